Context: an optimization exercise on an open-source flow, tuned for a short achievable clock period and few clock cycles. The choices shown serve that exercise and are no tape-out recipe. Function was checked by simulation only, so behaviour that the tests miss may differ from the original. Order is by start time. A run may have started before the one above it ended, and the first run may already hold edits. The series may have gaps, and a smaller design here may also do less where the tests do not look. Power and IR drop assume default switching activity.

**flow/config.mk**
```make
export PLATFORM = sky130hd
export DESIGN_NAME = adc_seq
export DESIGN_NICKNAME = adc_seq
export VERILOG_FILES = /design/flow/design.v
export SDC_FILE = /design/flow/constraint.sdc
export NUM_CORES = 4
export LEC_CHECK = 0
export CAP_MARGIN = 20
export CORE_MARGIN = 2
export CORE_UTILIZATION = 40
export SLEW_MARGIN = 20
```
**flow/constraint.sdc**
```tcl
create_clock -name core_clock -period 6.0 [get_ports {clk}]
set_input_delay 1.2000 -clock core_clock [delete_from_list [all_inputs] [get_ports {clk}]]
set_output_delay 1.2000 -clock core_clock [all_outputs]
set_load 0.01 [all_outputs]
```
**flow/design.v**
```verilog
module adc_seq_pins (
    input  wire        clk0,
    input  wire [31:0] moder,
    input  wire [15:0] odr,
    output wire [15:0] pin_oe,
    output wire [15:0] pin_out
);
    genvar n;
    generate
        for (n = 0; n < 16; n = n + 1) begin : g_pin
            assign pin_oe[n]  = clk0 & (moder[2*n+1:2*n] == 2'b01);
            assign pin_out[n] = pin_oe[n] & odr[n];
        end
    endgenerate
endmodule
module adc_seq (
    input  wire        clk,
    input  wire        rst,
    input  wire        cmd_valid,
    input  wire [31:0] cmd_word,
    input  wire [31:0] cmd_addr,
    input  wire [31:0] cmd_a,
    input  wire [31:0] cmd_b,
    output wire        ready,
    output wire        rsp_valid,
    output wire [1:0]  rsp_kind,
    output wire [31:0] rsp_data,
    input  wire        rsp_take,
    output wire        busy,
    output wire        fault,
    output wire [2:0]  fault_cause,
    output wire [31:0] fault_info,
    output wire [15:0] pin_oe,
    output wire [15:0] pin_out,
    output wire        conv_start,
    output wire [4:0]  conv_ch,
    output wire        conv_trusted,
    input  wire        conv_done,
    input  wire [11:0] conv_data
);
    localparam [31:0] A_CLK0  = 32'h1000_0000;
    localparam [31:0] A_CLK1  = 32'h1000_0004;
    localparam [31:0] A_MODER = 32'h2000_0000;
    localparam [31:0] A_ODR   = 32'h2000_0014;
    localparam [31:0] A_SR    = 32'h3000_0000;
    localparam [31:0] A_CR    = 32'h3000_0008;
    localparam [31:0] A_SQR   = 32'h3000_0034;
    localparam [31:0] A_DR    = 32'h3000_004C;
    localparam [1:0] R_OK = 2'b01, R_DATA = 2'b10;
    reg        rdy, rspv, flt, bsy;   
    reg        w_init;                
    reg [3:0]  icnt;
    reg        w_conv;                
    reg        w_ok;                  
    reg [1:0]  rsp_k;
    reg [31:0] rsp_d;
    reg [2:0]  fcause;
    reg [31:0] finfo;
    reg        cst;
    reg [4:0]  cch;
    reg        ctr;
    reg [31:0] clk0, clk1, moder, odr, cr, sqr;
    reg [11:0] dr;
    reg        eoc, settled, conv_busy;
    wire       accept = rdy & cmd_valid;
    wire [3:0] op     = cmd_word[3:0];
    wire       rsv0   = (cmd_word[31:9] == 23'd0);
    wire       arg0   = (cmd_word[8:4] == 5'd0);
    wire op_rd  = (op == 4'h1) & rsv0 & arg0;
    wire op_wr  = (op == 4'h2) & rsv0 & arg0;
    wire op_mod = (op == 4'h3) & rsv0 & arg0;
    wire op_pi  = (op == 4'h4) & rsv0 & arg0 & (cmd_a[31:16] == 16'd0);
    wire op_ps  = (op == 4'h5) & rsv0;
    wire op_ai  = (op == 4'h6) & rsv0 & arg0;
    wire op_ar  = (op == 4'h7) & rsv0 & arg0;
    wire legal  = op_rd | op_wr | op_mod | op_pi | op_ps | op_ai | op_ar;
    wire op_w   = op_wr | op_mod;
    wire done  = conv_done & conv_busy & ~cst;
    wire cb_e  = conv_busy & ~done;
    wire eoc_e = eoc | done;
    wire [11:0] dr_e = done ? conv_data : dr;
    wire [31:0] A = cmd_addr;
    wire is_clk0  = (A == A_CLK0);
    wire is_clk1  = (A == A_CLK1);
    wire is_moder = (A == A_MODER);
    wire is_odr   = (A == A_ODR);
    wire is_sr    = (A == A_SR);
    wire is_cr    = (A == A_CR);
    wire is_sqr   = (A == A_SQR);
    wire is_dr    = (A == A_DR);
    wire mapped   = is_clk0 | is_clk1 | is_moder | is_odr | is_sr | is_cr | is_sqr | is_dr;
    wire out_on   = clk0[0];
    wire adc_on   = clk1[8];
    wire clocked  = is_clk0 | is_clk1 | ((is_moder | is_odr) & out_on) |
                    ((is_sr | is_cr | is_sqr | is_dr) & adc_on);
    wire [31:0] keep  = ~cmd_b & {32{op_mod}};
    wire [31:0] wd_clk0  = cmd_a | (clk0  & keep);
    wire [31:0] wd_clk1  = cmd_a | (clk1  & keep);
    wire [31:0] wd_moder = cmd_a | (moder & keep);
    wire [31:0] wd_odr   = cmd_a | (odr   & keep);
    wire [31:0] wd_cr    = cmd_a | (cr    & keep);
    wire [31:0] wd_sqr   = cmd_a | (sqr   & keep);
    reg [2:0] f_rd;
    always @(*) begin
        if (A[1:0] != 2'b00)  f_rd = 3'd2;
        else if (!mapped)     f_rd = 3'd3;
        else if (!clocked)    f_rd = 3'd4;
        else                  f_rd = 3'd0;
    end
    wire disturbs = cb_e & ((is_cr & (wd_cr[30] | ~wd_cr[0])) | is_sqr |
                            (is_clk1 & ~wd_clk1[8]));
    reg [2:0] f_wr;
    always @(*) begin
        if (f_rd != 3'd0)          f_wr = f_rd;
        else if (is_sr | is_dr)    f_wr = 3'd5;
        else if (disturbs)         f_wr = 3'd6;
        else                       f_wr = 3'd0;
    end
    wire w_ok_acc = clocked & ~is_sr & ~is_dr & ~disturbs;   
    wire r_ok_acc = clocked;
    wire g_rd  = accept & op_rd & r_ok_acc;
    wire g_w   = accept & op_w & w_ok_acc;
    wire g_pi  = accept & op_pi;
    wire g_ps  = accept & op_ps & out_on;
    wire g_ai0 = accept & op_ai;                  
    wire g_ai  = accept & op_ai & ~cb_e;          
    wire g_ar  = accept & op_ar & adc_on & ~cb_e;
    wire we_clk0  = g_w & is_clk0;
    wire we_clk1  = g_w & is_clk1;
    wire we_moder = g_w & is_moder;
    wire we_odr   = g_w & is_odr;
    wire we_cr    = g_w & is_cr;
    wire we_sqr   = g_w & is_sqr;
    wire st_w     = we_cr & wd_cr[30] & wd_cr[0];
    wire st_ar    = g_ar & cr[0];
    wire start    = st_w | st_ar;
    wire set_clr  = (we_cr & (cr[0] ^ wd_cr[0])) | (we_clk1 & ~wd_clk1[8]) |
                    (g_ai & ~cr[0]);
    wire trusted  = settled & (sqr[4:0] == 5'd4) & (moder[9:8] == 2'b11);
    reg [31:0] pi_set, pi_clr;
    integer i;
    always @(*) begin
        pi_set = 32'd0;
        pi_clr = 32'd0;
        for (i = 0; i < 16; i = i + 1) begin
            if (cmd_a[i]) begin
                pi_set[2*i]   = 1'b1;
                pi_clr[2*i]   = 1'b1;
                pi_clr[2*i+1] = 1'b1;
            end
        end
    end
    wire [15:0] ps_bit = 16'd1 << cmd_word[7:4];
    wire [15:0] odr_ps = cmd_word[8] ? (odr[15:0] | ps_bit) : (odr[15:0] & ~ps_bit);
    reg [31:0] rdata;
    always @(*) begin
        rdata = 32'd0;
        if (is_clk0)  rdata = rdata | clk0;
        if (is_clk1)  rdata = rdata | clk1;
        if (is_moder) rdata = rdata | moder;
        if (is_odr)   rdata = rdata | odr;
        if (is_sr)    rdata = rdata | {30'd0, eoc_e, 1'b0};
        if (is_cr)    rdata = rdata | cr;
        if (is_sqr)   rdata = rdata | sqr;
        if (is_dr)    rdata = rdata | {20'd0, dr_e};
    end
    wire ar_hang = ~cr[0] & ~eoc_e;
    wire fault_now = ~legal |
                     (op_rd & (f_rd != 3'd0)) |
                     (op_w & (f_wr != 3'd0)) |
                     (op_ps & ~out_on) |
                     (op_ai & cb_e) |
                     (op_ar & (~adc_on | cb_e));
    wire go_busy   = op_ai | (op_ar & (cr[0] | ar_hang)) |
                     (op_w & is_cr & wd_cr[30] & wd_cr[0]);
    reg [2:0] cause_now;
    always @(*) begin
        if (!legal)       cause_now = 3'd1;
        else if (op_rd)   cause_now = f_rd;
        else if (op_w)    cause_now = f_wr;
        else if (op_ps)   cause_now = 3'd4;
        else if (op_ai)   cause_now = 3'd6;
        else              cause_now = adc_on ? 3'd6 : 3'd4;
    end
    wire [31:0] info_now = !legal ? cmd_word :
                           op_ps  ? A_ODR :
                           op_ai  ? A_SQR :
                           op_ar  ? A_CR : cmd_addr;
    wire init_end = w_init & (icnt == 4'd0);
    wire conv_end = w_conv & done;
    always @(posedge clk) begin
        if (rst) begin
            rdy <= 1'b1;
            rspv <= 1'b0;
            flt <= 1'b0;
            bsy <= 1'b0;
            w_init <= 1'b0;
            w_conv <= 1'b0;
            w_ok <= 1'b0;
            icnt <= 4'd0;
            cst <= 1'b0;
        end else begin
            cst <= start;
            if (accept) begin
                rdy <= 1'b0;
                flt <= fault_now;
                rspv <= ~fault_now & ~go_busy;
                bsy <= ~fault_now & go_busy;
                w_init <= ~fault_now & op_ai;
                w_conv <= ~fault_now & op_ar & cr[0];
                w_ok <= ~fault_now & op_w & is_cr & wd_cr[30] & wd_cr[0];
                icnt <= 4'd15;
            end else begin
                if (rspv & rsp_take) begin
                    rspv <= 1'b0;
                    rdy <= 1'b1;
                end
                if (init_end | conv_end | w_ok) begin
                    bsy <= 1'b0;
                    rspv <= 1'b1;
                    w_init <= 1'b0;
                    w_conv <= 1'b0;
                    w_ok <= 1'b0;
                end
                icnt <= icnt - 4'd1;
            end
        end
    end
    always @(posedge clk) begin
        if (accept) begin
            rsp_k  <= (op == 4'h1 || op == 4'h7) ? R_DATA : R_OK;
            rsp_d  <= (op == 4'h1) ? rdata : (op == 4'h7) ? {20'd0, dr_e} : 32'd0;
            fcause <= cause_now;
            finfo  <= info_now;
        end else if (conv_end) begin
            rsp_d  <= {20'd0, conv_data};
        end
        if (start) begin
            cch <= sqr[4:0];
            ctr <= trusted & ~set_clr;
        end
    end
    always @(posedge clk) begin
        if (rst) begin
            clk0 <= 32'd0;
            clk1 <= 32'd0;
            moder <= 32'd0;
            odr <= 32'd0;
            cr <= 32'd0;
            sqr <= 32'd0;
            dr <= 12'd0;
            eoc <= 1'b0;
            settled <= 1'b0;
            conv_busy <= 1'b0;
        end else begin
            if (we_clk0)       clk0 <= wd_clk0;
            else if (g_pi | g_ai0) clk0[0] <= 1'b1;
            if (we_clk1)       clk1 <= wd_clk1;
            else if (g_ai0)    clk1[8] <= 1'b1;
            if (we_moder)      moder <= wd_moder;
            else if (g_pi)     moder <= (moder & ~pi_clr) | pi_set;
            else if (g_ai0)    moder[9:8] <= 2'b11;
            if (we_odr)        odr <= wd_odr;
            else if (g_ps)     odr[15:0] <= odr_ps;
            if (we_sqr)        sqr <= wd_sqr;
            else if (g_ai)     sqr[4:0] <= 5'd4;
            if (we_cr)         cr <= {wd_cr[31], 1'b0, wd_cr[29:0]};
            else if (g_ai)     cr[0] <= 1'b1;
            if (set_clr)       settled <= 1'b0;
            else if (init_end) settled <= 1'b1;
            if (done)          dr <= conv_data;
            if (start) begin
                conv_busy <= 1'b1;
                eoc <= 1'b0;
            end else begin
                if (done) conv_busy <= 1'b0;
                if ((g_rd & is_dr) | (g_ar & ~cr[0]) | conv_end)
                    eoc <= 1'b0;
                else if (done)
                    eoc <= 1'b1;
            end
        end
    end
    assign ready        = rdy;
    assign busy         = bsy;
    assign fault        = flt;
    assign rsp_valid    = rspv;
    assign rsp_kind     = rsp_k & {2{rspv}};
    assign rsp_data     = rsp_d & {32{rspv}};
    assign fault_cause  = fcause & {3{flt}};
    assign fault_info   = finfo & {32{flt}};
    assign conv_start   = cst;
    assign conv_ch      = cch;
    assign conv_trusted = ctr;
    adc_seq_pins u_pins (
        .clk0    (clk0[0]),
        .moder   (moder),
        .odr     (odr[15:0]),
        .pin_oe  (pin_oe),
        .pin_out (pin_out)
    );
endmodule
```
**flow/run.sh**
```bash
#!/bin/bash
# synth_recipe.tcl (not shown) runs the flow's synth.tcl, then flattens the netlist and writes it again
# the make line also repeats each setting of config.mk as NAME=value (left out here)
make -C /OpenROAD-flow-scripts/flow DESIGN_CONFIG=/design/flow/config.mk WORK_HOME=/design/flow/orfs CLKGATE_MAP_FILE= SYNTH_SCRIPT=/design/flow/synth_recipe.tcl finish
```
==> results.py, run 1 <==
metrics = {
    "timing": {
        "hold_viol": 0,
        "fin_crit_ns": 4.628,
        "maxSlewHeadroom_pct": 22.87,
        "fmax_ghz": 0.2161,
        "rsz0062_at_grt": "no",
        "finalWorstSetupSlack_ns": 1.372,
        "fin_crit_sh_pct": 77.14,
        "timing.hold.ws_ns": 0.4632,
        "setup_violations": 0,
        "fin_skew_ns": 0.01657,
        "tightestPinTransition_ns": 1.149,
        "maxSlewViolCount": 0,
        "setup-tns-final_ns": 0,
    },
    "cts": {
        "hold_buffers": 0,
        "cts_num_sinks": 293,
        "cts.repair.resized": 0,
        "clockBufferDepth": 3,
        "postCtsSetupBuffers": 0,
        "clkTransAtPathRegs_ns": 0.06,
        "cts_tree": "done",
        "clkLatencyLatePin_ns": 0.53,
        "cts_root_buf": "clkbuf_16",
        "numCtsBuffers": 34,
        "htreeDepth": 2,
    },
    "worst_setup_path": {
        "path_max_fanout": 25,
        "slowest_stage": "clkdlybuf4s50_1",
        "worst-setup-path-type": "input port to flip-flop",
        "critPathLaunchType": "input port",
        "endpoint_kind": "flip-flop",
        "crit_arrival_ns": 5.01,
        "cpPeakStageDelay_ns": 0.78,
        "cp.buffers_inverters": 2,
        "crit_required_ns": 6.38,
        "critical_path.top_delay_family": "simple AND/OR/NAND/NOR gates",
        "crit_chain": "clkdlybuf4s50_1, or3_1, nand4b_1, o31a_1, a31o_2, a21oi_1, nand4_1, buf_12, o21ai_1, a21oi_1",
        "path_common_cell": "a21oi_1",
    },
    "power": {
        "netSwitchingPower_mw": 1.059,
        "clkPwrFrac_pct": 46.4,
        "power.density_mw_per_mm2": 246.0,
        "p_leak_nw": 5.852,
        "power_frac_seq_pct": 45.6,
        "vdd_drop_max_mv": 0.1429,
        "internal-power_mw": 3.493,
        "sw_frac_of_total_pct": 23.25,
        "comb_power_share_pct": 7.9,
    },
    "job": {
        "cap_violations": 0,
    },
    "floorplan": {
        "die-height_um": 193.3,
        "coreArea_mm2": 0.03540,
        "ioPinCount": 257,
        "die_area_mm2": 0.03735,
        "initial_core_util_pct": 40.48,
        "std_cell_rows": 69,
        "die_w_um": 193.3,
    },
    "drt": {
        "drtIter0Drc": 1579,
        "routed_wl_mm": 58.33,
        "drc": 0,
        "via_per_inst": 6.174,
        "vias": 14510,
        "antenna_left": 0,
        "routedWlPerCell_um": 24.81,
        "dr.pass1.iters": 5,
    },
    "final_layout": {
        "drive_gt1_share_pct": 6.349,
        "final_cell_mix": "clkdlybuf4s50_1 (255), nand2_1 (219), dfxtp_1 (218)",
        "nets": 2011,
        "syn_to_final_growth_pct": 29.15,
        "layout_commonest_cell": "clkdlybuf4s50_1",
        "insertedDiodeCount": 0,
        "fill_cells": 3359,
        "design_area_mm2": 0.01850,
        "final_util_pct": 52.28,
    },
    "yosys": {
        "synthFlopType": "dfxtp_1",
        "synth_cell_types": 71,
        "syn-num-nets": 1806,
        "syn_inst": 1659,
        "syn_area_per_cell_um2": 8.636,
        "yosys_register_bits": 293,
        "synth_enable_flop_cells": 75,
        "ys_seq_area_share_pct": 46.18,
        "ys_warn_count": 1,
        "async_flop_share_pct": 0,
        "synth_area_mm2": 0.01433,
    },
    "global_routing": {
        "grt_max_degree": 157,
        "grt_pass1_wl_mm": 87.51,
        "grt_pass1_vias": 13840,
        "gr-usage-all-layers_pct": 30.01,
        "overflow": 0,
        "antenna_found_initial": 2,
    },
    "placed_design": {
        "place_area_mm2": 0.01737,
        "place_congestion": 0.8933,
        "hpwlAfterDp_mm": 39.30,
        "place_ws_ns": 0.9434,
        "io_buffer_count": 256,
    },
    "run_status": {
        "status": "timing/DRC/antenna clean",
    },
    "worst_hold_path": {
        "min_path_type": "flip-flop to flip-flop",
    },
}
## synth_stat cells (3+ instances only)
cell,number,area [um2]
a22oi_1,81,608.1
nor2_1,85,319.1
o211ai_1,8,60.06
nand4_1,10,62.56
nand3_1,24,120.1
nor3b_1,16,120.1
and4_1,3,26.28
and3_1,9,56.30
edfxtp_1,75,2252
dfxtp_1,218,4364
nor4b_1,6,52.55
nor4_2,5,62.56
nor4_4,3,63.81
a221oi_1,13,113.9
a221o_1,13,130.1
or4_1,9,67.56
nand4b_1,5,43.79
nor2b_1,8,50.05
a21oi_1,189,945.9
nor3_1,23,115.1
or3_1,10,62.56
buf_2,24,120.1
nand2b_1,3,18.77
clkbuf_1,101,379.1
o21bai_1,10,75.07
a21o_1,25,187.7
a31oi_1,51,319.1
o22ai_1,3,18.77
inv_1,18,67.56
nor4_1,19,118.9
mux2i_1,30,300.3
nand2_1,219,822.0
o21ai_1,60,300.3
a211oi_1,33,247.7
and2_1,88,550.5
xnor2_1,3,26.28
o21ai_0,93,465.5
buf_1,3,11.26
o31ai_1,15,112.6
a22o_1,5,43.79
## cell families after synthesis
group                    share of synthesized area [%]
AND/OR/NAND/NOR                                  20.03
XOR/XNOR                                        0.2446
flip-flops                                       46.18
AO/OA/AOI/OAI                                    27.18
buffers and inverters                            4.096
adder cells (fa/ha/maj)                         0.1746
multiplexers                                     2.096
## routing by layer
metal | global-route usage [%] | routed length, um | vias up
met4 | 10.86 | 2191 | 2
li1 | - | - | 6558
met2 | 45.52 | 25480 | 810
met3 | 6.102 | 5542 | 139
met1 | 42.28 | 25100 | 7005
met5 | 0 | 13 | -
## tightest hold or removal path: stages (launching register included)
cell	delay, ns
dfxtp_1	0.32
nand2_1	0.05
o21ai_1	0.05
## area by class of cell
| class | instances | area (um2) | share of cell area [%] |
|---|---|---|---|
| clock buffers | 52 | 1012 | 5.470 |
| clock inverters | 10 | 120.1 | 0.6491 |
| inverters | 19 | 71.32 | 0.3854 |
| multi-input cells | 1218 | 7178 | 38.79 |
| flip-flops and latches | 293 | 6616 | 35.76 |
| well taps | 461 | 576.8 | 3.117 |
| repair buffers | 298 | 2929 | 15.83 |
## final timing paths
check | startpoint | endpoint | slack [ns] | depth (start not counted)
setup / recovery | cmd_word[7] | clk1[29] | 1.37 | 10
hold reg to reg | bsy | bsy | 0.46 | 2
setup reg to reg | clk0[0] | moder[2] | 2.69 | 8
hold / removal | bsy | bsy | 0.46 | 2
## registers in the layout, summed over array words and instances, names as in the netlist, 5 cells and up, named ones only
name   count
odr       16
dr        12
clk1      32
finfo     32
sqr       32
clk0      32
cch        5
moder     32
cr        31
rsp_d     32
## metrics by stage
step | instances | power [mW]
floorplan | 1659 | 2.244
global placement | 2289 | 2.476
detailed placement | 2289 | 2.478
CTS | 2351 | 4.569
global route | 2351 | 4.675
finish | 2351 | 4.552
## power groups by stage
stage | clock (mW) | sequential [mW] | combinational (mW)
6_report | 2.11 | 2.08 | 0.361
5_1_grt | 2.22 | 2.08 | 0.380
3_3_place_gp | 0 | 2.12 | 0.357
2_1_floorplan | 0 | 2.11 | 0.129
4_1_cts | 2.13 | 2.08 | 0.360
3_5_place_dp | 0 | 2.12 | 0.358
Testbench counts, summed over its fixed seeds: cycles 13,537.
==> run 2: changes to the inputs <==
--- a/flow/config.mk
+++ b/flow/config.mk
@@ -5,7 +5,9 @@
 export SDC_FILE = /design/flow/constraint.sdc
 export NUM_CORES = 4
 export LEC_CHECK = 0
+export ABC_CLOCK_PERIOD_IN_PS = 1500
 export CAP_MARGIN = 20
 export CORE_MARGIN = 2
 export CORE_UTILIZATION = 40
+export SETUP_SLACK_MARGIN = 4.0
 export SLEW_MARGIN = 20
==> results.py, run 2 <==
metrics = {
    "run_status": {
        "status": "timing/DRC/antenna clean",
    },
    "cts": {
        "clockBufferDepth": 3,
        "clkTransAtPathRegs_ns": 0.06,
        "htreeDepth": 2,
        "numCtsBuffers": 34,
        "clkLatencyLatePin_ns": 0.53,
        "cts_tree": "done",
        "cts_root_buf": "clkbuf_16",
        "cts_num_sinks": 293,
    },
    "drt": {
        "via_per_inst": 6.582,
        "m1WireLength_mm": 28.14,
        "dr.pass1.iters": 8,
        "wl_met3_mm": 8.827,
        "wl_met2_mm": 34.54,
        "drtIter0Drc": 2319,
        "routed_wl_mm": 77.44,
        "top_layer": "met4",
        "drc": 0,
        "routedWlPerCell_um": 28.95,
        "antenna_left": 0,
        "vias": 17610,
    },
    "final_layout": {
        "drive_gt1_share_pct": 51.06,
        "design_area_mm2": 0.02566,
        "nets": 2336,
        "final_cell_mix": "dfxtp_1 (212), buf_6 (189), nand2_1 (169)",
        "syn_to_final_growth_pct": 79.11,
        "layout_commonest_cell": "dfxtp_1",
        "fill_cells": 2430,
    },
    "timing": {
        "fin_crit_ns": 3.615,
        "maxSlewViolCount": 0,
        "fmax_ghz": 0.2766,
        "tightestPinTransition_ns": 1.225,
        "fin_crit_sh_pct": 60.25,
        "setup_violations": 0,
        "setup-tns-final_ns": 0,
        "hold_viol": 0,
        "rsz0062_at_grt": "yes",
        "maxSlewHeadroom_pct": 18.36,
        "fin_skew_ns": 0.01999,
    },
    "power": {
        "vdd_drop_max_mv": 0.1787,
        "power.density_mw_per_mm2": 179.8,
        "netSwitchingPower_mw": 1.152,
        "sw_frac_of_total_pct": 24.97,
        "comb_power_share_pct": 11.3,
        "internal-power_mw": 3.461,
        "clkPwrFrac_pct": 43.7,
        "power_frac_seq_pct": 45.0,
        "p_leak_nw": 9.196,
    },
    "worst_hold_path": {
        "hp-start": "clk1[31]",
        "min_path_type": "flip-flop to flip-flop",
        "hold-path-cell-count": 2,
        "whs_endpoint": "clk1[31]",
    },
    "yosys": {
        "syn-num-nets": 1806,
        "synth_enable_flop_cells": 75,
        "synthAdderAreaFrac_pct": 0.1747,
        "synth_top_area_share_pct": 30.46,
        "syn_inst": 1659,
        "synth_mux_area_share_pct": 2.096,
        "synth_compound_gate_area_share_pct": 27.18,
        "synthTopCellsByCount": "nand2_1 (219), dfxtp_1 (218), a21oi_1 (189)",
        "ys_seq_area_share_pct": 46.18,
        "ys_warn_count": 1,
        "synth-simple-area-share_pct": 20.03,
        "synth_most_common_cell": "nand2_1",
        "synth-xor-area-share_pct": 0.2445,
        "netlist_top_cells_area": "dfxtp_1 (30%), edfxtp_1 (16%), a21oi_1 (6.6%), nand2_1 (5.7%), a22oi_1 (4.2%)",
        "synthFlopType": "dfxtp_1",
        "syn_area_per_cell_um2": 8.636,
        "synth_comb_area_leader": "compound AO/OA/AOI/OAI gates",
        "synth_top_cell_by_area": "dfxtp_1",
        "synth_cell_types": 71,
        "async_flop_share_pct": 0,
        "yosys_register_bits": 293,
        "synth_area_mm2": 0.01433,
    },
    "worst_setup_path": {
        "path_max_fanout": 8,
        "timing.reg2reg.setup_slack_ns": 2.80,
        "setup.worst_path.start": "cmd_addr[19]",
        "r2r_cells": 13,
        "r2r-start": "clk0[0]",
        "crit_required_ns": 6.36,
        "critPathLaunchType": "input port",
        "endpoint_kind": "flip-flop",
        "crit_arrival_ns": 3.97,
        "worst-setup-path-type": "input port to flip-flop",
    },
    "global_routing": {
        "gr-usage-all-layers_pct": 37.38,
        "overflow": 0,
        "grt_pass1_vias": 16550,
        "grt_pass1_wl_mm": 106.8,
        "grt_max_degree": 116,
        "antenna_found_initial": 2,
    },
    "placed_design": {
        "hpwlAfterDp_mm": 37.51,
        "place_area_mm2": 0.01783,
        "place_congestion": 0.9197,
        "io_buffer_count": 256,
    },
    "floorplan": {
        "initial_core_util_pct": 40.48,
        "coreArea_mm2": 0.03540,
        "die_w_um": 193.3,
        "die_area_mm2": 0.03735,
        "ioPinCount": 257,
        "die-height_um": 193.3,
        "std_cell_rows": 69,
    },
    "job": {
        "cap_violations": 0,
    },
}
==> run 2: cell count changes in the layout (fill, tap and decap cells not counted), moves of 43 or more <==
| cell | previous run | this run |
|---|---|---|
| buf_6 | 1 | 189 |
| and2_1 | 88 | 19 |
| buf_4 | 38 | 154 |
| and2_4 | 0 | 71 |
| o21ai_1 | 61 | 18 |
| nand2_1 | 219 | 169 |
| o21ai_2 | 0 | 118 |
| clkdlybuf4s50_1 | 255 | 60 |
| o21ai_0 | 92 | 4 |
| buf_2 | 0 | 52 |
| a21oi_1 | 189 | 141 |
==> run 2: worst max path at each step <==
stage,to,depth (start not counted)
global route,flip-flop,14
floorplan,sqr[10],10
global placement,sqr[16],9
CTS,clk1[14],14
detailed placement,sqr[29],9
finish,flip-flop,14
==> run 2: worst max-delay path, stage by stage <==
cell and delay [ns]:
buf_8 0.10, nor4_4 0.36, nand4_1 0.25, buf_6 0.23
buf_6 0.13, nor3_4 0.18, a222oi_1 0.18, buf_4 0.22
nor2_4 0.20, nand4_4 0.20, buf_4 0.21, buf_12 0.14
a211oi_2 0.29, a211oi_2 0.09
==> run 2: cell families (layout without fill, tap and decap cells) <==
group	after synthesis	in the layout
other cells	0	1
flops	293	293
mux	30	30
simple gates	560	567
xor+xnor	4	4
buf+inv	148	695
compound gates	622	622
fa+ha+maj	2	2
==> run 2: cell type report <==
type / instances / area [um2] / area share (%)
sequential: 293 / 6634 / 25.85
clock buffer: 46 / 945.9 / 3.686
clock inverter: 14 / 111.4 / 0.4339
inverter: 19 / 93.84 / 0.3657
antenna: 1 / 2.502 / 0.009751
timing repair inverter: 3 / 35.03 / 0.1365
multi-input combinational: 1225 / 10190 / 39.69
tap: 461 / 576.8 / 2.248
timing repair buffer: 613 / 7077 / 27.58
==> run 2: timing repair <==
| action | 4_1_cts | 5_1_grt |
|---|---|---|
| hold buffers | 0 | 0 |
| gates resized for setup | 1443 | 306 |
| hold endpoints to repair | 0 | 0 |
| setup endpoints to repair | 470 | 397 |
| gates cloned | 51 | 5 |
| pin swaps | 319 | 159 |
| setup buffers | 208 | 63 |
==> run 2: power by group through the flow <==
stage / Combinational [mW] / Clock [mW] / Sequential [mW]
after floorplan: 0.137 / 0 / 2.11
after global placement: 0.350 / 0 / 2.12
after detailed placement: 0.350 / 0 / 2.13
after CTS: 0.453 / 2.02 / 2.07
after global routing: 0.539 / 2.10 / 2.08
final: 0.522 / 2.02 / 2.08
==> run 2: stage by stage <==
stage | instances | util, % | hold slack (ns) | total power, mW | worst slack, ns
5_1_grt | 2674 | 72.49 | 0.4679 | 4.714 | 2.389
3_5_place_dp | 2287 | 50.37 | 0.4496 | 2.477 | 0.8947
4_1_cts | 2606 | 67.43 | 0.4564 | 4.545 | 2.661
2_1_floorplan | 1659 | - | 0.4162 | 2.252 | 2.483
3_3_place_gp | 2287 | 50.37 | 0.4430 | 2.475 | 0.9705
6_report | 2675 | 72.50 | 0.4581 | 4.613 | 2.385
==> run 2: metal layers <==
layer | up-vias | global-route usage, %
met2 | 1387 | 58.44
met1 | 8478 | 46.90
met4 | 0 | 22.34
li1 | 7276 | -
met5 | - | 0
met3 | 465 | 8.978
==> run 3: changes to the inputs <==
==> flow/config.mk (replaced) <==
export PLATFORM = sky130hd
export DESIGN_NAME = adc_seq
export DESIGN_NICKNAME = adc_seq
export VERILOG_FILES = /design/flow/design.v
export SDC_FILE = /design/flow/constraint.sdc
export NUM_CORES = 4
export LEC_CHECK = 0
export ABC_CLOCK_PERIOD_IN_PS = 2500
export CAP_MARGIN = 20
export CORE_MARGIN = 2
export CORE_UTILIZATION = 40
export SETUP_SLACK_MARGIN = 3.0
export SLEW_MARGIN = 20
==> results.py, run 3 <==
metrics = {
    "run_status": {
        "status": "timing/DRC/antenna clean",
    },
    "power": {
        "finalPower_mw": 4.526,
        "sw_frac_of_total_pct": 24.62,
        "netSwitchingPower_mw": 1.114,
        "power.density_mw_per_mm2": 189.3,
        "internal-power_mw": 3.412,
        "power_frac_seq_pct": 45.8,
        "clkPwrFrac_pct": 45.1,
        "comb_power_share_pct": 9.1,
        "p_leak_nw": 8.640,
        "vdd_drop_max_mv": 0.1460,
    },
    "final_layout": {
        "syn_to_final_growth_pct": 66.92,
        "design_area_mm2": 0.02392,
        "nets": 2264,
        "final_cell_mix": "dfxtp_1 (215), nand2_1 (177), a21oi_1 (143)",
        "seqCellArea_mm2": 0.006628,
        "drive_gt1_share_pct": 36.44,
        "layout_commonest_cell": "dfxtp_1",
        "final_util_pct": 67.56,
        "multi_input_area_mm2": 0.009336,
        "insertedDiodeCount": 0,
        "fill_cells": 2630,
    },
    "placed_design": {
        "place_area_mm2": 0.01760,
        "hpwlAfterDp_mm": 38.64,
        "place_ws_ns": 0.9455,
        "place_congestion": 0.9251,
        "io_buffer_count": 256,
    },
    "drt": {
        "routedWlPerCell_um": 27.43,
        "drtIter0Drc": 2139,
        "via_per_inst": 6.371,
        "antenna_left": 0,
        "routed_wl_mm": 71.43,
        "dr.pass1.iters": 9,
        "vias": 16590,
        "drc": 0,
    },
    "cts": {
        "clkTransAtPathRegs_ns": 0.06,
        "cts_root_buf": "clkbuf_16",
        "clockBufferDepth": 3,
        "htreeDepth": 2,
        "cts_num_sinks": 293,
        "numCtsBuffers": 34,
        "clkLatencyLatePin_ns": 0.54,
        "cts_tree": "done",
    },
    "yosys": {
        "synth_top_area_share_pct": 30.46,
        "synth_top_cell_by_area": "dfxtp_1",
        "synth-xor-area-share_pct": 0.2445,
        "ys_warn_count": 1,
        "synth_comb_area_leader": "compound AO/OA/AOI/OAI gates",
        "synth_mux_area_share_pct": 2.096,
        "synth-simple-area-share_pct": 20.03,
        "netlist_top_cells_area": "dfxtp_1 (30%), edfxtp_1 (16%), a21oi_1 (6.6%), nand2_1 (5.7%), a22oi_1 (4.2%)",
        "ys_seq_area_share_pct": 46.18,
        "async_flop_share_pct": 0,
        "syn_inst": 1659,
        "synth_enable_flop_cells": 75,
        "synth_area_mm2": 0.01433,
        "synth_most_common_cell": "nand2_1",
        "synth_cell_types": 71,
        "syn_area_per_cell_um2": 8.636,
        "yosys_register_bits": 293,
        "synthTopCellsByCount": "nand2_1 (219), dfxtp_1 (218), a21oi_1 (189)",
        "synthFlopType": "dfxtp_1",
        "synth_compound_gate_area_share_pct": 27.18,
        "syn-num-nets": 1806,
        "synthAdderAreaFrac_pct": 0.1747,
    },
    "global_routing": {
        "grt_pass1_vias": 15410,
        "antenna_found_initial": 2,
        "grt_pass1_wl_mm": 98.33,
        "grt_max_degree": 95,
        "gr-usage-all-layers_pct": 33.93,
        "overflow": 0,
    },
    "timing": {
        "hold_viol": 0,
        "fin_skew_ns": 0.02363,
        "maxSlewHeadroom_pct": 35.66,
        "finalWorstSetupSlack_ns": 2.471,
        "fin_crit_sh_pct": 58.82,
        "fin_crit_ns": 3.529,
        "tightestPinTransition_ns": 0.9521,
        "setup-tns-final_ns": 0,
        "setup_violations": 0,
        "fmax_ghz": 0.2833,
        "maxSlewViolCount": 0,
        "rsz0062_at_grt": "yes",
    },
    "worst_hold_path": {
        "min_path_type": "flip-flop to flip-flop",
    },
    "worst_setup_path": {
        "endpoint_kind": "flip-flop",
        "crit_chain": "buf_6, nor4_4, buf_4, nand4_4, buf_6, or4_4, a311oi_4, buf_4, a21oi_4, nand4_1, buf_6, buf_12, buf_16, o21ai_2, a21oi_1",
        "crit_arrival_ns": 3.98,
        "critPathLaunchType": "input port",
        "crit_required_ns": 6.45,
        "critical_path.top_delay_family": "buffers and inverters",
        "path_max_fanout": 6,
        "cp.buffers_inverters": 7,
        "path_common_cell": "buf_6",
        "cpPeakStageDelay_ns": 0.53,
        "timing.reg2reg.setup_slack_ns": 2.94,
        "slowest_stage": "or4_4",
        "worst-setup-path-type": "input port to flip-flop",
    },
    "floorplan": {
        "coreArea_mm2": 0.03540,
        "ioPinCount": 257,
        "die_area_mm2": 0.03735,
        "die-height_um": 193.3,
        "die_w_um": 193.3,
        "std_cell_rows": 69,
        "initial_core_util_pct": 40.48,
    },
    "job": {
        "cap_violations": 0,
    },
}
run 3: routing by layer:
layer / global-route usage [%] / wire length, um
met5: 0 / 8
met4: 16.82 / 4775
met3: 5.962 / 7486
met2: 52.26 / 31360
met1: 45.99 / 27800
run 3: timing repair:
action / CTS / global route
gates resized for setup: 698 / 378
pin swaps: 199 / 172
hold buffers: 0 / 0
endpoints found under the hold margin: 0 / 0
setup buffers: 152 / 61
endpoints found under the setup margin: 410 / 304
cloned: 23 / 15
run 3: per-stage QoR:
stage	hold WS (ns)	std cells
2_1_floorplan	0.4162	1659
5_1_grt	0.4684	2604
3_3_place_gp	0.4528	2291
3_5_place_dp	0.4573	2291
6_report	0.4593	2604
4_1_cts	0.4618	2528
run 3: power by group through the flow:
stage	clock, mW	sequential (mW)	combinational (mW)
6_report	2.04	2.07	0.410
4_1_cts	2.04	2.07	0.383
5_1_grt	2.12	2.08	0.429
3_3_place_gp	0	2.12	0.357
2_1_floorplan	0	2.11	0.134
3_5_place_dp	0	2.12	0.357
run 3: worst paths after layout:
check | startpoint | to | cells after the start
setup / recovery | cmd_addr[13] | clk1[23] | 15
hold / removal | clk1[3] | clk1[3] | 2
setup reg to reg | clk0[0] | flip-flop | 12
hold reg to reg | clk1[3] | clk1[3] | 2
run 3: area by class of cell:
cell class | count | share of cell area (%)
multi-input cells | 1222 | 39.04
flip-flops and latches | 293 | 27.71
repair buffers | 546 | 25.98
clock buffers | 53 | 4.238
well taps | 461 | 2.412
inverters | 19 | 0.3296
clock inverters | 9 | 0.2564
repair inverters | 1 | 0.03139
run 3: kinds of logic (layout without fill, tap and decap cells):
kind of cell	count (synthesis)	in the layout
XOR/XNOR	4	4
multiplexers	30	30
buffers and inverters	148	628
AO/OA/AOI/OAI	622	622
flip-flops	293	293
AND/OR/NAND/NOR	560	564
adder cells (fa/ha/maj)	2	2
run 3: worst reg2reg max path: stages, from the launching register on:
cell and delay [ns]:
dfxtp_4 0.40, buf_12 0.12, clkinvlp_4 0.10, buf_8 0.16, buf_4 0.18, nor3_1 0.55, a222oi_1 0.29, nor2_4 0.21
buf_6 0.12, nand4_4 0.19, buf_12 0.23, a211oi_1 0.28, a211oi_1 0.10
==> run 4: changes to the inputs <==
==> flow/design.v (replaced) <==
module adc_seq_cap (
    input  wire [31:0] cmd_word,
    input  wire [31:0] cmd_addr,
    input  wire [15:0] cmd_a_hi,
    input  wire        out_on,
    output wire        rd, w, mod, pi, ps, ai, ar,   
    output wire        spec,                         
    output wire [7:0]  is,                           
    output wire        mis                           
);
    wire [3:0] op  = cmd_word[3:0];
    wire       hz  = (cmd_word[31:9] == 23'd0);
    wire       w80 = hz & (cmd_word[8:4] == 5'd0);
    assign rd   = w80 & (op == 4'h1);
    assign w    = w80 & ((op == 4'h2) | (op == 4'h3));
    assign mod  = op[0];                            
    assign pi   = w80 & (op == 4'h4) & (cmd_a_hi == 16'd0);
    assign ps   = hz & (op == 4'h5);
    assign ai   = w80 & (op == 4'h6);
    assign ar   = w80 & (op == 4'h7);
    assign spec = (op == 4'h5) & out_on;
    assign is   = {cmd_addr == 32'h3000_004C, cmd_addr == 32'h3000_0034,
                   cmd_addr == 32'h3000_0008, cmd_addr == 32'h3000_0000,
                   cmd_addr == 32'h2000_0014, cmd_addr == 32'h2000_0000,
                   cmd_addr == 32'h1000_0004, cmd_addr == 32'h1000_0000};
    assign mis  = (cmd_addr[1:0] != 2'b00);
endmodule
module adc_seq_fast (
    input  wire        rst,
    input  wire        cmd_valid,
    input  wire [31:0] cmd_word,
    input  wire        rdy,
    input  wire        out_on,
    input  wire        adc_on,
    input  wire        conv_busy,
    input  wire        adon,
    input  wire [15:0] odr,
    input  wire [15:0] oe,
    input  wire        rdy_o, rspv_o, bsy_o, wconv_o, rspk0_o, cst_o, cbusy_o, eoc_o,
    input  wire [15:0] odr_o, outr_o,
    output wire        rdy_d, rspv_d, bsy_d, slow_d, wconv_d, rspk0_d, cst_d, cbusy_d, eoc_d,
    output wire [15:0] odr_d, outr_d
);
    wire [3:0] op = cmd_word[3:0];
    wire hz   = (cmd_word[31:9] == 23'd0);
    wire z84  = (cmd_word[8:4] == 5'd0);
    wire f_ps = hz & (op == 4'h5) & out_on;
    wire f_ar = hz & z84 & (op == 4'h7) & adc_on & ~conv_busy & adon;
    wire spec = (op == 4'h5) & out_on;
    wire acc  = rdy & cmd_valid;
    wire [15:0] ps_bit = 16'd1 << cmd_word[7:4];
    wire [15:0] odr_ps = cmd_word[8] ? (odr | ps_bit) : (odr & ~ps_bit);
    assign rdy_d   = rst | (~acc & rdy_o);
    assign rspv_d  = ~rst & (acc ? f_ps : rspv_o);
    assign bsy_d   = ~rst & (acc ? ~f_ps : bsy_o);
    assign slow_d  = ~rst & acc & ~(f_ps | f_ar);
    assign wconv_d = ~rst & (acc ? f_ar : wconv_o);
    assign rspk0_d = ~rst & (acc ? f_ps : rspk0_o);
    assign cst_d   = ~rst & (acc ? f_ar : cst_o);
    assign cbusy_d = ~rst & ((acc & f_ar) | cbusy_o);
    assign eoc_d   = ~rst & ~(acc & f_ar) & eoc_o;
    assign odr_d   = {16{~rst}} & ((acc & spec) ? odr_ps : odr_o);
    assign outr_d  = {16{~rst}} & ((acc & spec) ? (oe & odr_ps) : outr_o);
endmodule
module adc_seq (
    input  wire        clk,
    input  wire        rst,
    input  wire        cmd_valid,
    input  wire [31:0] cmd_word,
    input  wire [31:0] cmd_addr,
    input  wire [31:0] cmd_a,
    input  wire [31:0] cmd_b,
    output wire        ready,
    output wire        rsp_valid,
    output wire [1:0]  rsp_kind,
    output wire [31:0] rsp_data,
    input  wire        rsp_take,
    output wire        busy,
    output wire        fault,
    output wire [2:0]  fault_cause,
    output wire [31:0] fault_info,
    output wire [15:0] pin_oe,
    output wire [15:0] pin_out,
    output wire        conv_start,
    output wire [4:0]  conv_ch,
    output wire        conv_trusted,
    input  wire        conv_done,
    input  wire [11:0] conv_data
);
    localparam [31:0] A_CLK0  = 32'h1000_0000;
    localparam [31:0] A_CLK1  = 32'h1000_0004;
    localparam [31:0] A_MODER = 32'h2000_0000;
    localparam [31:0] A_ODR   = 32'h2000_0014;
    localparam [31:0] A_SR    = 32'h3000_0000;
    localparam [31:0] A_CR    = 32'h3000_0008;
    localparam [31:0] A_SQR   = 32'h3000_0034;
    localparam [31:0] A_DR    = 32'h3000_004C;
    localparam [1:0] R_OK = 2'b01, R_DATA = 2'b10;
    reg        rdy, rspv, flt, bsy;   
    reg        slow;                  
    reg        w_init;                
    reg [3:0]  icnt;
    reg        w_conv;                
    reg        w_ok;                  
    reg [1:0]  rsp_k;
    reg [31:0] rsp_d;
    reg [2:0]  fcause;
    reg [31:0] finfo;
    reg        cst;
    reg [4:0]  cch;
    reg        ctr;
    reg [15:0] oe_r, out_r;           
    reg [31:0] clk0, clk1, moder, odr, cr, sqr;
    reg [11:0] dr;
    reg        eoc, settled, conv_busy;
    reg [31:0] p_word, p_addr, p_a, p_b;
    reg        s_rd, s_w, s_mod, s_pi, s_ps, s_ai, s_ar;    
    reg        p_clk0, p_clk1, p_moder, p_odr, p_sr, p_cr, p_sqr, p_dr;   
    reg        q_mis;                 
    reg        q_spec;                
    reg [15:0] q_odr;                 
    wire out_on = clk0[0];
    wire adc_on = clk1[8];
    wire done = conv_done & conv_busy & ~cst;
    wire c_rd, c_w, c_mod, c_pi, c_ps, c_ai, c_ar, c_spec, c_mis;
    wire [7:0] c_is;
    adc_seq_cap u_cap (
        .cmd_word (cmd_word),
        .cmd_addr (cmd_addr),
        .cmd_a_hi (cmd_a[31:16]),
        .out_on   (out_on),
        .rd (c_rd), .w (c_w), .mod (c_mod), .pi (c_pi), .ps (c_ps), .ai (c_ai), .ar (c_ar),
        .spec (c_spec), .is (c_is), .mis (c_mis)
    );
    always @(posedge clk) begin
        p_word  <= cmd_word;
        p_addr  <= cmd_addr;
        p_a     <= cmd_a;
        p_b     <= cmd_b;
        s_rd    <= c_rd;
        s_w     <= c_w;
        s_mod   <= c_mod;
        s_pi    <= c_pi;
        s_ps    <= c_ps;
        s_ai    <= c_ai;
        s_ar    <= c_ar;
        q_spec  <= c_spec;
        q_mis   <= c_mis;
        {p_dr, p_sqr, p_cr, p_sr, p_odr, p_moder, p_clk1, p_clk0} <= c_is;
        q_odr   <= odr[15:0];
    end
    wire [31:0] keep     = ~p_b & {32{s_mod}};
    wire [31:0] wd_clk0  = p_a | (clk0  & keep);
    wire [31:0] wd_clk1  = p_a | (clk1  & keep);
    wire [31:0] wd_moder = p_a | (moder & keep);
    wire [31:0] wd_odr   = p_a | (odr   & keep);
    wire [31:0] wd_cr    = p_a | (cr    & keep);
    wire [31:0] wd_sqr   = p_a | (sqr   & keep);
    wire rok_clk0  = p_clk0;
    wire rok_clk1  = p_clk1;
    wire rok_moder = p_moder & out_on;
    wire rok_odr   = p_odr & out_on;
    wire rok_sr    = p_sr & adc_on;
    wire rok_cr    = p_cr & adc_on;
    wire rok_sqr   = p_sqr & adc_on;
    wire rok_dr    = p_dr & adc_on;
    wire wok_clk1  = rok_clk1 & ~(conv_busy & ~wd_clk1[8]);
    wire wok_cr    = rok_cr & ~(conv_busy & (p_a[30] | ~wd_cr[0]));
    wire wok_sqr   = rok_sqr & ~conv_busy;
    wire we_clk0  = slow & s_w & rok_clk0;
    wire we_clk1  = slow & s_w & wok_clk1;
    wire we_moder = slow & s_w & rok_moder;
    wire we_odr   = slow & s_w & rok_odr;
    wire we_cr    = slow & s_w & wok_cr;
    wire we_sqr   = slow & s_w & wok_sqr;
    wire ok_rd = s_rd & (rok_clk0 | rok_clk1 | rok_moder | rok_odr |
                         rok_sr | rok_cr | rok_sqr | rok_dr);
    wire ok_w  = s_w & (rok_clk0 | wok_clk1 | rok_moder | rok_odr | wok_cr | wok_sqr);
    wire ok_ai = s_ai & ~conv_busy;
    wire ok_ar = s_ar & adc_on & ~conv_busy;
    wire ok_s  = ok_rd | ok_w | s_pi | ok_ai | ok_ar;
    wire g_pi  = slow & s_pi;
    wire g_ai0 = slow & s_ai;                     
    wire g_ai  = slow & ok_ai;                    
    wire undo  = slow & q_spec;                   
    wire st_cr    = p_a[30] & wd_cr[0];           
    wire s_start  = (we_cr & st_cr) | (slow & ok_ar & cr[0]);
    wire s_imm    = ok_ar & ~cr[0] & eoc;         
    wire busy_s   = s_ai | (s_w & p_cr & st_cr) | (s_ar & ~s_imm);
    wire set_clr  = (we_cr & (cr[0] ^ wd_cr[0])) | (we_clk1 & ~wd_clk1[8]) |
                    (g_ai & ~cr[0]);
    reg [31:0] pi_set, pi_clr;
    integer i;
    always @(*) begin
        pi_set = 32'd0;
        pi_clr = 32'd0;
        for (i = 0; i < 16; i = i + 1) begin
            if (p_a[i]) begin
                pi_set[2*i]   = 1'b1;
                pi_clr[2*i]   = 1'b1;
                pi_clr[2*i+1] = 1'b1;
            end
        end
    end
    wire [31:0] rdata_s = ({32{s_rd & rok_clk0}}  & clk0) |
                          ({32{s_rd & rok_clk1}}  & clk1) |
                          ({32{s_rd & rok_moder}} & moder) |
                          ({32{s_rd & rok_odr}}   & odr) |
                          ({32{s_rd & rok_sr}}    & {30'd0, eoc, 1'b0}) |
                          ({32{s_rd & rok_cr}}    & cr) |
                          ({32{s_rd & rok_sqr}}   & sqr) |
                          ({32{(s_rd & rok_dr) | s_imm}} & {20'd0, dr});
    wire [1:0] kind_s = {ok_rd | s_imm, (ok_w & ~(p_cr & st_cr)) | s_pi};
    wire p_map = p_clk0 | p_clk1 | p_moder | p_odr | p_sr | p_cr | p_sqr | p_dr;
    reg [2:0] f_acc;
    always @(*) begin
        if (q_mis)                                             f_acc = 3'd2;
        else if (!p_map)                                       f_acc = 3'd3;
        else if ((p_moder | p_odr) & ~out_on)                  f_acc = 3'd4;
        else if ((p_sr | p_cr | p_sqr | p_dr) & ~adc_on)       f_acc = 3'd4;
        else if (s_w & (p_sr | p_dr))                          f_acc = 3'd5;
        else                                                   f_acc = 3'd6;
    end
    wire [2:0] cause_s = (s_rd | s_w) ? f_acc :
                         s_ps ? 3'd4 :
                         s_ar ? (adc_on ? 3'd6 : 3'd4) :
                         s_ai ? 3'd6 : 3'd1;
    wire [31:0] info_s = (s_rd | s_w) ? p_addr :
                         s_ps ? A_ODR :
                         s_ar ? A_CR :
                         s_ai ? A_SQR : p_word;
    wire init_end = w_init & (icnt == 4'd0);
    wire conv_end = w_conv & done;
    wire take     = rspv & rsp_take;
    wire end_ev   = init_end | conv_end | w_ok;
    wire rd_clr   = slow & ((ok_rd & p_dr) | s_imm);    
    wire rdy_o    = rdy | take;
    wire rspv_o   = slow ? (ok_s & ~busy_s) : end_ev ? 1'b1 : take ? 1'b0 : rspv;
    wire bsy_o    = slow ? (ok_s & busy_s) : end_ev ? 1'b0 : bsy;
    wire wconv_o  = slow ? (ok_ar & cr[0]) : end_ev ? 1'b0 : w_conv;
    wire rspk0_o  = slow ? kind_s[0] : end_ev ? ~conv_end : take ? 1'b0 : rsp_k[0];
    wire cbusy_o  = s_start | (conv_busy & ~done);
    wire eoc_o    = s_start ? 1'b0 : conv_end ? 1'b0 : done ? 1'b1 : rd_clr ? 1'b0 : eoc;
    reg [31:0] clk0_n, clk1_n, moder_n, odr_n, cr_n, sqr_n;
    always @(*) begin
        clk0_n = clk0;
        if (we_clk0)            clk0_n = wd_clk0;
        else if (g_pi | g_ai0)  clk0_n[0] = 1'b1;
        clk1_n = clk1;
        if (we_clk1)            clk1_n = wd_clk1;
        else if (g_ai0)         clk1_n[8] = 1'b1;
        moder_n = moder;
        if (we_moder)           moder_n = wd_moder;
        else if (g_pi)          moder_n = (moder & ~pi_clr) | pi_set;
        else if (g_ai0)         moder_n[9:8] = 2'b11;
        odr_n = odr;
        if (we_odr)             odr_n = wd_odr;
        else if (undo)          odr_n[15:0] = q_odr;
        sqr_n = sqr;
        if (we_sqr)             sqr_n = wd_sqr;
        else if (g_ai)          sqr_n[4:0] = 5'd4;
        cr_n = cr;
        if (we_cr)              cr_n = {wd_cr[31], 1'b0, wd_cr[29:0]};
        else if (g_ai)          cr_n[0] = 1'b1;
    end
    wire [15:0] oe_n;
    genvar n;
    generate
        for (n = 0; n < 16; n = n + 1) begin : g_pin
            assign oe_n[n] = clk0_n[0] & (moder_n[2*n+1:2*n] == 2'b01);
        end
    endgenerate
    wire rdy_d, rspv_d, bsy_d, slow_d, wconv_d, rspk0_d, cst_d, cbusy_d, eoc_d;
    wire [15:0] odr_d, outr_d;
    adc_seq_fast u_fast (
        .rst       (rst),
        .cmd_valid (cmd_valid),
        .cmd_word  (cmd_word),
        .rdy       (rdy),
        .out_on    (out_on),
        .adc_on    (adc_on),
        .conv_busy (conv_busy),
        .adon      (cr[0]),
        .odr       (odr[15:0]),
        .oe        (oe_r),
        .rdy_o (rdy_o), .rspv_o (rspv_o), .bsy_o (bsy_o), .wconv_o (wconv_o),
        .rspk0_o (rspk0_o), .cst_o (s_start), .cbusy_o (cbusy_o), .eoc_o (eoc_o),
        .odr_o (odr_n[15:0]), .outr_o (oe_n & odr_n[15:0]),
        .rdy_d (rdy_d), .rspv_d (rspv_d), .bsy_d (bsy_d), .slow_d (slow_d),
        .wconv_d (wconv_d), .rspk0_d (rspk0_d), .cst_d (cst_d), .cbusy_d (cbusy_d),
        .eoc_d (eoc_d), .odr_d (odr_d), .outr_d (outr_d)
    );
    always @(posedge clk) begin
        rdy       <= rdy_d;
        rspv      <= rspv_d;
        bsy       <= bsy_d;
        slow      <= slow_d;
        w_conv    <= wconv_d;
        rsp_k[0]  <= rspk0_d;
        cst       <= cst_d;
        conv_busy <= cbusy_d;
        eoc       <= eoc_d;
        odr[15:0] <= odr_d;
        out_r     <= outr_d;
    end
    always @(posedge clk) begin
        if (rst) begin
            flt <= 1'b0;
            w_init <= 1'b0;
            w_ok <= 1'b0;
            icnt <= 4'd0;
            rsp_k[1] <= 1'b0;
            rsp_d <= 32'd0;
            fcause <= 3'd0;
            finfo <= 32'd0;
            clk0 <= 32'd0;
            clk1 <= 32'd0;
            moder <= 32'd0;
            odr[31:16] <= 16'd0;
            cr <= 32'd0;
            sqr <= 32'd0;
            oe_r <= 16'd0;
            dr <= 12'd0;
            settled <= 1'b0;
        end else begin
            icnt <= icnt - 4'd1;
            if (slow) begin
                flt <= ~ok_s;
                w_init <= ok_ai;
                w_ok <= ok_w & p_cr & st_cr;
                icnt <= 4'd15;
                rsp_k[1] <= kind_s[1];
                rsp_d <= rdata_s;
                if (!ok_s) begin
                    fcause <= cause_s;
                    finfo <= info_s;
                end
            end else begin
                if (take) begin
                    rsp_k[1] <= 1'b0;
                    rsp_d <= 32'd0;
                end
                if (end_ev) begin
                    w_init <= 1'b0;
                    w_ok <= 1'b0;
                    rsp_k[1] <= conv_end;
                end
                if (conv_end)
                    rsp_d <= {20'd0, conv_data};
            end
            clk0 <= clk0_n;
            clk1 <= clk1_n;
            moder <= moder_n;
            odr[31:16] <= odr_n[31:16];
            cr <= cr_n;
            sqr <= sqr_n;
            oe_r <= oe_n;
            if (set_clr)       settled <= 1'b0;
            else if (init_end) settled <= 1'b1;
            if (done)          dr <= conv_data;
        end
    end
    always @(posedge clk) begin
        cch <= sqr[4:0];
        ctr <= settled & (sqr[4:0] == 5'd4) & (moder[9:8] == 2'b11);
    end
    assign ready        = rdy;
    assign busy         = bsy;
    assign fault        = flt;
    assign rsp_valid    = rspv;
    assign rsp_kind     = rsp_k;
    assign rsp_data     = rsp_d;
    assign fault_cause  = fcause;
    assign fault_info   = finfo;
    assign conv_start   = cst;
    assign conv_ch      = cch;
    assign conv_trusted = ctr;
    assign pin_oe       = oe_r;
    assign pin_out      = out_r;
endmodule
==> flow/config.mk (replaced) <==
export PLATFORM = sky130hd
export DESIGN_NAME = adc_seq
export DESIGN_NICKNAME = adc_seq
export VERILOG_FILES = /design/flow/design.v
export SDC_FILE = /design/flow/constraint.sdc
export NUM_CORES = 4
export LEC_CHECK = 0
export ABC_CLOCK_PERIOD_IN_PS = 300
export CAP_MARGIN = 20
export CORE_MARGIN = 2
export CORE_UTILIZATION = 45
export SETUP_SLACK_MARGIN = 4.5
export SLEW_MARGIN = 20
export SYNTH_HIERARCHICAL = 1
==> results.py, run 4 <==
metrics = {
    "yosys": {
        "ys_warn_count": 7,
        "synth_most_common_cell": "dfxtp_1",
        "synth-simple-area-share_pct": 17.85,
        "synthTopCellsByCount": "dfxtp_1 (487), a21oi_1 (296), nand2_1 (295)",
        "synth-xor-area-share_pct": 0.09370,
        "synthFlopType": "dfxtp_1",
        "synth_compound_gate_area_share_pct": 22.78,
        "synth_enable_flop_cells": 0,
        "syn_area_per_cell_um2": 8.979,
        "netlist_top_cells_area": "dfxtp_1 (52%), a21oi_1 (7.9%), nand2_1 (5.9%), o21ai_0 (4.2%), a222oi_1 (3.0%)",
        "synth_cell_types": 69,
        "synth_top_area_share_pct": 52.15,
        "async_flop_share_pct": 0,
        "yosys_register_bits": 487,
        "synth_area_mm2": 0.01869,
        "synth_comb_area_leader": "compound AO/OA/AOI/OAI gates",
        "synth_mux_area_share_pct": 2.262,
        "synthAdderAreaFrac_pct": 0.1339,
        "ys_seq_area_share_pct": 52.15,
        "syn-num-nets": 2229,
        "synth_top_cell_by_area": "dfxtp_1",
        "syn_inst": 2082,
    },
    "run_status": {
        "status": "timing/DRC/antenna clean",
    },
    "worst_setup_path": {
        "slowest_stage": "o41a_1",
        "path_max_fanout": 2,
        "crit_chain": "o41a_1, o41a_1, buf_4, buf_6, nor3_2, nand2_1, a22o_1, a21oi_1, nor2_1, and2_1",
        "r2r_cells": 10,
        "r2r_end": "bsy",
        "timing.reg2reg.setup_slack_ns": 3.59,
        "critPathLaunchType": "flip-flop",
        "worst-setup-path-type": "flip-flop to flip-flop",
        "cp.buffers_inverters": 2,
        "critical_path.top_delay_family": "compound AO/OA/AOI/OAI gates",
        "crit_arrival_ns": 2.91,
        "cpPeakStageDelay_ns": 0.44,
        "path_common_cell": "o41a_1",
        "crit_required_ns": 6.50,
        "r2r-start": "p_sqr",
        "endpoint_kind": "flip-flop",
    },
    "drt": {
        "routedWlPerCell_um": 32.03,
        "drc": 0,
        "routed_wl_mm": 103.9,
        "antenna_left": 0,
        "dr.pass1.iters": 9,
        "vias": 21870,
        "drtIter0Drc": 3395,
        "via_per_inst": 6.742,
    },
    "timing": {
        "rsz0062_at_grt": "yes",
        "tightestPinTransition_ns": 0.7770,
        "fin_crit_sh_pct": 40.24,
        "maxSlewViolCount": 0,
        "fin_skew_ns": 0.04538,
        "fin_crit_ns": 2.415,
        "setup_violations": 0,
        "hold_viol": 0,
        "fmax_ghz": 0.4141,
        "maxSlewHeadroom_pct": 48.13,
        "setup-tns-final_ns": 0,
    },
    "global_routing": {
        "overflow": 0,
        "antenna_found_initial": 3,
        "grt_pass1_wl_mm": 133.7,
        "grt.busiest_layer": "met2",
        "use_met3_pct": 12.22,
        "met2_usage_pct": 60.60,
        "gr-usage-all-layers_pct": 40.83,
        "grt_use_met1_pct": 50.93,
        "grt_pass1_vias": 20800,
        "grt_max_degree": 56,
    },
    "cts": {
        "clockBufferDepth": 3,
        "htreeDepth": 2,
        "clkTransAtPathRegs_ns": 0.06,
        "cts_num_sinks": 487,
        "clkLatencyLatePin_ns": 0.64,
        "cts_root_buf": "clkbuf_16",
        "numCtsBuffers": 51,
        "cts_tree": "done",
        "hold_buffers": 0,
    },
    "placed_design": {
        "io_buffer_count": 256,
        "place_congestion": 0.8452,
        "hpwlAfterDp_mm": 44.44,
    },
    "floorplan": {
        "die-height_um": 207.8,
        "die_w_um": 207.8,
        "ioPinCount": 257,
        "die_area_mm2": 0.04319,
        "coreArea_mm2": 0.04092,
        "initial_core_util_pct": 45.68,
        "std_cell_rows": 74,
    },
    "worst_hold_path": {
        "hold-path-cell-count": 0,
        "hp-start": "odr[1]",
        "whs_endpoint": "q_odr[1]",
        "min_path_type": "flip-flop to flip-flop",
    },
    "power": {
        "clkPwrFrac_pct": 43.6,
        "sw_frac_of_total_pct": 25.50,
        "comb_power_share_pct": 8.9,
        "power.density_mw_per_mm2": 217.8,
        "vdd_drop_max_mv": 0.2099,
        "p_leak_nw": 12.41,
        "power_frac_seq_pct": 47.6,
        "netSwitchingPower_mw": 1.824,
        "internal-power_mw": 5.329,
    },
    "final_layout": {
        "final_util_pct": 80.24,
        "seqCellArea_mm2": 0.009978,
        "multi_input_area_mm2": 0.01238,
        "syn_to_final_growth_pct": 75.65,
        "layout_commonest_cell": "dfxtp_1",
        "final_cell_mix": "dfxtp_1 (348), buf_6 (249), a21oi_2 (202)",
        "nets": 2817,
        "fill_cells": 2410,
        "drive_gt1_share_pct": 58.55,
    },
    "job": {
        "cap_violations": 0,
    },
}
## run 4: changes by cell type after synthesis, moves of 32 or more
cell,before,now
a21oi_1,189,296
nand2_1,219,295
a222oi_1,2,56
dfxtp_1,218,487
o21ai_0,93,156
o21ai_1,60,1
and2_1,88,18
edfxtp_1,75,0
clkbuf_1,101,147
a31oi_1,51,7
nand3_1,24,56
## run 4: cell type report
class	instances	share of cell area [%]
multi-input cells	1410	37.69
flip-flops and latches	487	30.39
repair buffers	685	24.48
clock buffers	84	4.668
well taps	532	2.027
inverters	33	0.4954
clock inverters	8	0.1296
repair inverters	2	0.09907
diodes	3	0.02286
## run 4: per-stage QoR
step                std cells  setup WS [ns]  instance area (um2)  total power [mW]  hold slack [ns]
floorplan                2082          3.634                20780             3.667           0.3480
global placement         2719          2.335                22780             3.878           0.3871
detailed placement       2719          2.233                22780             3.880           0.4002
CTS                      3142          3.698                30650             7.010           0.4120
global route             3241          3.518                32830             7.280           0.4169
finish                   3244          3.585                32840             7.153           0.4178
## run 4: how the worst max path moves through the flow
stage	startpoint	endpoint	depth (start not counted)
3_5_place_dp	slow	rspv	7
2_1_floorplan	cmd_word[25]	eoc	4
4_1_cts	rsp_d[30]	rsp_data[30]	1
5_1_grt	p_sqr	fcause[0]	8
6_report	p_sqr	bsy	10
3_3_place_gp	slow	rspv	7
## run 4: per-module statistics from Yosys, one instance, submodules excluded
module,cell area [um2],copies in the design,flops+latches,cells inside
adc_seq,17140,1,487,1840
adc_seq_cap,459.2,1,0,62
adc_seq_fast,1092,1,0,180
## run 4: layer usage
| layer | vias to the layer above | routed length [um] |
|---|---|---|
| met2 | 1899 | 43900 |
| met5 | - | 0 |
| met3 | 696 | 14910 |
| met1 | 10450 | 36240 |
| li1 | 8830 | - |
| met4 | 0 | 8832 |
## run 4: cells by family after synthesis
group                    after synthesis
AND/OR/NAND/NOR                      657
buffers and inverters                209
adder cells (fa/ha/maj)                2
AO/OA/AOI/OAI                        686
flip-flops                           487
XOR/XNOR                               2
multiplexers                          39
## run 4: power groups by stage
stage                     Combinational [mW]  Sequential, mW  Clock (mW)
after detailed placement               0.433            3.45           0
after global routing                   0.653            3.40        3.22
after CTS                              0.556            3.39        3.07
after global placement                 0.430            3.45           0
final                                  0.634            3.40        3.12
after floorplan                        0.240            3.43           0
## run 4: what timing repair did
item | CTS | global route
setup buffers | 277 | 87
setup endpoints to repair | 451 | 440
pin swaps | 359 | 191
gates cloned | 54 | 12
resized for setup | 1618 | 384
Testbench counts for the RTL of run 4, summed over its fixed seeds: cycles 14,277.
==> run 5: changes to the inputs <==
==> flow/design.v (replaced) <==
module adc_seq_wdec (
    input  wire [31:0] w,
    input  wire [15:0] a_hi,
    output wire        rd, wr, mod, pi, ps, ai, ar
);
    wire [3:0] op  = w[3:0];
    wire       hz  = (w[31:9] == 23'd0);
    wire       w80 = hz & (w[8:4] == 5'd0);
    assign rd  = w80 & (op == 4'h1);
    assign wr  = w80 & ((op == 4'h2) | (op == 4'h3));
    assign mod = op[0];                             
    assign pi  = w80 & (op == 4'h4) & (a_hi == 16'd0);
    assign ps  = hz & (op == 4'h5);
    assign ai  = w80 & (op == 4'h6);
    assign ar  = w80 & (op == 4'h7);
endmodule
module adc_seq_adec (
    input  wire [31:0] a,
    output wire [7:0]  is,                          
    output wire        mis
);
    assign is  = {a == 32'h3000_004C, a == 32'h3000_0034,
                  a == 32'h3000_0008, a == 32'h3000_0000,
                  a == 32'h2000_0014, a == 32'h2000_0000,
                  a == 32'h1000_0004, a == 32'h1000_0000};
    assign mis = (a[1:0] != 2'b00);
endmodule
module adc_seq_cap (
    input  wire       rd, wr, ar0,
    input  wire [7:0] is,
    input  wire       out_on, adc_on,
    output wire       ar,                           
    output wire [7:0] rs,                           
    output wire [7:0] ws,                           
    output wire       okrd, okw
);
    wire [7:0] acc = is & {{4{adc_on}}, {2{out_on}}, 2'b11};
    assign ar   = ar0 & adc_on;
    assign rs   = acc & {8{rd}};
    assign ws   = acc & 8'b0110_1111 & {8{wr}};     
    assign okrd = |rs;
    assign okw  = |ws;
endmodule
module adc_seq_dis (
    input  wire [7:0] ws,
    input  wire       mod, a30, a8, a0, b8, b0, clk1_8, cr0,
    output wire       dis,
    output wire       d1, d5                        
);
    wire wd_clk1_8 = a8 | (clk1_8 & ~b8 & mod);
    wire wd_cr_0   = a0 | (cr0 & ~b0 & mod);
    assign d1  = ~wd_clk1_8;
    assign d5  = a30 | ~wd_cr_0;
    assign dis = (ws[1] & d1) | (ws[5] & d5) | ws[6];
endmodule
module adc_seq_fast (
    input  wire        rst,
    input  wire        cmd_valid,
    input  wire [31:0] w,            
    input  wire        rdy,
    input  wire        st_ps,        
    input  wire        st_ar,        
    input  wire [15:0] oe,
    input  wire        rdy_o, rspv_or, bsy_or, wconv_or, rspk0_or, cst_or, cbusy_or, eoc_or,
    input  wire [15:0] odr_or, outr_or,
    output wire        rdy_d, rspv_d, bsy_d, slow_d, wconv_d, rspk0_d, cst_d, cbusy_d, eoc_d,
    output wire [15:0] odr_d, outr_d
);
    wire z0, z1, z2, z3, z4, z5, z6, z5p;
    adc_seq_g_nor4 g_z0 (.a(w[31]), .b(w[30]), .c(w[29]), .d(w[28]), .y(z0));
    adc_seq_g_nor4 g_z1 (.a(w[27]), .b(w[26]), .c(w[25]), .d(w[24]), .y(z1));
    adc_seq_g_nor4 g_z2 (.a(w[23]), .b(w[22]), .c(w[21]), .d(w[20]), .y(z2));
    adc_seq_g_nor4 g_z3 (.a(w[19]), .b(w[18]), .c(w[17]), .d(w[16]), .y(z3));
    adc_seq_g_nor4 g_z4 (.a(w[15]), .b(w[14]), .c(w[13]), .d(w[12]), .y(z4));
    adc_seq_g_nor4 g_z5 (.a(w[11]), .b(w[10]), .c(w[9]),  .d(w[8]),  .y(z5));
    adc_seq_g_nor4 g_z6 (.a(w[7]),  .b(w[6]),  .c(w[5]),  .d(w[4]),  .y(z6));
    adc_seq_g_nor3 g_z5p (.a(w[11]), .b(w[10]), .c(w[9]), .y(z5p));
    wire o7, o5;
    adc_seq_g_and4b  g_o7 (.an(w[3]), .b(w[2]), .c(w[1]), .d(w[0]), .y(o7));
    adc_seq_g_and4bb g_o5 (.an(w[3]), .bn(w[1]), .c(w[2]), .d(w[0]), .y(o5));
    wire q_ar_n, q_ps_n, acc_n, q_ps;
    adc_seq_g_nand2 g_qar (.a(cmd_valid), .b(st_ar), .y(q_ar_n));
    adc_seq_g_nand2 g_qpn (.a(cmd_valid), .b(st_ps), .y(q_ps_n));
    adc_seq_g_and2  g_qps (.a(cmd_valid), .b(st_ps), .y(q_ps));
    adc_seq_g_nand2 g_acc (.a(cmd_valid), .b(rdy), .y(acc_n));
    wire p1_n, p2_n, p3_n;
    adc_seq_g_nand4 g_p1 (.a(z0), .b(z1), .c(z2), .d(z3), .y(p1_n));
    adc_seq_g_nand4 g_p2 (.a(z4), .b(z5), .c(z6), .d(o7), .y(p2_n));
    adc_seq_g_nand3 g_p3 (.a(z4), .b(z5p), .c(o5), .y(p3_n));
    wire f_ar, f_ps;
    adc_seq_g_nor4 g_far (.a(p1_n), .b(p2_n), .c(q_ar_n), .d(rst), .y(f_ar));
    adc_seq_g_nor4 g_fps (.a(p1_n), .b(p3_n), .c(q_ps_n), .d(rst), .y(f_ps));
    wire accr;
    adc_seq_g_nor2 g_accr (.a(acc_n), .b(rst), .y(accr));
    adc_seq_g_a21o  g_rdy  (.a1(acc_n), .a2(rdy_o), .b1(rst), .y(rdy_d));
    adc_seq_g_or2   g_rspv (.a(f_ps), .b(rspv_or), .y(rspv_d));
    wire acc_slow_or_ar;
    adc_seq_g_and2b g_bsy0 (.an(f_ps), .b(accr), .y(acc_slow_or_ar));
    adc_seq_g_or2   g_bsy  (.a(acc_slow_or_ar), .b(bsy_or), .y(bsy_d));
    adc_seq_g_and2b g_slow (.an(f_ar), .b(acc_slow_or_ar), .y(slow_d));
    adc_seq_g_or2   g_wcv  (.a(f_ar), .b(wconv_or), .y(wconv_d));
    adc_seq_g_or2   g_rk0  (.a(f_ps), .b(rspk0_or), .y(rspk0_d));
    adc_seq_g_or2   g_cst  (.a(f_ar), .b(cst_or), .y(cst_d));
    adc_seq_g_or2   g_cbs  (.a(f_ar), .b(cbusy_or), .y(cbusy_d));
    adc_seq_g_and2b g_eoc  (.an(f_ar), .b(eoc_or), .y(eoc_d));
    wire [3:0] pn;
    adc_seq_g_inv g_i4 (.a(w[4]), .y(pn[0]));
    adc_seq_g_inv g_i5 (.a(w[5]), .y(pn[1]));
    adc_seq_g_inv g_i6 (.a(w[6]), .y(pn[2]));
    adc_seq_g_inv g_i7 (.a(w[7]), .y(pn[3]));
    wire w8r;
    adc_seq_g_and2b g_w8r (.an(rst), .b(w[8]), .y(w8r));
    genvar n;
    generate
        for (n = 0; n < 16; n = n + 1) begin : g_pin
            wire dec, hit, oe_w8r;
            adc_seq_g_and4 g_dec (.a(((n / 1) % 2) ? w[4] : pn[0]), .b(((n / 2) % 2) ? w[5] : pn[1]),
                                  .c(((n / 4) % 2) ? w[6] : pn[2]), .d(((n / 8) % 2) ? w[7] : pn[3]), .y(dec));
            adc_seq_g_and3 g_hit (.a(dec), .b(o5), .c(q_ps), .y(hit));
            adc_seq_g_and2 g_oew (.a(oe[n]), .b(w8r), .y(oe_w8r));
            adc_seq_g_mux2 g_odr (.a0(odr_or[n]), .a1(w8r), .s(hit), .y(odr_d[n]));
            adc_seq_g_mux2 g_out (.a0(outr_or[n]), .a1(oe_w8r), .s(hit), .y(outr_d[n]));
        end
    endgenerate
endmodule
module adc_seq_g_inv   (input wire a, output wire y); assign y = ~a; endmodule
module adc_seq_g_and2  (input wire a, b, output wire y); assign y = a & b; endmodule
module adc_seq_g_and2b (input wire an, b, output wire y); assign y = ~an & b; endmodule
module adc_seq_g_and3  (input wire a, b, c, output wire y); assign y = a & b & c; endmodule
module adc_seq_g_and4  (input wire a, b, c, d, output wire y); assign y = a & b & c & d; endmodule
module adc_seq_g_and4b (input wire an, b, c, d, output wire y); assign y = ~an & b & c & d; endmodule
module adc_seq_g_and4bb (input wire an, bn, c, d, output wire y); assign y = ~an & ~bn & c & d; endmodule
module adc_seq_g_or2   (input wire a, b, output wire y); assign y = a | b; endmodule
module adc_seq_g_nand2 (input wire a, b, output wire y); assign y = ~(a & b); endmodule
module adc_seq_g_nand3 (input wire a, b, c, output wire y); assign y = ~(a & b & c); endmodule
module adc_seq_g_nand4 (input wire a, b, c, d, output wire y); assign y = ~(a & b & c & d); endmodule
module adc_seq_g_nor2  (input wire a, b, output wire y); assign y = ~(a | b); endmodule
module adc_seq_g_nor3  (input wire a, b, c, output wire y); assign y = ~(a | b | c); endmodule
module adc_seq_g_nor4  (input wire a, b, c, d, output wire y); assign y = ~(a | b | c | d); endmodule
module adc_seq_g_a21o  (input wire a1, a2, b1, output wire y); assign y = (a1 & a2) | b1; endmodule
module adc_seq_g_mux2  (input wire a0, a1, s, output wire y); assign y = s ? a1 : a0; endmodule
module adc_seq (
    input  wire        clk,
    input  wire        rst,
    input  wire        cmd_valid,
    input  wire [31:0] cmd_word,
    input  wire [31:0] cmd_addr,
    input  wire [31:0] cmd_a,
    input  wire [31:0] cmd_b,
    output wire        ready,
    output wire        rsp_valid,
    output wire [1:0]  rsp_kind,
    output wire [31:0] rsp_data,
    input  wire        rsp_take,
    output wire        busy,
    output wire        fault,
    output wire [2:0]  fault_cause,
    output wire [31:0] fault_info,
    output wire [15:0] pin_oe,
    output wire [15:0] pin_out,
    output wire        conv_start,
    output wire [4:0]  conv_ch,
    output wire        conv_trusted,
    input  wire        conv_done,
    input  wire [11:0] conv_data
);
    localparam [31:0] A_CLK0  = 32'h1000_0000;
    localparam [31:0] A_CLK1  = 32'h1000_0004;
    localparam [31:0] A_MODER = 32'h2000_0000;
    localparam [31:0] A_ODR   = 32'h2000_0014;
    localparam [31:0] A_SR    = 32'h3000_0000;
    localparam [31:0] A_CR    = 32'h3000_0008;
    localparam [31:0] A_SQR   = 32'h3000_0034;
    localparam [31:0] A_DR    = 32'h3000_004C;
    localparam [1:0] R_OK = 2'b01, R_DATA = 2'b10;
    reg        rdy, rspv, flt, bsy;   
    reg        slow;                  
    reg        w_init;                
    reg [3:0]  icnt;
    reg        w_conv;                
    reg        w_ok;                  
    reg [1:0]  rsp_k;
    reg [31:0] rsp_d;
    reg [2:0]  fcause;
    reg [31:0] finfo;
    reg        cst;
    reg [4:0]  cch;
    reg        ctr;
    reg [15:0] oe_r, out_r;           
    reg [31:0] clk0, clk1, moder, odr, cr, sqr;
    reg [11:0] dr;
    reg        eoc, settled, conv_busy;
    reg [31:0] p_word, p_addr, p_a, p_b;
    reg        s_rd, s_w, s_mod, s_pi, s_ps, s_ai, s_ar0;   
    reg        s_ar;                  
    reg        s_okrd, s_okw;         
    reg [7:0]  s_rs;                  
    reg [7:0]  s_ws;                  
    reg [7:0]  q_is;                  
    reg        q_mis;                 
    reg        q_dis;                 
    reg        q_d1, q_d5;            
    reg        q_spec;                
    reg [15:0] q_odr;                 
    wire out_on = clk0[0];
    wire adc_on = clk1[8];
    wire done = conv_done & conv_busy & ~cst;
    wire c_d1, c_d5;
    wire c_rd, c_w, c_mod, c_pi, c_ps, c_ai, c_ar0, c_ar, c_spec, c_okrd, c_okw, c_mis, c_dis;
    wire [7:0] c_is, c_rs, c_ws;
    adc_seq_wdec u_wdec (
        .w (cmd_word), .a_hi (cmd_a[31:16]),
        .rd (c_rd), .wr (c_w), .mod (c_mod), .pi (c_pi), .ps (c_ps), .ai (c_ai), .ar (c_ar0)
    );
    adc_seq_adec u_adec (.a (cmd_addr), .is (c_is), .mis (c_mis));
    adc_seq_cap u_cap (
        .rd (c_rd), .wr (c_w), .ar0 (c_ar0), .is (c_is),
        .out_on (out_on), .adc_on (adc_on),
        .ar (c_ar), .rs (c_rs), .ws (c_ws), .okrd (c_okrd), .okw (c_okw)
    );
    adc_seq_dis u_dis (
        .ws (c_ws), .mod (c_mod), .a30 (cmd_a[30]), .a8 (cmd_a[8]), .a0 (cmd_a[0]),
        .b8 (cmd_b[8]), .b0 (cmd_b[0]), .clk1_8 (clk1[8]), .cr0 (cr[0]), .dis (c_dis),
        .d1 (c_d1), .d5 (c_d5)
    );
    assign c_spec = (cmd_word[3:0] == 4'h5) & out_on;
    always @(posedge clk) begin
        p_word  <= cmd_word;
        p_addr  <= cmd_addr;
        p_a     <= cmd_a;
        p_b     <= cmd_b;
        s_rd    <= c_rd;
        s_w     <= c_w;
        s_mod   <= c_mod;
        s_pi    <= c_pi;
        s_ps    <= c_ps;
        s_ai    <= c_ai;
        s_ar0   <= c_ar0;
        s_ar    <= c_ar;
        s_okrd  <= c_okrd;
        s_okw   <= c_okw;
        s_rs    <= c_rs;
        s_ws    <= c_ws;
        q_is    <= c_is;
        q_mis   <= c_mis;
        q_dis   <= c_dis;
        q_d1    <= c_d1;
        q_d5    <= c_d5;
        q_spec  <= c_spec;
        q_odr   <= odr[15:0];
    end
    wire [31:0] keep     = ~p_b & {32{s_mod}};
    wire [31:0] wd_clk0  = p_a | (clk0  & keep);
    wire [31:0] wd_clk1  = p_a | (clk1  & keep);
    wire [31:0] wd_moder = p_a | (moder & keep);
    wire [31:0] wd_odr   = p_a | (odr   & keep);
    wire [31:0] wd_cr    = p_a | (cr    & keep);
    wire [31:0] wd_sqr   = p_a | (sqr   & keep);
    wire dis_clk1 = conv_busy & q_d1;
    wire dis_cr   = conv_busy & q_d5;
    wire dis_sqr  = conv_busy;
    wire dis      = conv_busy & q_dis;
    wire we_clk0  = slow & s_ws[0];
    wire we_clk1  = slow & s_ws[1] & ~dis_clk1;
    wire we_moder = slow & s_ws[2];
    wire we_odr   = slow & s_ws[3];
    wire we_cr    = slow & s_ws[5] & ~dis_cr;
    wire we_sqr   = slow & s_ws[6] & ~dis_sqr;
    wire ok_rd = s_okrd;
    wire ok_w  = s_okw & ~dis;
    wire ok_ai = s_ai & ~conv_busy;
    wire ok_ar = s_ar & ~conv_busy;
    wire ok_s  = ok_rd | ok_w | s_pi | ok_ai | ok_ar;
    wire g_pi  = slow & s_pi;
    wire g_ai0 = slow & s_ai;                     
    wire g_ai  = slow & ok_ai;                    
    wire undo  = slow & q_spec;                   
    wire st_cr    = p_a[30] & wd_cr[0];           
    wire s_start  = (we_cr & st_cr) | (slow & ok_ar & cr[0]);
    wire s_imm    = ok_ar & ~cr[0] & eoc;         
    wire busy_s   = s_ai | (s_ws[5] & st_cr) | (s_ar & ~s_imm);
    wire set_clr  = (we_cr & (cr[0] ^ wd_cr[0])) | (we_clk1 & ~wd_clk1[8]) |
                    (g_ai & ~cr[0]);
    reg [31:0] pi_set, pi_clr;
    integer i;
    always @(*) begin
        pi_set = 32'd0;
        pi_clr = 32'd0;
        for (i = 0; i < 16; i = i + 1) begin
            if (p_a[i]) begin
                pi_set[2*i]   = 1'b1;
                pi_clr[2*i]   = 1'b1;
                pi_clr[2*i+1] = 1'b1;
            end
        end
    end
    wire [31:0] rdata_s = ({32{s_rs[0]}} & clk0) |
                          ({32{s_rs[1]}} & clk1) |
                          ({32{s_rs[2]}} & moder) |
                          ({32{s_rs[3]}} & odr) |
                          ({32{s_rs[4]}} & {30'd0, eoc, 1'b0}) |
                          ({32{s_rs[5]}} & cr) |
                          ({32{s_rs[6]}} & sqr) |
                          ({32{s_rs[7] | s_imm}} & {20'd0, dr});
    wire [1:0] kind_s = {ok_rd | s_imm, (ok_w & ~(s_ws[5] & st_cr)) | s_pi};
    wire [7:0] clocked = {{4{adc_on}}, {2{out_on}}, 2'b11};
    wire [2:0] f_acc = q_mis ? 3'd2 : ~|q_is ? 3'd3 : ~|(q_is & clocked) ? 3'd4 :
                       (q_is[4] | q_is[7]) ? 3'd5 : 3'd6;
    wire [2:0] cause_s = (s_rd | s_w) ? f_acc :
                         s_ps  ? 3'd4 :
                         s_ar0 ? (adc_on ? 3'd6 : 3'd4) :
                         s_ai  ? 3'd6 : 3'd1;
    wire [31:0] info_s = (s_rd | s_w) ? p_addr :
                         s_ps  ? A_ODR :
                         s_ar0 ? A_CR :
                         s_ai  ? A_SQR : p_word;
    wire init_end = w_init & (icnt == 4'd0);
    wire conv_end = w_conv & done;
    wire take     = rspv & rsp_take;
    wire end_ev   = init_end | conv_end | w_ok;
    wire rd_clr   = slow & (s_rs[7] | s_imm);         
    wire rdy_o    = rdy | take;
    wire rspv_o   = slow ? (ok_s & ~busy_s) : end_ev ? 1'b1 : take ? 1'b0 : rspv;
    wire bsy_o    = slow ? (ok_s & busy_s) : end_ev ? 1'b0 : bsy;
    wire wconv_o  = slow ? (ok_ar & cr[0]) : end_ev ? 1'b0 : w_conv;
    wire rspk0_o  = slow ? kind_s[0] : end_ev ? ~conv_end : take ? 1'b0 : rsp_k[0];
    wire cbusy_o  = s_start | (conv_busy & ~done);
    wire eoc_o    = s_start ? 1'b0 : conv_end ? 1'b0 : done ? 1'b1 : rd_clr ? 1'b0 : eoc;
    reg [31:0] clk0_n, clk1_n, moder_n, odr_n, cr_n, sqr_n;
    always @(*) begin
        clk0_n = clk0;
        if (we_clk0)            clk0_n = wd_clk0;
        else if (g_pi | g_ai0)  clk0_n[0] = 1'b1;
        clk1_n = clk1;
        if (we_clk1)            clk1_n = wd_clk1;
        else if (g_ai0)         clk1_n[8] = 1'b1;
        moder_n = moder;
        if (we_moder)           moder_n = wd_moder;
        else if (g_pi)          moder_n = (moder & ~pi_clr) | pi_set;
        else if (g_ai0)         moder_n[9:8] = 2'b11;
        odr_n = odr;
        if (we_odr)             odr_n = wd_odr;
        else if (undo)          odr_n[15:0] = q_odr;
        sqr_n = sqr;
        if (we_sqr)             sqr_n = wd_sqr;
        else if (g_ai)          sqr_n[4:0] = 5'd4;
        cr_n = cr;
        if (we_cr)              cr_n = {wd_cr[31], 1'b0, wd_cr[29:0]};
        else if (g_ai)          cr_n[0] = 1'b1;
    end
    wire [15:0] oe_n;
    genvar n;
    generate
        for (n = 0; n < 16; n = n + 1) begin : g_pin
            assign oe_n[n] = clk0_n[0] & (moder_n[2*n+1:2*n] == 2'b01);
        end
    endgenerate
    wire rdy_d, rspv_d, bsy_d, slow_d, wconv_d, rspk0_d, cst_d, cbusy_d, eoc_d;
    wire [15:0] odr_d, outr_d;
    adc_seq_fast u_fast (
        .rst       (rst),
        .cmd_valid (cmd_valid),
        .w         (cmd_word),
        .rdy       (rdy),
        .st_ps     (rdy & out_on),
        .st_ar     (rdy & adc_on & ~conv_busy & cr[0]),
        .oe        (oe_r),
        .rdy_o     (rdy_o),
        .rspv_or   (~rst & rspv_o),
        .bsy_or    (~rst & bsy_o),
        .wconv_or  (~rst & wconv_o),
        .rspk0_or  (~rst & rspk0_o),
        .cst_or    (~rst & s_start),
        .cbusy_or  (~rst & cbusy_o),
        .eoc_or    (~rst & eoc_o),
        .odr_or    ({16{~rst}} & odr_n[15:0]),
        .outr_or   ({16{~rst}} & oe_n & odr_n[15:0]),
        .rdy_d (rdy_d), .rspv_d (rspv_d), .bsy_d (bsy_d), .slow_d (slow_d),
        .wconv_d (wconv_d), .rspk0_d (rspk0_d), .cst_d (cst_d), .cbusy_d (cbusy_d),
        .eoc_d (eoc_d), .odr_d (odr_d), .outr_d (outr_d)
    );
    always @(posedge clk) begin
        rdy       <= rdy_d;
        rspv      <= rspv_d;
        bsy       <= bsy_d;
        slow      <= slow_d;
        w_conv    <= wconv_d;
        rsp_k[0]  <= rspk0_d;
        cst       <= cst_d;
        conv_busy <= cbusy_d;
        eoc       <= eoc_d;
        odr[15:0] <= odr_d;
        out_r     <= outr_d;
    end
    always @(posedge clk) begin
        if (rst) begin
            flt <= 1'b0;
            w_init <= 1'b0;
            w_ok <= 1'b0;
            icnt <= 4'd0;
            rsp_k[1] <= 1'b0;
            rsp_d <= 32'd0;
            fcause <= 3'd0;
            finfo <= 32'd0;
            clk0 <= 32'd0;
            clk1 <= 32'd0;
            moder <= 32'd0;
            odr[31:16] <= 16'd0;
            cr <= 32'd0;
            sqr <= 32'd0;
            oe_r <= 16'd0;
            dr <= 12'd0;
            settled <= 1'b0;
        end else begin
            icnt <= icnt - 4'd1;
            if (slow) begin
                flt <= ~ok_s;
                w_init <= ok_ai;
                w_ok <= ok_w & s_ws[5] & st_cr;
                icnt <= 4'd15;
                rsp_k[1] <= kind_s[1];
                rsp_d <= rdata_s;
                if (!ok_s) begin
                    fcause <= cause_s;
                    finfo <= info_s;
                end
            end else begin
                if (take) begin
                    rsp_k[1] <= 1'b0;
                    rsp_d <= 32'd0;
                end
                if (end_ev) begin
                    w_init <= 1'b0;
                    w_ok <= 1'b0;
                    rsp_k[1] <= conv_end;
                end
                if (conv_end)
                    rsp_d <= {20'd0, conv_data};
            end
            clk0 <= clk0_n;
            clk1 <= clk1_n;
            moder <= moder_n;
            odr[31:16] <= odr_n[31:16];
            cr <= cr_n;
            sqr <= sqr_n;
            oe_r <= oe_n;
            if (set_clr)       settled <= 1'b0;
            else if (init_end) settled <= 1'b1;
            if (done)          dr <= conv_data;
        end
    end
    always @(posedge clk) begin
        cch <= sqr[4:0];
        ctr <= settled & (sqr[4:0] == 5'd4) & (moder[9:8] == 2'b11);
    end
    assign ready        = rdy;
    assign busy         = bsy;
    assign fault        = flt;
    assign rsp_valid    = rspv;
    assign rsp_kind     = rsp_k;
    assign rsp_data     = rsp_d;
    assign fault_cause  = fcause;
    assign fault_info   = finfo;
    assign conv_start   = cst;
    assign conv_ch      = cch;
    assign conv_trusted = ctr;
    assign pin_oe       = oe_r;
    assign pin_out      = out_r;
endmodule
==> results.py, run 5 <==
metrics = {
    "drt": {
        "antenna_left": 0,
        "drc": 0,
        "drtIter0Drc": 2568,
        "vias": 21150,
        "via_per_inst": 6.508,
        "dr.pass1.iters": 6,
        "routed_wl_mm": 100.8,
        "routedWlPerCell_um": 31.00,
    },
    "cts": {
        "htreeDepth": 2,
        "numCtsBuffers": 54,
        "hold_buffers": 0,
        "clockBufferDepth": 3,
        "clkLatencyLatePin_ns": 0.62,
        "cts_tree": "done",
        "cts_num_sinks": 507,
        "cts_root_buf": "clkbuf_16",
        "clkTransAtPathRegs_ns": 0.06,
    },
    "job": {
        "cap_violations": 0,
    },
    "timing": {
        "setup-tns-final_ns": 0,
        "rsz0062_at_grt": "yes",
        "fmax_ghz": 0.4337,
        "fin_crit_sh_pct": 38.43,
        "fin_crit_ns": 2.306,
        "timing.hold.ws_ns": 0.3734,
        "fin_skew_ns": 0.01881,
        "setup_violations": 0,
        "hold_viol": 0,
        "tightestPinTransition_ns": 0.9290,
        "maxSlewViolCount": 0,
        "maxSlewHeadroom_pct": 37.98,
    },
    "yosys": {
        "synth_area_mm2": 0.01966,
        "syn-num-nets": 2176,
        "syn_area_per_cell_um2": 9.691,
        "ys_warn_count": 7,
        "syn_inst": 2029,
    },
    "final_layout": {
        "multi_input_area_mm2": 0.01286,
        "nets": 2772,
        "fin_cells": 3250,
        "fill_cells": 2590,
        "final_util_pct": 78.40,
        "final_cell_mix": "dfxtp_1 (374), buf_6 (236), buf_4 (168)",
        "drive_gt1_share_pct": 58.15,
        "seqCellArea_mm2": 0.01038,
        "syn_to_final_growth_pct": 71.75,
        "layout_commonest_cell": "dfxtp_1",
    },
    "power": {
        "p_leak_nw": 12.85,
        "finalPower_mw": 7.566,
        "vdd_drop_max_mv": 0.2277,
        "power.density_mw_per_mm2": 224.0,
    },
    "worst_setup_path": {
        "r2r-start": "slow",
        "cpPeakStageDelay_ns": 0.39,
        "r2r_end": "out_r[4]",
        "crit_end": "pin_oe[15]",
        "crit_chain": "buf_6",
        "crit_arrival_ns": 1.11,
        "crit_required_ns": 4.80,
        "r2r_cells": 10,
        "path_max_fanout": 2,
        "crit_cells": 1,
        "cp.buffers_inverters": 1,
        "timing.reg2reg.setup_slack_ns": 3.80,
        "critical_path.top_delay_family": "flip-flops",
        "worst-setup-path-type": "flip-flop to output port",
        "critPathLaunchType": "flip-flop",
        "slowest_stage": "dfxtp_4",
        "endpoint_kind": "output port",
        "setup.worst_path.start": "oe_r[15]",
    },
    "placed_design": {
        "hpwlAfterDp_mm": 45.25,
        "place_congestion": 0.8569,
        "place_inst": 2742,
        "io_buffer_count": 256,
    },
    "worst_hold_path": {
        "hold-path-cell-count": 0,
        "min_path_type": "flip-flop to flip-flop",
    },
    "global_routing": {
        "grt_pass1_vias": 20340,
        "antenna_found_initial": 3,
        "gr-usage-all-layers_pct": 40.46,
        "grt_pass1_wl_mm": 134.0,
        "overflow": 0,
        "grt_max_degree": 45,
    },
    "run_status": {
        "status": "timing/DRC/antenna clean",
    },
    "floorplan": {
        "std_cell_rows": 76,
        "die-height_um": 213.0,
        "coreArea_mm2": 0.04308,
        "ioPinCount": 257,
        "die_w_um": 213.0,
        "die_area_mm2": 0.04538,
        "initial_core_util_pct": 45.65,
    },
}
run 5: per-stage QoR:
stage | setup WS (ns) | cell area, um2
2_1_floorplan | 3.485 | 21510
3_3_place_gp | 2.149 | 23700
5_1_grt | 3.680 | 33770
3_5_place_dp | 2.087 | 23700
4_1_cts | 3.687 | 31240
6_report | 3.694 | 33770
run 5: timing repair:
| action | 4_1_cts | 5_1_grt |
|---|---|---|
| pin swaps | 207 | 227 |
| gates resized for setup | 1534 | 366 |
| setup buffers | 245 | 105 |
| setup endpoints to repair | 466 | 447 |
| cloned | 50 | 12 |
run 5: how the worst min path moves through the flow:
stage / slack, ns / endpoint / start
3_5_place_dp: 0.36 / q_odr[2] / odr[2]
6_report: 0.37 / q_odr[13] / odr[13]
3_3_place_gp: 0.36 / q_odr[2] / odr[2]
4_1_cts: 0.38 / q_odr[15] / odr[15]
5_1_grt: 0.38 / q_odr[13] / odr[13]
2_1_floorplan: 0.35 / cch[3] / sqr[3]
run 5: where the power goes:
group / leakage, nW / total [mW] / switching [mW] / internal (mW)
Clock: 0.828 / 3.29 / 1.41 / 1.88
Sequential: 4.21 / 3.54 / 0.0960 / 3.44
Combinational: 7.81 / 0.745 / 0.370 / 0.375
Total: 12.8 / 7.57 / 1.87 / 5.69
run 5: metal layers:
layer / track usage [%] / share of wire, % / vias up
met5: 1.224 / 0.067 / -
met4: 25.97 / 8.1 / 2
met1: 49.66 / 36 / 10220
met2: 62.16 / 44 / 1655
li1: - / - / 8729
met3: 11.58 / 12 / 543
run 5: cell type report:
type,count,area share [%]
Multi-Input combinational cell,1373,38.10
Sequential cell,507,30.73
Timing Repair Buffer,660,23.56
Clock buffer,92,4.969
Tap cell,585,2.167
Inverter,29,0.4335
Clock inverter,3,0.04446
Antenna cell,1,0.007410
Testbench counts for the RTL of run 5, summed over its fixed seeds: cycles 14,277.
==> run 6: changes to the inputs <==
==> flow/flow/run.sh (new file) <==
#!/bin/bash
# The standard layout, with the port buffers that ORFS inserts before global
# placement made as sky130_fd_sc_hd__buf_4 rather than the library's smallest
# buffer (a delay cell), which repair_timing then leaves on the input paths.
set -euo pipefail
bash standard.sh finish "BUFFER_PORTS_ARGS=-buffer_cell sky130_fd_sc_hd__buf_4" > make_finish.log 2>&1
==> flow/standard.sh (new file) <==
#!/bin/bash
# synth_recipe.tcl (not shown) runs the flow's synth.tcl, then flattens the netlist and writes it again
# the make line also repeats each setting of config.mk as NAME=value (left out here)
make -C /OpenROAD-flow-scripts/flow DESIGN_CONFIG=/design/flow/config.mk WORK_HOME=/design/flow/orfs CLKGATE_MAP_FILE= SYNTH_SCRIPT=/design/flow/synth_recipe.tcl "${@:-finish}"
removed: flow/run.sh
==> results.py, run 6 <==
metrics = {
    "worst_setup_path": {
        "crit_arrival_ns": 1.13,
        "endpoint_kind": "output port",
        "cp.buffers_inverters": 1,
        "crit_required_ns": 4.80,
        "r2r-start": "p_a[9]",
        "r2r_cells": 5,
        "worst-setup-path-type": "flip-flop to output port",
        "path_max_fanout": 2,
        "critPathLaunchType": "flip-flop",
        "timing.reg2reg.setup_slack_ns": 3.95,
        "crit_chain": "buf_6",
        "r2r_end": "out_r[9]",
        "slowest_stage": "dfxtp_4",
        "cpPeakStageDelay_ns": 0.39,
        "critical_path.top_delay_family": "flip-flops",
    },
    "worst_hold_path": {
        "hp-start": "odr[15]",
        "min_path_type": "flip-flop to flip-flop",
        "whs_endpoint": "q_odr[15]",
        "hold-path-cell-count": 0,
    },
    "cts": {
        "clkLatencyLatePin_ns": 0.63,
        "hold_buffers": 0,
        "clockBufferDepth": 3,
        "cts_root_buf": "clkbuf_16",
        "cts_num_sinks": 507,
        "numCtsBuffers": 53,
        "clkTransAtPathRegs_ns": 0.06,
        "cts_tree": "done",
        "htreeDepth": 2,
    },
    "timing": {
        "setup-tns-final_ns": 0,
        "fin_crit_ns": 2.330,
        "timing.hold.ws_ns": 0.3888,
        "tightestPinTransition_ns": 0.7137,
        "rsz0062_at_grt": "yes",
        "maxSlewHeadroom_pct": 52.32,
        "hold_viol": 0,
        "fmax_ghz": 0.4292,
        "fin_crit_sh_pct": 38.83,
        "fin_skew_ns": 0.02549,
        "setup_violations": 0,
        "maxSlewViolCount": 0,
    },
    "global_routing": {
        "met2_usage_pct": 59.63,
        "grt_pass1_vias": 19250,
        "antenna_found_initial": 2,
        "grt_max_degree": 42,
        "overflow": 0,
        "grt_use_met1_pct": 47.89,
        "grt_pass1_wl_mm": 125.8,
        "use_met3_pct": 8.884,
        "gr-usage-all-layers_pct": 37.64,
        "grt.busiest_layer": "met2",
    },
    "power": {
        "vdd_drop_max_mv": 0.2375,
        "finalPower_mw": 7.475,
        "power.density_mw_per_mm2": 232.1,
        "p_leak_nw": 12.19,
    },
    "final_layout": {
        "final_util_pct": 74.78,
        "nets": 2713,
        "fin_cells": 3190,
        "insertedDiodeCount": 0,
        "layout_commonest_cell": "dfxtp_1",
        "final_cell_mix": "dfxtp_1 (370), buf_4 (281), buf_6 (214)",
        "syn_to_final_growth_pct": 63.82,
        "drive_gt1_share_pct": 58.04,
    },
    "drt": {
        "routed_wl_mm": 91.70,
        "dr.pass1.iters": 6,
        "via_per_inst": 6.286,
        "drtIter0Drc": 2376,
        "drc": 0,
        "routedWlPerCell_um": 28.75,
        "antenna_left": 0,
        "vias": 20050,
    },
    "floorplan": {
        "die_area_mm2": 0.04538,
        "die-height_um": 213.0,
        "std_cell_rows": 76,
        "initial_core_util_pct": 45.65,
        "coreArea_mm2": 0.04308,
        "die_w_um": 213.0,
        "ioPinCount": 257,
    },
    "yosys": {
        "syn_area_per_cell_um2": 9.691,
        "syn_inst": 2029,
        "synth_area_mm2": 0.01966,
        "ys_warn_count": 7,
        "syn-num-nets": 2176,
    },
    "placed_design": {
        "place_inst": 2746,
        "place_congestion": 0.8667,
        "hpwlAfterDp_mm": 44.59,
        "io_buffer_count": 256,
    },
    "job": {
        "cap_violations": 0,
    },
    "run_status": {
        "status": "timing/DRC/antenna clean",
    },
}
## run 6: worst max-delay path by stage
stage                             from         to  slack (ns)  depth (start not counted)
after floorplan           cmd_word[30]    s_rs[5]        3.49                          4
after global placement       conv_done  rsp_d[12]        2.66                          7
after detailed placement     conv_done  rsp_d[12]        2.63                          7
after CTS                      oe_r[7]  pin_oe[7]        3.67                          1
after global routing           oe_r[7]  pin_oe[7]        3.65                          1
final                          oe_r[1]  pin_oe[1]        3.67                          1
## run 6: repair_timing
action | CTS | global route
endpoints found under the setup margin | 463 | 439
gates cloned | 43 | 11
gates resized for setup | 531 | 421
pin swaps | 164 | 182
setup buffers | 205 | 91
## run 6: power by group
group	leakage, nW	switching (mW)	internal (mW)	total (mW)
combinational	7.15	0.349	0.344	0.693
clock	0.826	1.44	1.81	3.26
sequential	4.21	0.0860	3.44	3.52
## run 6: stage by stage
stage / setup WS (ns) / cell area [um2]
finish: 3.670 / 32210
detailed placement: 2.628 / 23080
global placement: 2.664 / 23080
global route: 3.647 / 32210
floorplan: 3.485 / 21510
CTS: 3.672 / 29680
## run 6: metal layers
layer	wire [um]	vias up
li1	-	8571
met1	34080	9751
met2	41080	1346
met3	10370	384
met4	6170	0
met5	0	-
## run 6: cell type report
cell class	count	area, um2
repair buffers	606	6904
well taps	585	732.0
inverters	29	145.1
fillers	2762	10870
flip-flops and latches	507	10380
clock buffers	72	1478
repair inverters	1	8.758
multi-input cells	1368	12360
clock inverters	22	205.2
==> run 7: changes to the inputs <==
--- a/flow/design.v
+++ b/flow/design.v
@@ -57,14 +57,19 @@
     input  wire        rst,
     input  wire        cmd_valid,
     input  wire [31:0] w,            
+    input  wire [31:0] a,            
+    input  wire [31:0] da, db,       
+    input  wire [31:0] clk0, moder, odr,
+    input  wire        out_on,
     input  wire        rdy,
     input  wire        st_ps,        
     input  wire        st_ar,        
     input  wire [15:0] oe,
     input  wire        rdy_o, rspv_or, bsy_or, wconv_or, rspk0_or, cst_or, cbusy_or, eoc_or,
-    input  wire [15:0] odr_or, outr_or,
+    input  wire [15:0] oe_or, outr_or,
     output wire        rdy_d, rspv_d, bsy_d, slow_d, wconv_d, rspk0_d, cst_d, cbusy_d, eoc_d,
-    output wire [15:0] odr_d, outr_d
+    output wire        fw_d, fps_d,      
+    output wire [15:0] oe_d, outr_d
 );
     wire z0, z1, z2, z3, z4, z5, z6, z5p;
     adc_seq_g_nor4 g_z0 (.a(w[31]), .b(w[30]), .c(w[29]), .d(w[28]), .y(z0));
@@ -75,34 +80,82 @@
     adc_seq_g_nor4 g_z5 (.a(w[11]), .b(w[10]), .c(w[9]),  .d(w[8]),  .y(z5));
     adc_seq_g_nor4 g_z6 (.a(w[7]),  .b(w[6]),  .c(w[5]),  .d(w[4]),  .y(z6));
     adc_seq_g_nor3 g_z5p (.a(w[11]), .b(w[10]), .c(w[9]), .y(z5p));
-    wire o7, o5;
-    adc_seq_g_and4b  g_o7 (.an(w[3]), .b(w[2]), .c(w[1]), .d(w[0]), .y(o7));
-    adc_seq_g_and4bb g_o5 (.an(w[3]), .bn(w[1]), .c(w[2]), .d(w[0]), .y(o5));
+    wire o7, o5, o23;
+    adc_seq_g_and4b  g_o7  (.an(w[3]), .b(w[2]), .c(w[1]), .d(w[0]), .y(o7));
+    adc_seq_g_and4bb g_o5  (.an(w[3]), .bn(w[1]), .c(w[2]), .d(w[0]), .y(o5));
+    adc_seq_g_and3bb g_o23 (.an(w[3]), .bn(w[2]), .c(w[1]), .y(o23));
+    wire o23e;                       
+    adc_seq_g_nor3b g_o23e (.a(w[3]), .b(w[2]), .cn(w[1]), .y(o23e));
     wire q_ar_n, q_ps_n, acc_n, q_ps;
     adc_seq_g_nand2 g_qar (.a(cmd_valid), .b(st_ar), .y(q_ar_n));
     adc_seq_g_nand2 g_qpn (.a(cmd_valid), .b(st_ps), .y(q_ps_n));
     adc_seq_g_and2  g_qps (.a(cmd_valid), .b(st_ps), .y(q_ps));
     adc_seq_g_nand2 g_acc (.a(cmd_valid), .b(rdy), .y(acc_n));
-    wire p1_n, p2_n, p3_n;
+    wire p1_n, p2_n, p3_n, p4_n;
     adc_seq_g_nand4 g_p1 (.a(z0), .b(z1), .c(z2), .d(z3), .y(p1_n));
     adc_seq_g_nand4 g_p2 (.a(z4), .b(z5), .c(z6), .d(o7), .y(p2_n));
     adc_seq_g_nand3 g_p3 (.a(z4), .b(z5p), .c(o5), .y(p3_n));
-    wire f_ar, f_ps;
+    adc_seq_g_nand4 g_p4 (.a(z4), .b(z5), .c(z6), .d(o23), .y(p4_n));
+    wire y0, y1, y2, y3, y4, y5, y6, c1_n, c2_n;
+    adc_seq_g_nor4 g_y0 (.a(a[31]), .b(a[30]), .c(a[27]), .d(a[26]), .y(y0));
+    adc_seq_g_nor4 g_y1 (.a(a[25]), .b(a[24]), .c(a[23]), .d(a[22]), .y(y1));
+    adc_seq_g_nor4 g_y2 (.a(a[21]), .b(a[20]), .c(a[19]), .d(a[18]), .y(y2));
+    adc_seq_g_nor4 g_y3 (.a(a[17]), .b(a[16]), .c(a[15]), .d(a[14]), .y(y3));
+    adc_seq_g_nor4 g_y4 (.a(a[13]), .b(a[12]), .c(a[11]), .d(a[10]), .y(y4));
+    adc_seq_g_nor4 g_y5 (.a(a[9]),  .b(a[8]),  .c(a[7]),  .d(a[6]),  .y(y5));
+    adc_seq_g_nor4 g_y6 (.a(a[5]),  .b(a[3]),  .c(a[1]),  .d(a[0]),  .y(y6));
+    adc_seq_g_nand4 g_c1 (.a(y0), .b(y1), .c(y2), .d(y3), .y(c1_n));
+    adc_seq_g_nand3 g_c2 (.a(y4), .b(y5), .c(y6), .y(c2_n));
+    wire na29, na28, na4, na2, r_c0, r_mo, r_od, r_mod, r_any_n;
+    adc_seq_g_inv g_n29 (.a(a[29]), .y(na29));
+    adc_seq_g_inv g_n28 (.a(a[28]), .y(na28));
+    adc_seq_g_inv g_n4  (.a(a[4]),  .y(na4));
+    adc_seq_g_inv g_n2  (.a(a[2]),  .y(na2));
+    adc_seq_g_and4 g_rc0 (.a(na29),  .b(a[28]), .c(na4),  .d(na2),  .y(r_c0));
+    adc_seq_g_and4 g_rmo (.a(a[29]), .b(na28),  .c(na4),  .d(na2),  .y(r_mo));
+    adc_seq_g_and4 g_rod (.a(a[29]), .b(na28),  .c(a[4]), .d(a[2]), .y(r_od));
+    adc_seq_g_or2  g_rmd (.a(r_mo), .b(r_od), .y(r_mod));
+    adc_seq_g_a21oi g_rany (.a1(out_on), .a2(r_mod), .b1(r_c0), .y(r_any_n));
+    wire f_ar, f_ps, k1, k2;
     adc_seq_g_nor4 g_far (.a(p1_n), .b(p2_n), .c(q_ar_n), .d(rst), .y(f_ar));
     adc_seq_g_nor4 g_fps (.a(p1_n), .b(p3_n), .c(q_ps_n), .d(rst), .y(f_ps));
-    wire accr;
-    adc_seq_g_nor2 g_accr (.a(acc_n), .b(rst), .y(accr));
+    adc_seq_g_nor4 g_k1  (.a(p1_n), .b(p4_n), .c(c1_n), .d(c2_n), .y(k1));
+    adc_seq_g_nor3 g_k2  (.a(acc_n), .b(r_any_n), .c(rst), .y(k2));
+    wire accr, naccr;
+    adc_seq_g_nor2 g_accr  (.a(acc_n), .b(rst), .y(accr));
+    adc_seq_g_or2  g_naccr (.a(acc_n), .b(rst), .y(naccr));
     adc_seq_g_a21o  g_rdy  (.a1(acc_n), .a2(rdy_o), .b1(rst), .y(rdy_d));
-    adc_seq_g_or2   g_rspv (.a(f_ps), .b(rspv_or), .y(rspv_d));
-    wire acc_slow_or_ar;
-    adc_seq_g_and2b g_bsy0 (.an(f_ps), .b(accr), .y(acc_slow_or_ar));
-    adc_seq_g_or2   g_bsy  (.a(acc_slow_or_ar), .b(bsy_or), .y(bsy_d));
-    adc_seq_g_and2b g_slow (.an(f_ar), .b(acc_slow_or_ar), .y(slow_d));
+    wire t_rspv, t_rk0, v_bsy;
+    adc_seq_g_or2   g_trv  (.a(f_ps), .b(rspv_or), .y(t_rspv));
+    adc_seq_g_a21o  g_rspv (.a1(k1), .a2(k2), .b1(t_rspv), .y(rspv_d));
+    adc_seq_g_or2   g_trk  (.a(f_ps), .b(rspk0_or), .y(t_rk0));
+    adc_seq_g_a21o  g_rk0  (.a1(k1), .a2(k2), .b1(t_rk0), .y(rspk0_d));
+    adc_seq_g_a211oi g_vbsy (.a1(k1), .a2(k2), .b1(f_ps), .c1(naccr), .y(v_bsy));
+    adc_seq_g_or2   g_bsy  (.a(v_bsy), .b(bsy_or), .y(bsy_d));
+    adc_seq_g_and2  g_fwd  (.a(k1), .b(k2), .y(fw_d));
+    assign fps_d = f_ps;
+    adc_seq_g_a2111oi g_slow (.a1(k1), .a2(k2), .b1(f_ps), .c1(f_ar), .d1(naccr), .y(slow_d));
     adc_seq_g_or2   g_wcv  (.a(f_ar), .b(wconv_or), .y(wconv_d));
-    adc_seq_g_or2   g_rk0  (.a(f_ps), .b(rspk0_or), .y(rspk0_d));
     adc_seq_g_or2   g_cst  (.a(f_ar), .b(cst_or), .y(cst_d));
     adc_seq_g_or2   g_cbs  (.a(f_ar), .b(cbusy_or), .y(cbusy_d));
     adc_seq_g_and2b g_eoc  (.an(f_ar), .b(eoc_or), .y(eoc_d));
+    wire nw3, nw2, nrst, ra_c0_n, ra_mo_n, ra_od_n, op23_n, op23on_n, acc_r_n;
+    adc_seq_g_inv   g_nw3  (.a(w[3]), .y(nw3));
+    adc_seq_g_inv   g_nw2  (.a(w[2]), .y(nw2));
+    adc_seq_g_inv   g_nrst (.a(rst), .y(nrst));
+    adc_seq_g_nand4 g_rac0 (.a(na29), .b(a[28]), .c(na4), .d(na2), .y(ra_c0_n));
+    adc_seq_g_nand4 g_ramo (.a(a[29]), .b(na28), .c(na4), .d(na2), .y(ra_mo_n));
+    adc_seq_g_nand4 g_raod (.a(a[29]), .b(na28), .c(a[4]), .d(a[2]), .y(ra_od_n));
+    adc_seq_g_nand3 g_op23 (.a(nw3), .b(nw2), .c(w[1]), .y(op23_n));
+    adc_seq_g_nand4 g_op2o (.a(nw3), .b(nw2), .c(w[1]), .d(out_on), .y(op23on_n));
+    adc_seq_g_nand3 g_accr3 (.a(rdy), .b(cmd_valid), .c(nrst), .y(acc_r_n));
+    wire e_c0, e_mo, e_od;
+    adc_seq_g_nor3 g_ec0 (.a(ra_c0_n), .b(op23_n),   .c(acc_r_n), .y(e_c0));
+    adc_seq_g_nor3 g_emo (.a(ra_mo_n), .b(op23on_n), .c(acc_r_n), .y(e_mo));
+    adc_seq_g_nor3 g_eod (.a(ra_od_n), .b(op23on_n), .c(acc_r_n), .y(e_od));
+    wire h_oe, h_pin;
+    adc_seq_g_nor3 g_hoe (.a(e_c0), .b(e_mo), .c(rst), .y(h_oe));
+    adc_seq_g_nor4 g_hpn (.a(e_c0), .b(e_mo), .c(e_od), .d(rst), .y(h_pin));
     wire [3:0] pn;
     adc_seq_g_inv g_i4 (.a(w[4]), .y(pn[0]));
     adc_seq_g_inv g_i5 (.a(w[5]), .y(pn[1]));
@@ -110,16 +163,50 @@
     adc_seq_g_inv g_i7 (.a(w[7]), .y(pn[3]));
     wire w8r;
     adc_seq_g_and2b g_w8r (.an(rst), .b(w[8]), .y(w8r));
+    wire [15:0] hit;
     genvar n;
     generate
         for (n = 0; n < 16; n = n + 1) begin : g_pin
-            wire dec, hit, oe_w8r;
+            wire dec;
             adc_seq_g_and4 g_dec (.a(((n / 1) % 2) ? w[4] : pn[0]), .b(((n / 2) % 2) ? w[5] : pn[1]),
                                   .c(((n / 4) % 2) ? w[6] : pn[2]), .d(((n / 8) % 2) ? w[7] : pn[3]), .y(dec));
-            adc_seq_g_and3 g_hit (.a(dec), .b(o5), .c(q_ps), .y(hit));
-            adc_seq_g_and2 g_oew (.a(oe[n]), .b(w8r), .y(oe_w8r));
-            adc_seq_g_mux2 g_odr (.a0(odr_or[n]), .a1(w8r), .s(hit), .y(odr_d[n]));
-            adc_seq_g_mux2 g_out (.a0(outr_or[n]), .a1(oe_w8r), .s(hit), .y(outr_d[n]));
+            adc_seq_g_and3 g_hit (.a(dec), .b(o5), .c(q_ps), .y(hit[n]));
+        end
+    endgenerate
+    adc_seq_wdata u_wdata (
+        .e_c0 (e_c0), .e_mo (e_mo), .e_od (e_od), .hit (hit), .w8r (w8r),
+        .h_oe (h_oe), .h_pin (h_pin),
+        .mod (w[0]), .da (da), .db (db), .clk0 (clk0), .moder (moder), .odr (odr),
+        .out_on (out_on), .oe (oe),
+        .oe_or (oe_or), .outr_or (outr_or),
+        .oe_d (oe_d), .outr_d (outr_d)
+    );
+endmodule
+module adc_seq_wdata (
+    input  wire        e_c0, e_mo, e_od,
+    input  wire        h_oe, h_pin,     
+    input  wire [15:0] hit,
+    input  wire        w8r,             
+    input  wire        mod,             
+    input  wire [31:0] da, db, clk0, moder, odr,
+    input  wire        out_on,
+    input  wire [15:0] oe,
+    input  wire [15:0] oe_or, outr_or,
+    output wire [15:0] oe_d, outr_d
+);
+    wire [31:0] keep = ~db & {32{mod}};
+    wire        wc0  = da[0] | (clk0[0] & keep[0]);
+    wire [31:0] wmo  = da | (moder & keep);
+    wire [15:0] wod  = da[15:0] | (odr[15:0] & keep[15:0]);
+    genvar n;
+    generate
+        for (n = 0; n < 16; n = n + 1) begin : g_pin
+            wire oe_mo = out_on & ~wmo[2*n+1] & wmo[2*n];
+            wire oe_c0 = wc0 & ~moder[2*n+1] & moder[2*n];
+            assign oe_d[n]   = (e_mo & oe_mo) | (e_c0 & oe_c0) | (h_oe & oe_or[n]);
+            assign outr_d[n] = (hit[n] & oe[n] & w8r) | (e_od & oe[n] & wod[n]) |
+                               (e_mo & oe_mo & odr[n]) | (e_c0 & oe_c0 & odr[n]) |
+                               (h_pin & ~hit[n] & outr_or[n]);
         end
     endgenerate
 endmodule
@@ -130,6 +217,11 @@
 module adc_seq_g_and4  (input wire a, b, c, d, output wire y); assign y = a & b & c & d; endmodule
 module adc_seq_g_and4b (input wire an, b, c, d, output wire y); assign y = ~an & b & c & d; endmodule
 module adc_seq_g_and4bb (input wire an, bn, c, d, output wire y); assign y = ~an & ~bn & c & d; endmodule
+module adc_seq_g_and3bb (input wire an, bn, c, output wire y); assign y = ~an & ~bn & c; endmodule
+module adc_seq_g_a21oi (input wire a1, a2, b1, output wire y); assign y = ~((a1 & a2) | b1); endmodule
+module adc_seq_g_a211oi (input wire a1, a2, b1, c1, output wire y); assign y = ~((a1 & a2) | b1 | c1); endmodule
+module adc_seq_g_a2111oi (input wire a1, a2, b1, c1, d1, output wire y); assign y = ~((a1 & a2) | b1 | c1 | d1); endmodule
+module adc_seq_g_nor3b (input wire a, b, cn, output wire y); assign y = ~(a | b | ~cn); endmodule
 module adc_seq_g_or2   (input wire a, b, output wire y); assign y = a | b; endmodule
 module adc_seq_g_nand2 (input wire a, b, output wire y); assign y = ~(a & b); endmodule
 module adc_seq_g_nand3 (input wire a, b, c, output wire y); assign y = ~(a & b & c); endmodule
@@ -200,13 +292,13 @@
     reg        q_mis;                 
     reg        q_dis;                 
     reg        q_d1, q_d5;            
-    reg        q_spec;                
-    reg [15:0] q_odr;                 
+    reg        q_fw, q_fps;           
+    reg [15:0] q_odrps;               
     wire out_on = clk0[0];
     wire adc_on = clk1[8];
     wire done = conv_done & conv_busy & ~cst;
     wire c_d1, c_d5;
-    wire c_rd, c_w, c_mod, c_pi, c_ps, c_ai, c_ar0, c_ar, c_spec, c_okrd, c_okw, c_mis, c_dis;
+    wire c_rd, c_w, c_mod, c_pi, c_ps, c_ai, c_ar0, c_ar, c_okrd, c_okw, c_mis, c_dis;
     wire [7:0] c_is, c_rs, c_ws;
     adc_seq_wdec u_wdec (
         .w (cmd_word), .a_hi (cmd_a[31:16]),
@@ -223,9 +315,10 @@
         .b8 (cmd_b[8]), .b0 (cmd_b[0]), .clk1_8 (clk1[8]), .cr0 (cr[0]), .dis (c_dis),
         .d1 (c_d1), .d5 (c_d5)
     );
-    assign c_spec = (cmd_word[3:0] == 4'h5) & out_on;
     always @(posedge clk) begin
         p_word  <= cmd_word;
+        q_odrps <= cmd_word[8] ? (odr[15:0] | (16'd1 << cmd_word[7:4]))
+                               : (odr[15:0] & ~(16'd1 << cmd_word[7:4]));
         p_addr  <= cmd_addr;
         p_a     <= cmd_a;
         p_b     <= cmd_b;
@@ -246,8 +339,6 @@
         q_dis   <= c_dis;
         q_d1    <= c_d1;
         q_d5    <= c_d5;
-        q_spec  <= c_spec;
-        q_odr   <= odr[15:0];
     end
     wire [31:0] keep     = ~p_b & {32{s_mod}};
     wire [31:0] wd_clk0  = p_a | (clk0  & keep);
@@ -260,10 +351,11 @@
     wire dis_cr   = conv_busy & q_d5;
     wire dis_sqr  = conv_busy;
     wire dis      = conv_busy & q_dis;
-    wire we_clk0  = slow & s_ws[0];
+    wire commit   = slow | q_fw;                  
+    wire we_clk0  = commit & s_ws[0];
     wire we_clk1  = slow & s_ws[1] & ~dis_clk1;
-    wire we_moder = slow & s_ws[2];
-    wire we_odr   = slow & s_ws[3];
+    wire we_moder = commit & s_ws[2];
+    wire we_odr   = commit & s_ws[3];
     wire we_cr    = slow & s_ws[5] & ~dis_cr;
     wire we_sqr   = slow & s_ws[6] & ~dis_sqr;
     wire ok_rd = s_okrd;
@@ -274,7 +366,6 @@
     wire g_pi  = slow & s_pi;
     wire g_ai0 = slow & s_ai;                     
     wire g_ai  = slow & ok_ai;                    
-    wire undo  = slow & q_spec;                   
     wire st_cr    = p_a[30] & wd_cr[0];           
     wire s_start  = (we_cr & st_cr) | (slow & ok_ar & cr[0]);
     wire s_imm    = ok_ar & ~cr[0] & eoc;         
@@ -340,7 +431,7 @@
         else if (g_ai0)         moder_n[9:8] = 2'b11;
         odr_n = odr;
         if (we_odr)             odr_n = wd_odr;
-        else if (undo)          odr_n[15:0] = q_odr;
+        else if (q_fps)         odr_n[15:0] = q_odrps;
         sqr_n = sqr;
         if (we_sqr)             sqr_n = wd_sqr;
         else if (g_ai)          sqr_n[4:0] = 5'd4;
@@ -356,11 +447,19 @@
         end
     endgenerate
     wire rdy_d, rspv_d, bsy_d, slow_d, wconv_d, rspk0_d, cst_d, cbusy_d, eoc_d;
-    wire [15:0] odr_d, outr_d;
+    wire q_fw_d, q_fps_d;
+    wire [15:0] oe_d, outr_d;
     adc_seq_fast u_fast (
         .rst       (rst),
         .cmd_valid (cmd_valid),
         .w         (cmd_word),
+        .a         (cmd_addr),
+        .da        (cmd_a),
+        .db        (cmd_b),
+        .clk0      (clk0),
+        .moder     (moder),
+        .odr       (odr),
+        .out_on    (out_on),
         .rdy       (rdy),
         .st_ps     (rdy & out_on),
         .st_ar     (rdy & adc_on & ~conv_busy & cr[0]),
@@ -373,11 +472,12 @@
         .cst_or    (~rst & s_start),
         .cbusy_or  (~rst & cbusy_o),
         .eoc_or    (~rst & eoc_o),
-        .odr_or    ({16{~rst}} & odr_n[15:0]),
-        .outr_or   ({16{~rst}} & oe_n & odr_n[15:0]),
+        .oe_or     (oe_n),
+        .outr_or   (oe_n & odr_n[15:0]),
         .rdy_d (rdy_d), .rspv_d (rspv_d), .bsy_d (bsy_d), .slow_d (slow_d),
         .wconv_d (wconv_d), .rspk0_d (rspk0_d), .cst_d (cst_d), .cbusy_d (cbusy_d),
-        .eoc_d (eoc_d), .odr_d (odr_d), .outr_d (outr_d)
+        .eoc_d (eoc_d), .fw_d (q_fw_d), .fps_d (q_fps_d),
+        .oe_d (oe_d), .outr_d (outr_d)
     );
     always @(posedge clk) begin
         rdy       <= rdy_d;
@@ -389,7 +489,9 @@
         cst       <= cst_d;
         conv_busy <= cbusy_d;
         eoc       <= eoc_d;
-        odr[15:0] <= odr_d;
+        q_fw      <= q_fw_d;
+        q_fps     <= q_fps_d;
+        oe_r      <= oe_d;
         out_r     <= outr_d;
     end
     always @(posedge clk) begin
@@ -405,10 +507,9 @@
             clk0 <= 32'd0;
             clk1 <= 32'd0;
             moder <= 32'd0;
-            odr[31:16] <= 16'd0;
+            odr <= 32'd0;
             cr <= 32'd0;
             sqr <= 32'd0;
-            oe_r <= 16'd0;
             dr <= 12'd0;
             settled <= 1'b0;
         end else begin
@@ -440,10 +541,9 @@
             clk0 <= clk0_n;
             clk1 <= clk1_n;
             moder <= moder_n;
-            odr[31:16] <= odr_n[31:16];
+            odr <= odr_n;
             cr <= cr_n;
             sqr <= sqr_n;
-            oe_r <= oe_n;
             if (set_clr)       settled <= 1'b0;
             else if (init_end) settled <= 1'b1;
             if (done)          dr <= conv_data;
==> flow/run.sh (new file) <==
#!/bin/bash
# synth_recipe.tcl (not shown) runs the flow's synth.tcl, then flattens the netlist and writes it again
# the make line also repeats each setting of config.mk as NAME=value (left out here)
make -C /OpenROAD-flow-scripts/flow DESIGN_CONFIG=/design/flow/config.mk WORK_HOME=/design/flow/orfs CLKGATE_MAP_FILE= SYNTH_SCRIPT=/design/flow/synth_recipe.tcl finish
removed: flow/flow/run.sh
removed: flow/standard.sh
==> results.py, run 7 <==
metrics = {
    "run_status": {
        "status": "timing/DRC/antenna clean",
    },
    "worst_setup_path": {
        "crit_arrival_ns": 2.84,
        "r2r-start": "clk0[0]",
        "critPathLaunchType": "input port",
        "path_max_fanout": 8,
        "crit_end": "out_r[1]",
        "cpPeakStageDelay_ns": 0.27,
        "path_common_cell": "buf_6",
        "worst-setup-path-type": "input port to flip-flop",
        "timing.reg2reg.setup_slack_ns": 3.71,
        "setup.worst_path.start": "cmd_word[3]",
        "endpoint_kind": "flip-flop",
        "r2r_end": "out_r[1]",
        "r2r_cells": 9,
        "slowest_stage": "a221o_1",
        "crit_chain": "buf_12, clkinv_4, nand4_1, nor3_4, buf_6, buf_6, nor4_4, buf_4, buf_8, and3b_1, a221o_1",
        "crit_required_ns": 6.48,
    },
    "power": {
        "sw_frac_of_total_pct": 25.43,
        "vdd_drop_max_mv": 0.1891,
        "p_leak_nw": 13.15,
        "power.density_mw_per_mm2": 227.1,
        "finalPower_mw": 7.684,
        "power_frac_seq_pct": 46.1,
        "clkPwrFrac_pct": 43.8,
        "comb_power_share_pct": 10.1,
        "internal-power_mw": 5.730,
        "netSwitchingPower_mw": 1.954,
    },
    "floorplan": {
        "std_cell_rows": 78,
        "initial_core_util_pct": 45.53,
        "die_area_mm2": 0.04755,
        "die_w_um": 218.1,
        "coreArea_mm2": 0.04528,
        "ioPinCount": 257,
        "die-height_um": 218.1,
    },
    "cts": {
        "clkLatencyLatePin_ns": 0.64,
        "cts_tree": "done",
        "cts_root_buf": "clkbuf_16",
        "clockBufferDepth": 3,
        "htreeDepth": 2,
        "clkTransAtPathRegs_ns": 0.06,
        "numCtsBuffers": 54,
        "cts_num_sinks": 508,
    },
    "final_layout": {
        "drive_gt1_share_pct": 49.89,
        "nets": 2898,
        "final_util_pct": 74.71,
        "final_cell_mix": "dfxtp_1 (379), buf_6 (203), a21oi_2 (169)",
        "layout_commonest_cell": "dfxtp_1",
        "syn_to_final_growth_pct": 64.09,
    },
    "timing": {
        "timing.hold.ws_ns": 0.3986,
        "fin_skew_ns": 0.03881,
        "fin_crit_ns": 2.361,
        "rsz0062_at_grt": "yes",
        "hold_viol": 0,
        "setup_violations": 0,
        "fmax_ghz": 0.4235,
        "maxSlewViolCount": 0,
        "setup-tns-final_ns": 0,
        "fin_crit_sh_pct": 39.36,
        "tightestPinTransition_ns": 0.8038,
        "maxSlewHeadroom_pct": 46.34,
    },
    "drt": {
        "vias": 22330,
        "dr.pass1.iters": 9,
        "drc": 0,
        "via_per_inst": 6.578,
        "routed_wl_mm": 102.6,
        "drtIter0Drc": 2994,
        "antenna_left": 0,
        "routedWlPerCell_um": 30.23,
    },
    "global_routing": {
        "grt_pass1_vias": 21290,
        "overflow": 0,
        "antenna_found_initial": 0,
        "grt_max_degree": 71,
        "grt_pass1_wl_mm": 142.5,
        "gr-usage-all-layers_pct": 40.50,
    },
    "yosys": {
        "synth_area_mm2": 0.02062,
        "syn-num-nets": 2393,
        "syn_area_per_cell_um2": 9.180,
        "ys_warn_count": 7,
        "syn_inst": 2246,
    },
    "job": {
        "cap_violations": 0,
    },
    "worst_hold_path": {
        "min_path_type": "flip-flop to flip-flop",
    },
    "placed_design": {
        "io_buffer_count": 256,
        "place_congestion": 0.9275,
        "hpwlAfterDp_mm": 55.38,
    },
}
run 7: layout make-up:
class	count	area, um2
antenna	4	10.01
clock buffer	79	1597
clock inverter	16	140.1
fill	3067	11450
inverter	80	352.8
multi-input combinational	1516	13330
sequential	508	10400
tap	600	750.7
timing repair buffer	590	7246
timing repair inverter	1	7.507
run 7: worst max-delay path: cells and delay by family:
| family | cells | cell delay [ns] |
|---|---|---|
| AOI/OAI and AO/OA | 1 | 0.27 |
| and+or+nand+nor | 4 | 0.68 |
| buffers and inverters | 6 | 0.68 |
run 7: power by group through the flow:
stage	Sequential [mW]	Combinational (mW)	Clock [mW]
6_report	3.55	0.773	3.37
3_3_place_gp	3.59	0.493	0
2_1_floorplan	3.58	0.247	0
4_1_cts	3.53	0.680	3.35
5_1_grt	3.55	0.795	3.50
3_5_place_dp	3.59	0.495	0
run 7: metal layers:
layer | up-vias | share of wire (%) | wire length, um | GRT usage (%)
met5 | - | 0.069 | 71 | 0
met4 | 2 | 5.6 | 5737 | 17.71
li1 | 9389 | - | - | -
met2 | 1581 | 43 | 44340 | 60.69
met1 | 10970 | 39 | 39960 | 54.91
met3 | 389 | 12 | 12480 | 10.45
run 7: what timing repair did:
item	CTS	global route
endpoints found under the setup margin	490	457
setup buffers	212	49
gates resized for setup	1529	249
hold buffers	0	0
cloned	45	17
hold endpoints to repair	0	0
pin swaps	245	119
run 7: worst min path at each step:
| stage | start | to | slack [ns] | depth (start not counted) |
|---|---|---|---|---|
| CTS | sqr[2] | cch[2] | 0.40 | 0 |
| floorplan | sqr[3] | cch[3] | 0.35 | 0 |
| global placement | sqr[1] | cch[1] | 0.37 | 0 |
| detailed placement | sqr[1] | cch[1] | 0.38 | 0 |
| finish | sqr[1] | cch[1] | 0.40 | 0 |
| global route | sqr[1] | cch[1] | 0.41 | 0 |
run 7: through the flow:
| stage | std cells | area [um2] | setup WS, ns |
|---|---|---|---|
| floorplan | 2246 | 22750 | 3.432 |
| global placement | 2972 | 24990 | 2.167 |
| detailed placement | 2972 | 24990 | 2.077 |
| CTS | 3324 | 32090 | 3.681 |
| global route | 3390 | 33820 | 3.628 |
| finish | 3394 | 33830 | 3.639 |
Testbench counts for the RTL of run 7, summed over its fixed seeds: cycles 13,954.
==> run 8: changes to the inputs <==
==> flow/flow/run.sh (new file) <==
#!/bin/bash
# The standard layout, with the port buffers that ORFS inserts before global
# placement made as sky130_fd_sc_hd__buf_4 rather than the library's smallest
# buffer (a delay cell), which repair_timing then leaves on the input paths.
set -euo pipefail
bash standard.sh finish "BUFFER_PORTS_ARGS=-buffer_cell sky130_fd_sc_hd__buf_4" > make_finish.log 2>&1
==> flow/standard.sh (new file) <==
#!/bin/bash
# synth_recipe.tcl (not shown) runs the flow's synth.tcl, then flattens the netlist and writes it again
# the make line also repeats each setting of config.mk as NAME=value (left out here)
make -C /OpenROAD-flow-scripts/flow DESIGN_CONFIG=/design/flow/config.mk WORK_HOME=/design/flow/orfs CLKGATE_MAP_FILE= SYNTH_SCRIPT=/design/flow/synth_recipe.tcl "${@:-finish}"
removed: flow/run.sh
==> results.py, run 8 <==
metrics = {
    "power": {
        "finalPower_mw": 7.699,
        "power.density_mw_per_mm2": 223.0,
        "p_leak_nw": 13.04,
        "vdd_drop_max_mv": 0.2221,
    },
    "floorplan": {
        "initial_core_util_pct": 45.53,
        "ioPinCount": 257,
        "die_area_mm2": 0.04755,
        "coreArea_mm2": 0.04528,
        "die-height_um": 218.1,
        "std_cell_rows": 78,
        "die_w_um": 218.1,
    },
    "worst_setup_path": {
        "cpPeakStageDelay_ns": 0.41,
        "cp.buffers_inverters": 8,
        "crit_chain": "buf_12, buf_6, buf_6, buf_6, buf_6, buf_6, clkinvlp_4, buf_6, a31oi_1, a2111oi_0, or2_1, a21o_1",
        "slowest_stage": "a31oi_1",
        "crit_arrival_ns": 2.91,
        "path_common_cell": "buf_6",
        "path_max_fanout": 6,
        "critPathLaunchType": "flip-flop",
        "worst-setup-path-type": "flip-flop to flip-flop",
        "endpoint_kind": "flip-flop",
        "critical_path.top_delay_family": "buffers and inverters",
        "crit_required_ns": 6.51,
    },
    "cts": {
        "clockBufferDepth": 3,
        "htreeDepth": 2,
        "clkTransAtPathRegs_ns": 0.07,
        "numCtsBuffers": 54,
        "cts_root_buf": "clkbuf_16",
        "hold_buffers": 0,
        "clkLatencyLatePin_ns": 0.63,
        "cts_tree": "done",
        "cts_num_sinks": 508,
    },
    "drt": {
        "vias": 22610,
        "routedWlPerCell_um": 30.49,
        "dr.pass1.iters": 6,
        "drc": 0,
        "drtIter0Drc": 3008,
        "antenna_left": 0,
        "via_per_inst": 6.560,
        "routed_wl_mm": 105.1,
    },
    "final_layout": {
        "final_cell_mix": "dfxtp_1 (379), buf_4 (288), buf_6 (227)",
        "fin_cells": 3447,
        "syn_to_final_growth_pct": 67.44,
        "layout_commonest_cell": "dfxtp_1",
        "drive_gt1_share_pct": 53.62,
        "fill_cells": 2913,
        "nets": 2954,
        "final_util_pct": 76.24,
    },
    "yosys": {
        "ys_warn_count": 7,
        "synth_area_mm2": 0.02062,
        "syn_area_per_cell_um2": 9.180,
        "syn_inst": 2246,
        "syn-num-nets": 2393,
    },
    "global_routing": {
        "antenna_found_initial": 0,
        "gr-usage-all-layers_pct": 39.31,
        "overflow": 0,
        "grt_pass1_wl_mm": 139.4,
        "grt_max_degree": 74,
        "grt_pass1_vias": 21140,
    },
    "timing": {
        "setup-tns-final_ns": 0,
        "rsz0062_at_grt": "yes",
        "fin_crit_sh_pct": 40.06,
        "maxSlewHeadroom_pct": 45.64,
        "fmax_ghz": 0.4160,
        "hold_viol": 0,
        "fin_skew_ns": 0.01570,
        "finalWorstSetupSlack_ns": 3.596,
        "fin_crit_ns": 2.404,
        "setup_violations": 0,
        "maxSlewViolCount": 0,
        "tightestPinTransition_ns": 0.8154,
    },
    "placed_design": {
        "place_ws_ns": 2.330,
        "place_congestion": 0.9133,
        "place_inst": 2960,
        "io_buffer_count": 256,
        "hpwlAfterDp_mm": 53.97,
    },
    "job": {
        "cap_violations": 0,
    },
    "worst_hold_path": {
        "min_path_type": "flip-flop to flip-flop",
    },
    "run_status": {
        "status": "timing/DRC/antenna clean",
    },
}
==> run 8: worst reg2reg max path, stage by stage (launching register included) <==
cell	delay [ns]
dfxtp_4	0.37
buf_12	0.14
buf_6	0.11
buf_6	0.08
buf_6	0.08
buf_6	0.09
buf_6	0.10
clkinvlp_4	0.14
buf_6	0.17
a31oi_1	0.41
a2111oi_0	0.18
or2_1	0.27
a21o_1	0.15
==> run 8: metrics by stage <==
stage / hold WS (ns) / area, um2
after detailed placement: 0.3802 / 24300
after global routing: 0.4140 / 34520
after global placement: 0.3721 / 24300
final: 0.4050 / 34520
after CTS: 0.3917 / 31410
after floorplan: 0.3473 / 22750
==> run 8: timing repair <==
action / in CTS / in global routing
endpoints found under the setup margin: 481 / 444
gates resized for setup: 656 / 426
hold endpoints to repair: 0 / 0
setup buffers: 211 / 118
cloned: 39 / 23
pin swaps: 133 / 193
==> run 8: routing by layer <==
metal	wire length [um]	global-route usage (%)
met1	39690	52.12
met2	45300	60.34
met3	13500	9.623
met4	6474	18.05
met5	119	0
==> run 8: area by class of cell <==
| cell class | count | area (um2) | share of cell area [%] |
|---|---|---|---|
| flip-flops and latches | 508 | 10400 | 30.12 |
| clock buffers | 82 | 1650 | 4.780 |
| repair buffers | 639 | 7381 | 21.38 |
| clock inverters | 13 | 93.84 | 0.2718 |
| multi-input cells | 1523 | 13900 | 40.25 |
| well taps | 600 | 750.7 | 2.175 |
| repair inverters | 1 | 7.507 | 0.02175 |
| diodes | 1 | 2.502 | 0.007248 |
| inverters | 80 | 342.8 | 0.9930 |
==> run 8: worst paths after layout <==
| path | startpoint | end | slack, ns | cells past startpoint |
|---|---|---|---|---|
| setup reg to reg | slow | rspv | 3.60 | 12 |
| hold / removal | sqr[1] | cch[1] | 0.41 | 0 |
| hold reg to reg | sqr[1] | cch[1] | 0.41 | 0 |
| setup / recovery | slow | rspv | 3.60 | 12 |
==> run 8: where the power goes <==
group          internal [mW]  total (mW)  switching, mW
Clock                   1.92        3.37           1.45
Combinational          0.367       0.787          0.420
Sequential              3.45        3.54         0.0944
Total                   5.74        7.70           1.96
==> run 9: changes to the inputs <==
--- a/flow/design.v
+++ b/flow/design.v
@@ -106,16 +106,11 @@
     adc_seq_g_nor4 g_y6 (.a(a[5]),  .b(a[3]),  .c(a[1]),  .d(a[0]),  .y(y6));
     adc_seq_g_nand4 g_c1 (.a(y0), .b(y1), .c(y2), .d(y3), .y(c1_n));
     adc_seq_g_nand3 g_c2 (.a(y4), .b(y5), .c(y6), .y(c2_n));
-    wire na29, na28, na4, na2, r_c0, r_mo, r_od, r_mod, r_any_n;
-    adc_seq_g_inv g_n29 (.a(a[29]), .y(na29));
+    wire na28, r_any_n, ra_od_n, ra_od_n_inv;
     adc_seq_g_inv g_n28 (.a(a[28]), .y(na28));
-    adc_seq_g_inv g_n4  (.a(a[4]),  .y(na4));
-    adc_seq_g_inv g_n2  (.a(a[2]),  .y(na2));
-    adc_seq_g_and4 g_rc0 (.a(na29),  .b(a[28]), .c(na4),  .d(na2),  .y(r_c0));
-    adc_seq_g_and4 g_rmo (.a(a[29]), .b(na28),  .c(na4),  .d(na2),  .y(r_mo));
-    adc_seq_g_and4 g_rod (.a(a[29]), .b(na28),  .c(a[4]), .d(a[2]), .y(r_od));
-    adc_seq_g_or2  g_rmd (.a(r_mo), .b(r_od), .y(r_mod));
-    adc_seq_g_a21oi g_rany (.a1(out_on), .a2(r_mod), .b1(r_c0), .y(r_any_n));
+    adc_seq_g_nand4 g_rany (.a(a[29]), .b(na28), .c(a[4]), .d(a[2]), .y(ra_od_n));
+    adc_seq_g_inv g_raoi (.a(ra_od_n), .y(ra_od_n_inv));
+    adc_seq_g_nand2 g_rano (.a(ra_od_n_inv), .b(out_on), .y(r_any_n));
     wire f_ar, f_ps, k1, k2;
     adc_seq_g_nor4 g_far (.a(p1_n), .b(p2_n), .c(q_ar_n), .d(rst), .y(f_ar));
     adc_seq_g_nor4 g_fps (.a(p1_n), .b(p3_n), .c(q_ps_n), .d(rst), .y(f_ps));
@@ -139,23 +134,13 @@
     adc_seq_g_or2   g_cst  (.a(f_ar), .b(cst_or), .y(cst_d));
     adc_seq_g_or2   g_cbs  (.a(f_ar), .b(cbusy_or), .y(cbusy_d));
     adc_seq_g_and2b g_eoc  (.an(f_ar), .b(eoc_or), .y(eoc_d));
-    wire nw3, nw2, nrst, ra_c0_n, ra_mo_n, ra_od_n, op23_n, op23on_n, acc_r_n;
+    wire nw3, nw2, nrst, op23on_n, acc_r_n, e_od;
     adc_seq_g_inv   g_nw3  (.a(w[3]), .y(nw3));
     adc_seq_g_inv   g_nw2  (.a(w[2]), .y(nw2));
     adc_seq_g_inv   g_nrst (.a(rst), .y(nrst));
-    adc_seq_g_nand4 g_rac0 (.a(na29), .b(a[28]), .c(na4), .d(na2), .y(ra_c0_n));
-    adc_seq_g_nand4 g_ramo (.a(a[29]), .b(na28), .c(na4), .d(na2), .y(ra_mo_n));
-    adc_seq_g_nand4 g_raod (.a(a[29]), .b(na28), .c(a[4]), .d(a[2]), .y(ra_od_n));
-    adc_seq_g_nand3 g_op23 (.a(nw3), .b(nw2), .c(w[1]), .y(op23_n));
     adc_seq_g_nand4 g_op2o (.a(nw3), .b(nw2), .c(w[1]), .d(out_on), .y(op23on_n));
     adc_seq_g_nand3 g_accr3 (.a(rdy), .b(cmd_valid), .c(nrst), .y(acc_r_n));
-    wire e_c0, e_mo, e_od;
-    adc_seq_g_nor3 g_ec0 (.a(ra_c0_n), .b(op23_n),   .c(acc_r_n), .y(e_c0));
-    adc_seq_g_nor3 g_emo (.a(ra_mo_n), .b(op23on_n), .c(acc_r_n), .y(e_mo));
-    adc_seq_g_nor3 g_eod (.a(ra_od_n), .b(op23on_n), .c(acc_r_n), .y(e_od));
-    wire h_oe, h_pin;
-    adc_seq_g_nor3 g_hoe (.a(e_c0), .b(e_mo), .c(rst), .y(h_oe));
-    adc_seq_g_nor4 g_hpn (.a(e_c0), .b(e_mo), .c(e_od), .d(rst), .y(h_pin));
+    adc_seq_g_nor3  g_eod  (.a(ra_od_n), .b(op23on_n), .c(acc_r_n), .y(e_od));
     wire [3:0] pn;
     adc_seq_g_inv g_i4 (.a(w[4]), .y(pn[0]));
     adc_seq_g_inv g_i5 (.a(w[5]), .y(pn[1]));
@@ -174,8 +159,7 @@
         end
     endgenerate
     adc_seq_wdata u_wdata (
-        .e_c0 (e_c0), .e_mo (e_mo), .e_od (e_od), .hit (hit), .w8r (w8r),
-        .h_oe (h_oe), .h_pin (h_pin),
+        .e_od (e_od), .hit (hit), .w8r (w8r), .rst (rst),
         .mod (w[0]), .da (da), .db (db), .clk0 (clk0), .moder (moder), .odr (odr),
         .out_on (out_on), .oe (oe),
         .oe_or (oe_or), .outr_or (outr_or),
@@ -183,10 +167,10 @@
     );
 endmodule
 module adc_seq_wdata (
-    input  wire        e_c0, e_mo, e_od,
-    input  wire        h_oe, h_pin,     
+    input  wire        e_od,
     input  wire [15:0] hit,
     input  wire        w8r,             
+    input  wire        rst,
     input  wire        mod,             
     input  wire [31:0] da, db, clk0, moder, odr,
     input  wire        out_on,
@@ -194,19 +178,13 @@
     input  wire [15:0] oe_or, outr_or,
     output wire [15:0] oe_d, outr_d
 );
-    wire [31:0] keep = ~db & {32{mod}};
-    wire        wc0  = da[0] | (clk0[0] & keep[0]);
-    wire [31:0] wmo  = da | (moder & keep);
-    wire [15:0] wod  = da[15:0] | (odr[15:0] & keep[15:0]);
+    wire [15:0] wod = da[15:0] | (odr[15:0] & ~db[15:0] & {16{mod}});
+    assign oe_d = oe_or & {16{~rst}};
     genvar n;
     generate
         for (n = 0; n < 16; n = n + 1) begin : g_pin
-            wire oe_mo = out_on & ~wmo[2*n+1] & wmo[2*n];
-            wire oe_c0 = wc0 & ~moder[2*n+1] & moder[2*n];
-            assign oe_d[n]   = (e_mo & oe_mo) | (e_c0 & oe_c0) | (h_oe & oe_or[n]);
-            assign outr_d[n] = (hit[n] & oe[n] & w8r) | (e_od & oe[n] & wod[n]) |
-                               (e_mo & oe_mo & odr[n]) | (e_c0 & oe_c0 & odr[n]) |
-                               (h_pin & ~hit[n] & outr_or[n]);
+            assign outr_d[n] = e_od   ? (oe[n] & wod[n]) :
+                               hit[n] ? (oe[n] & w8r) : (outr_or[n] & ~rst);
         end
     endgenerate
 endmodule
==> flow/run.sh (new file) <==
#!/bin/bash
# synth_recipe.tcl (not shown) runs the flow's synth.tcl, then flattens the netlist and writes it again
# the make line also repeats each setting of config.mk as NAME=value (left out here)
make -C /OpenROAD-flow-scripts/flow DESIGN_CONFIG=/design/flow/config.mk WORK_HOME=/design/flow/orfs CLKGATE_MAP_FILE= SYNTH_SCRIPT=/design/flow/synth_recipe.tcl finish
removed: flow/flow/run.sh
removed: flow/standard.sh
==> results.py, run 9 <==
metrics = {
    "worst_setup_path": {
        "endpoint_kind": "flip-flop",
        "path_common_cell": "buf_8",
        "slowest_stage": "dfxtp_4",
        "critPathLaunchType": "flip-flop",
        "worst-setup-path-type": "flip-flop to flip-flop",
        "crit_chain": "buf_4, buf_6, o21a_4, buf_8, buf_12, buf_8, nand2_2, a32o_2, nor4_1, nor3b_2, a31oi_1, o22ai_1",
        "cp.buffers_inverters": 5,
        "cpPeakStageDelay_ns": 0.40,
        "crit_required_ns": 6.52,
        "path_max_fanout": 6,
        "crit_arrival_ns": 3.01,
        "critical_path.top_delay_family": "compound AO/OA/AOI/OAI gates",
    },
    "floorplan": {
        "coreArea_mm2": 0.04393,
        "die-height_um": 214.3,
        "die_w_um": 214.3,
        "die_area_mm2": 0.04593,
        "initial_core_util_pct": 45.30,
        "ioPinCount": 257,
        "std_cell_rows": 77,
    },
    "placed_design": {
        "io_buffer_count": 256,
        "place_ws_ns": 2.212,
        "place_area_mm2": 0.02427,
        "place_congestion": 0.8603,
        "place_inst": 2885,
        "hpwlAfterDp_mm": 50.78,
    },
    "drt": {
        "antenna_left": 0,
        "via_per_inst": 6.439,
        "drc": 0,
        "dr.pass1.iters": 6,
        "wl_met3_mm": 11.84,
        "top_layer": "met5",
        "routed_wl_mm": 99.26,
        "vias": 21600,
        "m1WireLength_mm": 39.16,
        "wl_met2_mm": 42.99,
        "routedWlPerCell_um": 29.59,
        "drtIter0Drc": 2757,
    },
    "yosys": {
        "ys_warn_count": 7,
        "syn_inst": 2160,
        "syn_area_per_cell_um2": 9.214,
        "synth_area_mm2": 0.01990,
        "syn-num-nets": 2307,
    },
    "global_routing": {
        "antenna_found_initial": 6,
        "grt_pass1_wl_mm": 135.7,
        "grt_pass1_vias": 20580,
        "grt_max_degree": 66,
        "overflow": 0,
        "gr-usage-all-layers_pct": 38.99,
    },
    "final_layout": {
        "layout_commonest_cell": "dfxtp_1",
        "drive_gt1_share_pct": 54.49,
        "syn_to_final_growth_pct": 72.42,
        "final_cell_mix": "dfxtp_1 (380), buf_6 (223), buf_4 (172)",
        "fill_cells": 2751,
        "final_util_pct": 78.11,
        "design_area_mm2": 0.03432,
        "nets": 2873,
        "fin_cells": 3355,
    },
    "timing": {
        "timing.hold.ws_ns": 0.4293,
        "finalWorstSetupSlack_ns": 3.518,
        "setup-tns-final_ns": 0,
        "maxSlewHeadroom_pct": 53.50,
        "hold_viol": 0,
        "rsz0062_at_grt": "yes",
        "tightestPinTransition_ns": 0.6966,
        "fin_skew_ns": 0.02107,
        "maxSlewViolCount": 0,
        "fin_crit_ns": 2.482,
        "setup_violations": 0,
        "fmax_ghz": 0.4030,
        "fin_crit_sh_pct": 41.36,
    },
    "cts": {
        "clockBufferDepth": 3,
        "clkTransAtPathRegs_ns": 0.06,
        "htreeDepth": 2,
        "cts_tree": "done",
        "clkLatencyLatePin_ns": 0.61,
        "hold_buffers": 0,
        "numCtsBuffers": 53,
        "cts_num_sinks": 508,
        "cts_root_buf": "clkbuf_16",
    },
    "worst_hold_path": {
        "min_path_type": "flip-flop to flip-flop",
    },
    "power": {
        "vdd_drop_max_mv": 0.2211,
        "finalPower_mw": 7.685,
        "p_leak_nw": 12.93,
        "power.density_mw_per_mm2": 223.9,
    },
    "run_status": {
        "status": "timing/DRC/antenna clean",
    },
    "job": {
        "cap_violations": 0,
    },
}
## run 9: area by class of cell
| type | count | area [um2] | share of cell area [%] |
|---|---|---|---|
| Multi-Input combinational cell | 1461 | 13310 | 38.79 |
| Sequential cell | 508 | 10400 | 30.31 |
| Timing Repair Buffer | 653 | 7964 | 23.21 |
| Clock buffer | 80 | 1569 | 4.572 |
| Tap cell | 592 | 740.7 | 2.158 |
| Inverter | 48 | 187.7 | 0.5469 |
| Clock inverter | 11 | 133.9 | 0.3901 |
| Timing Repair inverter | 1 | 7.507 | 0.02188 |
| Antenna cell | 1 | 2.502 | 0.007292 |
## run 9: worst paths after layout
path / startpoint / end / slack (ns) / cells past startpoint
setup / recovery: slow / out_r[3] / 3.52 / 12
hold / removal: sqr[0] / cch[0] / 0.43 / 0
setup reg to reg: slow / out_r[3] / 3.52 / 12
hold reg to reg: sqr[0] / cch[0] / 0.43 / 0
## run 9: repair_timing
item                                    in CTS  in global routing
resized for setup                         1509                425
setup buffers                              225                 96
pin swaps                                  242                163
gates cloned                                49                  8
endpoints found under the setup margin     487                475
## run 9: report_power, final
part	switching, mW	internal, mW
sequential	0.104	3.45
combinational	0.410	0.393
clock	1.41	1.92
## run 9: metal layers
metal | up-vias | global-route usage, %
met1 | 10670 | 53.48
met3 | 365 | 10.24
met5 | - | 0
met4 | 8 | 17.57
met2 | 1457 | 57.54
li1 | 9105 | -
Testbench counts for the RTL of run 9, summed over its fixed seeds: cycles 14,043.
==> run 10: changes to the inputs <==
==> flow/flow/run.sh (new file) <==
#!/bin/bash
# The standard layout, with the port buffers that ORFS inserts before global
# placement made as sky130_fd_sc_hd__buf_4 rather than the library's smallest
# buffer (a delay cell), which repair_timing then leaves on the input paths.
set -euo pipefail
bash standard.sh finish "BUFFER_PORTS_ARGS=-buffer_cell sky130_fd_sc_hd__buf_4" > make_finish.log 2>&1
==> flow/standard.sh (new file) <==
#!/bin/bash
# synth_recipe.tcl (not shown) runs the flow's synth.tcl, then flattens the netlist and writes it again
# the make line also repeats each setting of config.mk as NAME=value (left out here)
make -C /OpenROAD-flow-scripts/flow DESIGN_CONFIG=/design/flow/config.mk WORK_HOME=/design/flow/orfs CLKGATE_MAP_FILE= SYNTH_SCRIPT=/design/flow/synth_recipe.tcl "${@:-finish}"
removed: flow/run.sh
==> results.py, run 10 <==
metrics = {
    "run_status": {
        "status": "timing/DRC/antenna clean",
    },
    "power": {
        "p_leak_nw": 11.97,
        "power.density_mw_per_mm2": 237.7,
        "vdd_drop_max_mv": 0.1911,
    },
    "placed_design": {
        "place_area_mm2": 0.02359,
        "io_buffer_count": 256,
        "hpwlAfterDp_mm": 48.50,
        "place_inst": 2878,
        "place_congestion": 0.8652,
    },
    "final_layout": {
        "nets": 2812,
        "syn_to_final_growth_pct": 60.30,
        "fill_cells": 3063,
        "design_area_mm2": 0.03190,
        "fin_cells": 3299,
        "final_cell_mix": "dfxtp_1 (378), buf_4 (272), nand2_1 (225)",
        "layout_commonest_cell": "dfxtp_1",
        "final_util_pct": 72.62,
        "drive_gt1_share_pct": 50.37,
    },
    "floorplan": {
        "die-height_um": 214.3,
        "die_area_mm2": 0.04593,
        "die_w_um": 214.3,
        "ioPinCount": 257,
        "initial_core_util_pct": 45.30,
        "std_cell_rows": 77,
        "coreArea_mm2": 0.04393,
    },
    "drt": {
        "vias": 20920,
        "antenna_left": 0,
        "wl_met3_mm": 10.92,
        "routed_wl_mm": 92.76,
        "drtIter0Drc": 2984,
        "top_layer": "met4",
        "m1WireLength_mm": 37.52,
        "drc": 0,
        "via_per_inst": 6.341,
        "routedWlPerCell_um": 28.12,
        "wl_met2_mm": 39.83,
        "dr.pass1.iters": 8,
    },
    "cts": {
        "numCtsBuffers": 54,
        "cts_tree": "done",
        "hold_buffers": 0,
        "clockBufferDepth": 3,
        "cts_num_sinks": 508,
        "cts_root_buf": "clkbuf_16",
        "htreeDepth": 2,
        "clkLatencyLatePin_ns": 0.63,
        "clkTransAtPathRegs_ns": 0.06,
    },
    "worst_setup_path": {
        "r2r-start": "slow",
        "endpoint_kind": "flip-flop",
        "crit_arrival_ns": 2.92,
        "worst-setup-path-type": "flip-flop to flip-flop",
        "r2r_cells": 11,
        "r2r_end": "out_r[1]",
        "timing.reg2reg.setup_slack_ns": 3.61,
        "path_max_fanout": 9,
        "crit_required_ns": 6.53,
        "critPathLaunchType": "flip-flop",
    },
    "yosys": {
        "syn_inst": 2160,
        "ys_warn_count": 7,
        "syn-num-nets": 2307,
        "synth_area_mm2": 0.01990,
        "syn_area_per_cell_um2": 9.214,
    },
    "timing": {
        "fmax_ghz": 0.4186,
        "maxSlewHeadroom_pct": 49.65,
        "setup_violations": 0,
        "maxSlewViolCount": 0,
        "fin_crit_sh_pct": 39.81,
        "tightestPinTransition_ns": 0.7542,
        "rsz0062_at_grt": "yes",
        "fin_skew_ns": 0.01859,
        "hold_viol": 0,
        "setup-tns-final_ns": 0,
        "fin_crit_ns": 2.389,
    },
    "worst_hold_path": {
        "whs_endpoint": "cch[0]",
        "hold-path-cell-count": 0,
        "hp-start": "sqr[0]",
        "min_path_type": "flip-flop to flip-flop",
    },
    "global_routing": {
        "antenna_found_initial": 2,
        "grt_pass1_wl_mm": 131.9,
        "overflow": 0,
        "grt_max_degree": 72,
        "grt_pass1_vias": 20040,
        "gr-usage-all-layers_pct": 38.04,
    },
    "job": {
        "cap_violations": 0,
    },
}
[run 10: worst max-delay path by stage]
stage	end	from	depth (start not counted)
global placement	rsp_d[12]	rst	4
floorplan	s_rs[5]	cmd_word[30]	4
finish	out_r[1]	slow	11
global route	out_r[1]	slow	11
detailed placement	bsy	cmd_word[0]	6
CTS	rsp_valid	rspv	1
[run 10: area by class of cell]
type                    count  area, um2  area share (%)
diodes                      1      2.502        0.007843
repair inverters            1      7.507         0.02353
flip-flops and latches    508      10390           32.57
multi-input cells        1462      11960           37.49
repair buffers            590       6853           21.48
clock buffers              85       1649           5.169
well taps                 592      740.7           2.322
clock inverters            12      116.4          0.3647
inverters                  48      183.9          0.5765
[run 10: what timing repair did]
| item | CTS | global route |
|---|---|---|
| gates cloned | 37 | 5 |
| resized for setup | 517 | 226 |
| setup buffers | 211 | 70 |
| endpoints found under the setup margin | 482 | 456 |
| endpoints found under the hold margin | 0 | 0 |
| pin swaps | 152 | 104 |
[run 10: per-stage QoR]
step | hold slack [ns] | setup slack, ns | power [mW]
2_1_floorplan | 0.3473 | 3.485 | 3.815
3_3_place_gp | 0.3811 | 2.803 | 4.018
3_5_place_dp | 0.3838 | 2.779 | 4.021
4_1_cts | 0.3943 | 3.672 | 7.509
5_1_grt | 0.4148 | 3.548 | 7.754
6_report | 0.4094 | 3.611 | 7.583
[run 10: worst max-delay path: stages (launching register included)]
cell and delay [ns]:
dfxtp_4 0.36, buf_12 0.14, o21ai_4 0.27, buf_4 0.17
buf_6 0.12, buf_16 0.16, a211oi_1 0.06, a21o_1 0.25
nor4_4 0.30, nor3b_2 0.20, a31oi_1 0.05, o22ai_1 0.20
[run 10: power breakdown]
group / switching (mW) / total, mW / leakage, nW / internal [mW]
clock network: 1.43 / 3.39 / 0.874 / 1.96
registers: 0.0798 / 3.53 / 4.22 / 3.45
logic: 0.349 / 0.664 / 6.88 / 0.315
[run 10: routing by layer]
metal	vias to the layer above	track usage [%]
met5	-	0
met4	0	16.90
met3	331	9.277
met2	1420	56.11
met1	10200	52.77
li1	8967	-
==> run 11: changes to the inputs <==
--- a/flow/design.v
+++ b/flow/design.v
@@ -25,34 +25,6 @@
                   a == 32'h1000_0004, a == 32'h1000_0000};
     assign mis = (a[1:0] != 2'b00);
 endmodule
-module adc_seq_cap (
-    input  wire       rd, wr, ar0,
-    input  wire [7:0] is,
-    input  wire       out_on, adc_on,
-    output wire       ar,                           
-    output wire [7:0] rs,                           
-    output wire [7:0] ws,                           
-    output wire       okrd, okw
-);
-    wire [7:0] acc = is & {{4{adc_on}}, {2{out_on}}, 2'b11};
-    assign ar   = ar0 & adc_on;
-    assign rs   = acc & {8{rd}};
-    assign ws   = acc & 8'b0110_1111 & {8{wr}};     
-    assign okrd = |rs;
-    assign okw  = |ws;
-endmodule
-module adc_seq_dis (
-    input  wire [7:0] ws,
-    input  wire       mod, a30, a8, a0, b8, b0, clk1_8, cr0,
-    output wire       dis,
-    output wire       d1, d5                        
-);
-    wire wd_clk1_8 = a8 | (clk1_8 & ~b8 & mod);
-    wire wd_cr_0   = a0 | (cr0 & ~b0 & mod);
-    assign d1  = ~wd_clk1_8;
-    assign d5  = a30 | ~wd_cr_0;
-    assign dis = (ws[1] & d1) | (ws[5] & d5) | ws[6];
-endmodule
 module adc_seq_fast (
     input  wire        rst,
     input  wire        cmd_valid,
@@ -111,10 +83,11 @@
     adc_seq_g_nand4 g_rany (.a(a[29]), .b(na28), .c(a[4]), .d(a[2]), .y(ra_od_n));
     adc_seq_g_inv g_raoi (.a(ra_od_n), .y(ra_od_n_inv));
     adc_seq_g_nand2 g_rano (.a(ra_od_n_inv), .b(out_on), .y(r_any_n));
-    wire f_ar, f_ps, k1, k2;
+    wire f_ar, f_ps, m1, m2, k2;
     adc_seq_g_nor4 g_far (.a(p1_n), .b(p2_n), .c(q_ar_n), .d(rst), .y(f_ar));
     adc_seq_g_nor4 g_fps (.a(p1_n), .b(p3_n), .c(q_ps_n), .d(rst), .y(f_ps));
-    adc_seq_g_nor4 g_k1  (.a(p1_n), .b(p4_n), .c(c1_n), .d(c2_n), .y(k1));
+    adc_seq_g_nor2 g_m1  (.a(p1_n), .b(p4_n), .y(m1));
+    adc_seq_g_nor2 g_m2  (.a(c1_n), .b(c2_n), .y(m2));
     adc_seq_g_nor3 g_k2  (.a(acc_n), .b(r_any_n), .c(rst), .y(k2));
     wire accr, naccr;
     adc_seq_g_nor2 g_accr  (.a(acc_n), .b(rst), .y(accr));
@@ -122,14 +95,14 @@
     adc_seq_g_a21o  g_rdy  (.a1(acc_n), .a2(rdy_o), .b1(rst), .y(rdy_d));
     wire t_rspv, t_rk0, v_bsy;
     adc_seq_g_or2   g_trv  (.a(f_ps), .b(rspv_or), .y(t_rspv));
-    adc_seq_g_a21o  g_rspv (.a1(k1), .a2(k2), .b1(t_rspv), .y(rspv_d));
+    adc_seq_g_a31o  g_rspv (.a1(m1), .a2(m2), .a3(k2), .b1(t_rspv), .y(rspv_d));
     adc_seq_g_or2   g_trk  (.a(f_ps), .b(rspk0_or), .y(t_rk0));
-    adc_seq_g_a21o  g_rk0  (.a1(k1), .a2(k2), .b1(t_rk0), .y(rspk0_d));
-    adc_seq_g_a211oi g_vbsy (.a1(k1), .a2(k2), .b1(f_ps), .c1(naccr), .y(v_bsy));
+    adc_seq_g_a31o  g_rk0  (.a1(m1), .a2(m2), .a3(k2), .b1(t_rk0), .y(rspk0_d));
+    adc_seq_g_a311oi g_vbsy (.a1(m1), .a2(m2), .a3(k2), .b1(f_ps), .c1(naccr), .y(v_bsy));
     adc_seq_g_or2   g_bsy  (.a(v_bsy), .b(bsy_or), .y(bsy_d));
-    adc_seq_g_and2  g_fwd  (.a(k1), .b(k2), .y(fw_d));
+    adc_seq_g_and3  g_fwd  (.a(m1), .b(m2), .c(k2), .y(fw_d));
     assign fps_d = f_ps;
-    adc_seq_g_a2111oi g_slow (.a1(k1), .a2(k2), .b1(f_ps), .c1(f_ar), .d1(naccr), .y(slow_d));
+    adc_seq_g_and2b g_slow (.an(f_ar), .b(v_bsy), .y(slow_d));
     adc_seq_g_or2   g_wcv  (.a(f_ar), .b(wconv_or), .y(wconv_d));
     adc_seq_g_or2   g_cst  (.a(f_ar), .b(cst_or), .y(cst_d));
     adc_seq_g_or2   g_cbs  (.a(f_ar), .b(cbusy_or), .y(cbusy_d));
@@ -198,7 +171,8 @@
 module adc_seq_g_and3bb (input wire an, bn, c, output wire y); assign y = ~an & ~bn & c; endmodule
 module adc_seq_g_a21oi (input wire a1, a2, b1, output wire y); assign y = ~((a1 & a2) | b1); endmodule
 module adc_seq_g_a211oi (input wire a1, a2, b1, c1, output wire y); assign y = ~((a1 & a2) | b1 | c1); endmodule
-module adc_seq_g_a2111oi (input wire a1, a2, b1, c1, d1, output wire y); assign y = ~((a1 & a2) | b1 | c1 | d1); endmodule
+module adc_seq_g_a31o  (input wire a1, a2, a3, b1, output wire y); assign y = (a1 & a2 & a3) | b1; endmodule
+module adc_seq_g_a311oi (input wire a1, a2, a3, b1, c1, output wire y); assign y = ~((a1 & a2 & a3) | b1 | c1); endmodule
 module adc_seq_g_nor3b (input wire a, b, cn, output wire y); assign y = ~(a | b | ~cn); endmodule
 module adc_seq_g_or2   (input wire a, b, output wire y); assign y = a | b; endmodule
 module adc_seq_g_nand2 (input wire a, b, output wire y); assign y = ~(a & b); endmodule
@@ -262,41 +236,50 @@
     reg        eoc, settled, conv_busy;
     reg [31:0] p_word, p_addr, p_a, p_b;
     reg        s_rd, s_w, s_mod, s_pi, s_ps, s_ai, s_ar0;   
-    reg        s_ar;                  
-    reg        s_okrd, s_okw;         
-    reg [7:0]  s_rs;                  
-    reg [7:0]  s_ws;                  
     reg [7:0]  q_is;                  
     reg        q_mis;                 
-    reg        q_dis;                 
     reg        q_d1, q_d5;            
     reg        q_fw, q_fps;           
     reg [15:0] q_odrps;               
+    reg [15:0] q_oe_c0, q_oe_mo, q_oe_pi, q_oe_ai, q_oe, q_odr_w, q_odr16;
     wire out_on = clk0[0];
     wire adc_on = clk1[8];
     wire done = conv_done & conv_busy & ~cst;
-    wire c_d1, c_d5;
-    wire c_rd, c_w, c_mod, c_pi, c_ps, c_ai, c_ar0, c_ar, c_okrd, c_okw, c_mis, c_dis;
-    wire [7:0] c_is, c_rs, c_ws;
+    wire c_rd, c_w, c_mod, c_pi, c_ps, c_ai, c_ar0, c_mis;
+    wire [7:0] c_is;
     adc_seq_wdec u_wdec (
         .w (cmd_word), .a_hi (cmd_a[31:16]),
         .rd (c_rd), .wr (c_w), .mod (c_mod), .pi (c_pi), .ps (c_ps), .ai (c_ai), .ar (c_ar0)
     );
     adc_seq_adec u_adec (.a (cmd_addr), .is (c_is), .mis (c_mis));
-    adc_seq_cap u_cap (
-        .rd (c_rd), .wr (c_w), .ar0 (c_ar0), .is (c_is),
-        .out_on (out_on), .adc_on (adc_on),
-        .ar (c_ar), .rs (c_rs), .ws (c_ws), .okrd (c_okrd), .okw (c_okw)
-    );
-    adc_seq_dis u_dis (
-        .ws (c_ws), .mod (c_mod), .a30 (cmd_a[30]), .a8 (cmd_a[8]), .a0 (cmd_a[0]),
-        .b8 (cmd_b[8]), .b0 (cmd_b[0]), .clk1_8 (clk1[8]), .cr0 (cr[0]), .dis (c_dis),
-        .d1 (c_d1), .d5 (c_d5)
-    );
+    wire c_d1 = ~(cmd_a[8] | (clk1[8] & ~cmd_b[8] & c_mod));
+    wire c_d5 = cmd_a[30] | ~(cmd_a[0] | (cr[0] & ~cmd_b[0] & c_mod));
+    wire [31:0] c_keep = ~cmd_b & {32{cmd_word[0]}};         
+    wire [31:0] c_wmo  = cmd_a | (moder & c_keep);
+    wire        c_wc0  = cmd_a[0] | (clk0[0] & c_keep[0]);
+    wire [15:0] c_odr_w = cmd_a[15:0] | (odr[15:0] & c_keep[15:0]);
+    wire [15:0] c_oe_c0, c_oe_mo, c_oe_pi, c_oe_ai;
+    genvar m;
+    generate
+        for (m = 0; m < 16; m = m + 1) begin : g_cand
+            wire f01 = ~moder[2*m+1] & moder[2*m];
+            assign c_oe_c0[m] = c_wc0 & f01;
+            assign c_oe_mo[m] = out_on & ~c_wmo[2*m+1] & c_wmo[2*m];
+            assign c_oe_pi[m] = cmd_a[m] | f01;
+            assign c_oe_ai[m] = (m == 4) ? 1'b0 : f01;
+        end
+    endgenerate
     always @(posedge clk) begin
         p_word  <= cmd_word;
         q_odrps <= cmd_word[8] ? (odr[15:0] | (16'd1 << cmd_word[7:4]))
                                : (odr[15:0] & ~(16'd1 << cmd_word[7:4]));
+        q_oe_c0 <= c_oe_c0;
+        q_oe_mo <= c_oe_mo;
+        q_oe_pi <= c_oe_pi;
+        q_oe_ai <= c_oe_ai;
+        q_oe    <= oe_r;
+        q_odr_w <= c_odr_w;
+        q_odr16 <= odr[15:0];
         p_addr  <= cmd_addr;
         p_a     <= cmd_a;
         p_b     <= cmd_b;
@@ -307,17 +290,17 @@
         s_ps    <= c_ps;
         s_ai    <= c_ai;
         s_ar0   <= c_ar0;
-        s_ar    <= c_ar;
-        s_okrd  <= c_okrd;
-        s_okw   <= c_okw;
-        s_rs    <= c_rs;
-        s_ws    <= c_ws;
         q_is    <= c_is;
         q_mis   <= c_mis;
-        q_dis   <= c_dis;
         q_d1    <= c_d1;
         q_d5    <= c_d5;
     end
+    wire [7:0] s_acc  = q_is & {{4{adc_on}}, {2{out_on}}, 2'b11};
+    wire [7:0] s_rs   = s_acc & {8{s_rd}};                    
+    wire [7:0] s_ws   = s_acc & 8'b0110_1111 & {8{s_w}};      
+    wire       s_okrd = |s_rs;
+    wire       s_okw  = |s_ws;
+    wire       s_ar   = s_ar0 & adc_on;                       
     wire [31:0] keep     = ~p_b & {32{s_mod}};
     wire [31:0] wd_clk0  = p_a | (clk0  & keep);
     wire [31:0] wd_clk1  = p_a | (clk1  & keep);
@@ -328,7 +311,7 @@
     wire dis_clk1 = conv_busy & q_d1;
     wire dis_cr   = conv_busy & q_d5;
     wire dis_sqr  = conv_busy;
-    wire dis      = conv_busy & q_dis;
+    wire dis      = conv_busy & ((s_ws[1] & q_d1) | (s_ws[5] & q_d5) | s_ws[6]);
     wire commit   = slow | q_fw;                  
     wire we_clk0  = commit & s_ws[0];
     wire we_clk1  = slow & s_ws[1] & ~dis_clk1;
@@ -417,14 +400,16 @@
         if (we_cr)              cr_n = {wd_cr[31], 1'b0, wd_cr[29:0]};
         else if (g_ai)          cr_n[0] = 1'b1;
     end
-    wire [15:0] oe_n;
-    genvar n;
-    generate
-        for (n = 0; n < 16; n = n + 1) begin : g_pin
-            assign oe_n[n] = clk0_n[0] & (moder_n[2*n+1:2*n] == 2'b01);
-        end
-    endgenerate
     wire rdy_d, rspv_d, bsy_d, slow_d, wconv_d, rspk0_d, cst_d, cbusy_d, eoc_d;
+    wire pin_upd = slow | q_fw | q_fps;
+    wire [15:0] oe_sel  = (commit & s_ws[0]) ? q_oe_c0 :
+                          (commit & s_ws[2]) ? q_oe_mo :
+                          (slow & s_pi)      ? q_oe_pi :
+                          (slow & s_ai)      ? q_oe_ai : q_oe;
+    wire [15:0] odr_sel = (commit & s_ws[3]) ? q_odr_w :
+                          q_fps              ? q_odrps : q_odr16;
+    wire [15:0] oe_o    = pin_upd ? oe_sel : oe_r;
+    wire [15:0] outr_o  = pin_upd ? (oe_sel & odr_sel) : out_r;
     wire q_fw_d, q_fps_d;
     wire [15:0] oe_d, outr_d;
     adc_seq_fast u_fast (
@@ -450,8 +435,8 @@
         .cst_or    (~rst & s_start),
         .cbusy_or  (~rst & cbusy_o),
         .eoc_or    (~rst & eoc_o),
-        .oe_or     (oe_n),
-        .outr_or   (oe_n & odr_n[15:0]),
+        .oe_or     (oe_o),
+        .outr_or   (outr_o),
         .rdy_d (rdy_d), .rspv_d (rspv_d), .bsy_d (bsy_d), .slow_d (slow_d),
         .wconv_d (wconv_d), .rspk0_d (rspk0_d), .cst_d (cst_d), .cbusy_d (cbusy_d),
         .eoc_d (eoc_d), .fw_d (q_fw_d), .fps_d (q_fps_d),
==> flow/run.sh (new file) <==
#!/bin/bash
# synth_recipe.tcl (not shown) runs the flow's synth.tcl, then flattens the netlist and writes it again
# the make line also repeats each setting of config.mk as NAME=value (left out here)
make -C /OpenROAD-flow-scripts/flow DESIGN_CONFIG=/design/flow/config.mk WORK_HOME=/design/flow/orfs CLKGATE_MAP_FILE= SYNTH_SCRIPT=/design/flow/synth_recipe.tcl finish
removed: flow/flow/run.sh
removed: flow/standard.sh
==> results.py, run 11 <==
metrics = {
    "run_status": {
        "status": "timing/DRC/antenna clean",
    },
    "yosys": {
        "ys_seq_area_share_pct": 50.76,
        "syn_area_per_cell_um2": 9.163,
        "synth_top_cell_by_area": "dfxtp_1",
        "synth_area_mm2": 0.02370,
        "synth_cell_types": 81,
        "yosys_register_bits": 601,
        "netlist_top_cells_area": "dfxtp_1 (51%), a21oi_1 (6.4%), o21ai_0 (4.7%), nand2_1 (4.7%), a222oi_1 (3.3%)",
        "synthTopCellsByCount": "dfxtp_1 (601), a21oi_1 (303), nand2_1 (296)",
        "synthFlopType": "dfxtp_1",
        "async_flop_share_pct": 0,
        "synth_enable_flop_cells": 0,
        "ys_warn_count": 7,
        "syn_inst": 2587,
        "synth_top_area_share_pct": 50.76,
        "syn-num-nets": 2734,
        "synth_most_common_cell": "dfxtp_1",
    },
    "cts": {
        "clkLatencyLatePin_ns": 0.66,
        "cts_root_buf": "clkbuf_16",
        "clockBufferDepth": 3,
        "clkTransAtPathRegs_ns": 0.06,
        "htreeDepth": 2,
        "numCtsBuffers": 61,
        "hold_buffers": 0,
        "cts_tree": "done",
        "cts_num_sinks": 601,
    },
    "timing": {
        "fin_crit_sh_pct": 39.58,
        "setup_violations": 0,
        "fin_crit_ns": 2.375,
        "fmax_ghz": 0.4211,
        "hold_viol": 0,
        "maxSlewHeadroom_pct": 36.14,
        "rsz0062_at_grt": "yes",
        "maxSlewViolCount": 0,
        "setup-tns-final_ns": 0,
        "fin_skew_ns": 0.02428,
        "finalWorstSetupSlack_ns": 3.625,
        "tightestPinTransition_ns": 0.9559,
    },
    "global_routing": {
        "antenna_found_initial": 11,
        "grt_pass1_vias": 24820,
        "grt_max_degree": 50,
        "gr-usage-all-layers_pct": 42.16,
        "grt_pass1_wl_mm": 168.5,
        "overflow": 0,
    },
    "worst_setup_path": {
        "slowest_stage": "nand2_1",
        "cp.buffers_inverters": 3,
        "path_max_fanout": 12,
        "timing.reg2reg.setup_slack_ns": 3.63,
        "crit_required_ns": 6.52,
        "crit_arrival_ns": 2.90,
        "endpoint_kind": "flip-flop",
        "worst-setup-path-type": "flip-flop to flip-flop",
        "critical_path.top_delay_family": "simple AND/OR/NAND/NOR gates",
        "critPathLaunchType": "flip-flop",
        "crit_chain": "buf_6, buf_6, buf_4, and3_4, a222oi_1, nand2_1, nand2_1, a211oi_2",
        "cpPeakStageDelay_ns": 0.49,
    },
    "placed_design": {
        "hpwlAfterDp_mm": 59.54,
        "place_congestion": 0.8699,
        "place_inst": 3370,
        "place_ws_ns": 2.282,
        "io_buffer_count": 256,
    },
    "floorplan": {
        "ioPinCount": 257,
        "die_area_mm2": 0.05453,
        "die_w_um": 233.5,
        "coreArea_mm2": 0.05234,
        "std_cell_rows": 84,
        "die-height_um": 233.5,
        "initial_core_util_pct": 45.29,
    },
    "power": {
        "internal-power_mw": 6.568,
        "power.density_mw_per_mm2": 219.5,
        "sw_frac_of_total_pct": 25.44,
        "clkPwrFrac_pct": 43.0,
        "vdd_drop_max_mv": 0.2424,
        "power_frac_seq_pct": 47.3,
        "netSwitchingPower_mw": 2.241,
        "comb_power_share_pct": 9.6,
        "p_leak_nw": 15.62,
    },
    "drt": {
        "vias": 26120,
        "antenna_left": 0,
        "drtIter0Drc": 3776,
        "drc": 0,
        "dr.pass1.iters": 9,
        "routedWlPerCell_um": 31.30,
        "routed_wl_mm": 124.1,
        "via_per_inst": 6.589,
    },
    "final_layout": {
        "nets": 3374,
        "syn_to_final_growth_pct": 69.31,
        "final_cell_mix": "dfxtp_1 (470), buf_6 (237), buf_4 (220)",
        "drive_gt1_share_pct": 55.07,
        "layout_commonest_cell": "dfxtp_1",
        "fill_cells": 3224,
        "fin_cells": 3965,
        "final_util_pct": 76.68,
    },
    "worst_hold_path": {
        "min_path_type": "flip-flop to flip-flop",
    },
    "job": {
        "cap_violations": 0,
    },
}
-- run 11: cell count changes in the layout (fill, tap and decap cells not counted), sizes merged, moves of 61 or more --
cell   change
o21ai     +67
nand2     +64
buf       +71
dfxtp     +93
a22oi     -61
a21oi    +125
-- run 11: worst paths after layout --
path	cells past startpoint	startpoint	end
max	8	q_is[5]	rsp_d[9]
min	0	sqr[4]	cch[4]
max reg2reg	8	q_is[5]	rsp_d[9]
min reg2reg	0	sqr[4]	cch[4]
-- run 11: metal layers --
layer	vias to the layer above	wire, um	global-route usage [%]
li1	10770	-	-
met1	12710	45750	53.93
met2	2065	52770	62.85
met3	574	15750	11.87
met4	10	9746	25.93
met5	-	80	0
-- run 11: through the flow --
step	hold WS (ns)	power [mW]	cell area (um2)
CTS	0.3805	8.643	37450
global placement	0.3691	4.768	28160
detailed placement	0.3650	4.775	28160
global route	0.3926	8.975	40120
floorplan	0.3430	4.519	26160
finish	0.3927	8.809	40130
-- run 11: layout make-up --
cell class	instances	area (um2)	share of cell area, %
inverter	63	244.0	0.6080
timing repair buffer	749	9056	22.57
multi-input combinational	1751	15760	39.26
sequential	601	12290	30.61
clock buffer	102	1881	4.686
tap	688	860.8	2.145
antenna	5	12.51	0.03118
clock inverter	6	37.54	0.09353
-- run 11: power groups by stage --
stage | Combinational (mW) | Sequential, mW | Clock (mW)
after floorplan | 0.300 | 4.22 | 0
after global placement | 0.532 | 4.24 | 0
after detailed placement | 0.538 | 4.24 | 0
after CTS | 0.741 | 4.16 | 3.74
after global routing | 0.875 | 4.17 | 3.93
final | 0.849 | 4.17 | 3.79
-- run 11: what timing repair did --
action	in CTS	in global routing
gates cloned	66	6
pin swaps	398	226
setup buffers	304	106
endpoints found under the setup margin	516	471
resized for setup	1841	412
-- run 11: logic make-up (layout without fill, tap and decap cells) --
logic type      Yosys count  count (layout)  synth area share (%)
mux                      39              39                 1.768
compound gates          879             881                 24.15
flops                   601             601                 50.76
buf+inv                 255             920                 5.173
xor+xnor                  2               2               0.07391
simple gates            809             827                 17.97
other cells               0               5                     0
fa+ha+maj                 2               2                0.1056
-- run 11: per-module statistics from Yosys (local to each module, per instance), a selection --
module	flip-flops and latches	copies in the design
adc_seq_adec	0	1
adc_seq_wdec	0	1
adc_seq_g_nor4	0	16
adc_seq_g_and4bb	0	1
adc_seq_g_nor3	0	3
adc_seq_g_and4b	0	1
adc_seq_g_a31o	0	2
adc_seq_g_a311oi	0	1
adc_seq_g_a21o	0	1
adc_seq_g_and3	0	17
adc_seq_g_nand3	0	3
adc_seq_g_inv	0	9
adc_seq_g_nand2	0	4
adc_seq_g_nor2	0	2
-- run 11: worst register-to-register path: cells and delay by family (launching register included) --
kind,cells,cell delay (ns)
compound gates,2,0.48
simple gates,3,1.05
flops,1,0.37
buf+inv,3,0.36
Testbench counts for the RTL of run 11, summed over its fixed seeds: cycles 14,043.
==> run 12: changes to the inputs <==
==> flow/flow/run.sh (new file) <==
#!/bin/bash
# The standard layout, with the port buffers that ORFS inserts before global
# placement made as sky130_fd_sc_hd__buf_4 rather than the library's smallest
# buffer (a delay cell), which repair_timing then leaves on the input paths.
set -euo pipefail
bash standard.sh finish "BUFFER_PORTS_ARGS=-buffer_cell sky130_fd_sc_hd__buf_4" > make_finish.log 2>&1
==> flow/standard.sh (new file) <==
#!/bin/bash
# synth_recipe.tcl (not shown) runs the flow's synth.tcl, then flattens the netlist and writes it again
# the make line also repeats each setting of config.mk as NAME=value (left out here)
make -C /OpenROAD-flow-scripts/flow DESIGN_CONFIG=/design/flow/config.mk WORK_HOME=/design/flow/orfs CLKGATE_MAP_FILE= SYNTH_SCRIPT=/design/flow/synth_recipe.tcl "${@:-finish}"
removed: flow/run.sh
==> results.py, run 12 <==
metrics = {
    "drt": {
        "drc": 0,
        "routed_wl_mm": 122.9,
        "routedWlPerCell_um": 31.35,
        "via_per_inst": 6.593,
        "drtIter0Drc": 4111,
        "dr.pass1.iters": 10,
        "antenna_left": 0,
        "vias": 25850,
    },
    "worst_hold_path": {
        "min_path_type": "flip-flop to flip-flop",
        "hold-path-cell-count": 0,
        "whs_endpoint": "cch[4]",
        "hp-start": "sqr[4]",
    },
    "cts": {
        "cts_root_buf": "clkbuf_16",
        "numCtsBuffers": 61,
        "clkLatencyLatePin_ns": 0.68,
        "hold_buffers": 0,
        "htreeDepth": 2,
        "cts_tree": "done",
        "clockBufferDepth": 3,
        "cts_num_sinks": 601,
        "clkTransAtPathRegs_ns": 0.07,
    },
    "placed_design": {
        "place_area_mm2": 0.02749,
        "place_congestion": 0.8997,
        "hpwlAfterDp_mm": 59.50,
        "place_ws_ns": 2.673,
        "io_buffer_count": 256,
    },
    "final_layout": {
        "design_area_mm2": 0.03900,
        "fill_cells": 3307,
        "nets": 3328,
        "drive_gt1_share_pct": 54.41,
        "syn_to_final_growth_pct": 64.53,
        "layout_commonest_cell": "dfxtp_1",
        "final_cell_mix": "dfxtp_1 (471), buf_4 (306), buf_6 (230)",
    },
    "run_status": {
        "status": "timing/DRC/antenna clean",
    },
    "global_routing": {
        "antenna_found_initial": 2,
        "overflow": 0,
        "grt_pass1_wl_mm": 162.7,
        "grt_max_degree": 50,
        "gr-usage-all-layers_pct": 40.54,
        "grt_pass1_vias": 24340,
    },
    "floorplan": {
        "die-height_um": 233.5,
        "initial_core_util_pct": 45.29,
        "ioPinCount": 257,
        "coreArea_mm2": 0.05234,
        "std_cell_rows": 84,
        "die_w_um": 233.5,
        "die_area_mm2": 0.05453,
    },
    "yosys": {
        "netlist_top_cells_area": "dfxtp_1 (51%), a21oi_1 (6.4%), o21ai_0 (4.7%), nand2_1 (4.7%), a222oi_1 (3.3%)",
        "syn_inst": 2587,
        "synth_top_cell_by_area": "dfxtp_1",
        "synth_cell_types": 81,
        "synthFlopType": "dfxtp_1",
        "synthTopCellsByCount": "dfxtp_1 (601), a21oi_1 (303), nand2_1 (296)",
        "async_flop_share_pct": 0,
        "ys_seq_area_share_pct": 50.76,
        "syn-num-nets": 2734,
        "ys_warn_count": 7,
        "synth_top_area_share_pct": 50.76,
        "synth_most_common_cell": "dfxtp_1",
        "synth_area_mm2": 0.02370,
        "yosys_register_bits": 601,
        "syn_area_per_cell_um2": 9.163,
        "synth_enable_flop_cells": 0,
    },
    "timing": {
        "hold_viol": 0,
        "setup_violations": 0,
        "setup-tns-final_ns": 0,
        "rsz0062_at_grt": "yes",
        "fin_skew_ns": 0.02112,
        "fmax_ghz": 0.4225,
        "tightestPinTransition_ns": 0.6700,
        "finalWorstSetupSlack_ns": 3.633,
        "maxSlewHeadroom_pct": 55.24,
        "fin_crit_sh_pct": 39.45,
        "fin_crit_ns": 2.367,
        "maxSlewViolCount": 0,
    },
    "worst_setup_path": {
        "r2r_end": "rsp_d[4]",
        "timing.reg2reg.setup_slack_ns": 3.76,
        "critPathLaunchType": "flip-flop",
        "r2r-start": "s_rd",
        "r2r_cells": 9,
        "critical_path.top_delay_family": "flip-flops",
        "endpoint_kind": "output port",
        "crit_cells": 1,
        "worst-setup-path-type": "flip-flop to output port",
        "slowest_stage": "dfxtp_4",
        "path_max_fanout": 5,
        "crit_arrival_ns": 1.17,
        "crit_chain": "buf_6",
        "crit_required_ns": 4.80,
        "cpPeakStageDelay_ns": 0.39,
        "cp.buffers_inverters": 1,
    },
    "power": {
        "power.density_mw_per_mm2": 234.3,
        "sw_frac_of_total_pct": 25.00,
        "internal-power_mw": 6.853,
        "comb_power_share_pct": 8.7,
        "clkPwrFrac_pct": 45.8,
        "p_leak_nw": 15.06,
        "netSwitchingPower_mw": 2.285,
        "vdd_drop_max_mv": 0.2739,
        "power_frac_seq_pct": 45.6,
    },
    "job": {
        "cap_violations": 0,
    },
}
## run 12: worst reg2reg max path: cells and delay by family, from the launching register on
kind	cells	cell delay [ns]
DFF	1	0.37
buffers and inverters	4	0.54
AOI/OAI and AO/OA	2	0.45
and+or+nand+nor	3	0.74
## run 12: worst max-delay path by stage
| stage | startpoint | to | slack (ns) |
|---|---|---|---|
| global placement | conv_done | rsp_k[0] | 2.67 |
| CTS | oe_r[11] | pin_oe[11] | 3.63 |
| detailed placement | conv_done | rsp_d[3] | 2.67 |
| floorplan | conv_done | rsp_k[0] | 3.49 |
| global route | oe_r[11] | pin_oe[11] | 3.62 |
| finish | oe_r[11] | pin_oe[11] | 3.63 |
## run 12: logic make-up (layout without fill, tap and decap cells)
group	Yosys count	in the layout	share of synthesized area, %
AO/OA/AOI/OAI	879	883	24.15
XOR/XNOR	2	2	0.07391
adder cells (fa/ha/maj)	2	2	0.1056
buffers and inverters	255	874	5.173
flip-flops	601	601	50.76
multiplexers	39	39	1.768
other	0	2	0
AND/OR/NAND/NOR	809	830	17.97
## run 12: per-layer routing
metal	global-route usage (%)	part of all wire (%)
met5	0	0.020
met4	24.05	8.0
met3	11.23	13
met2	61.10	43
met1	51.73	36
## run 12: what timing repair did
action | 4_1_cts | 5_1_grt
pin swaps | 339 | 222
setup endpoints to repair | 512 | 465
gates resized for setup | 957 | 310
gates cloned | 60 | 12
setup buffers | 267 | 101
## run 12: power groups by stage
stage / clock, mW / sequential, mW / combinational (mW)
after floorplan: 0 / 4.22 / 0.300
after global placement: 0 / 4.24 / 0.503
after detailed placement: 0 / 4.24 / 0.508
after CTS: 4.15 / 4.15 / 0.713
after global routing: 4.33 / 4.17 / 0.820
final: 4.18 / 4.16 / 0.793
## run 12: modules after synthesis, one instance, submodules excluded, excerpt
module,copies in the design,cell area [um2]
adc_seq,1,21790
adc_seq_adec,1,203.9
adc_seq_g_nor4,16,12.51
adc_seq_g_and4b,1,10.01
adc_seq_g_a21o,1,7.507
adc_seq_g_nand4,6,6.256
adc_seq_g_and3,17,6.256
adc_seq_g_nand3,3,5.005
adc_seq_g_nor2,2,3.754
adc_seq_g_inv,9,3.754
## run 12: final cells by class
| cell class | count | area (um2) | share of cell area [%] |
|---|---|---|---|
| multi-input cells | 1756 | 15030 | 38.55 |
| clock buffers | 84 | 1827 | 4.684 |
| well taps | 688 | 860.8 | 2.207 |
| diodes | 2 | 5.005 | 0.01283 |
| flip-flops and latches | 601 | 12280 | 31.49 |
| inverters | 63 | 241.5 | 0.6192 |
| clock inverters | 29 | 359.1 | 0.9207 |
| repair buffers | 698 | 8393 | 21.52 |
## run 12: per-stage QoR
stage / total power [mW] / hold slack (ns) / cells / utilization, %
floorplan: 4.519 / 0.3430 / 2587 / -
global placement: 4.741 / 0.3584 / 3366 / 52.51
detailed placement: 4.747 / 0.3535 / 3366 / 52.51
CTS: 9.013 / 0.3630 / 3806 / 70.03
finish: 9.138 / 0.4000 / 3921 / 74.51
global route: 9.319 / 0.3940 / 3919 / 74.51
==> run 13: changes to the inputs <==
--- a/flow/design.v
+++ b/flow/design.v
@@ -37,6 +37,8 @@
     input  wire        st_ps,        
     input  wire        st_ar,        
     input  wire [15:0] oe,
+    input  wire        conv_done,
+    input  wire        wc_rdy,       
     input  wire        rdy_o, rspv_or, bsy_or, wconv_or, rspk0_or, cst_or, cbusy_or, eoc_or,
     input  wire [15:0] oe_or, outr_or,
     output wire        rdy_d, rspv_d, bsy_d, slow_d, wconv_d, rspk0_d, cst_d, cbusy_d, eoc_d,
@@ -94,7 +96,9 @@
     adc_seq_g_or2  g_naccr (.a(acc_n), .b(rst), .y(naccr));
     adc_seq_g_a21o  g_rdy  (.a1(acc_n), .a2(rdy_o), .b1(rst), .y(rdy_d));
     wire t_rspv, t_rk0, v_bsy;
-    adc_seq_g_or2   g_trv  (.a(f_ps), .b(rspv_or), .y(t_rspv));
+    wire cdw;
+    adc_seq_g_and3b g_cdw  (.an(rst), .b(conv_done), .c(wc_rdy), .y(cdw));
+    adc_seq_g_or3   g_trv  (.a(f_ps), .b(rspv_or), .c(cdw), .y(t_rspv));
     adc_seq_g_a31o  g_rspv (.a1(m1), .a2(m2), .a3(k2), .b1(t_rspv), .y(rspv_d));
     adc_seq_g_or2   g_trk  (.a(f_ps), .b(rspk0_or), .y(t_rk0));
     adc_seq_g_a31o  g_rk0  (.a1(m1), .a2(m2), .a3(k2), .b1(t_rk0), .y(rspk0_d));
@@ -161,10 +165,29 @@
         end
     endgenerate
 endmodule
+module adc_seq_pinsel (
+    input  wire        sel_c0, sel_mo, sel_pi, sel_ai, sel_od, sel_ps, upd,
+    input  wire [15:0] oe_c0, oe_mo, oe_pi, oe_ai, oe_k,
+    input  wire [15:0] odr_w, odr_ps, odr_k,
+    input  wire [15:0] oe_cur, out_cur,
+    output wire [15:0] oe_o, outr_o
+);
+    wire oe_none  = ~(sel_c0 | sel_mo | sel_pi | sel_ai);
+    wire odr_none = ~(sel_od | sel_ps);
+    wire [15:0] oe_n  = ({16{sel_c0}} & oe_c0) | ({16{sel_mo}} & oe_mo) |
+                        ({16{sel_pi}} & oe_pi) | ({16{sel_ai}} & oe_ai) |
+                        ({16{oe_none}} & oe_k);
+    wire [15:0] odr_n = ({16{sel_od}} & odr_w) | ({16{sel_ps}} & odr_ps) |
+                        ({16{odr_none}} & odr_k);
+    assign oe_o   = upd ? oe_n : oe_cur;
+    assign outr_o = upd ? (oe_n & odr_n) : out_cur;
+endmodule
 module adc_seq_g_inv   (input wire a, output wire y); assign y = ~a; endmodule
 module adc_seq_g_and2  (input wire a, b, output wire y); assign y = a & b; endmodule
 module adc_seq_g_and2b (input wire an, b, output wire y); assign y = ~an & b; endmodule
 module adc_seq_g_and3  (input wire a, b, c, output wire y); assign y = a & b & c; endmodule
+module adc_seq_g_and3b (input wire an, b, c, output wire y); assign y = ~an & b & c; endmodule
+module adc_seq_g_or3   (input wire a, b, c, output wire y); assign y = a | b | c; endmodule
 module adc_seq_g_and4  (input wire a, b, c, d, output wire y); assign y = a & b & c & d; endmodule
 module adc_seq_g_and4b (input wire an, b, c, d, output wire y); assign y = ~an & b & c & d; endmodule
 module adc_seq_g_and4bb (input wire an, bn, c, d, output wire y); assign y = ~an & ~bn & c & d; endmodule
@@ -372,10 +395,11 @@
     wire end_ev   = init_end | conv_end | w_ok;
     wire rd_clr   = slow & (s_rs[7] | s_imm);         
     wire rdy_o    = rdy | take;
-    wire rspv_o   = slow ? (ok_s & ~busy_s) : end_ev ? 1'b1 : take ? 1'b0 : rspv;
+    wire rspv_o   = slow ? (ok_s & ~busy_s) : (init_end | w_ok) ? 1'b1 : take ? 1'b0 : rspv;
+    wire wc_rdy   = w_conv & conv_busy & ~cst;    
     wire bsy_o    = slow ? (ok_s & busy_s) : end_ev ? 1'b0 : bsy;
     wire wconv_o  = slow ? (ok_ar & cr[0]) : end_ev ? 1'b0 : w_conv;
-    wire rspk0_o  = slow ? kind_s[0] : end_ev ? ~conv_end : take ? 1'b0 : rsp_k[0];
+    wire rspk0_o  = slow ? kind_s[0] : (init_end | w_ok) ? 1'b1 : take ? 1'b0 : rsp_k[0];
     wire cbusy_o  = s_start | (conv_busy & ~done);
     wire eoc_o    = s_start ? 1'b0 : conv_end ? 1'b0 : done ? 1'b1 : rd_clr ? 1'b0 : eoc;
     reg [31:0] clk0_n, clk1_n, moder_n, odr_n, cr_n, sqr_n;
@@ -402,14 +426,20 @@
     end
     wire rdy_d, rspv_d, bsy_d, slow_d, wconv_d, rspk0_d, cst_d, cbusy_d, eoc_d;
     wire pin_upd = slow | q_fw | q_fps;
-    wire [15:0] oe_sel  = (commit & s_ws[0]) ? q_oe_c0 :
-                          (commit & s_ws[2]) ? q_oe_mo :
-                          (slow & s_pi)      ? q_oe_pi :
-                          (slow & s_ai)      ? q_oe_ai : q_oe;
-    wire [15:0] odr_sel = (commit & s_ws[3]) ? q_odr_w :
-                          q_fps              ? q_odrps : q_odr16;
-    wire [15:0] oe_o    = pin_upd ? oe_sel : oe_r;
-    wire [15:0] outr_o  = pin_upd ? (oe_sel & odr_sel) : out_r;
+    wire [15:0] oe_o, outr_o;
+    adc_seq_pinsel u_pinsel (
+        .sel_c0 (commit & s_w & q_is[0]),
+        .sel_mo (commit & s_w & q_is[2] & out_on),
+        .sel_pi (slow & s_pi),
+        .sel_ai (slow & s_ai),
+        .sel_od (commit & s_w & q_is[3] & out_on),
+        .sel_ps (q_fps),
+        .upd    (pin_upd),
+        .oe_c0 (q_oe_c0), .oe_mo (q_oe_mo), .oe_pi (q_oe_pi), .oe_ai (q_oe_ai), .oe_k (q_oe),
+        .odr_w (q_odr_w), .odr_ps (q_odrps), .odr_k (q_odr16),
+        .oe_cur (oe_r), .out_cur (out_r),
+        .oe_o (oe_o), .outr_o (outr_o)
+    );
     wire q_fw_d, q_fps_d;
     wire [15:0] oe_d, outr_d;
     adc_seq_fast u_fast (
@@ -429,6 +459,8 @@
         .oe        (oe_r),
         .rdy_o     (rdy_o),
         .rspv_or   (~rst & rspv_o),
+        .conv_done (conv_done),
+        .wc_rdy    (wc_rdy),
         .bsy_or    (~rst & bsy_o),
         .wconv_or  (~rst & wconv_o),
         .rspk0_or  (~rst & rspk0_o),
==> flow/run.sh (new file) <==
#!/bin/bash
# synth_recipe.tcl (not shown) runs the flow's synth.tcl, then flattens the netlist and writes it again
# the make line also repeats each setting of config.mk as NAME=value (left out here)
make -C /OpenROAD-flow-scripts/flow DESIGN_CONFIG=/design/flow/config.mk WORK_HOME=/design/flow/orfs CLKGATE_MAP_FILE= SYNTH_SCRIPT=/design/flow/synth_recipe.tcl finish
--- a/flow/config.mk
+++ b/flow/config.mk
@@ -8,7 +8,7 @@
 export ABC_CLOCK_PERIOD_IN_PS = 300
 export CAP_MARGIN = 20
 export CORE_MARGIN = 2
-export CORE_UTILIZATION = 45
+export CORE_UTILIZATION = 60
 export SETUP_SLACK_MARGIN = 4.5
 export SLEW_MARGIN = 20
 export SYNTH_HIERARCHICAL = 1
removed: flow/flow/run.sh
removed: flow/standard.sh
==> results.py, run 13 <==
metrics = {
    "yosys": {
        "yosys_register_bits": 601,
        "synth_top_cell_by_area": "dfxtp_1",
        "synth_enable_flop_cells": 0,
        "netlist_top_cells_area": "dfxtp_1 (51%), a21oi_1 (6.9%), nand2_1 (5.1%), o21ai_0 (3.5%), a22o_1 (3.4%)",
        "syn-num-nets": 2739,
        "async_flop_share_pct": 0,
        "synthTopCellsByCount": "dfxtp_1 (601), a21oi_1 (326), nand2_1 (321)",
        "synth_top_area_share_pct": 50.63,
        "ys_seq_area_share_pct": 50.63,
        "ys_warn_count": 7,
        "synth_cell_types": 88,
        "syn_area_per_cell_um2": 9.167,
        "syn_inst": 2592,
        "synth_area_mm2": 0.02376,
        "synth_most_common_cell": "dfxtp_1",
        "synthFlopType": "dfxtp_1",
    },
    "floorplan": {
        "die_w_um": 203.0,
        "initial_core_util_pct": 61.20,
        "die-height_um": 203.0,
        "std_cell_rows": 72,
        "ioPinCount": 257,
    },
    "run_status": {
        "tool.error": "[ERROR GRT-0232] Routing congestion too high. Check the congestion heatmap in the GUI.",
        "status": "stopped before the end",
        "stop_stage": "global routing (5_1_grt)",
    },
    "placed_design": {
        "hpwlAfterDp_mm": 55.64,
        "place_congestion": 0.9256,
        "io_buffer_count": 256,
    },
    "global_routing": {
        "gr-usage-all-layers_pct": 85.15,
        "overflow": 240,
        "grt_max_degree": 62,
    },
    "cts": {
        "htreeDepth": 2,
        "cts_root_buf": "clkbuf_16",
        "cts_num_sinks": 601,
        "hold_buffers": 0,
        "clockBufferDepth": 3,
        "numCtsBuffers": 60,
    },
}
-- run 13: changes by cell type after synthesis, moves of 15 or more --
cell	before	now
a22o_1	12	91
o21ai_0	224	164
nor2_1	153	122
a211oi_1	39	11
a222oi_1	77	49
nand2_1	296	321
a21oi_1	303	326
a221oi_1	21	4
nor3_1	36	20
a31oi_1	42	57
-- run 13: modules after synthesis (local to each module, per instance), excerpt --
module	area, um2	flops+latches	times used	cells
adc_seq_wdec	182.7	0	1	27
adc_seq_g_nor2	3.754	0	2	1
adc_seq_g_nand4	6.256	0	6	1
adc_seq_g_or2	6.256	0	6	1
adc_seq_g_nand3	5.005	0	3	1
adc_seq_adec	203.9	0	1	32
adc_seq_g_or3	6.256	0	1	1
adc_seq_g_inv	3.754	0	9	1
adc_seq_g_and3b	8.758	0	1	1
adc_seq_g_and4	8.758	0	16	1
adc_seq_pinsel	1172	0	1	168
adc_seq_wdata	778.2	0	1	123
-- run 13: worst max-delay path by stage --
| stage | startpoint | endpoint | slack [ns] | cells past startpoint |
|---|---|---|---|---|
| after floorplan | cmd_word[22] | bsy | 3.59 | 5 |
| after global placement | slow | out_r[15] | 2.54 | 10 |
| after detailed placement | slow | out_r[13] | 2.48 | 11 |
| after CTS | oe_r[15] | pin_oe[15] | 3.68 | 1 |
-- run 13: logic make-up after synthesis --
logic type	Yosys count	synth area share [%]
AO/OA/AOI/OAI	913	25.73
AND/OR/NAND/NOR	792	17.81
flip-flops	601	50.63
buffers and inverters	263	4.781
multiplexers	18	0.8425
adder cells (fa/ha/maj)	2	0.1053
XOR/XNOR	2	0.07373
other	1	0.01578
-- run 13: routing by layer --
metal | GRT usage, % | GRT overflow
met1 | 83.73 | 12
met2 | 97.11 | 116
met3 | 75.23 | 9
met4 | 87.12 | 99
met5 | 49.76 | 4
-- run 13: what timing repair did --
item,CTS
setup buffers,255
resized for setup,1683
pin swaps,237
endpoints found under the setup margin,518
gates cloned,64
endpoints found under the hold margin,0
-- run 13: stage by stage --
stage	util [%]	worst slack, ns	power (mW)	area (um2)	std cells
after floorplan	-	3.589	4.539	26200	2592
after global placement	72.39	2.544	4.781	28110	3218
after detailed placement	72.39	2.482	4.792	28110	3218
after CTS	94.43	3.682	8.695	36660	3647
-- run 13: power groups by stage --
stage	Clock, mW	Sequential, mW	Combinational, mW
CTS	3.75	4.16	0.779
detailed placement	0	4.25	0.540
global placement	0	4.25	0.531
floorplan	0	4.23	0.305
Testbench counts for the RTL of run 13, summed over its fixed seeds: cycles 14,043.
==> run 14: changes to the inputs <==
--- a/flow/config.mk
+++ b/flow/config.mk
@@ -8,7 +8,7 @@
 export ABC_CLOCK_PERIOD_IN_PS = 300
 export CAP_MARGIN = 20
 export CORE_MARGIN = 2
-export CORE_UTILIZATION = 60
+export CORE_UTILIZATION = 70
 export SETUP_SLACK_MARGIN = 4.5
 export SLEW_MARGIN = 20
 export SYNTH_HIERARCHICAL = 1
==> results.py, run 14 <==
metrics = {
    "run_status": {
        "status": "stopped before the end",
        "stop_stage": "clock tree synthesis (4_1_cts)",
        "tool.error": "[ERROR DPL-0038] Utilization greater than 100%, impossible to legalize",
    },
    "yosys": {
        "synth_mux_area_share_pct": 0.8425,
        "synth-xor-area-share_pct": 0.07372,
        "synth_cell_types": 88,
        "ys_seq_area_share_pct": 50.63,
        "synthAdderAreaFrac_pct": 0.1053,
        "async_flop_share_pct": 0,
        "synthFlopType": "dfxtp_1",
        "syn_area_per_cell_um2": 9.167,
        "syn-num-nets": 2739,
        "synthTopCellsByCount": "dfxtp_1 (601), a21oi_1 (326), nand2_1 (321)",
        "ys_warn_count": 7,
        "yosys_register_bits": 601,
        "synth_enable_flop_cells": 0,
        "synth-simple-area-share_pct": 17.81,
        "synth_top_cell_by_area": "dfxtp_1",
        "synth_area_mm2": 0.02376,
        "syn_inst": 2592,
        "synth_top_area_share_pct": 50.63,
        "synth_comb_area_leader": "compound AO/OA/AOI/OAI gates",
        "netlist_top_cells_area": "dfxtp_1 (51%), a21oi_1 (6.9%), nand2_1 (5.1%), o21ai_0 (3.5%), a22o_1 (3.4%)",
        "synth_most_common_cell": "dfxtp_1",
        "synth_compound_gate_area_share_pct": 25.73,
    },
    "floorplan": {
        "ioPinCount": 257,
        "initial_core_util_pct": 71.04,
        "std_cell_rows": 67,
        "die_w_um": 188.2,
        "die-height_um": 188.2,
    },
    "placed_design": {
        "io_buffer_count": 256,
        "hpwlAfterDp_mm": 54.74,
        "place_congestion": 0.9468,
        "place_inst": 3144,
    },
    "cts": {
        "hold_buffers": 0,
        "cts_root_buf": "clkbuf_16",
        "numCtsBuffers": 57,
        "cts_num_sinks": 601,
        "cts.repair.resized": 1724,
        "htreeDepth": 2,
        "postCtsSetupBuffers": 291,
        "clockBufferDepth": 3,
    },
}
run 14: cell counts after synthesis:
No cell type changed its count.
run 14: per-stage QoR:
stage / power [mW] / worst slack, ns / hold WS [ns] / area, um2
after detailed placement: 4.792 / 2.128 / 0.3792 / 28010
after global placement: 4.772 / 2.272 / 0.3758 / 28010
after floorplan: 4.539 / 3.589 / 0.3479 / 26200
run 14: kinds of logic after synthesis:
kind of cell / Yosys count
muxes: 18
buffers and inverters: 263
xor gates and xnor gates: 2
AOI/OAI and AO/OA: 913
and+or+nand+nor: 792
adders and majority gates: 2
other: 1
DFF: 601
run 14: power by group through the flow:
stage                     clock [mW]  sequential (mW)  combinational [mW]
after floorplan                    0             4.23               0.305
after global placement             0             4.24               0.528
after detailed placement           0             4.25               0.544
run 14: worst max-delay path by stage:
stage	startpoint	end	cells past startpoint
detailed placement	cmd_word[4]	bsy	6
floorplan	cmd_word[22]	bsy	5
global placement	cmd_word[4]	out_r[0]	7
run 14: per-module statistics from Yosys (local to each module, per instance), a selection:
module	copies in the design	area [um2]	flops+latches	cells inside
adc_seq_g_inv	9	3.754	0	1
adc_seq_g_nor3	3	10.01	0	1
adc_seq_adec	1	203.9	0	32
adc_seq	1	20670	601	2147
adc_seq_g_nand3	3	5.005	0	1
adc_seq_wdata	1	778.2	0	123
adc_seq_wdec	1	182.7	0	27
adc_seq_g_and4	16	8.758	0	1
adc_seq_pinsel	1	1172	0	168
adc_seq_g_and4b	1	10.01	0	1
adc_seq_g_and4bb	1	12.51	0	1
adc_seq_g_or3	1	6.256	0	1
==> run 15: changes to the inputs <==
==> flow/flow/run.sh (new file) <==
#!/bin/bash
# The standard layout, with the port buffers that ORFS inserts before global
# placement made as sky130_fd_sc_hd__buf_4 rather than the library's smallest
# buffer (a delay cell), which repair_timing then leaves on the input paths.
set -euo pipefail
bash standard.sh finish "BUFFER_PORTS_ARGS=-buffer_cell sky130_fd_sc_hd__buf_4" > make_finish.log 2>&1
==> flow/standard.sh (new file) <==
#!/bin/bash
# synth_recipe.tcl (not shown) runs the flow's synth.tcl, then flattens the netlist and writes it again
# the make line also repeats each setting of config.mk as NAME=value (left out here)
make -C /OpenROAD-flow-scripts/flow DESIGN_CONFIG=/design/flow/config.mk WORK_HOME=/design/flow/orfs CLKGATE_MAP_FILE= SYNTH_SCRIPT=/design/flow/synth_recipe.tcl "${@:-finish}"
--- a/flow/config.mk
+++ b/flow/config.mk
@@ -8,7 +8,7 @@
 export ABC_CLOCK_PERIOD_IN_PS = 300
 export CAP_MARGIN = 20
 export CORE_MARGIN = 2
-export CORE_UTILIZATION = 70
+export CORE_UTILIZATION = 45
 export SETUP_SLACK_MARGIN = 4.5
 export SLEW_MARGIN = 20
 export SYNTH_HIERARCHICAL = 1
removed: flow/run.sh
==> results.py, run 15 <==
metrics = {
    "run_status": {
        "status": "timing/DRC/antenna clean",
    },
    "worst_setup_path": {
        "r2r_cells": 10,
        "path_common_cell": "buf_12",
        "path_max_fanout": 9,
        "slowest_stage": "dfxtp_1",
        "r2r-start": "s_rd",
        "cpPeakStageDelay_ns": 0.73,
        "endpoint_kind": "flip-flop",
        "crit_required_ns": 6.48,
        "critPathLaunchType": "flip-flop",
        "setup.worst_path.start": "s_rd",
        "crit_arrival_ns": 2.86,
        "crit_chain": "inv_1, a31oi_4, buf_6, nor3_4, buf_6, buf_12, buf_12, buf_12, a21oi_2, a211oi_2",
        "worst-setup-path-type": "flip-flop to flip-flop",
    },
    "worst_hold_path": {
        "min_path_type": "flip-flop to flip-flop",
        "hp-start": "odr[5]",
        "hold-path-cell-count": 0,
    },
    "timing": {
        "fin_skew_ns": 0.02753,
        "maxSlewViolCount": 0,
        "hold_viol": 0,
        "setup-tns-final_ns": 0,
        "rsz0062_at_grt": "yes",
        "setup_violations": 0,
        "tightestPinTransition_ns": 0.8543,
        "fin_crit_ns": 2.376,
        "maxSlewHeadroom_pct": 42.97,
        "fmax_ghz": 0.4209,
        "fin_crit_sh_pct": 39.60,
    },
    "yosys": {
        "synth_comb_area_leader": "compound AO/OA/AOI/OAI gates",
        "syn-num-nets": 2739,
        "synth_most_common_cell": "dfxtp_1",
        "syn_area_per_cell_um2": 9.167,
        "synthTopCellsByCount": "dfxtp_1 (601), a21oi_1 (326), nand2_1 (321)",
        "synth_top_area_share_pct": 50.63,
        "synth-xor-area-share_pct": 0.07372,
        "async_flop_share_pct": 0,
        "synth_cell_types": 88,
        "synthFlopType": "dfxtp_1",
        "synth_top_cell_by_area": "dfxtp_1",
        "synth-simple-area-share_pct": 17.81,
        "ys_seq_area_share_pct": 50.63,
        "synthAdderAreaFrac_pct": 0.1053,
        "syn_inst": 2592,
        "synth_area_mm2": 0.02376,
        "yosys_register_bits": 601,
        "synth_mux_area_share_pct": 0.8425,
        "ys_warn_count": 7,
        "synth_enable_flop_cells": 0,
        "netlist_top_cells_area": "dfxtp_1 (51%), a21oi_1 (6.9%), nand2_1 (5.1%), o21ai_0 (3.5%), a22o_1 (3.4%)",
        "synth_compound_gate_area_share_pct": 25.73,
    },
    "floorplan": {
        "initial_core_util_pct": 45.40,
        "ioPinCount": 257,
        "die-height_um": 233.8,
        "die_area_mm2": 0.05466,
        "std_cell_rows": 84,
        "coreArea_mm2": 0.05234,
        "die_w_um": 233.8,
    },
    "cts": {
        "clockBufferDepth": 3,
        "cts_root_buf": "clkbuf_16",
        "cts_tree": "done",
        "hold_buffers": 0,
        "clkTransAtPathRegs_ns": 0.07,
        "clkLatencyLatePin_ns": 0.64,
        "numCtsBuffers": 66,
        "cts_num_sinks": 601,
        "htreeDepth": 3,
    },
    "global_routing": {
        "antenna_found_initial": 5,
        "grt_max_degree": 66,
        "gr-usage-all-layers_pct": 39.53,
        "grt_pass1_vias": 24430,
        "overflow": 0,
        "grt_pass1_wl_mm": 159.2,
    },
    "final_layout": {
        "multi_input_area_mm2": 0.01521,
        "fin_cells": 3912,
        "seqCellArea_mm2": 0.01229,
        "drive_gt1_share_pct": 54.25,
        "final_cell_mix": "dfxtp_1 (470), buf_4 (318), a21oi_2 (242)",
        "layout_commonest_cell": "dfxtp_1",
        "nets": 3324,
        "fill_cells": 3266,
        "syn_to_final_growth_pct": 65.69,
    },
    "drt": {
        "routedWlPerCell_um": 30.51,
        "routed_wl_mm": 119.3,
        "dr.pass1.iters": 9,
        "drtIter0Drc": 3468,
        "via_per_inst": 6.604,
        "vias": 25840,
        "drc": 0,
        "antenna_left": 0,
    },
    "power": {
        "p_leak_nw": 15.30,
        "vdd_drop_max_mv": 0.2088,
        "power.density_mw_per_mm2": 237.1,
    },
    "placed_design": {
        "place_inst": 3382,
        "hpwlAfterDp_mm": 60.09,
        "place_congestion": 0.8681,
        "io_buffer_count": 256,
    },
    "job": {
        "cap_violations": 0,
    },
}
run 15: final cells by class:
class                           instances  share of cell area (%)
Timing Repair Buffer                  688                   21.20
Clock buffer                           87                   4.888
Multi-Input combinational cell       1739                   38.63
Sequential cell                       601                   31.20
Inverter                               76                  0.9089
Antenna cell                            2                 0.01271
Timing Repair inverter                  5                  0.1653
Tap cell                              688                   2.186
Clock inverter                         26                  0.8072
run 15: layer usage:
| metal | routed length [um] | vias up | GRT usage (%) |
|---|---|---|---|
| met5 | 15 | - | 0 |
| met4 | 10080 | 2 | 24.27 |
| met1 | 42900 | 12580 | 48.33 |
| li1 | - | 10650 | - |
| met3 | 14370 | 687 | 10.92 |
| met2 | 51980 | 1913 | 61.91 |
run 15: cell families after synthesis:
logic type	after synthesis
other	1
adders and majority gates	2
buffers and inverters	263
AOI/OAI and AO/OA	913
DFF	601
muxes	18
xor gates and xnor gates	2
and+or+nand+nor	792
run 15: through the flow:
stage	instance area, um2	hold WS [ns]	util [%]	power (mW)	setup WS [ns]
global route	39370	0.4394	75.21	9.521	3.620
detailed placement	27670	0.3792	52.86	4.776	2.553
finish	39370	0.4380	75.22	9.334	3.624
floorplan	26200	0.3479	-	4.539	3.589
CTS	36690	0.4314	70.11	9.182	3.704
global placement	27670	0.3787	52.86	4.768	2.643
run 15: what timing repair did:
item,4_1_cts,5_1_grt
setup buffers,275,78
pin swaps,262,203
resized for setup,853,426
gates cloned,46,16
setup endpoints to repair,501,470
run 15: modules after synthesis (local to each module, per instance), excerpt:
module            copies in the design  cells inside
adc_seq_wdata                        1           123
adc_seq_adec                         1            32
adc_seq_wdec                         1            27
adc_seq_g_and4bb                     1             1
adc_seq_g_nor4                      16             1
adc_seq_g_and3bb                     1             1
adc_seq_g_nor3                       3             1
adc_seq_g_a31o                       2             1
adc_seq_g_and3b                      1             1
adc_seq_g_a21o                       1             1
adc_seq_g_nand4                      6             1
adc_seq_g_and2                       1             1
adc_seq_g_or2                        6             1
adc_seq_g_nor2                       2             1
run 15: worst paths after layout:
| check | endpoint | slack, ns |
|---|---|---|
| min reg2reg | q_odr16[5] | 0.44 |
| min | q_odr16[5] | 0.44 |
| max reg2reg | finfo[8] | 3.62 |
| max | finfo[8] | 3.62 |
run 15: critical path, delay by kind of cell (launching register included):
kind                   cells  cell delay, ns
flip-flops                 1            0.73
buffers and inverters      6            0.92
AO/OA/AOI/OAI              3            0.52
AND/OR/NAND/NOR            1            0.05
run 15: power by group:
part           switching [mW]  leakage [nW]  internal (mW)
combinational           0.441          9.20          0.388
clock                    1.76          1.12           2.55
sequential              0.107          4.99           4.08
==> run 16: changes to the inputs <==
--- a/flow/config.mk
+++ b/flow/config.mk
@@ -8,7 +8,9 @@
 export ABC_CLOCK_PERIOD_IN_PS = 300
 export CAP_MARGIN = 20
 export CORE_MARGIN = 2
-export CORE_UTILIZATION = 45
+export CORE_UTILIZATION = 48
+export CTS_CLUSTER_DIAMETER = 60
+export CTS_CLUSTER_SIZE = 20
 export SETUP_SLACK_MARGIN = 4.5
 export SLEW_MARGIN = 20
 export SYNTH_HIERARCHICAL = 1
==> results.py, run 16 <==
metrics = {
    "yosys": {
        "async_flop_share_pct": 0,
        "syn_area_per_cell_um2": 9.167,
        "syn_inst": 2592,
        "netlist_top_cells_area": "dfxtp_1 (51%), a21oi_1 (6.9%), nand2_1 (5.1%), o21ai_0 (3.5%), a22o_1 (3.4%)",
        "syn-num-nets": 2739,
        "synthFlopType": "dfxtp_1",
        "yosys_register_bits": 601,
        "synth_comb_area_leader": "compound AO/OA/AOI/OAI gates",
        "synth_most_common_cell": "dfxtp_1",
        "synth_top_cell_by_area": "dfxtp_1",
        "synth-xor-area-share_pct": 0.07372,
        "synth-simple-area-share_pct": 17.81,
        "synth_cell_types": 88,
        "ys_warn_count": 7,
        "synth_compound_gate_area_share_pct": 25.73,
        "synth_enable_flop_cells": 0,
        "ys_seq_area_share_pct": 50.63,
        "synthAdderAreaFrac_pct": 0.1053,
        "synth_area_mm2": 0.02376,
        "synth_top_area_share_pct": 50.63,
        "synth_mux_area_share_pct": 0.8425,
        "synthTopCellsByCount": "dfxtp_1 (601), a21oi_1 (326), nand2_1 (321)",
    },
    "timing": {
        "maxSlewHeadroom_pct": 38.99,
        "fin_skew_ns": 0.03677,
        "setup-tns-final_ns": 0,
        "maxSlewViolCount": 0,
        "setup_violations": 0,
        "fin_crit_ns": 2.406,
        "hold_viol": 0,
        "rsz0062_at_grt": "yes",
        "tightestPinTransition_ns": 0.9132,
        "fmax_ghz": 0.4156,
        "fin_crit_sh_pct": 40.11,
        "timing.hold.ws_ns": 0.4538,
    },
    "placed_design": {
        "place_congestion": 0.8739,
        "hpwlAfterDp_mm": 58.58,
        "place_inst": 3362,
        "io_buffer_count": 256,
    },
    "drt": {
        "vias": 25640,
        "via_per_inst": 6.664,
        "antenna_left": 0,
        "drc": 0,
        "drtIter0Drc": 3793,
        "routedWlPerCell_um": 30.92,
        "routed_wl_mm": 119.0,
        "dr.pass1.iters": 9,
    },
    "floorplan": {
        "std_cell_rows": 81,
        "die_area_mm2": 0.05130,
        "ioPinCount": 257,
        "coreArea_mm2": 0.04895,
        "die-height_um": 226.5,
        "die_w_um": 226.5,
        "initial_core_util_pct": 48.54,
    },
    "run_status": {
        "status": "timing/DRC/antenna clean",
    },
    "final_layout": {
        "fin_cells": 3848,
        "drive_gt1_share_pct": 53.28,
        "final_cell_mix": "dfxtp_1 (471), buf_4 (312), a21oi_2 (223)",
        "syn_to_final_growth_pct": 63.06,
        "layout_commonest_cell": "dfxtp_1",
        "nets": 3298,
    },
    "global_routing": {
        "grt_max_degree": 52,
        "gr-usage-all-layers_pct": 41.62,
        "grt_pass1_wl_mm": 157.0,
        "antenna_found_initial": 3,
        "overflow": 0,
        "grt_pass1_vias": 23930,
    },
    "worst_setup_path": {
        "worst-setup-path-type": "flip-flop to flip-flop",
        "critical_path.top_delay_family": "compound AO/OA/AOI/OAI gates",
        "cpPeakStageDelay_ns": 0.72,
        "critPathLaunchType": "flip-flop",
        "crit_chain": "buf_12, buf_6, buf_12, buf_4, a22oi_1, o221ai_2, a22oi_1, a21oi_1",
        "endpoint_kind": "flip-flop",
        "slowest_stage": "a22oi_1",
        "path_max_fanout": 5,
        "crit_required_ns": 6.50,
        "crit_arrival_ns": 2.91,
        "cp.buffers_inverters": 4,
    },
    "cts": {
        "clkLatencyLatePin_ns": 0.64,
        "cts_root_buf": "clkbuf_16",
        "numCtsBuffers": 45,
        "htreeDepth": 2,
        "clockBufferDepth": 3,
        "cts_num_sinks": 601,
        "hold_buffers": 0,
        "cts_tree": "done",
        "clkTransAtPathRegs_ns": 0.10,
    },
    "job": {
        "cap_violations": 0,
    },
    "power": {
        "p_leak_nw": 14.89,
        "finalPower_mw": 8.331,
        "power.density_mw_per_mm2": 215.0,
        "vdd_drop_max_mv": 0.1847,
    },
    "worst_hold_path": {
        "min_path_type": "flip-flop to flip-flop",
    },
}
[run 16: worst reg2reg max path, delay by kind of cell, from the launching register on]
kind	cells	cell delay [ns]
AO/OA/AOI/OAI	4	1.36
buffers and inverters	4	0.54
flip-flops	1	0.38
[run 16: cell families (layout without fill, tap and decap cells)]
family / count (synthesis) / count (layout)
AO/OA/AOI/OAI: 913 / 913
AND/OR/NAND/NOR: 792 / 801
buffers and inverters: 263 / 845
multiplexers: 18 / 18
flip-flops: 601 / 601
adder cells (fa/ha/maj): 2 / 2
XOR/XNOR: 2 / 2
other: 1 / 2
[run 16: path summary, 6_finish.rpt]
check             startpoint  endpoint  slack [ns]  depth (start not counted)
setup / recovery     q_is[2]  rsp_d[0]        3.59                          8
hold / removal         dr[9]     dr[9]        0.45                          2
setup reg to reg     q_is[2]  rsp_d[0]        3.59                          8
hold reg to reg        dr[9]     dr[9]        0.45                          2
[run 16: timing repair]
item,4_1_cts,5_1_grt
resized for setup,727,493
gates cloned,52,12
setup endpoints to repair,507,484
pin swaps,160,279
setup buffers,249,93
[run 16: where the power goes]
part	total [mW]	internal [mW]	switching [mW]	leakage (nW)
clock	3.32	1.64	1.68	0.763
sequential	4.18	4.08	0.100	4.98
combinational	0.831	0.384	0.447	9.14
[run 16: layout make-up]
type                            instances  area, um2
Clock buffer                           53       1250
Clock inverter                         26      294.0
Multi-Input combinational cell       1737      15170
Timing Repair Buffer                  688       8536
Tap cell                              664      830.8
Inverter                               76      352.8
Timing Repair inverter                  2      32.53
Antenna cell                            1      2.502
Sequential cell                       601      12270
Fill cell                            2993      10210
[run 16: Yosys stat by module (local to each module, per instance), excerpt]
module	cells inside	flip-flops and latches	times used
adc_seq_g_or2	1	0	6
adc_seq_g_and2	1	0	1
adc_seq_g_and4	1	0	16
adc_seq_g_and4bb	1	0	1
adc_seq_g_inv	1	0	9
adc_seq_g_and3	1	0	17
adc_seq_g_a31o	1	0	2
adc_seq_g_nand2	1	0	4
adc_seq_g_and2b	1	0	3
[run 16: per-layer routing]
metal  GRT usage (%)  part of all wire (%)
met5               0                 0.022
met4           26.19                   8.1
met3           13.27                    13
met2           62.92                    43
met1           51.37                    36
[run 16: through the flow]
step           area [um2]  worst slack, ns  util, %
2_1_floorplan       26200            3.589        -
3_3_place_gp        27650            2.453    56.48
3_5_place_dp        27650            2.440    56.48
4_1_cts             35670            3.690    72.87
5_1_grt             38740            3.522    79.15
6_report            38740            3.594    79.15

==> afterwards: timing with drivers on the ports <==
How much do the figures lean on ideal ports? The routed layouts below were timed once more, with nothing changed but the port constraints. Step 1 sets driving cells, clkbuf_16 on the clock port and buf_2 on the other inputs (assumed; they add their load-dependent delay and slew). Step 2 moves the port delays by t, midway between the first and last clock arrival at a register: inputs arrive t later, outputs are due t later. That takes back most of the time a late clock gives input paths. Three values: no drivers, after step 1, after step 2; two values: the first two.
run | shift t [ns] | slack for setup (ns) | worst hold slack (ns) | worst data-port slew with drivers (ns)
run 1 | 0.576 | 1.372 / 1.402 / 0.826 | 0.463 / 0.463 / 0.463 | 0.08
run 2 | 0.574 | 2.385 / 2.397 / 1.823 | 0.458 / 0.458 / 0.458 | 0.07
run 3 | 0.589 | 2.471 / 2.487 / 1.898 | 0.459 / 0.459 / 0.459 | 0.07
run 4 | 0.680 | 3.585 / 3.542 / 3.079 | 0.418 / 0.418 / 0.418 | 0.21
run 5 | 0.669 | 3.694 / 3.632 / 3.087 | 0.373 / 0.373 / 0.373 | 0.21
run 6 | 0.681 | 3.670 / 3.607 / 3.143 | 0.389 / 0.389 / 0.389 | 0.18
run 7 | 0.679 | 3.639 / 3.609 / 2.930 | 0.399 / 0.399 / 0.399 | 0.24
run 8 | 0.680 | 3.596 / 3.576 / 2.896 | 0.405 / 0.405 / 0.405 | 0.32
run 9 | 0.663 | 3.518 / 3.518 / 3.079 | 0.429 / 0.429 / 0.429 | 0.20
run 10 | 0.679 | 3.611 / 3.611 / 3.155 | 0.409 / 0.409 / 0.409 | 0.25
run 11 | 0.718 | 3.625 / 3.584 / 3.201 | 0.393 / 0.393 / 0.393 | 0.21
run 12 | 0.733 | 3.633 / 3.568 / 3.095 | 0.400 / 0.400 / 0.400 | 0.28
run 15 | 0.691 | 3.624 / 3.624 / 3.125 | 0.438 / 0.438 / 0.438 | 0.30
run 16 | 0.686 | 3.594 / 3.594 / 3.196 | 0.454 / 0.454 / 0.454 | 0.20
After both steps setup and hold are still met in every run listed. The setup slack of run 7, which loses most, moves by -0.030 ns with the drivers and by -0.709 ns with both steps.
